Context: an optimization exercise on an open-source flow, tuned for a short achievable clock period and few clock cycles. The choices shown serve that exercise and are no tape-out recipe. Function was checked by simulation only, so behaviour that the tests miss may differ from the original. Runs are listed by start time; runs that overlapped did not see each other's results, and the first one shown may already differ from the original design. Some runs may be left out. An edit can pass the tests and still lose a function that they never use.

$ cat flow/design.v
module swx_top (
    input  wire        clk,
    input  wire        rst,
    input  wire        req_valid,
    input  wire [7:0]  req_data,
    output wire        req_ready,
    output reg         res_valid,
    output reg         res_ok,
    output reg  [39:0] res_data,
    output reg         fault,
    output reg  [2:0]  fault_code,
    output reg  [7:0]  fault_info,
    output wire        bus_valid,
    output wire [7:0]  bus_data,
    output wire        bus_last,
    input  wire        bus_ready,
    input  wire [7:0]  bus_rdata,
    output reg         ce,
    output wire [2:0]  pstate,
    output wire        wait_valid,
    output reg  [2:0]  wait_id,
    output reg  [31:0] wait_us,
    input  wire        wait_ready,
    output reg         rxb_we,
    output reg  [5:0]  rxb_addr,
    output reg  [7:0]  rxb_wdata
);
    localparam [7:0] CMD_R_REGISTER   = 8'h00;
    localparam [7:0] CMD_W_REGISTER   = 8'h20;
    localparam [7:0] CMD_R_RX_PL_WID  = 8'h60;
    localparam [7:0] CMD_R_RX_PAYLOAD = 8'h61;
    localparam [7:0] CMD_W_TX_PAYLOAD = 8'hA0;
    localparam [7:0] CMD_FLUSH_TX     = 8'hE1;
    localparam [7:0] CMD_FLUSH_RX     = 8'hE2;
    localparam [7:0] CMD_NOP          = 8'hFF;
    localparam [7:0] REG_CONFIG     = 8'h00;
    localparam [7:0] REG_SETUP_RETR = 8'h04;
    localparam [7:0] REG_RF_CH      = 8'h05;
    localparam [7:0] REG_RF_SETUP   = 8'h06;
    localparam [7:0] REG_STATUS     = 8'h07;
    localparam [7:0] REG_RX_ADDR_P0 = 8'h0A;
    localparam [7:0] REG_RX_ADDR_P1 = 8'h0B;
    localparam [7:0] REG_RX_ADDR_P2 = 8'h0C;
    localparam [7:0] REG_RX_ADDR_P5 = 8'h0F;
    localparam [7:0] REG_TX_ADDR    = 8'h10;
    localparam [7:0] REG_DYNPD      = 8'h1C;
    localparam [7:0] REG_FEATURE    = 8'h1D;
    localparam [7:0] CFG_PRIM_RX = 8'h01;
    localparam [7:0] CFG_PWR_UP  = 8'h02;
    localparam [7:0] ST_MAX_RT   = 8'h10;
    localparam [7:0] ST_TX_DS    = 8'h20;
    localparam [7:0] ST_RX_DR    = 8'h40;
    localparam [7:0] ST_RX_EMPTY = 8'h0E;
    localparam [7:0] FIXED_LEN     = 8'd8;
    localparam [6:0] TX_POLL_CAP   = 7'd100;
    localparam [7:0] INIT_RF_SETUP = 8'h0F;
    localparam [7:0] INIT_DYNPD    = 8'h3F;
    localparam [7:0] INIT_FEATURE  = 8'h04;
    localparam [7:0] INIT_CONFIG   = 8'h0C;
    localparam [7:0] OP_READ_REG    = 8'h01;
    localparam [7:0] OP_WRITE_REG   = 8'h02;
    localparam [7:0] OP_READ_ADDR   = 8'h03;
    localparam [7:0] OP_WRITE_ADDR  = 8'h04;
    localparam [7:0] OP_ADDR_ENCODE = 8'h05;
    localparam [7:0] OP_ADDR_DECODE = 8'h06;
    localparam [7:0] OP_ADDR_PARSE  = 8'h07;
    localparam [7:0] OP_POWER_UP    = 8'h08;
    localparam [7:0] OP_POWER_DOWN  = 8'h09;
    localparam [7:0] OP_START_RADIO = 8'h0A;
    localparam [7:0] OP_STOP_RADIO  = 8'h0B;
    localparam [7:0] OP_START_RX    = 8'h0C;
    localparam [7:0] OP_STOP_RX     = 8'h0D;
    localparam [7:0] OP_RX_READY    = 8'h0E;
    localparam [7:0] OP_RX_DYN      = 8'h0F;
    localparam [7:0] OP_RX_FIXED    = 8'h10;
    localparam [7:0] OP_TX          = 8'h11;
    localparam [7:0] OP_FLUSH_TX    = 8'h12;
    localparam [7:0] OP_FLUSH_RX    = 8'h13;
    localparam [7:0] OP_INIT        = 8'h14;
    localparam [7:0] OP_RX_LOOP     = 8'h15;
    localparam [7:0] OP_SHUTDOWN    = 8'h16;
    localparam [7:0] OP_WAIT        = 8'h17;
    localparam [2:0] F_ILLEGAL_REQ = 3'd1;
    localparam [2:0] F_WIDTH       = 3'd2;
    localparam [2:0] F_ADDR_REG    = 3'd3;
    localparam [2:0] F_PAYLOAD_LEN = 3'd4;
    localparam [2:0] F_BUS_CLOSED  = 3'd6;
    localparam [2:0] W_CE_UP   = 3'd0;
    localparam [2:0] W_CE_DOWN = 3'd1;
    localparam [2:0] W_RADIO   = 3'd2;
    localparam [2:0] W_RX      = 3'd3;
    localparam [2:0] W_TX_POLL = 3'd4;
    localparam [2:0] W_RX_POLL = 3'd5;
    localparam [2:0] W_LITERAL = 3'd6;
    localparam [2:0] PS_UNKNOWN = 3'd0;
    localparam [2:0] PS_DOWN    = 3'd1;
    localparam [2:0] PS_STANDBY = 3'd2;
    localparam [2:0] PS_LISTEN  = 3'd3;
    localparam [2:0] PS_TX      = 3'd4;
    localparam [2:0] S_COLLECT = 3'd0;
    localparam [2:0] S_DECODE  = 3'd1;
    localparam [2:0] S_EXEC    = 3'd2;
    localparam [2:0] S_XCHG    = 3'd3;
    localparam [2:0] S_WAIT    = 3'd4;
    localparam [2:0] S_FAULT   = 3'd5;
    localparam [2:0] A_NOP    = 3'd0;
    localparam [2:0] A_XCHG   = 3'd1;
    localparam [2:0] A_CE     = 3'd2;
    localparam [2:0] A_WAIT   = 3'd3;
    localparam [2:0] A_RXTERM = 3'd4;
    localparam [2:0] A_DONE   = 3'd5;
    localparam [1:0] M_NOP = 2'd0;    
    localparam [1:0] M_VAL = 2'd1;    
    localparam [1:0] M_BUF = 2'd2;    
    localparam [5:0] RXD_STATUS = 6'd40;
    localparam [5:0] RXD_QUERY  = 6'd41;
    localparam [5:0] RXD_READ   = 6'd42;
    localparam [5:0] RXD_TERM   = 6'd43;
    localparam [5:0] RXD_CLEAR  = 6'd44;
    localparam [5:0] RXD_RET    = 6'd45;
    localparam [5:0] LOOP_CHECK = 6'd5;
    reg [2:0]  state;
    reg [5:0]  seq;
    reg        open;
    reg        cfg_known;
    reg [7:0]  cfgsh;
    reg [7:0]  reqb [0:33];       
    reg [8:0]  rcnt;              
    reg [8:0]  rlen;              
    reg [7:0]  x_cmd;
    reg [5:0]  x_len;
    reg [5:0]  x_pos;
    reg [1:0]  x_mode;
    reg [7:0]  x_val;
    reg [5:0]  x_off;
    reg        x_cap;
    reg [7:0]  rsp1;              
    reg [39:0] a40;               
    reg [7:0]  nlen;              
    reg [6:0]  pcnt;              
    reg [15:0] lcnt;              
    reg [15:0] plcnt;             
    integer i;
    wire [7:0]  op     = reqb[0];
    wire [7:0]  b1     = reqb[1];
    wire [7:0]  rm     = {3'b000, reqb[1][4:0]};            
    wire [7:0]  rdcmd  = CMD_R_REGISTER | rm;
    wire [7:0]  wrcmd  = CMD_W_REGISTER | rm;
    wire [39:0] v40    = {reqb[6], reqb[5], reqb[4], reqb[3], reqb[2]};
    wire is_long  = (rm == REG_RX_ADDR_P0) || (rm == REG_RX_ADDR_P1) || (rm == REG_TX_ADDR);
    wire is_short = (rm >= REG_RX_ADDR_P2) && (rm <= REG_RX_ADDR_P5);
    wire rx_ready = (rsp1 & ST_RX_EMPTY) != ST_RX_EMPTY;
    function [8:0] fixed_len(input [7:0] o);
        case (o)
            OP_READ_REG, OP_READ_ADDR:                  fixed_len = 9'd2;
            OP_WRITE_REG, OP_RX_LOOP:                   fixed_len = 9'd3;
            OP_WRITE_ADDR, OP_ADDR_ENCODE:              fixed_len = 9'd7;
            OP_INIT:                                    fixed_len = 9'd13;
            OP_WAIT:                                    fixed_len = 9'd5;
            OP_ADDR_DECODE, OP_ADDR_PARSE, OP_TX:       fixed_len = 9'd2;    
            default:                                    fixed_len = 9'd1;
        endcase
    endfunction
    function is_var(input [7:0] o);
        is_var = (o == OP_ADDR_DECODE) || (o == OP_ADDR_PARSE) || (o == OP_TX);
    endfunction
    function uses_bus(input [7:0] o);
        uses_bus = !((o == OP_ADDR_ENCODE) || (o == OP_ADDR_DECODE) ||
                     (o == OP_ADDR_PARSE)  || (o == OP_WAIT));
    endfunction
    function [4:0] hexval(input [7:0] c);
        if (c >= 8'h30 && c <= 8'h39)      hexval = {1'b0, c[3:0]};
        else if (c >= 8'h61 && c <= 8'h66) hexval = c[4:0] - 5'h61 + 5'd10;
        else if (c >= 8'h41 && c <= 8'h46) hexval = c[4:0] - 5'h41 + 5'd10;
        else                               hexval = 5'h10;
    endfunction
    reg [39:0] enc_val;
    reg [39:0] dec_val;
    reg [39:0] parse_val;
    reg        parse_ok;
    reg [4:0]  hv;
    integer    j;
    always @* begin
        enc_val = 40'd0;
        for (j = 0; j < 5; j = j + 1)
            if (j < b1) enc_val[8*j +: 8] = v40[8*j +: 8];
        dec_val = 40'd0;
        for (j = 0; j < 5; j = j + 1)
            if (j < b1) dec_val[8*j +: 8] = reqb[2+j];
        parse_val = 40'd0;
        parse_ok  = (b1 >= 8'd10);
        for (j = 0; j < 10; j = j + 1) begin
            hv = hexval(reqb[2+j]);
            if (hv[4]) parse_ok = 1'b0;
            parse_val = {parse_val[35:0], hv[3:0]};
        end
        if (parse_val == 40'd0) parse_ok = 1'b0;
        if (!parse_ok) parse_val = 40'd0;
    end
    reg [2:0]  a_type;
    reg [7:0]  a_cmd;
    reg [5:0]  a_len;
    reg [1:0]  a_mode;
    reg [7:0]  a_val;
    reg [5:0]  a_off;
    reg        a_cap;
    reg        a_ce;
    reg [2:0]  a_wid;
    reg [5:0]  a_next;
    reg        a_ok;
    reg [39:0] a_data;
    reg        a_savn;       
    reg        a_zeron;      
    reg        a_pclr;       
    reg        a_pinc;       
    reg        a_linit;      
    reg        a_liter;      
    reg        a_close;      
    always @* begin
        a_type  = A_DONE;
        a_cmd   = 8'h00;
        a_len   = 6'd2;
        a_mode  = M_NOP;
        a_val   = 8'h00;
        a_off   = 6'd0;
        a_cap   = 1'b0;
        a_ce    = 1'b0;
        a_wid   = W_CE_UP;
        a_next  = seq + 6'd1;
        a_ok    = 1'b0;
        a_data  = 40'd0;
        a_savn  = 1'b0;
        a_zeron = 1'b0;
        a_pclr  = 1'b0;
        a_pinc  = 1'b0;
        a_linit = 1'b0;
        a_liter = 1'b0;
        a_close = 1'b0;
        if (seq >= RXD_STATUS) begin
            case (seq)
                RXD_STATUS: begin
                    a_type = A_XCHG; a_cmd = CMD_R_REGISTER | REG_STATUS;
                end
                RXD_QUERY: begin
                    if (!rx_ready) begin
                        a_type = A_NOP; a_zeron = 1'b1; a_next = RXD_RET;
                    end else begin
                        a_type = A_XCHG; a_cmd = CMD_R_RX_PL_WID;
                    end
                end
                RXD_READ: begin
                    a_type = A_XCHG; a_savn = 1'b1;
                    if (rsp1 > 8'd32) begin
                        a_cmd = CMD_FLUSH_RX; a_len = 6'd1; a_next = RXD_RET;
                    end else begin
                        a_cmd = CMD_R_RX_PAYLOAD; a_len = rsp1[5:0] + 6'd1; a_cap = 1'b1;
                    end
                end
                RXD_TERM: begin
                    a_type = A_RXTERM;
                end
                RXD_CLEAR: begin
                    a_type = A_XCHG; a_cmd = CMD_W_REGISTER | REG_STATUS;
                    a_mode = M_VAL; a_val = ST_RX_DR;
                end
                default: begin  
                    if (op == OP_RX_DYN) begin
                        a_type = A_DONE; a_data = {32'd0, nlen};
                    end else begin
                        a_type = A_WAIT; a_wid = W_RX_POLL; a_liter = 1'b1;
                        a_next = LOOP_CHECK;
                    end
                end
            endcase
        end else begin
            case (op)
                OP_READ_REG: case (seq)
                    6'd0: begin a_type = A_XCHG; a_cmd = rdcmd; end
                    default: begin a_data = {32'd0, rsp1}; end
                endcase
                OP_WRITE_REG: case (seq)
                    6'd0: begin a_type = A_XCHG; a_cmd = wrcmd; a_mode = M_VAL; a_val = reqb[2]; end
                    default: ;
                endcase
                OP_READ_ADDR: case (seq)
                    6'd0: begin
                        a_type = A_XCHG; a_len = 6'd6;
                        if (is_long) begin
                            a_cmd = rdcmd; a_next = 6'd2;
                        end else begin
                            a_cmd = CMD_R_REGISTER | REG_RX_ADDR_P1;
                        end
                    end
                    6'd1: begin a_type = A_XCHG; a_cmd = rdcmd; end
                    default: begin a_data = a40; end
                endcase
                OP_WRITE_ADDR: case (seq)
                    6'd0: begin
                        a_type = A_XCHG; a_cmd = wrcmd; a_mode = M_BUF; a_off = 6'd2;
                        a_len = is_long ? 6'd6 : 6'd2;
                    end
                    default: ;
                endcase
                OP_ADDR_ENCODE: a_data = enc_val;
                OP_ADDR_DECODE: a_data = dec_val;
                OP_ADDR_PARSE:  begin a_ok = parse_ok; a_data = parse_val; end
                OP_POWER_UP: case (seq)
                    6'd0: begin a_type = A_CE; a_ce = 1'b1; end
                    6'd1: begin a_type = A_WAIT; a_wid = W_CE_UP; end
                    default: ;
                endcase
                OP_POWER_DOWN: case (seq)
                    6'd0: begin a_type = A_CE; a_ce = 1'b0; end
                    6'd1: begin a_type = A_WAIT; a_wid = W_CE_DOWN; end
                    default: ;
                endcase
                OP_START_RADIO, OP_STOP_RADIO, OP_SHUTDOWN: case (seq)
                    6'd0: begin a_type = A_XCHG; a_cmd = CMD_R_REGISTER | REG_CONFIG; end
                    6'd1: begin
                        a_type = A_XCHG; a_cmd = CMD_W_REGISTER | REG_CONFIG; a_mode = M_VAL;
                        a_val = (op == OP_START_RADIO) ? (rsp1 | CFG_PWR_UP) : (rsp1 & ~CFG_PWR_UP);
                    end
                    6'd2: begin a_type = A_WAIT; a_wid = W_RADIO; end
                    default: begin a_close = (op == OP_SHUTDOWN); end
                endcase
                OP_START_RX, OP_STOP_RX, OP_RX_LOOP: case (seq)
                    6'd0: begin
                        a_type = A_CE; a_ce = (op != OP_STOP_RX); a_linit = 1'b1;
                    end
                    6'd1: begin a_type = A_WAIT; a_wid = (op != OP_STOP_RX) ? W_CE_UP : W_CE_DOWN; end
                    6'd2: begin a_type = A_XCHG; a_cmd = CMD_R_REGISTER | REG_CONFIG; end
                    6'd3: begin
                        a_type = A_XCHG; a_cmd = CMD_W_REGISTER | REG_CONFIG; a_mode = M_VAL;
                        a_val = (op != OP_STOP_RX) ? (rsp1 | CFG_PRIM_RX) : (rsp1 & ~CFG_PRIM_RX);
                    end
                    6'd4: begin a_type = A_WAIT; a_wid = W_RX; end
                    6'd5: begin
                        if (op == OP_RX_LOOP) begin
                            a_type = A_NOP;
                            a_next = (lcnt == 16'd0) ? 6'd7 : RXD_STATUS;
                        end
                    end
                    6'd7:  begin a_type = A_CE; a_ce = 1'b0; end
                    6'd8:  begin a_type = A_WAIT; a_wid = W_CE_DOWN; end
                    6'd9:  begin a_type = A_XCHG; a_cmd = CMD_R_REGISTER | REG_CONFIG; end
                    6'd10: begin
                        a_type = A_XCHG; a_cmd = CMD_W_REGISTER | REG_CONFIG; a_mode = M_VAL;
                        a_val = rsp1 & ~CFG_PRIM_RX;
                    end
                    6'd11: begin a_type = A_WAIT; a_wid = W_RX; end
                    default: begin a_data = {24'd0, plcnt}; end
                endcase
                OP_RX_READY: case (seq)
                    6'd0: begin a_type = A_XCHG; a_cmd = CMD_R_REGISTER | REG_STATUS; end
                    default: begin a_ok = rx_ready; end
                endcase
                OP_RX_DYN: begin
                    a_type = A_NOP; a_next = RXD_STATUS;
                end
                OP_RX_FIXED: case (seq)
                    6'd0: begin a_type = A_XCHG; a_cmd = CMD_R_REGISTER | REG_STATUS; end
                    6'd1: begin
                        if (!rx_ready) begin
                            a_type = A_DONE; a_ok = 1'b0;
                        end else begin
                            a_type = A_XCHG; a_cmd = CMD_R_RX_PAYLOAD;
                            a_len = FIXED_LEN[5:0] + 6'd1; a_cap = 1'b1;
                        end
                    end
                    6'd2: begin
                        a_type = A_XCHG; a_cmd = CMD_W_REGISTER | REG_STATUS;
                        a_mode = M_VAL; a_val = ST_RX_DR;
                    end
                    default: begin a_ok = 1'b1; end
                endcase
                OP_TX: case (seq)
                    6'd0: begin a_type = A_XCHG; a_cmd = CMD_FLUSH_TX; a_len = 6'd1; end
                    6'd1: begin
                        a_type = A_XCHG; a_cmd = CMD_W_TX_PAYLOAD; a_mode = M_BUF; a_off = 6'd2;
                        a_len = b1[5:0] + 6'd1;
                    end
                    6'd2: begin a_type = A_CE; a_ce = 1'b1; a_pclr = 1'b1; end
                    6'd3: begin a_type = A_WAIT; a_wid = W_CE_UP; end
                    6'd4: begin a_type = A_XCHG; a_cmd = CMD_R_REGISTER | REG_STATUS; a_pinc = 1'b1; end
                    6'd5: begin
                        if ((rsp1 & ST_TX_DS) != 8'h00) begin
                            a_type = A_XCHG; a_cmd = CMD_W_REGISTER | REG_STATUS;
                            a_mode = M_VAL; a_val = ST_TX_DS; a_next = 6'd6;
                        end else if ((rsp1 & ST_MAX_RT) != 8'h00) begin
                            a_type = A_XCHG; a_cmd = CMD_W_REGISTER | REG_STATUS;
                            a_mode = M_VAL; a_val = ST_MAX_RT; a_next = 6'd9;
                        end else begin
                            a_type = A_WAIT; a_wid = W_TX_POLL;
                            a_next = (pcnt == TX_POLL_CAP) ? 6'd12 : 6'd4;
                        end
                    end
                    6'd6: begin a_type = A_CE; a_ce = 1'b0; end
                    6'd7: begin a_type = A_WAIT; a_wid = W_CE_DOWN; end
                    6'd8: begin a_ok = 1'b1; end
                    6'd9:  begin a_type = A_XCHG; a_cmd = CMD_FLUSH_TX; a_len = 6'd1; end
                    6'd10: begin a_type = A_CE; a_ce = 1'b0; end
                    6'd11: begin a_type = A_WAIT; a_wid = W_CE_DOWN; a_next = 6'd15; end
                    6'd12: begin a_type = A_CE; a_ce = 1'b0; end
                    6'd13: begin a_type = A_WAIT; a_wid = W_CE_DOWN; end
                    6'd14: begin a_type = A_XCHG; a_cmd = CMD_FLUSH_TX; a_len = 6'd1; end
                    default: begin a_ok = 1'b0; end
                endcase
                OP_FLUSH_TX: case (seq)
                    6'd0: begin a_type = A_XCHG; a_cmd = CMD_FLUSH_TX; a_len = 6'd1; end
                    default: ;
                endcase
                OP_FLUSH_RX: case (seq)
                    6'd0: begin a_type = A_XCHG; a_cmd = CMD_FLUSH_RX; a_len = 6'd1; end
                    default: ;
                endcase
                OP_INIT: case (seq)
                    6'd0: begin
                        a_type = A_XCHG; a_cmd = CMD_W_REGISTER | REG_TX_ADDR; a_len = 6'd6;
                        a_mode = M_BUF; a_off = 6'd1;
                    end
                    6'd1: begin
                        a_type = A_XCHG; a_cmd = CMD_W_REGISTER | REG_RX_ADDR_P1; a_len = 6'd6;
                        a_mode = M_BUF; a_off = 6'd6;
                    end
                    6'd2: begin
                        a_type = A_XCHG; a_cmd = CMD_W_REGISTER | REG_RF_SETUP;
                        a_mode = M_VAL; a_val = INIT_RF_SETUP;
                    end
                    6'd3: begin
                        a_type = A_XCHG; a_cmd = CMD_W_REGISTER | REG_DYNPD;
                        a_mode = M_VAL; a_val = INIT_DYNPD;
                    end
                    6'd4: begin
                        a_type = A_XCHG; a_cmd = CMD_W_REGISTER | REG_FEATURE;
                        a_mode = M_VAL; a_val = INIT_FEATURE;
                    end
                    6'd5: begin
                        a_type = A_XCHG; a_cmd = CMD_W_REGISTER | REG_RF_CH;
                        a_mode = M_BUF; a_off = 6'd11;
                    end
                    6'd6: begin
                        a_type = A_XCHG; a_cmd = CMD_W_REGISTER | REG_CONFIG;
                        a_mode = M_VAL; a_val = INIT_CONFIG;
                    end
                    6'd7: begin
                        a_type = A_XCHG; a_cmd = CMD_W_REGISTER | REG_SETUP_RETR;
                        a_mode = M_BUF; a_off = 6'd12;
                    end
                    6'd8: begin a_type = A_XCHG; a_cmd = CMD_R_REGISTER | REG_CONFIG; end
                    6'd9: begin
                        a_type = A_XCHG; a_cmd = CMD_W_REGISTER | REG_CONFIG;
                        a_mode = M_VAL; a_val = rsp1 | CFG_PWR_UP;
                    end
                    6'd10: begin a_type = A_WAIT; a_wid = W_RADIO; end
                    6'd11: begin a_type = A_XCHG; a_cmd = CMD_FLUSH_RX; a_len = 6'd1; end
                    default: ;
                endcase
                OP_WAIT: case (seq)
                    6'd0: begin a_type = A_WAIT; a_wid = W_LITERAL; end
                    default: ;
                endcase
                default: ;
            endcase
        end
    end
    reg [7:0] x_byte;
    always @* begin
        if (x_pos == 6'd0)         x_byte = x_cmd;
        else if (x_mode == M_VAL)  x_byte = x_val;
        else if (x_mode == M_BUF)  x_byte = reqb[x_off + x_pos - 6'd1];
        else                       x_byte = CMD_NOP;
    end
    assign bus_valid  = (state == S_XCHG);
    assign bus_data   = x_byte;
    assign bus_last   = (x_pos == x_len - 6'd1);
    assign wait_valid = (state == S_WAIT);
    assign req_ready  = (state == S_COLLECT);
    assign pstate = !cfg_known                  ? PS_UNKNOWN :
                    ((cfgsh & CFG_PWR_UP) == 0) ? PS_DOWN    :
                    !ce                         ? PS_STANDBY :
                    ((cfgsh & CFG_PRIM_RX) != 0)? PS_LISTEN  : PS_TX;
    wire req_fire  = req_valid && req_ready;
    wire bus_fire  = bus_valid && bus_ready;
    wire wait_fire = wait_valid && wait_ready;
    task raise(input [2:0] code, input [7:0] info);
        begin
            fault      <= 1'b1;
            fault_code <= code;
            fault_info <= info;
            state      <= S_FAULT;
        end
    endtask
    always @(posedge clk) begin
        if (rst) begin
            state      <= S_COLLECT;
            seq        <= 6'd0;
            open       <= 1'b1;
            cfg_known  <= 1'b0;
            cfgsh      <= 8'h00;
            ce         <= 1'b0;
            fault      <= 1'b0;
            fault_code <= 3'd0;
            fault_info <= 8'h00;
            res_valid  <= 1'b0;
            res_ok     <= 1'b0;
            res_data   <= 40'd0;
            rxb_we     <= 1'b0;
            rxb_addr   <= 6'd0;
            rxb_wdata  <= 8'h00;
            wait_id    <= 3'd0;
            wait_us    <= 32'd0;
            rcnt       <= 9'd0;
            rlen       <= 9'd1;
            x_cmd      <= 8'h00;
            x_len      <= 6'd1;
            x_pos      <= 6'd0;
            x_mode     <= M_NOP;
            x_val      <= 8'h00;
            x_off      <= 6'd0;
            x_cap      <= 1'b0;
            rsp1       <= 8'h00;
            a40        <= 40'd0;
            nlen       <= 8'h00;
            pcnt       <= 7'd0;
            lcnt       <= 16'd0;
            plcnt      <= 16'd0;
            for (i = 0; i < 34; i = i + 1) reqb[i] <= 8'h00;
        end else begin
            res_valid <= 1'b0;
            rxb_we    <= 1'b0;
            case (state)
                S_COLLECT: begin
                    if (req_fire) begin
                        if (rcnt < 9'd34) reqb[rcnt[5:0]] <= req_data;
                        rcnt <= rcnt + 9'd1;
                        if (rcnt == 9'd0) begin
                            rlen <= fixed_len(req_data);
                            if (req_data == 8'h00 || req_data > OP_WAIT)
                                raise(F_ILLEGAL_REQ, req_data);
                            else if (fixed_len(req_data) == 9'd1)
                                state <= S_DECODE;
                        end else if (rcnt == 9'd1 && is_var(op)) begin
                            rlen <= {1'b0, req_data} + 9'd2;
                            if (op == OP_ADDR_DECODE && (req_data == 8'd0 || req_data > 8'd5))
                                raise(F_WIDTH, req_data);
                            else if (op == OP_TX && req_data > 8'd32)
                                raise(F_PAYLOAD_LEN, req_data);
                            else if (req_data == 8'd0)
                                state <= S_DECODE;
                        end else if (rcnt + 9'd1 == rlen) begin
                            state <= S_DECODE;
                        end
                    end
                end
                S_DECODE: begin
                    rcnt <= 9'd0;
                    seq  <= 6'd0;
                    if (op == OP_ADDR_ENCODE && (b1 == 8'd0 || b1 > 8'd5))
                        raise(F_WIDTH, b1);
                    else if ((op == OP_READ_ADDR || op == OP_WRITE_ADDR) && !is_long && !is_short)
                        raise(F_ADDR_REG, b1);
                    else if (uses_bus(op) && !open)
                        raise(F_BUS_CLOSED, op);
                    else
                        state <= S_EXEC;
                end
                S_EXEC: begin
                    seq <= a_next;
                    if (a_savn)  nlen  <= (rsp1 > 8'd32) ? 8'd0 : rsp1;
                    if (a_zeron) nlen  <= 8'd0;
                    if (a_pclr)  pcnt  <= 7'd0;
                    if (a_pinc)  pcnt  <= pcnt + 7'd1;
                    if (a_linit) begin
                        lcnt  <= {reqb[2], reqb[1]};
                        plcnt <= 16'd0;
                    end
                    if (a_liter) begin
                        lcnt <= lcnt - 16'd1;
                        if (nlen != 8'd0) plcnt <= plcnt + 16'd1;
                    end
                    case (a_type)
                        A_XCHG: begin
                            x_cmd  <= a_cmd;
                            x_len  <= a_len;
                            x_pos  <= 6'd0;
                            x_mode <= a_mode;
                            x_val  <= a_val;
                            x_off  <= a_off;
                            x_cap  <= a_cap;
                            state  <= S_XCHG;
                        end
                        A_CE: begin
                            ce <= a_ce;
                        end
                        A_WAIT: begin
                            wait_id <= a_wid;
                            wait_us <= {reqb[4], reqb[3], reqb[2], reqb[1]};
                            state   <= S_WAIT;
                        end
                        A_RXTERM: begin
                            rxb_we    <= 1'b1;
                            rxb_addr  <= nlen[5:0];
                            rxb_wdata <= 8'h00;
                        end
                        A_DONE: begin
                            res_valid <= 1'b1;
                            res_ok    <= a_ok;
                            res_data  <= a_data;
                            if (a_close) open <= 1'b0;
                            state     <= S_COLLECT;
                        end
                        default: ;
                    endcase
                end
                S_XCHG: begin
                    if (bus_fire) begin
                        if (x_pos == 6'd1) rsp1 <= bus_rdata;
                        if (x_pos >= 6'd1 && x_pos <= 6'd5)
                            a40[8*(x_pos-6'd1) +: 8] <= bus_rdata;
                        if (x_cap && x_pos != 6'd0) begin
                            rxb_we    <= 1'b1;
                            rxb_addr  <= x_pos - 6'd1;
                            rxb_wdata <= bus_rdata;
                        end
                        if (bus_last) begin
                            if (x_len == 6'd2 && x_cmd == (CMD_W_REGISTER | REG_CONFIG)) begin
                                cfg_known <= 1'b1;
                                cfgsh     <= x_byte;
                            end
                            state <= S_EXEC;
                        end else begin
                            x_pos <= x_pos + 6'd1;
                        end
                    end
                end
                S_WAIT: begin
                    if (wait_fire) state <= S_EXEC;
                end
                default: ;   
            endcase
        end
    end
endmodule
$ cat flow/run.sh
#!/bin/bash
# synth_recipe.tcl (not shown) runs the flow's synth.tcl, then flattens the netlist and writes it again
# the make line also repeats each setting of config.mk as NAME=value (left out here)
make -C /OpenROAD-flow-scripts/flow DESIGN_CONFIG=/design/flow/config.mk WORK_HOME=/design/flow/orfs CLKGATE_MAP_FILE= SYNTH_SCRIPT=/design/flow/synth_recipe.tcl finish
$ cat flow/config.mk
export PLATFORM = sky130hd
export DESIGN_NAME = swx_top
export DESIGN_NICKNAME = swx_top
export VERILOG_FILES = /design/flow/design.v
export SDC_FILE = /design/flow/constraint.sdc
export NUM_CORES = 4
export LEC_CHECK = 0
export CAP_MARGIN = 20
export CORE_MARGIN = 2
export CORE_UTILIZATION = 40
export SLEW_MARGIN = 20
$ cat flow/constraint.sdc
create_clock -name core_clock -period 10.0 [get_ports {clk}]
set_input_delay 2.0000 -clock core_clock [delete_from_list [all_inputs] [get_ports {clk}]]
set_output_delay 2.0000 -clock core_clock [all_outputs]
set_load 0.01 [all_outputs]
==> flow_metrics.py, run 1 <==
metrics = {
    "status": {
        "outcome": "timing/DRC/antenna clean",
    },
    "global_routing": {
        "first_global_vias": 28678,
        "antenna_found_initial": 2,
        "grt_max_degree": 93,
        "grt_pass1_wl_mm": 188,
        "grt.overflow.total": 0,
        "grtUsageTotal_pct": 24.5,
    },
    "synthesis": {
        "netlist.area_leader.share_pct": 38.9,
        "ys_ff_latch": 778,
        "synthTopCellsByCount": "516 x nor2_1, 512 x edfxtp_1, 266 x dfxtp_1",
        "synth_ff_type": "edfxtp_1",
        "avgSynthCellArea_um2": 11.1,
        "ys_types": 98,
        "syn_area_mm2": 0.0395,
        "synthArstFlopShare_pct": 0,
        "synth_area_leaders": "edfxtp_1 39%, dfxtp_1 13%, mux4_2 9.2%",
        "syn_inst": 3566,
        "yosys.area.top_type": "edfxtp_1",
        "yosysMostFrequentCell": "nor2_1",
        "synth-edff-count": 512,
        "yosys_warnings": 3,
        "ys_seq_area_share_pct": 52.4,
    },
    "clocking": {
        "cts-htree-levels": 3,
        "clock_latency_ps": 670,
        "cts_hold_buf": 0,
        "cts_buffers": 85,
        "cts-root-buf": "clkbuf_16",
        "cts_tree": "built",
        "cts_resized": 0,
        "post_cts_buffers": 0,
        "clock-sinks": 778,
        "clock_path_buffers": 3,
        "cts.clk_slew.worst_paths_ps": 70,
    },
    "timing": {
        "rsz0062_at_grt": "no",
        "finalSetupTns_ps": 0,
        "final_max_slew_viol_count": 0,
        "setup_violations": 0,
        "fmax_mhz": 129,
        "fin_crit_sh_pct": 77.8,
        "slew_headroom_pct": 22.2,
        "period_needed_ps": 7780,
        "hold_violations": 0,
        "tightest_slew_ps": 1140,
        "skew_ps": 29.1,
    },
    "setup_path": {
        "endpoint_kind": "output port",
        "crit_type": "reg2out",
        "cp-start-kind": "flop",
        "worstPathArrival_ps": 5780,
        "crit_start": "x_pos[0]",
        "rr_startpoint": "reqb[0][4]",
        "crit_fanout": 81,
        "crit_required_ps": 8000,
    },
    "layout": {
        "drive_above_1_share_pct": 11.3,
        "final_util_pct": 46.8,
        "fin_nets": 3950,
        "multi_input_area_mm2": 0.0184,
        "fin_area_mm2": 0.0459,
        "nFillCells": 9107,
        "syn2layout_area_growth_pct": 16.2,
        "seqCellArea_mm2": 0.0207,
        "layout.cells.non_filler": 5210,
    },
    "placement": {
        "gp_congestion": 0.976,
        "dpl_cell_area_mm2": 0.0431,
        "numPortBuffers": 140,
        "dpl.hpwl_mm": 89.0,
        "dp_cells": 5051,
    },
    "drt": {
        "ant_nets": 0,
        "viasPerCell": 5.81,
        "drtPass1Iterations": 6,
        "vias": 30256,
        "remaining_drc_errors": 0,
        "wirelength_mm": 127,
        "first_iter_violations": 3719,
        "wire_per_inst_um": 24.3,
    },
    "run": {
        "drv_cap": 0,
    },
    "floorplanning": {
        "die_w_um": 318,
        "io_pins": 141,
        "start_util_pct": 40.3,
        "core.rowCount": 115,
        "dieArea_mm2": 0.101,
        "die_h_um": 318,
        "coreArea_mm2": 0.0981,
    },
    "hold_path": {
        "min_path_type": "reg2reg",
        "worstHoldStart": "fault",
    },
}
==> logic make-up (layout without fill, tap and decap cells) <==
group                    count (synthesis)  count (layout)  synth area share [%]
adder cells (fa/ha/maj)                 78              78                  2.49
AND/OR/NAND/NOR                       1275            1275                  15.7
other                                    1             241               0.00949
flip-flops                             778             778                  52.4
multiplexers                           294             294                  12.6
AO/OA/AOI/OAI                          731             731                  12.2
buffers and inverters                  356             473                  3.54
XOR/XNOR                                53              53                  1.17
==> flip-flops by register name, indices dropped and copies added (netlist names), 6 cells and up <==
signal,count
fault_info,8
plcnt,16
rlen,9
x_cmd,8
rsp1,8
nlen,8
wait_us,32
lcnt,16
reqb,512
a40,40
seq,6
pcnt,7
x_len,6
x_val,8
rxb_addr,6
rcnt,9
rxb_wdata,8
res_data,40
x_pos,6
==> cell type report <==
type                    instances  area share, %
diodes                          1        0.00545
repair buffers                205           4.18
clock buffers                 106           4.92
inverters                     110          0.899
flip-flops and latches        778           45.1
clock inverters                52           1.30
well taps                    1287           3.51
multi-input cells            2671           40.1
==> cells in the final DEF, fill, tap and decap left out, types with 22 or more instances in the layout <==
cell / synthesis / layout
nor2_1: 516 / 515
a21o_1: 22 / 22
xnor2_1: 33 / 32
inv_1: 110 / 110
o21ai_0: 150 / 149
nor3_1: 65 / 65
and3_1: 32 / 32
a21oi_1: 226 / 225
and2_1: 31 / 31
buf_4: 3 / 63
a22oi_1: 23 / 23
clkbuf_16: 0 / 86
mux4_2: 161 / 161
a211oi_1: 30 / 30
nand3_1: 91 / 91
clkdlybuf4s50_1: 0 / 139
edfxtp_1: 512 / 512
nand4_1: 29 / 29
ha_1: 77 / 75
dfxtp_1: 266 / 266
nand2b_1: 68 / 68
mux2i_1: 115 / 115
nor4_1: 28 / 28
a22o_1: 40 / 40
conb_1: 1 / 240
nand2_1: 242 / 242
==> final timing paths <==
kind,cells past startpoint,endpoint,slack [ps]
max,13,bus_data[3],2220
min reg2reg,2,fault,450
min,2,fault,450
max reg2reg,11,wait_us[29],4690
==> stage by stage <==
stage               worst slack, ps  hold slack, ps
finish                         2220             449
global placement               3070             436
CTS                            2230             453
floorplan                      4240             427
detailed placement             2960             441
global route                   1950             473
==> worst max-delay path, stage by stage (launching register included) <==
cell and delay, ps:
dfxtp_1 720, inv_1 300, ha_4 230, inv_1 70, ha_4 650, buf_12 490, mux4_2 380, mux4_2 460
mux2i_1 480, mux2_2 280, nand2_1 170, o21ai_0 180, a21oi_1 110, clkdlybuf4s50_1 510
==> per-layer routing <==
layer  GRT usage (%)  wire [um]  share of wire, %  vias up
met1            32.5      51700                41    14835
met3            3.69       9600               7.6      332
met2            39.6      59000                47     1425
met4            11.4       6580               5.2        2
met5               0         13             0.010        -
li1                -          -                 -    13662
Testbench counts, summed over its fixed seeds: cycles 38,617.
Power of run 1 is not shown: the default activity estimate is doubtful for this run.
==> inputs of run 2 (changes only) <==
==> flow/design.v (replaced) <==
module swx_top (
    input  wire        clk,
    input  wire        rst,
    input  wire        req_valid,
    input  wire [7:0]  req_data,
    output wire        req_ready,
    output reg         res_valid,
    output reg         res_ok,
    output reg  [39:0] res_data,
    output reg         fault,
    output reg  [2:0]  fault_code,
    output reg  [7:0]  fault_info,
    output reg         bus_valid,
    output reg  [7:0]  bus_data,
    output reg         bus_last,
    input  wire        bus_ready,
    input  wire [7:0]  bus_rdata,
    output reg         ce,
    output wire [2:0]  pstate,
    output reg         wait_valid,
    output reg  [2:0]  wait_id,
    output reg  [31:0] wait_us,
    input  wire        wait_ready,
    output reg         rxb_we,
    output reg  [5:0]  rxb_addr,
    output reg  [7:0]  rxb_wdata
);
    localparam [7:0] CFG_PRIM_RX = 8'h01;
    localparam [7:0] CFG_PWR_UP  = 8'h02;
    localparam [4:0] OP_READ_REG    = 5'h01;
    localparam [4:0] OP_WRITE_REG   = 5'h02;
    localparam [4:0] OP_READ_ADDR   = 5'h03;
    localparam [4:0] OP_WRITE_ADDR  = 5'h04;
    localparam [4:0] OP_ADDR_ENCODE = 5'h05;
    localparam [4:0] OP_ADDR_DECODE = 5'h06;
    localparam [4:0] OP_ADDR_PARSE  = 5'h07;
    localparam [4:0] OP_POWER_UP    = 5'h08;
    localparam [4:0] OP_POWER_DOWN  = 5'h09;
    localparam [4:0] OP_START_RADIO = 5'h0A;
    localparam [4:0] OP_STOP_RADIO  = 5'h0B;
    localparam [4:0] OP_START_RX    = 5'h0C;
    localparam [4:0] OP_STOP_RX     = 5'h0D;
    localparam [4:0] OP_RX_READY    = 5'h0E;
    localparam [4:0] OP_RX_DYN      = 5'h0F;
    localparam [4:0] OP_RX_FIXED    = 5'h10;
    localparam [4:0] OP_TX          = 5'h11;
    localparam [4:0] OP_FLUSH_TX    = 5'h12;
    localparam [4:0] OP_FLUSH_RX    = 5'h13;
    localparam [4:0] OP_INIT        = 5'h14;
    localparam [4:0] OP_RX_LOOP     = 5'h15;
    localparam [4:0] OP_SHUTDOWN    = 5'h16;
    localparam [4:0] OP_WAIT        = 5'h17;
    localparam [4:0] K_OPND = 5'h18;
    localparam [2:0] F_ILLEGAL_REQ = 3'd1;
    localparam [2:0] F_WIDTH       = 3'd2;
    localparam [2:0] F_ADDR_REG    = 3'd3;
    localparam [2:0] F_PAYLOAD_LEN = 3'd4;
    localparam [2:0] F_BUS_CLOSED  = 3'd6;
    localparam [2:0] PS_UNKNOWN = 3'd0;
    localparam [2:0] PS_DOWN    = 3'd1;
    localparam [2:0] PS_STANDBY = 3'd2;
    localparam [2:0] PS_LISTEN  = 3'd3;
    localparam [2:0] PS_TX      = 3'd4;
    integer i;
    localparam QD = 16;
    reg  [12:0] qe [0:QD-1];           
    reg  [4:0]  qcnt;
    wire        qv = (qcnt != 5'd0);
    wire [4:0]  qk = qe[0][12:8];
    wire [7:0]  qd = qe[0][7:0];
    reg         q_push, q_pop;
    reg  [12:0] q_in;
    reg  [40:0] wq [0:3];
    reg  [1:0]  wrp, wwp;
    reg  [2:0]  wcnt;
    wire [40:0] wh = wq[wrp];
    reg         w_push, w_pop;
    reg  [40:0] w_in;
    localparam [1:0] I_OP = 2'd0, I_B1 = 2'd1, I_BODY = 2'd2, I_DEAD = 2'd3;
    reg  [1:0]  ist;
    reg  [4:0]  iop;
    reg  [7:0]  icnt;                  
    reg  [3:0]  ipos;                  
    reg  [2:0]  ilim;                  
    reg         ione;                  
    reg  [39:0] iacc;
    reg         ipok, ipnz, ik10;
    reg         iclosed;
    assign req_ready = (ist != I_DEAD) && (qcnt < QD) && (wcnt < 3'd4);
    wire req_fire = req_valid && req_ready;
    function [4:0] hexval(input [7:0] c);
        if (c >= 8'h30 && c <= 8'h39)      hexval = {1'b0, c[3:0]};
        else if (c >= 8'h61 && c <= 8'h66) hexval = {1'b0, c[3:0] + 4'd9};
        else if (c >= 8'h41 && c <= 8'h46) hexval = {1'b0, c[3:0] + 4'd9};
        else                               hexval = 5'h10;
    endfunction
    function closed_at_op(input [7:0] o);
        closed_at_op = (o == 8'h01) || (o == 8'h02) || (o >= 8'h08 && o <= 8'h10) ||
                       (o >= 8'h12 && o <= 8'h16);
    endfunction
    reg  [1:0]  ist_n;
    reg  [4:0]  iop_n;
    reg  [7:0]  icnt_n;
    reg  [3:0]  ipos_n;
    reg  [2:0]  ilim_n;
    reg         ione_n;
    reg  [39:0] iacc_n;
    reg         ipok_n, ipnz_n, ik10_n, iclosed_n;
    reg  [7:0]  b;
    reg  [4:0]  hv;
    reg  [4:0]  bm;
    reg         blong, bshort;
    always @* begin
        ist_n = ist; iop_n = iop; icnt_n = icnt; ipos_n = ipos; ilim_n = ilim;
        ione_n = ione; iacc_n = iacc; ipok_n = ipok; ipnz_n = ipnz; ik10_n = ik10;
        iclosed_n = iclosed;
        q_push = 1'b0; q_in = 13'd0;
        w_push = 1'b0; w_in = 41'd0;
        b = req_data;
        bm = req_data[4:0];
        blong  = (bm == 5'h0A) || (bm == 5'h0B) || (bm == 5'h10);
        bshort = (bm >= 5'h0C) && (bm <= 5'h0F);
        hv = hexval(req_data);
        if (req_fire) begin
            case (ist)
                I_OP: begin
                    iop_n = b[4:0];
                    if (b == 8'h00 || b > 8'h17) begin
                        q_push = 1'b1; q_in = {K_OPND + F_ILLEGAL_REQ, b}; ist_n = I_DEAD;
                    end else if (iclosed && closed_at_op(b)) begin
                        q_push = 1'b1; q_in = {K_OPND + F_BUS_CLOSED, b}; ist_n = I_DEAD;
                    end else begin
                        case (b[4:0])
                            OP_READ_REG, OP_WRITE_REG, OP_READ_ADDR, OP_WRITE_ADDR,
                            OP_ADDR_ENCODE, OP_ADDR_DECODE, OP_ADDR_PARSE, OP_TX,
                            OP_RX_LOOP, OP_WAIT:
                                ist_n = I_B1;
                            OP_INIT: begin
                                q_push = 1'b1; q_in = {b[4:0], 8'h00};
                                ist_n = I_BODY; icnt_n = 8'd12; ione_n = 1'b0; ipos_n = 4'd0;
                            end
                            default: begin
                                q_push = 1'b1; q_in = {b[4:0], 8'h00};
                                if (b[4:0] == OP_SHUTDOWN) iclosed_n = 1'b1;
                            end
                        endcase
                    end
                end
                I_B1: begin
                    ipos_n = 4'd0; iacc_n = 40'd0; ipok_n = 1'b1; ipnz_n = 1'b0;
                    ik10_n = (b >= 8'd10); ione_n = 1'b0;
                    case (iop)
                        OP_READ_REG: begin
                            q_push = 1'b1; q_in = {iop, b}; ist_n = I_OP;
                        end
                        OP_WRITE_REG: begin
                            q_push = 1'b1; q_in = {iop, b}; ist_n = I_BODY; icnt_n = 8'd1;
                        end
                        OP_READ_ADDR, OP_WRITE_ADDR: begin
                            if (!blong && !bshort) begin
                                q_push = 1'b1; q_in = {K_OPND + F_ADDR_REG, b}; ist_n = I_DEAD;
                            end else if (iclosed) begin
                                q_push = 1'b1; q_in = {K_OPND + F_BUS_CLOSED, 3'b000, iop}; ist_n = I_DEAD;
                            end else begin
                                q_push = 1'b1; q_in = {iop, b};
                                if (iop == OP_READ_ADDR) ist_n = I_OP;
                                else begin ist_n = I_BODY; icnt_n = 8'd5; ione_n = bshort; end
                            end
                        end
                        OP_ADDR_ENCODE, OP_ADDR_DECODE: begin
                            if (b == 8'd0 || b > 8'd5) begin
                                q_push = 1'b1; q_in = {K_OPND + F_WIDTH, b}; ist_n = I_DEAD;
                            end else begin
                                ist_n = I_BODY; ilim_n = b[2:0];
                                icnt_n = (iop == OP_ADDR_ENCODE) ? 8'd5 : {5'b00000, b[2:0]};
                            end
                        end
                        OP_ADDR_PARSE: begin
                            if (b == 8'd0) begin
                                q_push = 1'b1; q_in = {iop, 8'h00};
                                w_push = 1'b1; w_in = 41'd0; ist_n = I_OP;
                            end else begin
                                ist_n = I_BODY; icnt_n = b;
                            end
                        end
                        OP_TX: begin
                            if (b > 8'd32) begin
                                q_push = 1'b1; q_in = {K_OPND + F_PAYLOAD_LEN, b}; ist_n = I_DEAD;
                            end else if (iclosed) begin
                                q_push = 1'b1; q_in = {K_OPND + F_BUS_CLOSED, 3'b000, iop}; ist_n = I_DEAD;
                            end else begin
                                q_push = 1'b1; q_in = {iop, b};
                                if (b == 8'd0) ist_n = I_OP;
                                else begin ist_n = I_BODY; icnt_n = b; end
                            end
                        end
                        OP_RX_LOOP: begin
                            iacc_n[7:0] = b; ipos_n = 4'd1; ist_n = I_BODY; icnt_n = 8'd1;
                        end
                        default: begin  
                            iacc_n[7:0] = b; ipos_n = 4'd1; ist_n = I_BODY; icnt_n = 8'd3;
                        end
                    endcase
                end
                I_BODY: begin
                    icnt_n = icnt - 8'd1;
                    ipos_n = (ipos == 4'd15) ? ipos : ipos + 4'd1;
                    if (icnt == 8'd1) ist_n = I_OP;
                    case (iop)
                        OP_WRITE_REG, OP_WRITE_ADDR, OP_TX, OP_INIT: begin
                            if (!ione || ipos == 4'd0) begin
                                q_push = 1'b1; q_in = {K_OPND, b};
                            end
                        end
                        OP_ADDR_PARSE: begin
                            if (ipos < 4'd10) begin
                                if (hv[4]) ipok_n = 1'b0;
                                if (hv[3:0] != 4'd0) ipnz_n = 1'b1;
                                iacc_n = {iacc[35:0], hv[3:0]};
                            end
                            if (icnt == 8'd1) begin
                                q_push = 1'b1; q_in = {iop, 8'h00};
                                w_push = 1'b1;
                                w_in = (ik10 && ipok_n && ipnz_n) ? {1'b1, iacc_n} : 41'd0;
                            end
                        end
                        default: begin  
                            for (i = 0; i < 5; i = i + 1)
                                if (ipos == i && (iop != OP_ADDR_ENCODE || i < ilim))
                                    iacc_n[8*i +: 8] = b;
                            if (icnt == 8'd1) begin
                                q_push = 1'b1; q_in = {iop, 8'h00};
                                w_push = 1'b1; w_in = {1'b0, iacc_n};
                            end
                        end
                    endcase
                end
                default: ;
            endcase
        end
    end
    localparam [5:0]
        X_IDLE  = 6'd0,  X_FAULT = 6'd1,
        X_RR_C  = 6'd2,  X_RR_D  = 6'd3,             
        X_WA_C  = 6'd4,                              
        X_OP_W  = 6'd5,  X_OP_D  = 6'd6,             
        X_RA_C  = 6'd7,  X_RA_F  = 6'd8,  X_RS_C = 6'd9, X_RS_D = 6'd10,    
        X_CW_RES= 6'd11,                             
        X_CW_CF = 6'd12,                             
        X_CF_C  = 6'd13, X_CF_D  = 6'd14, X_CF_W = 6'd15, X_CF_V = 6'd16, X_CF_WT = 6'd17,
        X_RY_C  = 6'd18, X_RY_S  = 6'd19,            
        X_FX_C  = 6'd20, X_FX_S  = 6'd21,            
        X_BD_C  = 6'd22, X_BD_S  = 6'd23, X_BD_Q = 6'd24, X_BD_N = 6'd25,
        X_BD_FL = 6'd26, X_BD_P  = 6'd27, X_BD_R = 6'd28, X_BD_TC = 6'd29, X_BD_TV = 6'd30,
        X_LP_W  = 6'd31,                             
        X_TX_E  = 6'd32, X_TX_A  = 6'd33, X_TX_CW = 6'd34,
        X_TP_C  = 6'd35, X_TP_S  = 6'd36, X_TP_W = 6'd37,
        X_TS_C  = 6'd38, X_TS_V  = 6'd39, X_TM_E = 6'd40,
        X_TT_W  = 6'd41, X_TT_E  = 6'd42,
        X_FL    = 6'd43,                             
        X_IN_R  = 6'd44, X_IN_K  = 6'd45,            
        X_IN_E  = 6'd46;
    reg [5:0]  st;
    reg [4:0]  eop;
    reg [4:0]  em;
    reg        elong;
    reg [5:0]  elen;
    reg [5:0]  rc;
    reg [5:0]  bidx;
    reg [7:0]  rsp;
    reg [39:0] a40;
    reg [6:0]  pcnt;
    reg [15:0] lcnt;
    reg [15:0] plcnt;
    reg [5:0]  nlen;
    reg        nz;
    reg        lph;
    reg        tok;
    reg [1:0]  isub;
    reg [3:0]  ik;           
    reg        cfg_known;
    reg [7:0]  cfgsh;
    reg        xfirst, xp1, x20;
    reg [5:0]  st_n;
    reg [4:0]  eop_n, em_n;
    reg        elong_n;
    reg [5:0]  elen_n, rc_n, bidx_n, nlen_n;
    reg [7:0]  rsp_n;
    reg [39:0] a40_n;
    reg [6:0]  pcnt_n;
    reg [15:0] lcnt_n, plcnt_n;
    reg        nz_n, lph_n, tok_n;
    reg [1:0]  isub_n;
    reg [3:0]  ik_n;
    reg        cfg_known_n;
    reg [7:0]  cfgsh_n;
    reg        xfirst_n, xp1_n, x20_n;
    reg        bv_n, bl_n, wv_n, ce_n, rv_n, ro_n, rw_n, f_n;
    reg [7:0]  bd_n, rwd_n, fi_n;
    reg [2:0]  wi_n, fc_n;
    reg [31:0] wu_n;
    reg [39:0] rd_n;
    reg [5:0]  ra_n;
    wire bfire = bus_valid && bus_ready;
    wire wfire = wait_valid && wait_ready;
    wire rdy   = (bus_rdata[3:1] != 3'b111);        
    assign pstate = !cfg_known         ? PS_UNKNOWN :
                    !cfgsh[1]          ? PS_DOWN    :
                    !ce                ? PS_STANDBY :
                    cfgsh[0]           ? PS_LISTEN  : PS_TX;
    reg [7:0] cfmod;
    always @* begin
        case (eop)
            OP_START_RADIO, OP_INIT:   cfmod = bus_rdata | CFG_PWR_UP;
            OP_STOP_RADIO, OP_SHUTDOWN: cfmod = bus_rdata & ~CFG_PWR_UP;
            OP_START_RX:               cfmod = bus_rdata | CFG_PRIM_RX;
            OP_STOP_RX:                cfmod = bus_rdata & ~CFG_PRIM_RX;
            default:                   cfmod = lph ? (bus_rdata & ~CFG_PRIM_RX) : (bus_rdata | CFG_PRIM_RX);
        endcase
    end
    wire [2:0] cf_wid = (eop == OP_START_RX || eop == OP_STOP_RX || eop == OP_RX_LOOP) ? 3'd3 : 3'd2;
    always @* begin
        st_n = st; eop_n = eop; em_n = em; elong_n = elong; elen_n = elen; rc_n = rc;
        bidx_n = bidx; rsp_n = rsp; a40_n = a40; pcnt_n = pcnt; lcnt_n = lcnt;
        plcnt_n = plcnt; nlen_n = nlen; nz_n = nz; lph_n = lph; tok_n = tok; isub_n = isub;
        ik_n = ik;
        cfg_known_n = cfg_known; cfgsh_n = cfgsh;
        xfirst_n = xfirst; xp1_n = xp1; x20_n = x20;
        bv_n = bus_valid && !bus_ready; bd_n = bus_data; bl_n = bus_last;
        wv_n = wait_valid && !wait_ready; wi_n = wait_id; wu_n = wait_us;
        ce_n = ce;
        rv_n = 1'b0; ro_n = res_ok; rd_n = res_data;
        rw_n = 1'b0; ra_n = rxb_addr; rwd_n = rxb_wdata;
        f_n = fault; fc_n = fault_code; fi_n = fault_info;
        q_pop = 1'b0; w_pop = 1'b0;
        if (bfire) begin
            xfirst_n = bus_last;
            xp1_n    = xfirst;
            if (xfirst) x20_n = (bus_data == 8'h20);
            if (bus_last && !xfirst && xp1 && x20) begin
                cfg_known_n = 1'b1;
                cfgsh_n     = bus_data;
            end
        end
        case (st)
            X_IDLE: if (qv) begin
                q_pop = 1'b1;
                eop_n = qk; em_n = qd[4:0];
                elong_n = (qd[4:0] == 5'h0A) || (qd[4:0] == 5'h0B) || (qd[4:0] == 5'h10);
                elen_n = qd[5:0];
                case (qk)
                    OP_READ_REG: begin begin bv_n = 1'b1; bd_n = ({3'b000, qd[4:0]}); bl_n = (1'b0); end st_n = X_RR_C; end
                    OP_WRITE_REG: begin begin bv_n = 1'b1; bd_n = ({3'b001, qd[4:0]}); bl_n = (1'b0); end st_n = X_WA_C; elong_n = 1'b0; end
                    OP_WRITE_ADDR: begin begin bv_n = 1'b1; bd_n = ({3'b001, qd[4:0]}); bl_n = (1'b0); end st_n = X_WA_C; end
                    OP_READ_ADDR: begin
                        if (elong_n) begin bv_n = 1'b1; bd_n = ({3'b000, qd[4:0]}); bl_n = (1'b0); end
                        else         begin bv_n = 1'b1; bd_n = (8'h0B); bl_n = (1'b0); end
                        st_n = X_RA_C;
                    end
                    OP_ADDR_ENCODE, OP_ADDR_DECODE, OP_ADDR_PARSE: begin
                        w_pop = 1'b1;
                        begin rv_n = 1'b1; ro_n = (wh[40]); rd_n = (wh[39:0]); st_n = X_IDLE; end
                    end
                    OP_POWER_UP:   begin ce_n = 1'b1; begin wv_n = 1'b1; wi_n = (3'd0); end st_n = X_CW_RES; end
                    OP_POWER_DOWN: begin ce_n = 1'b0; begin wv_n = 1'b1; wi_n = (3'd1); end st_n = X_CW_RES; end
                    OP_START_RADIO, OP_STOP_RADIO, OP_SHUTDOWN: begin begin bv_n = 1'b1; bd_n = (8'h00); bl_n = (1'b0); end st_n = X_CF_C; end
                    OP_START_RX:   begin ce_n = 1'b1; begin wv_n = 1'b1; wi_n = (3'd0); end st_n = X_CW_CF; end
                    OP_STOP_RX:    begin ce_n = 1'b0; begin wv_n = 1'b1; wi_n = (3'd1); end st_n = X_CW_CF; end
                    OP_RX_READY:   begin begin bv_n = 1'b1; bd_n = (8'h07); bl_n = (1'b0); end st_n = X_RY_C; end
                    OP_RX_DYN:     begin begin bv_n = 1'b1; bd_n = (8'h07); bl_n = (1'b0); end st_n = X_BD_C; end
                    OP_RX_FIXED:   begin begin bv_n = 1'b1; bd_n = (8'h07); bl_n = (1'b0); end st_n = X_FX_C; end
                    OP_TX:         begin begin bv_n = 1'b1; bd_n = (8'hE1); bl_n = (1'b1); end st_n = X_TX_E; end
                    OP_FLUSH_TX:   begin begin bv_n = 1'b1; bd_n = (8'hE1); bl_n = (1'b1); end st_n = X_FL; end
                    OP_FLUSH_RX:   begin begin bv_n = 1'b1; bd_n = (8'hE2); bl_n = (1'b1); end st_n = X_FL; end
                    OP_INIT:       begin begin bv_n = 1'b1; bd_n = (8'h30); bl_n = (1'b0); end st_n = X_WA_C; elong_n = 1'b1; isub_n = 2'd0; end
                    OP_RX_LOOP: begin
                        w_pop = 1'b1;
                        lcnt_n = wh[15:0]; plcnt_n = 16'd0; lph_n = 1'b0;
                        ce_n = 1'b1; begin wv_n = 1'b1; wi_n = (3'd0); end st_n = X_CW_CF;
                    end
                    OP_WAIT: begin
                        w_pop = 1'b1;
                        wu_n = wh[31:0];
                        begin wv_n = 1'b1; wi_n = (3'd6); end st_n = X_CW_RES;
                    end
                    default: begin  
                        f_n = 1'b1; fc_n = qk[2:0]; fi_n = qd; st_n = X_FAULT;
                    end
                endcase
            end
            X_RR_C: if (bfire) begin begin bv_n = 1'b1; bd_n = (8'hFF); bl_n = (1'b1); end st_n = X_RR_D; end
            X_RR_D: if (bfire) begin rv_n = 1'b1; ro_n = (1'b0); rd_n = ({32'd0, bus_rdata}); st_n = X_IDLE; end
            X_WA_C: if (bfire) begin
                rc_n = elong ? 6'd5 : 6'd1;
                if (qv) begin q_pop = 1'b1; begin bv_n = 1'b1; bd_n = (qd); bl_n = (!elong); end st_n = X_OP_D; end
                else st_n = X_OP_W;
            end
            X_TX_A: if (bfire) begin
                if (elen == 6'd0) begin
                    ce_n = 1'b1; begin wv_n = 1'b1; wi_n = (3'd0); end st_n = X_TX_CW; pcnt_n = 7'd0;
                end else begin
                    rc_n = elen;
                    if (qv) begin q_pop = 1'b1; begin bv_n = 1'b1; bd_n = (qd); bl_n = (elen == 6'd1); end st_n = X_OP_D; end
                    else st_n = X_OP_W;
                end
            end
            X_OP_W: if (qv) begin q_pop = 1'b1; begin bv_n = 1'b1; bd_n = (qd); bl_n = (rc == 6'd1); end st_n = X_OP_D; end
            X_OP_D: if (bfire) begin
                if (rc == 6'd1) begin
                    case (eop)
                        OP_TX: begin ce_n = 1'b1; begin wv_n = 1'b1; wi_n = (3'd0); end st_n = X_TX_CW; pcnt_n = 7'd0; end
                        OP_INIT: begin
                            isub_n = isub + 2'd1;
                            case (isub)
                                2'd0: begin begin bv_n = 1'b1; bd_n = (8'h2B); bl_n = (1'b0); end st_n = X_WA_C; end
                                2'd1: begin begin bv_n = 1'b1; bd_n = (8'h26); bl_n = (1'b0); end st_n = X_IN_K; ik_n = 4'd1; end
                                2'd2: begin begin bv_n = 1'b1; bd_n = (8'h20); bl_n = (1'b0); end st_n = X_IN_K; ik_n = 4'd8; end
                                default: begin begin bv_n = 1'b1; bd_n = (8'h00); bl_n = (1'b0); end st_n = X_CF_C; end
                            endcase
                        end
                        default: begin rv_n = 1'b1; ro_n = (1'b0); rd_n = (res_data); st_n = X_IDLE; end
                    endcase
                end else begin
                    rc_n = rc - 6'd1;
                    if (qv) begin q_pop = 1'b1; begin bv_n = 1'b1; bd_n = (qd); bl_n = (rc == 6'd2); end end
                    else st_n = X_OP_W;
                end
            end
            X_IN_K: if (bfire) begin
                ik_n = ik + 4'd1;
                case (ik)
                    4'd1: begin bv_n = 1'b1; bd_n = (8'h0F); bl_n = (1'b1); end
                    4'd2: begin bv_n = 1'b1; bd_n = (8'h3C); bl_n = (1'b0); end
                    4'd3: begin bv_n = 1'b1; bd_n = (8'h3F); bl_n = (1'b1); end
                    4'd4: begin bv_n = 1'b1; bd_n = (8'h3D); bl_n = (1'b0); end
                    4'd5: begin bv_n = 1'b1; bd_n = (8'h04); bl_n = (1'b1); end
                    4'd6: begin bv_n = 1'b1; bd_n = (8'h25); bl_n = (1'b0); end
                    4'd8: begin bv_n = 1'b1; bd_n = (8'h0C); bl_n = (1'b1); end
                    4'd9: begin bv_n = 1'b1; bd_n = (8'h24); bl_n = (1'b0); end
                    default: begin  
                        elong_n = 1'b0; rc_n = 6'd1;
                        if (qv) begin q_pop = 1'b1; begin bv_n = 1'b1; bd_n = (qd); bl_n = (1'b1); end st_n = X_OP_D; end
                        else st_n = X_OP_W;
                    end
                endcase
            end
            X_RA_C: if (bfire) begin begin bv_n = 1'b1; bd_n = (8'hFF); bl_n = (1'b0); end rc_n = 6'd5; st_n = X_RA_F; end
            X_RA_F: if (bfire) begin
                a40_n = {bus_rdata, a40[39:8]};
                rc_n = rc - 6'd1;
                if (rc == 6'd1) begin
                    if (elong) begin rv_n = 1'b1; ro_n = (1'b0); rd_n = (a40_n); st_n = X_IDLE; end
                    else begin begin bv_n = 1'b1; bd_n = ({3'b000, em}); bl_n = (1'b0); end st_n = X_RS_C; end
                end else begin bv_n = 1'b1; bd_n = (8'hFF); bl_n = (rc == 6'd2); end
            end
            X_RS_C: if (bfire) begin begin bv_n = 1'b1; bd_n = (8'hFF); bl_n = (1'b1); end st_n = X_RS_D; end
            X_RS_D: if (bfire) begin rv_n = 1'b1; ro_n = (1'b0); rd_n = ({a40[39:8], bus_rdata}); st_n = X_IDLE; end
            X_CW_RES: if (wfire) begin rv_n = 1'b1; ro_n = (tok); rd_n = (res_data); st_n = X_IDLE; end
            X_CW_CF:  if (wfire) begin begin bv_n = 1'b1; bd_n = (8'h00); bl_n = (1'b0); end st_n = X_CF_C; end
            X_CF_C:  if (bfire) begin begin bv_n = 1'b1; bd_n = (8'hFF); bl_n = (1'b1); end st_n = X_CF_D; end
            X_CF_D:  if (bfire) begin rsp_n = cfmod; begin bv_n = 1'b1; bd_n = (8'h20); bl_n = (1'b0); end st_n = X_CF_W; end
            X_CF_W:  if (bfire) begin begin bv_n = 1'b1; bd_n = (rsp); bl_n = (1'b1); end st_n = X_CF_V; end
            X_CF_V:  if (bfire) begin begin wv_n = 1'b1; wi_n = (cf_wid); end st_n = X_CF_WT; end
            X_CF_WT: if (wfire) begin
                if (eop == OP_INIT) begin begin bv_n = 1'b1; bd_n = (8'hE2); bl_n = (1'b1); end st_n = X_FL; end
                else if (eop == OP_RX_LOOP && !lph) begin
                    lph_n = 1'b1;
                    if (lcnt == 16'd0) begin ce_n = 1'b0; begin wv_n = 1'b1; wi_n = (3'd1); end st_n = X_CW_CF; end
                    else begin begin bv_n = 1'b1; bd_n = (8'h07); bl_n = (1'b0); end st_n = X_BD_C; end
                end else begin rv_n = 1'b1; ro_n = (1'b0); rd_n = ({24'd0, plcnt}); st_n = X_IDLE; end
            end
            X_FL: if (bfire) begin rv_n = 1'b1; ro_n = (1'b0); rd_n = (res_data); st_n = X_IDLE; end
            X_RY_C: if (bfire) begin begin bv_n = 1'b1; bd_n = (8'hFF); bl_n = (1'b1); end st_n = X_RY_S; end
            X_RY_S: if (bfire) begin rv_n = 1'b1; ro_n = (rdy); rd_n = (res_data); st_n = X_IDLE; end
            X_FX_C: if (bfire) begin begin bv_n = 1'b1; bd_n = (8'hFF); bl_n = (1'b1); end st_n = X_FX_S; end
            X_FX_S: if (bfire) begin
                if (rdy) begin begin bv_n = 1'b1; bd_n = (8'h61); bl_n = (1'b0); end rc_n = 6'd8; bidx_n = 6'd0; st_n = X_BD_P; end
                else begin rv_n = 1'b1; ro_n = (1'b0); rd_n = (res_data); st_n = X_IDLE; end
            end
            X_BD_C: if (bfire) begin begin bv_n = 1'b1; bd_n = (8'hFF); bl_n = (1'b1); end st_n = X_BD_S; end
            X_BD_S: if (bfire) begin
                if (rdy) begin begin bv_n = 1'b1; bd_n = (8'h60); bl_n = (1'b0); end st_n = X_BD_Q; end
                else begin
                    nlen_n = 6'd0;
                    if (eop == OP_RX_DYN) begin rv_n = 1'b1; ro_n = (1'b0); rd_n = (40'd0); st_n = X_IDLE; end
                    else begin nz_n = 1'b0; begin wv_n = 1'b1; wi_n = (3'd5); end st_n = X_LP_W; end
                end
            end
            X_BD_Q: if (bfire) begin begin bv_n = 1'b1; bd_n = (8'hFF); bl_n = (1'b1); end st_n = X_BD_N; end
            X_BD_N: if (bfire) begin
                if (bus_rdata > 8'd32) begin
                    nlen_n = 6'd0; begin bv_n = 1'b1; bd_n = (8'hE2); bl_n = (1'b1); end st_n = X_BD_FL;
                end else begin
                    nlen_n = bus_rdata[5:0]; rc_n = bus_rdata[5:0]; bidx_n = 6'd0;
                    begin bv_n = 1'b1; bd_n = (8'h61); bl_n = (bus_rdata == 8'd0); end st_n = X_BD_P;
                    rw_n = 1'b1; ra_n = bus_rdata[5:0]; rwd_n = 8'h00;
                end
            end
            X_BD_FL: if (bfire) begin
                if (eop == OP_RX_DYN) begin rv_n = 1'b1; ro_n = (1'b0); rd_n = (40'd0); st_n = X_IDLE; end
                else begin nz_n = 1'b0; begin wv_n = 1'b1; wi_n = (3'd5); end st_n = X_LP_W; end
            end
            X_BD_P: if (bfire) begin
                if (rc == 6'd0) begin begin bv_n = 1'b1; bd_n = (8'h27); bl_n = (1'b0); end st_n = X_BD_TC; end
                else begin begin bv_n = 1'b1; bd_n = (8'hFF); bl_n = (rc == 6'd1); end st_n = X_BD_R; end
            end
            X_BD_R: if (bfire) begin
                rw_n = 1'b1; ra_n = bidx; rwd_n = bus_rdata;
                bidx_n = bidx + 6'd1;
                rc_n = rc - 6'd1;
                if (rc == 6'd1) begin begin bv_n = 1'b1; bd_n = (8'h27); bl_n = (1'b0); end st_n = X_BD_TC; end
                else begin bv_n = 1'b1; bd_n = (8'hFF); bl_n = (rc == 6'd2); end
            end
            X_BD_TC: if (bfire) begin begin bv_n = 1'b1; bd_n = (8'h40); bl_n = (1'b1); end st_n = X_BD_TV; end
            X_BD_TV: if (bfire) begin
                if (eop == OP_RX_FIXED) begin rv_n = 1'b1; ro_n = (1'b1); rd_n = (res_data); st_n = X_IDLE; end
                else if (eop == OP_RX_DYN) begin rv_n = 1'b1; ro_n = (1'b0); rd_n = ({34'd0, nlen}); st_n = X_IDLE; end
                else begin nz_n = (nlen != 6'd0); begin wv_n = 1'b1; wi_n = (3'd5); end st_n = X_LP_W; end
            end
            X_LP_W: if (wfire) begin
                lcnt_n = lcnt - 16'd1;
                plcnt_n = plcnt + {15'd0, nz};
                if (lcnt == 16'd1) begin ce_n = 1'b0; begin wv_n = 1'b1; wi_n = (3'd1); end st_n = X_CW_CF; end
                else begin begin bv_n = 1'b1; bd_n = (8'h07); bl_n = (1'b0); end st_n = X_BD_C; end
            end
            X_TX_E:  if (bfire) begin begin bv_n = 1'b1; bd_n = (8'hA0); bl_n = (elen == 6'd0); end st_n = X_TX_A; end
            X_TX_CW: if (wfire) begin begin bv_n = 1'b1; bd_n = (8'h07); bl_n = (1'b0); end st_n = X_TP_C; end
            X_TP_C:  if (bfire) begin begin bv_n = 1'b1; bd_n = (8'hFF); bl_n = (1'b1); end st_n = X_TP_S; end
            X_TP_S:  if (bfire) begin
                pcnt_n = pcnt + 7'd1;
                if (bus_rdata[5]) begin
                    rsp_n = 8'h20; tok_n = 1'b1; begin bv_n = 1'b1; bd_n = (8'h27); bl_n = (1'b0); end st_n = X_TS_C;
                end else if (bus_rdata[4]) begin
                    rsp_n = 8'h10; tok_n = 1'b0; begin bv_n = 1'b1; bd_n = (8'h27); bl_n = (1'b0); end st_n = X_TS_C;
                end else begin
                    begin wv_n = 1'b1; wi_n = (3'd4); end st_n = X_TP_W;
                end
            end
            X_TS_C: if (bfire) begin begin bv_n = 1'b1; bd_n = (rsp); bl_n = (1'b1); end st_n = X_TS_V; end
            X_TS_V: if (bfire) begin
                if (tok) begin ce_n = 1'b0; begin wv_n = 1'b1; wi_n = (3'd1); end st_n = X_CW_RES; end
                else begin begin bv_n = 1'b1; bd_n = (8'hE1); bl_n = (1'b1); end st_n = X_TM_E; end
            end
            X_TM_E: if (bfire) begin ce_n = 1'b0; begin wv_n = 1'b1; wi_n = (3'd1); end st_n = X_CW_RES; end
            X_TP_W: if (wfire) begin
                if (pcnt == 7'd100) begin ce_n = 1'b0; begin wv_n = 1'b1; wi_n = (3'd1); end st_n = X_TT_W; end
                else begin begin bv_n = 1'b1; bd_n = (8'h07); bl_n = (1'b0); end st_n = X_TP_C; end
            end
            X_TT_W: if (wfire) begin begin bv_n = 1'b1; bd_n = (8'hE1); bl_n = (1'b1); end st_n = X_TT_E; end
            X_TT_E: if (bfire) begin tok_n = 1'b0; begin rv_n = 1'b1; ro_n = (1'b0); rd_n = (res_data); st_n = X_IDLE; end end
            default: ;   
        endcase
    end
    always @(posedge clk) begin
        if (rst) begin
            qcnt <= 5'd0;
            wrp <= 2'd0; wwp <= 2'd0; wcnt <= 3'd0;
            ist <= I_OP; iop <= 5'd0; icnt <= 8'd0; ipos <= 4'd0; ilim <= 3'd0;
            ione <= 1'b0; iacc <= 40'd0; ipok <= 1'b0; ipnz <= 1'b0; ik10 <= 1'b0;
            iclosed <= 1'b0;
            st <= X_IDLE; eop <= 5'd0; em <= 5'd0; elong <= 1'b0; elen <= 6'd0;
            rc <= 6'd0; bidx <= 6'd0; rsp <= 8'h00; a40 <= 40'd0; pcnt <= 7'd0;
            lcnt <= 16'd0; plcnt <= 16'd0; nlen <= 6'd0; nz <= 1'b0; lph <= 1'b0;
            tok <= 1'b0; isub <= 2'd0; ik <= 4'd0;
            cfg_known <= 1'b0; cfgsh <= 8'h00;
            xfirst <= 1'b1; xp1 <= 1'b0; x20 <= 1'b0;
            bus_valid <= 1'b0; bus_data <= 8'h00; bus_last <= 1'b0;
            wait_valid <= 1'b0; wait_id <= 3'd0; wait_us <= 32'd0;
            ce <= 1'b0;
            res_valid <= 1'b0; res_ok <= 1'b0; res_data <= 40'd0;
            rxb_we <= 1'b0; rxb_addr <= 6'd0; rxb_wdata <= 8'h00;
            fault <= 1'b0; fault_code <= 3'd0; fault_info <= 8'h00;
        end else begin
            for (i = 0; i < QD; i = i + 1) begin
                if (q_push && (i == (q_pop ? qcnt - 5'd1 : qcnt)))
                    qe[i] <= q_in;
                else if (q_pop)
                    qe[i] <= (i + 1 < QD) ? qe[(i + 1) % QD] : 13'd0;
            end
            qcnt <= qcnt + {4'd0, q_push} - {4'd0, q_pop};
            if (w_push) begin wq[wwp] <= w_in; wwp <= wwp + 2'd1; end
            if (w_pop) wrp <= wrp + 2'd1;
            wcnt <= wcnt + {2'd0, w_push} - {2'd0, w_pop};
            ist <= ist_n; iop <= iop_n; icnt <= icnt_n; ipos <= ipos_n; ilim <= ilim_n;
            ione <= ione_n; iacc <= iacc_n; ipok <= ipok_n; ipnz <= ipnz_n; ik10 <= ik10_n;
            iclosed <= iclosed_n;
            st <= st_n; eop <= eop_n; em <= em_n; elong <= elong_n; elen <= elen_n;
            rc <= rc_n; bidx <= bidx_n; rsp <= rsp_n; a40 <= a40_n; pcnt <= pcnt_n;
            lcnt <= lcnt_n; plcnt <= plcnt_n; nlen <= nlen_n; nz <= nz_n; lph <= lph_n;
            tok <= tok_n; isub <= isub_n; ik <= ik_n;
            cfg_known <= cfg_known_n; cfgsh <= cfgsh_n;
            xfirst <= xfirst_n; xp1 <= xp1_n; x20 <= x20_n;
            bus_valid <= bv_n; bus_data <= bd_n; bus_last <= bl_n;
            wait_valid <= wv_n; wait_id <= wi_n; wait_us <= wu_n;
            ce <= ce_n;
            res_valid <= rv_n; res_ok <= ro_n; res_data <= rd_n;
            rxb_we <= rw_n; rxb_addr <= ra_n; rxb_wdata <= rwd_n;
            fault <= f_n; fault_code <= fc_n; fault_info <= fi_n;
        end
    end
endmodule
==> run 2 against run 1 <==
  * Routed wire length is 2.2% lower
  * Worst hold slack better by 4.3 ps
  * Utilization down 0.85 points
  * First-iteration DRC count increased by 5.0%
  * Synthesized cell count rose by 7.9%
  * Global-route usage up 0.69 points
  * Die area down 5.4%
  * Setup slack better by 1200 ps
  * Count of clock-buffer cells in the layout decreased by 2
  * Non-clock buffer count rose by 23
  * Largest cell class is now multi-input gates
  * Highest routed layer is now met4
==> flow_metrics.py, run 2 <==
metrics = {
    "floorplanning": {
        "die_w_um": 310,
        "die_h_um": 310,
        "io_pins": 141,
        "dieArea_mm2": 0.0959,
        "start_util_pct": 40.2,
        "coreArea_mm2": 0.0929,
        "core.rowCount": 112,
    },
    "synthesis": {
        "synthTopCellsByCount": "476 x nand2_1, 372 x edfxtp_1, 327 x dfxtp_1",
        "synth_ff_type": "edfxtp_1",
        "ys_types": 103,
        "ys_seq_area_share_pct": 47.4,
        "avgSynthCellArea_um2": 9.72,
        "syn_inst": 3846,
        "synth_area_leaders": "edfxtp_1 30%, dfxtp_1 18%, nand2_1 4.8%",
        "yosysMostFrequentCell": "nand2_1",
        "yosys.area.top_type": "edfxtp_1",
        "yosys_warnings": 2,
        "synth-edff-count": 372,
        "syn_area_mm2": 0.0374,
        "ys_ff_latch": 699,
        "synthArstFlopShare_pct": 0,
        "netlist.area_leader.share_pct": 29.9,
    },
    "global_routing": {
        "grtUsageTotal_pct": 25.2,
        "antenna_found_initial": 1,
        "grt_pass1_wl_mm": 186,
        "grt_max_degree": 160,
        "grt.overflow.total": 0,
        "first_global_vias": 29264,
    },
    "timing": {
        "slew_headroom_pct": 27.3,
        "final_max_slew_viol_count": 0,
        "fmax_mhz": 151,
        "finalSetupTns_ps": 0,
        "fin_crit_sh_pct": 66.1,
        "skew_ps": 25.8,
        "rsz0062_at_grt": "no",
        "setup_violations": 0,
        "holdWs_ps": 453,
        "period_needed_ps": 6610,
        "tightest_slew_ps": 1090,
        "hold_violations": 0,
    },
    "placement": {
        "gp_congestion": 1.01,
        "numPortBuffers": 140,
        "dp_cells": 5017,
        "dpl.hpwl_mm": 84.2,
    },
    "layout": {
        "n_antenna_cell": 0,
        "nFillCells": 8750,
        "largest_reg_flops": 208,
        "mostFrequentLayoutCells": "475 x nand2_1, 372 x edfxtp_1, 319 x dfxtp_1",
        "drive_above_1_share_pct": 12.2,
        "fin_nets": 3922,
        "syn2layout_area_growth_pct": 14.2,
        "layout.cells.non_filler": 5164,
        "layout.cells.most_common": "nand2_1",
    },
    "clocking": {
        "cts_buffers": 79,
        "clock-sinks": 699,
        "cts-root-buf": "clkbuf_16",
        "cts-htree-levels": 3,
        "cts.clk_slew.worst_paths_ps": 60,
        "cts_hold_buf": 0,
        "cts_resized": 0,
        "clock_latency_ps": 650,
        "cts_tree": "built",
        "clock_path_buffers": 3,
        "post_cts_buffers": 0,
    },
    "setup_path": {
        "endpoint_kind": "flop",
        "worstPathArrival_ps": 6870,
        "cp_common_cell": "nand4_1",
        "crit_required_ps": 10250,
        "max_stage_delay_ps": 1020,
        "cp.buffers_inverters": 3,
        "crit_type": "in2reg",
        "crit_chain": "clkdlybuf4s50_1 > buf_4 > inv_1 > ha_1 > nor4b_1 > nand4_1 > o32ai_4 > nor4_2 > a21oi_4 > nand4_1 > o21ai_1",
        "cp-start-kind": "input port",
        "path_delay_family": "simple AND/OR/NAND/NOR gates",
        "cp_slowest_cell": "o21ai_1",
        "ff2ff_setup_slack_ps": 4330,
        "crit_fanout": 19,
    },
    "drt": {
        "vias": 31654,
        "remaining_drc_errors": 0,
        "viasPerCell": 6.13,
        "ant_nets": 0,
        "first_iter_violations": 3904,
        "wirelength_mm": 124,
        "wire_per_inst_um": 24.0,
        "drtPass1Iterations": 9,
    },
    "run": {
        "drv_cap": 0,
    },
    "status": {
        "outcome": "timing/DRC/antenna clean",
    },
    "hold_path": {
        "min_path_type": "reg2reg",
    },
}
## run 2: tightest hold or removal path, stage by stage (launching register included)
cell	delay, ps
dfxtp_1	310
nand2_1	50
a21oi_1	50
## run 2: worst paths after layout
kind | cells after the start | endpoint | start
max | 11 | qe[14][11] | req_data[1]
min | 2 | wait_us[5] | wait_us[5]
max reg2reg | 8 | qe[15][9] | st[2]
min reg2reg | 2 | wait_us[5] | wait_us[5]
## run 2: per-stage QoR
step,worst slack (ps),util [%],area [um^2]
CTS,3350,45.9,42600
floorplan,3830,-,37400
detailed placement,2720,43.0,39900
global route,3070,45.9,42700
global placement,2920,42.9,39900
finish,3390,45.9,42700
## run 2: layout make-up
class | count | area (um^2) | share of cell area, %
inverter | 79 | 297 | 0.695
timing repair buffer | 228 | 2080 | 4.88
clock buffer | 104 | 2230 | 5.22
clock inverter | 41 | 470 | 1.10
sequential | 699 | 17700 | 41.5
multi-input combinational | 2759 | 18300 | 42.9
tap | 1254 | 1570 | 3.68
## run 2: cell families (layout without fill, tap and decap cells)
| family | after synthesis | in the layout | share of synthesized area (%) |
|---|---|---|---|
| mux | 271 | 271 | 9.07 |
| flops | 699 | 699 | 47.4 |
| xor+xnor | 44 | 44 | 1.03 |
| simple gates | 1308 | 1308 | 16.8 |
| compound gates | 1080 | 1080 | 19.7 |
| buf+inv | 388 | 452 | 4.02 |
| fa+ha+maj | 56 | 56 | 1.91 |
## run 2: metal layers
| layer | vias to the layer above | share of wire [%] | global-route usage, % |
|---|---|---|---|
| met4 | 0 | 4.2 | 10.3 |
| met2 | 1481 | 44 | 38.5 |
| met3 | 272 | 8.1 | 3.63 |
| met1 | 15392 | 44 | 35.8 |
| met5 | - | 0 | 0 |
| li1 | 14509 | - | - |
Testbench counts for the RTL of run 2, summed over its fixed seeds: cycles 19,075.
Power of run 2 is not shown: the default activity estimate is doubtful for this run.
==> inputs of run 3 (changes only) <==
--- a/flow/design.v
+++ b/flow/design.v
@@ -17,5 +17,5 @@
     input  wire [7:0]  bus_rdata,
     output reg         ce,
-    output wire [2:0]  pstate,
+    output reg  [2:0]  pstate,
     output reg         wait_valid,
     output reg  [2:0]  wait_id,
@@ -64,9 +64,12 @@
     integer i;
     localparam QD = 16;
-    reg  [12:0] qe [0:QD-1];           
-    reg  [4:0]  qcnt;
-    wire        qv = (qcnt != 5'd0);
-    wire [4:0]  qk = qe[0][12:8];
-    wire [7:0]  qd = qe[0][7:0];
+    reg  [12:0] qm [0:QD-1];           
+    reg  [4:0]  qwp, qrp;
+    reg  [12:0] qh;                    
+    reg         qhv;
+    wire        qv = qhv;
+    wire [4:0]  qk = qh[12:8];
+    wire [7:0]  qd = qh[7:0];
+    wire [4:0]  qmc = qwp - qrp;
     reg         q_push, q_pop;
     reg  [12:0] q_in;
@@ -87,6 +90,8 @@
     reg         ipok, ipnz, ik10;
     reg         iclosed;
-    assign req_ready = (ist != I_DEAD) && (qcnt < QD) && (wcnt < 3'd4);
-    wire req_fire = req_valid && req_ready;
+    reg         ir_v;
+    reg  [7:0]  ir_d;
+    reg         req_ready_r;
+    assign req_ready = req_ready_r;
     function [4:0] hexval(input [7:0] c);
         if (c >= 8'h30 && c <= 8'h39)      hexval = {1'b0, c[3:0]};
@@ -117,10 +122,10 @@
         q_push = 1'b0; q_in = 13'd0;
         w_push = 1'b0; w_in = 41'd0;
-        b = req_data;
-        bm = req_data[4:0];
+        b = ir_d;
+        bm = ir_d[4:0];
         blong  = (bm == 5'h0A) || (bm == 5'h0B) || (bm == 5'h10);
         bshort = (bm >= 5'h0C) && (bm <= 5'h0F);
-        hv = hexval(req_data);
-        if (req_fire) begin
+        hv = hexval(ir_d);
+        if (ir_v) begin
             case (ist)
                 I_OP: begin
@@ -302,11 +307,15 @@
     reg [39:0] rd_n;
     reg [5:0]  ra_n;
-    wire bfire = bus_valid && bus_ready;
-    wire wfire = wait_valid && wait_ready;
+    wire go = bus_valid ? bus_ready : (wait_valid ? wait_ready : 1'b1);
+    reg  xq_pop, xw_pop;
+    always @* begin
+        q_pop = xq_pop && go;
+        w_pop = xw_pop && go;
+    end
     wire rdy   = (bus_rdata[3:1] != 3'b111);        
-    assign pstate = !cfg_known         ? PS_UNKNOWN :
-                    !cfgsh[1]          ? PS_DOWN    :
-                    !ce                ? PS_STANDBY :
-                    cfgsh[0]           ? PS_LISTEN  : PS_TX;
+    wire [2:0] ps_n = !cfg_known_n       ? PS_UNKNOWN :
+                      !cfgsh_n[1]        ? PS_DOWN    :
+                      !ce_n              ? PS_STANDBY :
+                      cfgsh_n[0]         ? PS_LISTEN  : PS_TX;
     reg [7:0] cfmod;
     always @* begin
@@ -327,12 +336,12 @@
         cfg_known_n = cfg_known; cfgsh_n = cfgsh;
         xfirst_n = xfirst; xp1_n = xp1; x20_n = x20;
-        bv_n = bus_valid && !bus_ready; bd_n = bus_data; bl_n = bus_last;
-        wv_n = wait_valid && !wait_ready; wi_n = wait_id; wu_n = wait_us;
+        bv_n = 1'b0; bd_n = bus_data; bl_n = bus_last;
+        wv_n = 1'b0; wi_n = wait_id; wu_n = wait_us;
         ce_n = ce;
         rv_n = 1'b0; ro_n = res_ok; rd_n = res_data;
         rw_n = 1'b0; ra_n = rxb_addr; rwd_n = rxb_wdata;
         f_n = fault; fc_n = fault_code; fi_n = fault_info;
-        q_pop = 1'b0; w_pop = 1'b0;
-        if (bfire) begin
+        xq_pop = 1'b0; xw_pop = 1'b0;
+        if (bus_valid) begin
             xfirst_n = bus_last;
             xp1_n    = xfirst;
@@ -345,5 +354,5 @@
         case (st)
             X_IDLE: if (qv) begin
-                q_pop = 1'b1;
+                xq_pop = 1'b1;
                 eop_n = qk; em_n = qd[4:0];
                 elong_n = (qd[4:0] == 5'h0A) || (qd[4:0] == 5'h0B) || (qd[4:0] == 5'h10);
@@ -359,5 +368,5 @@
                     end
                     OP_ADDR_ENCODE, OP_ADDR_DECODE, OP_ADDR_PARSE: begin
-                        w_pop = 1'b1;
+                        xw_pop = 1'b1;
                         begin rv_n = 1'b1; ro_n = (wh[40]); rd_n = (wh[39:0]); st_n = X_IDLE; end
                     end
@@ -375,10 +384,10 @@
                     OP_INIT:       begin begin bv_n = 1'b1; bd_n = (8'h30); bl_n = (1'b0); end st_n = X_WA_C; elong_n = 1'b1; isub_n = 2'd0; end
                     OP_RX_LOOP: begin
-                        w_pop = 1'b1;
+                        xw_pop = 1'b1;
                         lcnt_n = wh[15:0]; plcnt_n = 16'd0; lph_n = 1'b0;
                         ce_n = 1'b1; begin wv_n = 1'b1; wi_n = (3'd0); end st_n = X_CW_CF;
                     end
                     OP_WAIT: begin
-                        w_pop = 1'b1;
+                        xw_pop = 1'b1;
                         wu_n = wh[31:0];
                         begin wv_n = 1'b1; wi_n = (3'd6); end st_n = X_CW_RES;
@@ -389,22 +398,22 @@
                 endcase
             end
-            X_RR_C: if (bfire) begin begin bv_n = 1'b1; bd_n = (8'hFF); bl_n = (1'b1); end st_n = X_RR_D; end
-            X_RR_D: if (bfire) begin rv_n = 1'b1; ro_n = (1'b0); rd_n = ({32'd0, bus_rdata}); st_n = X_IDLE; end
-            X_WA_C: if (bfire) begin
+            X_RR_C: begin begin bv_n = 1'b1; bd_n = (8'hFF); bl_n = (1'b1); end st_n = X_RR_D; end
+            X_RR_D: begin rv_n = 1'b1; ro_n = (1'b0); rd_n = ({32'd0, bus_rdata}); st_n = X_IDLE; end
+            X_WA_C: begin
                 rc_n = elong ? 6'd5 : 6'd1;
-                if (qv) begin q_pop = 1'b1; begin bv_n = 1'b1; bd_n = (qd); bl_n = (!elong); end st_n = X_OP_D; end
+                if (qv) begin xq_pop = 1'b1; begin bv_n = 1'b1; bd_n = (qd); bl_n = (!elong); end st_n = X_OP_D; end
                 else st_n = X_OP_W;
             end
-            X_TX_A: if (bfire) begin
+            X_TX_A: begin
                 if (elen == 6'd0) begin
                     ce_n = 1'b1; begin wv_n = 1'b1; wi_n = (3'd0); end st_n = X_TX_CW; pcnt_n = 7'd0;
                 end else begin
                     rc_n = elen;
-                    if (qv) begin q_pop = 1'b1; begin bv_n = 1'b1; bd_n = (qd); bl_n = (elen == 6'd1); end st_n = X_OP_D; end
+                    if (qv) begin xq_pop = 1'b1; begin bv_n = 1'b1; bd_n = (qd); bl_n = (elen == 6'd1); end st_n = X_OP_D; end
                     else st_n = X_OP_W;
                 end
             end
-            X_OP_W: if (qv) begin q_pop = 1'b1; begin bv_n = 1'b1; bd_n = (qd); bl_n = (rc == 6'd1); end st_n = X_OP_D; end
-            X_OP_D: if (bfire) begin
+            X_OP_W: if (qv) begin xq_pop = 1'b1; begin bv_n = 1'b1; bd_n = (qd); bl_n = (rc == 6'd1); end st_n = X_OP_D; end
+            X_OP_D: begin
                 if (rc == 6'd1) begin
                     case (eop)
@@ -423,9 +432,9 @@
                 end else begin
                     rc_n = rc - 6'd1;
-                    if (qv) begin q_pop = 1'b1; begin bv_n = 1'b1; bd_n = (qd); bl_n = (rc == 6'd2); end end
+                    if (qv) begin xq_pop = 1'b1; begin bv_n = 1'b1; bd_n = (qd); bl_n = (rc == 6'd2); end end
                     else st_n = X_OP_W;
                 end
             end
-            X_IN_K: if (bfire) begin
+            X_IN_K: begin
                 ik_n = ik + 4'd1;
                 case (ik)
@@ -440,11 +449,11 @@
                     default: begin  
                         elong_n = 1'b0; rc_n = 6'd1;
-                        if (qv) begin q_pop = 1'b1; begin bv_n = 1'b1; bd_n = (qd); bl_n = (1'b1); end st_n = X_OP_D; end
+                        if (qv) begin xq_pop = 1'b1; begin bv_n = 1'b1; bd_n = (qd); bl_n = (1'b1); end st_n = X_OP_D; end
                         else st_n = X_OP_W;
                     end
                 endcase
             end
-            X_RA_C: if (bfire) begin begin bv_n = 1'b1; bd_n = (8'hFF); bl_n = (1'b0); end rc_n = 6'd5; st_n = X_RA_F; end
-            X_RA_F: if (bfire) begin
+            X_RA_C: begin begin bv_n = 1'b1; bd_n = (8'hFF); bl_n = (1'b0); end rc_n = 6'd5; st_n = X_RA_F; end
+            X_RA_F: begin
                 a40_n = {bus_rdata, a40[39:8]};
                 rc_n = rc - 6'd1;
@@ -454,13 +463,13 @@
                 end else begin bv_n = 1'b1; bd_n = (8'hFF); bl_n = (rc == 6'd2); end
             end
-            X_RS_C: if (bfire) begin begin bv_n = 1'b1; bd_n = (8'hFF); bl_n = (1'b1); end st_n = X_RS_D; end
-            X_RS_D: if (bfire) begin rv_n = 1'b1; ro_n = (1'b0); rd_n = ({a40[39:8], bus_rdata}); st_n = X_IDLE; end
-            X_CW_RES: if (wfire) begin rv_n = 1'b1; ro_n = (tok); rd_n = (res_data); st_n = X_IDLE; end
-            X_CW_CF:  if (wfire) begin begin bv_n = 1'b1; bd_n = (8'h00); bl_n = (1'b0); end st_n = X_CF_C; end
-            X_CF_C:  if (bfire) begin begin bv_n = 1'b1; bd_n = (8'hFF); bl_n = (1'b1); end st_n = X_CF_D; end
-            X_CF_D:  if (bfire) begin rsp_n = cfmod; begin bv_n = 1'b1; bd_n = (8'h20); bl_n = (1'b0); end st_n = X_CF_W; end
-            X_CF_W:  if (bfire) begin begin bv_n = 1'b1; bd_n = (rsp); bl_n = (1'b1); end st_n = X_CF_V; end
-            X_CF_V:  if (bfire) begin begin wv_n = 1'b1; wi_n = (cf_wid); end st_n = X_CF_WT; end
-            X_CF_WT: if (wfire) begin
+            X_RS_C: begin begin bv_n = 1'b1; bd_n = (8'hFF); bl_n = (1'b1); end st_n = X_RS_D; end
+            X_RS_D: begin rv_n = 1'b1; ro_n = (1'b0); rd_n = ({a40[39:8], bus_rdata}); st_n = X_IDLE; end
+            X_CW_RES: begin rv_n = 1'b1; ro_n = (tok); rd_n = (res_data); st_n = X_IDLE; end
+            X_CW_CF:  begin begin bv_n = 1'b1; bd_n = (8'h00); bl_n = (1'b0); end st_n = X_CF_C; end
+            X_CF_C:  begin begin bv_n = 1'b1; bd_n = (8'hFF); bl_n = (1'b1); end st_n = X_CF_D; end
+            X_CF_D:  begin rsp_n = cfmod; begin bv_n = 1'b1; bd_n = (8'h20); bl_n = (1'b0); end st_n = X_CF_W; end
+            X_CF_W:  begin begin bv_n = 1'b1; bd_n = (rsp); bl_n = (1'b1); end st_n = X_CF_V; end
+            X_CF_V:  begin begin wv_n = 1'b1; wi_n = (cf_wid); end st_n = X_CF_WT; end
+            X_CF_WT: begin
                 if (eop == OP_INIT) begin begin bv_n = 1'b1; bd_n = (8'hE2); bl_n = (1'b1); end st_n = X_FL; end
                 else if (eop == OP_RX_LOOP && !lph) begin
@@ -470,40 +479,42 @@
                 end else begin rv_n = 1'b1; ro_n = (1'b0); rd_n = ({24'd0, plcnt}); st_n = X_IDLE; end
             end
-            X_FL: if (bfire) begin rv_n = 1'b1; ro_n = (1'b0); rd_n = (res_data); st_n = X_IDLE; end
-            X_RY_C: if (bfire) begin begin bv_n = 1'b1; bd_n = (8'hFF); bl_n = (1'b1); end st_n = X_RY_S; end
-            X_RY_S: if (bfire) begin rv_n = 1'b1; ro_n = (rdy); rd_n = (res_data); st_n = X_IDLE; end
-            X_FX_C: if (bfire) begin begin bv_n = 1'b1; bd_n = (8'hFF); bl_n = (1'b1); end st_n = X_FX_S; end
-            X_FX_S: if (bfire) begin
-                if (rdy) begin begin bv_n = 1'b1; bd_n = (8'h61); bl_n = (1'b0); end rc_n = 6'd8; bidx_n = 6'd0; st_n = X_BD_P; end
-                else begin rv_n = 1'b1; ro_n = (1'b0); rd_n = (res_data); st_n = X_IDLE; end
-            end
-            X_BD_C: if (bfire) begin begin bv_n = 1'b1; bd_n = (8'hFF); bl_n = (1'b1); end st_n = X_BD_S; end
-            X_BD_S: if (bfire) begin
-                if (rdy) begin begin bv_n = 1'b1; bd_n = (8'h60); bl_n = (1'b0); end st_n = X_BD_Q; end
-                else begin
-                    nlen_n = 6'd0;
-                    if (eop == OP_RX_DYN) begin rv_n = 1'b1; ro_n = (1'b0); rd_n = (40'd0); st_n = X_IDLE; end
-                    else begin nz_n = 1'b0; begin wv_n = 1'b1; wi_n = (3'd5); end st_n = X_LP_W; end
-                end
-            end
-            X_BD_Q: if (bfire) begin begin bv_n = 1'b1; bd_n = (8'hFF); bl_n = (1'b1); end st_n = X_BD_N; end
-            X_BD_N: if (bfire) begin
+            X_FL: begin rv_n = 1'b1; ro_n = (1'b0); rd_n = (res_data); st_n = X_IDLE; end
+            X_RY_C: begin begin bv_n = 1'b1; bd_n = (8'hFF); bl_n = (1'b1); end st_n = X_RY_S; end
+            X_RY_S: begin rv_n = 1'b1; ro_n = (rdy); rd_n = (res_data); st_n = X_IDLE; end
+            X_FX_C: begin begin bv_n = 1'b1; bd_n = (8'hFF); bl_n = (1'b1); end st_n = X_FX_S; end
+            X_FX_S: begin
+                bd_n = 8'h61; bl_n = 1'b0; rc_n = 6'd8; bidx_n = 6'd0; ro_n = 1'b0;
+                if (rdy) begin bv_n = 1'b1; st_n = X_BD_P; end
+                else begin rv_n = 1'b1; st_n = X_IDLE; end
+            end
+            X_BD_C: begin begin bv_n = 1'b1; bd_n = (8'hFF); bl_n = (1'b1); end st_n = X_BD_S; end
+            X_BD_S: begin
+                bd_n = 8'h60; bl_n = 1'b0; wi_n = 3'd5; rd_n = 40'd0; ro_n = 1'b0;
+                nlen_n = 6'd0; nz_n = 1'b0;
+                if (rdy) begin bv_n = 1'b1; st_n = X_BD_Q; end
+                else if (eop == OP_RX_DYN) begin rv_n = 1'b1; st_n = X_IDLE; end
+                else begin wv_n = 1'b1; st_n = X_LP_W; end
+            end
+            X_BD_Q: begin begin bv_n = 1'b1; bd_n = (8'hFF); bl_n = (1'b1); end st_n = X_BD_N; end
+            X_BD_N: begin
+                nlen_n = bus_rdata[5:0]; rc_n = bus_rdata[5:0]; bidx_n = 6'd0;
+                ra_n = bus_rdata[5:0]; rwd_n = 8'h00;
+                bv_n = 1'b1;
                 if (bus_rdata > 8'd32) begin
-                    nlen_n = 6'd0; begin bv_n = 1'b1; bd_n = (8'hE2); bl_n = (1'b1); end st_n = X_BD_FL;
+                    bd_n = 8'hE2; bl_n = 1'b1; st_n = X_BD_FL;
                 end else begin
-                    nlen_n = bus_rdata[5:0]; rc_n = bus_rdata[5:0]; bidx_n = 6'd0;
-                    begin bv_n = 1'b1; bd_n = (8'h61); bl_n = (bus_rdata == 8'd0); end st_n = X_BD_P;
-                    rw_n = 1'b1; ra_n = bus_rdata[5:0]; rwd_n = 8'h00;
+                    bd_n = 8'h61; bl_n = (bus_rdata == 8'd0); st_n = X_BD_P;
+                    rw_n = 1'b1;
                 end
             end
-            X_BD_FL: if (bfire) begin
+            X_BD_FL: begin
                 if (eop == OP_RX_DYN) begin rv_n = 1'b1; ro_n = (1'b0); rd_n = (40'd0); st_n = X_IDLE; end
                 else begin nz_n = 1'b0; begin wv_n = 1'b1; wi_n = (3'd5); end st_n = X_LP_W; end
             end
-            X_BD_P: if (bfire) begin
+            X_BD_P: begin
                 if (rc == 6'd0) begin begin bv_n = 1'b1; bd_n = (8'h27); bl_n = (1'b0); end st_n = X_BD_TC; end
                 else begin begin bv_n = 1'b1; bd_n = (8'hFF); bl_n = (rc == 6'd1); end st_n = X_BD_R; end
             end
-            X_BD_R: if (bfire) begin
+            X_BD_R: begin
                 rw_n = 1'b1; ra_n = bidx; rwd_n = bus_rdata;
                 bidx_n = bidx + 6'd1;
@@ -512,11 +523,11 @@
                 else begin bv_n = 1'b1; bd_n = (8'hFF); bl_n = (rc == 6'd2); end
             end
-            X_BD_TC: if (bfire) begin begin bv_n = 1'b1; bd_n = (8'h40); bl_n = (1'b1); end st_n = X_BD_TV; end
-            X_BD_TV: if (bfire) begin
+            X_BD_TC: begin begin bv_n = 1'b1; bd_n = (8'h40); bl_n = (1'b1); end st_n = X_BD_TV; end
+            X_BD_TV: begin
                 if (eop == OP_RX_FIXED) begin rv_n = 1'b1; ro_n = (1'b1); rd_n = (res_data); st_n = X_IDLE; end
                 else if (eop == OP_RX_DYN) begin rv_n = 1'b1; ro_n = (1'b0); rd_n = ({34'd0, nlen}); st_n = X_IDLE; end
                 else begin nz_n = (nlen != 6'd0); begin wv_n = 1'b1; wi_n = (3'd5); end st_n = X_LP_W; end
             end
-            X_LP_W: if (wfire) begin
+            X_LP_W: begin
                 lcnt_n = lcnt - 16'd1;
                 plcnt_n = plcnt + {15'd0, nz};
@@ -524,29 +535,26 @@
                 else begin begin bv_n = 1'b1; bd_n = (8'h07); bl_n = (1'b0); end st_n = X_BD_C; end
             end
-            X_TX_E:  if (bfire) begin begin bv_n = 1'b1; bd_n = (8'hA0); bl_n = (elen == 6'd0); end st_n = X_TX_A; end
-            X_TX_CW: if (wfire) begin begin bv_n = 1'b1; bd_n = (8'h07); bl_n = (1'b0); end st_n = X_TP_C; end
-            X_TP_C:  if (bfire) begin begin bv_n = 1'b1; bd_n = (8'hFF); bl_n = (1'b1); end st_n = X_TP_S; end
-            X_TP_S:  if (bfire) begin
+            X_TX_E:  begin begin bv_n = 1'b1; bd_n = (8'hA0); bl_n = (elen == 6'd0); end st_n = X_TX_A; end
+            X_TX_CW: begin begin bv_n = 1'b1; bd_n = (8'h07); bl_n = (1'b0); end st_n = X_TP_C; end
+            X_TP_C:  begin begin bv_n = 1'b1; bd_n = (8'hFF); bl_n = (1'b1); end st_n = X_TP_S; end
+            X_TP_S:  begin
                 pcnt_n = pcnt + 7'd1;
-                if (bus_rdata[5]) begin
-                    rsp_n = 8'h20; tok_n = 1'b1; begin bv_n = 1'b1; bd_n = (8'h27); bl_n = (1'b0); end st_n = X_TS_C;
-                end else if (bus_rdata[4]) begin
-                    rsp_n = 8'h10; tok_n = 1'b0; begin bv_n = 1'b1; bd_n = (8'h27); bl_n = (1'b0); end st_n = X_TS_C;
-                end else begin
-                    begin wv_n = 1'b1; wi_n = (3'd4); end st_n = X_TP_W;
-                end
+                bd_n = 8'h27; bl_n = 1'b0; wi_n = 3'd4;
+                rsp_n = bus_rdata[5] ? 8'h20 : 8'h10; tok_n = bus_rdata[5];
+                if (bus_rdata[5] || bus_rdata[4]) begin bv_n = 1'b1; st_n = X_TS_C; end
+                else begin wv_n = 1'b1; st_n = X_TP_W; end
             end
-            X_TS_C: if (bfire) begin begin bv_n = 1'b1; bd_n = (rsp); bl_n = (1'b1); end st_n = X_TS_V; end
-            X_TS_V: if (bfire) begin
+            X_TS_C: begin begin bv_n = 1'b1; bd_n = (rsp); bl_n = (1'b1); end st_n = X_TS_V; end
+            X_TS_V: begin
                 if (tok) begin ce_n = 1'b0; begin wv_n = 1'b1; wi_n = (3'd1); end st_n = X_CW_RES; end
                 else begin begin bv_n = 1'b1; bd_n = (8'hE1); bl_n = (1'b1); end st_n = X_TM_E; end
             end
-            X_TM_E: if (bfire) begin ce_n = 1'b0; begin wv_n = 1'b1; wi_n = (3'd1); end st_n = X_CW_RES; end
-            X_TP_W: if (wfire) begin
+            X_TM_E: begin ce_n = 1'b0; begin wv_n = 1'b1; wi_n = (3'd1); end st_n = X_CW_RES; end
+            X_TP_W: begin
                 if (pcnt == 7'd100) begin ce_n = 1'b0; begin wv_n = 1'b1; wi_n = (3'd1); end st_n = X_TT_W; end
                 else begin begin bv_n = 1'b1; bd_n = (8'h07); bl_n = (1'b0); end st_n = X_TP_C; end
             end
-            X_TT_W: if (wfire) begin begin bv_n = 1'b1; bd_n = (8'hE1); bl_n = (1'b1); end st_n = X_TT_E; end
-            X_TT_E: if (bfire) begin tok_n = 1'b0; begin rv_n = 1'b1; ro_n = (1'b0); rd_n = (res_data); st_n = X_IDLE; end end
+            X_TT_W: begin begin bv_n = 1'b1; bd_n = (8'hE1); bl_n = (1'b1); end st_n = X_TT_E; end
+            X_TT_E: begin tok_n = 1'b0; begin rv_n = 1'b1; ro_n = (1'b0); rd_n = (res_data); st_n = X_IDLE; end end
             default: ;   
         endcase
@@ -554,5 +562,7 @@
     always @(posedge clk) begin
         if (rst) begin
-            qcnt <= 5'd0;
+            qwp <= 5'd0; qrp <= 5'd0; qhv <= 1'b0; qh <= 13'd0;
+            ir_v <= 1'b0; ir_d <= 8'h00; req_ready_r <= 1'b0;
+            pstate <= PS_UNKNOWN;
             wrp <= 2'd0; wwp <= 2'd0; wcnt <= 3'd0;
             ist <= I_OP; iop <= 5'd0; icnt <= 8'd0; ipos <= 4'd0; ilim <= 3'd0;
@@ -572,29 +582,43 @@
             fault <= 1'b0; fault_code <= 3'd0; fault_info <= 8'h00;
         end else begin
-            for (i = 0; i < QD; i = i + 1) begin
-                if (q_push && (i == (q_pop ? qcnt - 5'd1 : qcnt)))
-                    qe[i] <= q_in;
-                else if (q_pop)
-                    qe[i] <= (i + 1 < QD) ? qe[(i + 1) % QD] : 13'd0;
+            if (q_push) begin
+                qm[qwp[3:0]] <= q_in;
+                qwp <= qwp + 5'd1;
+            end
+            if (!qhv || q_pop) begin
+                if (qwp != qrp) begin
+                    qh <= qm[qrp[3:0]]; qrp <= qrp + 5'd1; qhv <= 1'b1;
+                end else if (q_push) begin
+                    qh <= q_in; qrp <= qrp + 5'd1; qhv <= 1'b1;
+                end else
+                    qhv <= 1'b0;
             end
-            qcnt <= qcnt + {4'd0, q_push} - {4'd0, q_pop};
             if (w_push) begin wq[wwp] <= w_in; wwp <= wwp + 2'd1; end
             if (w_pop) wrp <= wrp + 2'd1;
             wcnt <= wcnt + {2'd0, w_push} - {2'd0, w_pop};
+            ir_v <= req_valid && req_ready_r;
+            ir_d <= req_data;
+            req_ready_r <= (ist_n != I_DEAD) && (qmc + {4'd0, q_push} <= QD - 2) &&
+                           (wcnt + {2'd0, w_push} <= 3'd2);
             ist <= ist_n; iop <= iop_n; icnt <= icnt_n; ipos <= ipos_n; ilim <= ilim_n;
             ione <= ione_n; iacc <= iacc_n; ipok <= ipok_n; ipnz <= ipnz_n; ik10 <= ik10_n;
             iclosed <= iclosed_n;
-            st <= st_n; eop <= eop_n; em <= em_n; elong <= elong_n; elen <= elen_n;
-            rc <= rc_n; bidx <= bidx_n; rsp <= rsp_n; a40 <= a40_n; pcnt <= pcnt_n;
-            lcnt <= lcnt_n; plcnt <= plcnt_n; nlen <= nlen_n; nz <= nz_n; lph <= lph_n;
-            tok <= tok_n; isub <= isub_n; ik <= ik_n;
-            cfg_known <= cfg_known_n; cfgsh <= cfgsh_n;
-            xfirst <= xfirst_n; xp1 <= xp1_n; x20 <= x20_n;
-            bus_valid <= bv_n; bus_data <= bd_n; bus_last <= bl_n;
-            wait_valid <= wv_n; wait_id <= wi_n; wait_us <= wu_n;
-            ce <= ce_n;
-            res_valid <= rv_n; res_ok <= ro_n; res_data <= rd_n;
-            rxb_we <= rw_n; rxb_addr <= ra_n; rxb_wdata <= rwd_n;
-            fault <= f_n; fault_code <= fc_n; fault_info <= fi_n;
+            if (go) begin
+                st <= st_n; eop <= eop_n; em <= em_n; elong <= elong_n; elen <= elen_n;
+                rc <= rc_n; bidx <= bidx_n; rsp <= rsp_n; a40 <= a40_n; pcnt <= pcnt_n;
+                lcnt <= lcnt_n; plcnt <= plcnt_n; nlen <= nlen_n; nz <= nz_n; lph <= lph_n;
+                tok <= tok_n; isub <= isub_n; ik <= ik_n;
+                cfg_known <= cfg_known_n; cfgsh <= cfgsh_n;
+                xfirst <= xfirst_n; xp1 <= xp1_n; x20 <= x20_n;
+                bus_valid <= bv_n; bus_data <= bd_n; bus_last <= bl_n;
+                wait_valid <= wv_n; wait_id <= wi_n; wait_us <= wu_n;
+                ce <= ce_n;
+                res_ok <= ro_n; res_data <= rd_n;
+                rxb_addr <= ra_n; rxb_wdata <= rwd_n;
+                fault <= f_n; fault_code <= fc_n; fault_info <= fi_n;
+                pstate <= ps_n;
+            end
+            res_valid <= go && rv_n;
+            rxb_we <= go && rw_n;
         end
     end
==> flow/flow/run.sh (new file) <==
#!/bin/bash
# Layout flow: the standard ORFS flow (standard.sh, unchanged synthesis, floorplan,
# placement, CTS and routing), with the timing repair asked to aim for a setup slack of
# 7 ns at the design's 10 ns clock, so that it keeps improving the critical paths
# instead of stopping once the 10 ns period is met. Make's output goes to make.log here;
# each ORFS step also keeps its own log under orfs/logs/.
set -euo pipefail
cd "$(dirname "$0")/.."
bash standard.sh SETUP_SLACK_MARGIN=7 finish > make.log 2>&1
==> flow/standard.sh (new file) <==
#!/bin/bash
# synth_recipe.tcl (not shown) runs the flow's synth.tcl, then flattens the netlist and writes it again
# the make line also repeats each setting of config.mk as NAME=value (left out here)
make -C /OpenROAD-flow-scripts/flow DESIGN_CONFIG=/design/flow/config.mk WORK_HOME=/design/flow/orfs CLKGATE_MAP_FILE= SYNTH_SCRIPT=/design/flow/synth_recipe.tcl "${@:-finish}"
--- a/flow/config.mk
+++ b/flow/config.mk
@@ -6,4 +6,5 @@
 export NUM_CORES = 4
 export LEC_CHECK = 0
+export ABC_CLOCK_PERIOD_IN_PS = 3000
 export CAP_MARGIN = 20
 export CORE_MARGIN = 2
removed: flow/run.sh
==> run 3 against run 2 <==
  * Still clean on timing, DRC and antenna
  * Final area increased by 11%
  * Via count increased by 0.73%
  * Register-to-register slack improved by 2400 ps
  * Sequential cell count increased by 36
  * Non-clock buffer count increased by 246
  * Worst hold slack improved by 5.5 ps
  * Clock skew increased by 7.1 ps
  * Maximum frequency increased by 100%
  * Critical path type unchanged
  * Highest routed layer is now met5
==> flow_metrics.py, run 3 <==
metrics = {
    "drt": {
        "first_iter_violations": 4212,
        "wire_per_inst_um": 25.6,
        "wirelength_mm": 130,
        "remaining_drc_errors": 0,
        "drtPass1Iterations": 14,
        "vias": 31886,
        "ant_nets": 0,
        "viasPerCell": 6.27,
    },
    "setup_path": {
        "r2r_end": "req_ready_r",
        "endpoint_kind": "flop",
        "cp-start-kind": "input port",
        "ff2ff_setup_slack_ps": 6740,
        "worstPathArrival_ps": 3850,
        "rr_startpoint": "ir_d[5]",
        "crit_fanout": 5,
        "crit_required_ps": 10540,
        "r2r_cells": 14,
        "crit_type": "in2reg",
    },
    "floorplanning": {
        "start_util_pct": 40.4,
        "coreArea_mm2": 0.0901,
        "die_w_um": 306,
        "io_pins": 141,
        "dieArea_mm2": 0.0935,
        "core.rowCount": 110,
        "die_h_um": 306,
    },
    "synthesis": {
        "synth-edff-count": 372,
        "synthTopCellsByCount": "423 x nand2_1, 372 x edfxtp_1, 363 x dfxtp_1",
        "synthArstFlopShare_pct": 0,
        "ys_types": 101,
        "netlist.area_leader.share_pct": 30.7,
        "synth_ff_type": "edfxtp_1",
        "syn_inst": 3562,
        "yosys.area.top_type": "edfxtp_1",
        "yosys_warnings": 1,
        "avgSynthCellArea_um2": 10.2,
        "synth_area_leaders": "edfxtp_1 31%, dfxtp_1 20%, mux4_2 6.3%",
        "ys_seq_area_share_pct": 50.6,
        "yosysMostFrequentCell": "nand2_1",
        "ys_ff_latch": 735,
        "syn_area_mm2": 0.0364,
    },
    "clocking": {
        "cts_tree": "built",
        "clock_path_buffers": 3,
        "clock_latency_ps": 670,
        "cts_buffers": 81,
        "clock-sinks": 735,
        "cts-htree-levels": 3,
        "cts.clk_slew.worst_paths_ps": 60,
        "cts-root-buf": "clkbuf_16",
    },
    "run": {
        "drv_cap": 0,
    },
    "timing": {
        "final_max_slew_viol_count": 0,
        "rsz0062_at_grt": "yes",
        "skew_ps": 32.8,
        "fmax_mhz": 302,
        "period_needed_ps": 3310,
        "tightest_slew_ps": 1020,
        "hold_violations": 0,
        "finalSetupTns_ps": 0,
        "setup_violations": 0,
        "slew_headroom_pct": 31.5,
        "fin_crit_sh_pct": 33.1,
        "holdWs_ps": 458,
    },
    "placement": {
        "numPortBuffers": 140,
        "gp_congestion": 1.00,
        "dp_cells": 4661,
        "dpl.hpwl_mm": 77.7,
    },
    "hold_path": {
        "worstHoldStart": "wait_us[5]",
        "holdPathStages": 2,
        "min_to": "wait_us[5]",
        "min_path_type": "reg2reg",
    },
    "layout": {
        "n_antenna_cell": 0,
        "drive_above_1_share_pct": 30.3,
        "layout.cells.non_filler": 5084,
        "layout.cells.most_common": "nand2_1",
        "syn2layout_area_growth_pct": 29.6,
        "fin_nets": 3916,
        "largest_reg_flops": 208,
        "mostFrequentLayoutCells": "412 x nand2_1, 372 x edfxtp_1, 274 x nor2_1",
    },
    "global_routing": {
        "grtUsageTotal_pct": 26.2,
        "grt_pass1_wl_mm": 188,
        "antenna_found_initial": 1,
        "grt_max_degree": 87,
        "first_global_vias": 29318,
        "grt.overflow.total": 0,
    },
    "status": {
        "outcome": "timing/DRC/antenna clean",
    },
}
## run 3: cell type report
cell class	count	area (um^2)
timing repair buffer	474	5270
multi-input combinational	2486	18700
clock buffer	101	2200
clock inverter	49	623
fill	7768	42900
sequential	735	18700
tap	1176	1470
inverter	63	269
## run 3: kinds of logic (layout without fill, tap and decap cells)
family	count (synthesis)	after routing	share of synthesized area [%]
AOI/OAI and AO/OA	919	919	17.1
muxes	198	198	8.96
adders and majority gates	54	54	1.88
buffers and inverters	347	687	3.76
and+or+nand+nor	1259	1265	16.5
DFF	735	735	50.6
xor gates and xnor gates	50	50	1.20
## run 3: worst max-delay path by stage
stage	from	to	slack, ps	depth (start not counted)
global placement	bus_ready	res_data[7]	5330	10
global route	bus_ready	res_data[39]	6630	14
finish	bus_ready	res_data[39]	6690	14
CTS	wait_id[1]	wait_id[1]	6780	1
floorplan	wait_ready	wait_id[1]	6480	7
detailed placement	bus_ready	res_data[14]	5230	10
## run 3: worst max-delay path, cell delays in order
cell and delay [ps]:
buf_8 80, inv_4 30, a21o_4 210, buf_12 140, nor3_4 140, nand3_2 110
a211oi_4 250, buf_6 170, buf_6 100, buf_6 90, buf_12 100, buf_16 130
nor2_4 40, a211oi_2 250
## run 3: layer usage
layer	vias to the layer above	GRT usage (%)	part of all wire, %
met5	-	0	0.015
met1	15670	36.8	41
li1	14043	-	-
met4	2	10.1	4.4
met2	1797	40.5	45
met3	374	4.51	9.2
## run 3: what timing repair did
item,in CTS,in global routing
gates resized for setup,1053,221
gates cloned,20,11
setup buffers,172,70
endpoints found under the setup margin,1183,947
pin swaps,78,82
hold buffers,0,0
## run 3: metrics by stage
step | setup slack [ps] | utilization (%) | area, um^2
floorplan | 6480 | - | 37100
global placement | 5330 | 43.5 | 39200
detailed placement | 5230 | 43.5 | 39200
CTS | 6780 | 50.5 | 45500
global route | 6630 | 52.4 | 47200
finish | 6690 | 52.4 | 47200
Testbench counts for the RTL of run 3, summed over its fixed seeds: cycles 19,180.
Power of run 3 is not shown: the default activity estimate is doubtful for this run.
==> inputs of run 4 (changes only) <==
--- a/flow/design.v
+++ b/flow/design.v
@@ -74,7 +74,8 @@
     reg         q_push, q_pop;
     reg  [12:0] q_in;
-    reg  [40:0] wq [0:3];
-    reg  [1:0]  wrp, wwp;
-    reg  [2:0]  wcnt;
+    localparam WD = 8;
+    reg  [40:0] wq [0:WD-1];
+    reg  [2:0]  wrp, wwp;
+    reg  [3:0]  wcnt;
     wire [40:0] wh = wq[wrp];
     reg         w_push, w_pop;
@@ -182,10 +183,10 @@
                         end
                         OP_ADDR_PARSE: begin
-                            if (b == 8'd0) begin
+                            if (b < 8'd10) begin
                                 q_push = 1'b1; q_in = {iop, 8'h00};
-                                w_push = 1'b1; w_in = 41'd0; ist_n = I_OP;
-                            end else begin
-                                ist_n = I_BODY; icnt_n = b;
+                                w_push = 1'b1; w_in = 41'd0;
                             end
+                            if (b == 8'd0) ist_n = I_OP;
+                            else begin ist_n = I_BODY; icnt_n = b; end
                         end
                         OP_TX: begin
@@ -224,8 +225,8 @@
                                 iacc_n = {iacc[35:0], hv[3:0]};
                             end
-                            if (icnt == 8'd1) begin
+                            if (ik10 && ipos == 4'd9) begin
                                 q_push = 1'b1; q_in = {iop, 8'h00};
                                 w_push = 1'b1;
-                                w_in = (ik10 && ipok_n && ipnz_n) ? {1'b1, iacc_n} : 41'd0;
+                                w_in = (ipok_n && ipnz_n) ? {1'b1, iacc_n} : 41'd0;
                             end
                         end
@@ -234,5 +235,5 @@
                                 if (ipos == i && (iop != OP_ADDR_ENCODE || i < ilim))
                                     iacc_n[8*i +: 8] = b;
-                            if (icnt == 8'd1) begin
+                            if ((iop == OP_ADDR_ENCODE) ? (ipos == {1'b0, ilim - 3'd1}) : (icnt == 8'd1)) begin
                                 q_push = 1'b1; q_in = {iop, 8'h00};
                                 w_push = 1'b1; w_in = {1'b0, iacc_n};
@@ -448,5 +449,5 @@
                     4'd9: begin bv_n = 1'b1; bd_n = (8'h24); bl_n = (1'b0); end
                     default: begin  
-                        elong_n = 1'b0; rc_n = 6'd1;
+                        rc_n = 6'd1;
                         if (qv) begin xq_pop = 1'b1; begin bv_n = 1'b1; bd_n = (qd); bl_n = (1'b1); end st_n = X_OP_D; end
                         else st_n = X_OP_W;
@@ -456,8 +457,14 @@
             X_RA_C: begin begin bv_n = 1'b1; bd_n = (8'hFF); bl_n = (1'b0); end rc_n = 6'd5; st_n = X_RA_F; end
             X_RA_F: begin
-                a40_n = {bus_rdata, a40[39:8]};
+                case (rc[2:0])
+                    3'd5:    a40_n[7:0]   = bus_rdata;
+                    3'd4:    a40_n[15:8]  = bus_rdata;
+                    3'd3:    a40_n[23:16] = bus_rdata;
+                    3'd2:    a40_n[31:24] = bus_rdata;
+                    default: a40_n[39:32] = bus_rdata;
+                endcase
                 rc_n = rc - 6'd1;
                 if (rc == 6'd1) begin
-                    if (elong) begin rv_n = 1'b1; ro_n = (1'b0); rd_n = (a40_n); st_n = X_IDLE; end
+                    if (elong) begin rv_n = 1'b1; ro_n = (1'b0); rd_n = ({bus_rdata, a40[31:0]}); st_n = X_IDLE; end
                     else begin begin bv_n = 1'b1; bd_n = ({3'b000, em}); bl_n = (1'b0); end st_n = X_RS_C; end
                 end else begin bv_n = 1'b1; bd_n = (8'hFF); bl_n = (rc == 6'd2); end
@@ -562,64 +569,54 @@
     always @(posedge clk) begin
         if (rst) begin
-            qwp <= 5'd0; qrp <= 5'd0; qhv <= 1'b0; qh <= 13'd0;
-            ir_v <= 1'b0; ir_d <= 8'h00; req_ready_r <= 1'b0;
-            pstate <= PS_UNKNOWN;
-            wrp <= 2'd0; wwp <= 2'd0; wcnt <= 3'd0;
-            ist <= I_OP; iop <= 5'd0; icnt <= 8'd0; ipos <= 4'd0; ilim <= 3'd0;
-            ione <= 1'b0; iacc <= 40'd0; ipok <= 1'b0; ipnz <= 1'b0; ik10 <= 1'b0;
-            iclosed <= 1'b0;
-            st <= X_IDLE; eop <= 5'd0; em <= 5'd0; elong <= 1'b0; elen <= 6'd0;
-            rc <= 6'd0; bidx <= 6'd0; rsp <= 8'h00; a40 <= 40'd0; pcnt <= 7'd0;
-            lcnt <= 16'd0; plcnt <= 16'd0; nlen <= 6'd0; nz <= 1'b0; lph <= 1'b0;
-            tok <= 1'b0; isub <= 2'd0; ik <= 4'd0;
-            cfg_known <= 1'b0; cfgsh <= 8'h00;
-            xfirst <= 1'b1; xp1 <= 1'b0; x20 <= 1'b0;
-            bus_valid <= 1'b0; bus_data <= 8'h00; bus_last <= 1'b0;
-            wait_valid <= 1'b0; wait_id <= 3'd0; wait_us <= 32'd0;
-            ce <= 1'b0;
-            res_valid <= 1'b0; res_ok <= 1'b0; res_data <= 40'd0;
-            rxb_we <= 1'b0; rxb_addr <= 6'd0; rxb_wdata <= 8'h00;
-            fault <= 1'b0; fault_code <= 3'd0; fault_info <= 8'h00;
+            qwp <= 5'd0; qrp <= 5'd0; qhv <= 1'b0;
+            wrp <= 3'd0; wwp <= 3'd0; wcnt <= 4'd0;
+            ir_v <= 1'b0; req_ready_r <= 1'b1;
+            ist <= I_OP; iclosed <= 1'b0;
+            st <= X_IDLE; cfg_known <= 1'b0; xfirst <= 1'b1;
+            bus_valid <= 1'b0; wait_valid <= 1'b0; ce <= 1'b0; pstate <= PS_UNKNOWN;
+            res_valid <= 1'b0; rxb_we <= 1'b0; fault <= 1'b0;
+            bus_data <= 8'h00; bus_last <= 1'b0; wait_id <= 3'd0; wait_us <= 32'd0;
+            res_ok <= 1'b0; res_data <= 40'd0; rxb_addr <= 6'd0; rxb_wdata <= 8'h00;
+            fault_code <= 3'd0; fault_info <= 8'h00;
         end else begin
-            if (q_push) begin
-                qm[qwp[3:0]] <= q_in;
-                qwp <= qwp + 5'd1;
-            end
+            if (q_push) qwp <= qwp + 5'd1;
             if (!qhv || q_pop) begin
-                if (qwp != qrp) begin
-                    qh <= qm[qrp[3:0]]; qrp <= qrp + 5'd1; qhv <= 1'b1;
-                end else if (q_push) begin
-                    qh <= q_in; qrp <= qrp + 5'd1; qhv <= 1'b1;
-                end else
-                    qhv <= 1'b0;
-            end
-            if (w_push) begin wq[wwp] <= w_in; wwp <= wwp + 2'd1; end
-            if (w_pop) wrp <= wrp + 2'd1;
-            wcnt <= wcnt + {2'd0, w_push} - {2'd0, w_pop};
+                if (qwp != qrp || q_push) qrp <= qrp + 5'd1;
+                qhv <= (qwp != qrp) || q_push;
+            end
+            if (w_push) wwp <= wwp + 3'd1;
+            if (w_pop) wrp <= wrp + 3'd1;
+            wcnt <= wcnt + {3'd0, w_push} - {3'd0, w_pop};
             ir_v <= req_valid && req_ready_r;
-            ir_d <= req_data;
-            req_ready_r <= (ist_n != I_DEAD) && (qmc + {4'd0, q_push} <= QD - 2) &&
-                           (wcnt + {2'd0, w_push} <= 3'd2);
-            ist <= ist_n; iop <= iop_n; icnt <= icnt_n; ipos <= ipos_n; ilim <= ilim_n;
-            ione <= ione_n; iacc <= iacc_n; ipok <= ipok_n; ipnz <= ipnz_n; ik10 <= ik10_n;
-            iclosed <= iclosed_n;
+            req_ready_r <= (ist != I_DEAD) && (qmc <= QD - 4) && (wcnt <= WD - 4);
+            ist <= ist_n; iclosed <= iclosed_n;
             if (go) begin
-                st <= st_n; eop <= eop_n; em <= em_n; elong <= elong_n; elen <= elen_n;
-                rc <= rc_n; bidx <= bidx_n; rsp <= rsp_n; a40 <= a40_n; pcnt <= pcnt_n;
-                lcnt <= lcnt_n; plcnt <= plcnt_n; nlen <= nlen_n; nz <= nz_n; lph <= lph_n;
-                tok <= tok_n; isub <= isub_n; ik <= ik_n;
-                cfg_known <= cfg_known_n; cfgsh <= cfgsh_n;
-                xfirst <= xfirst_n; xp1 <= xp1_n; x20 <= x20_n;
-                bus_valid <= bv_n; bus_data <= bd_n; bus_last <= bl_n;
-                wait_valid <= wv_n; wait_id <= wi_n; wait_us <= wu_n;
-                ce <= ce_n;
-                res_ok <= ro_n; res_data <= rd_n;
-                rxb_addr <= ra_n; rxb_wdata <= rwd_n;
-                fault <= f_n; fault_code <= fc_n; fault_info <= fi_n;
-                pstate <= ps_n;
-            end
+                st <= st_n; cfg_known <= cfg_known_n; xfirst <= xfirst_n;
+                bus_valid <= bv_n; wait_valid <= wv_n; ce <= ce_n; pstate <= ps_n;
+                bus_data <= bd_n; bus_last <= bl_n; wait_id <= wi_n;
+            end
+            fault <= f_n;
+            wait_us <= wu_n;
+            res_ok <= ro_n; res_data <= rd_n;
+            rxb_addr <= ra_n; rxb_wdata <= rwd_n;
+            fault_code <= fc_n; fault_info <= fi_n;
             res_valid <= go && rv_n;
             rxb_we <= go && rw_n;
         end
     end
+    always @(posedge clk) begin
+        qm[qwp[3:0]] <= q_in;
+        wq[wwp] <= w_in;
+        if (!qhv || q_pop) qh <= (qwp != qrp) ? qm[qrp[3:0]] : q_in;
+        ir_d <= req_data;
+        iop <= iop_n; icnt <= icnt_n; ipos <= ipos_n; ilim <= ilim_n;
+        ione <= ione_n; iacc <= iacc_n; ipok <= ipok_n; ipnz <= ipnz_n; ik10 <= ik10_n;
+        if (go) begin
+            lph <= lph_n; rc <= rc_n; bidx <= bidx_n; pcnt <= pcnt_n;
+            lcnt <= lcnt_n; plcnt <= plcnt_n; isub <= isub_n; ik <= ik_n;
+            cfgsh <= cfgsh_n; xp1 <= xp1_n; x20 <= x20_n;
+        end
+        eop <= eop_n; em <= em_n; elong <= elong_n; elen <= elen_n;
+        rsp <= rsp_n; a40 <= a40_n; nlen <= nlen_n; nz <= nz_n; tok <= tok_n;
+    end
 endmodule
==> run 4 against run 3 <==
  * Global-route usage shrank 2.4 points
  * Synthesized cell count shrank 5.2%
  * Worst hold slack lost 3.2 ps
  * Non-clock buffer count shrank 98
  * Sequential cell count grew 176
  * Via count shrank 2.7%
  * Synthesized area grew 18%
  * Sequential share of layout area grew 9.1 points
  * Setup slack gained 55 ps
  * Critical path depth shrank 13
  * Count of clock-buffer cells in the layout grew 26
  * Critical endpoint is now rxb_wdata[0]
  * Largest cell class unchanged
==> flow_metrics.py, run 4 <==
metrics = {
    "status": {
        "outcome": "timing/DRC/antenna clean",
    },
    "layout": {
        "fin_nets": 3700,
        "seqCellArea_mm2": 0.0259,
        "layout.cells.most_common": "edfxtp_1",
        "largest_reg_flops": 328,
        "mostFrequentLayoutCells": "743 x edfxtp_1, 285 x nor2_1, 255 x nand2_1",
        "n_antenna_cell": 0,
        "syn2layout_area_growth_pct": 23.4,
        "multi_input_area_mm2": 0.0181,
        "nFillCells": 9218,
        "drive_above_1_share_pct": 30.4,
        "fin_area_mm2": 0.0532,
        "final_util_pct": 49.7,
        "layout.cells.non_filler": 5105,
    },
    "timing": {
        "tightest_slew_ps": 1220,
        "finalSetupTns_ps": 0,
        "rsz0062_at_grt": "yes",
        "setup_violations": 0,
        "skew_ps": 39.3,
        "period_needed_ps": 3260,
        "slew_headroom_pct": 18.3,
        "final_max_slew_viol_count": 0,
        "fin_crit_sh_pct": 32.6,
        "fmax_mhz": 307,
        "hold_violations": 0,
    },
    "setup_path": {
        "crit_type": "reg2out",
        "cp-start-kind": "flop",
        "cp_slowest_cell": "dfxtp_4",
        "cp.depth": 1,
        "max_stage_delay_ps": 440,
        "worstPathArrival_ps": 1250,
        "crit_fanout": 2,
        "endpoint_kind": "output port",
        "crit_start": "rxb_wdata[0]",
        "cp.buffers_inverters": 1,
        "crit_required_ps": 8000,
        "crit_chain": "buf_6",
        "path_delay_family": "flip-flops",
        "r2r_cells": 9,
        "ff2ff_setup_slack_ps": 6890,
        "rr_startpoint": "st[5]",
    },
    "hold_path": {
        "worstHoldStart": "fault",
        "min_path_type": "reg2reg",
        "min_to": "fault",
        "holdPathStages": 2,
    },
    "synthesis": {
        "avgSynthCellArea_um2": 12.8,
        "synth-edff-count": 743,
        "syn_inst": 3377,
        "synth_compound_gate_area_share_pct": 11.0,
        "synthTopCellsByCount": "743 x edfxtp_1, 301 x nor2_1, 266 x nand2_1",
        "synth_comb_area_leader": "simple AND/OR/NAND/NOR gates",
        "netlist.area_leader.share_pct": 51.7,
        "yosysMostFrequentCell": "edfxtp_1",
        "yosys_warnings": 1,
        "ys_ff_latch": 911,
        "synthAdderAreaFrac_pct": 1.67,
        "muxShareOfSynthArea_pct": 11.7,
        "synthXorXnorAreaFrac_pct": 1.22,
        "synth_area_leaders": "edfxtp_1 52%, dfxtp_1 7.8%, mux4_2 7.7%",
        "synthSimpleGateAreaFrac_pct": 12.0,
        "yosys.area.top_type": "edfxtp_1",
        "synthArstFlopShare_pct": 0,
        "ys_types": 104,
        "ys_seq_area_share_pct": 59.5,
        "synth_ff_type": "edfxtp_1",
        "syn_area_mm2": 0.0432,
    },
    "floorplanning": {
        "die_h_um": 332,
        "die_w_um": 332,
        "start_util_pct": 40.3,
        "dieArea_mm2": 0.111,
        "core.rowCount": 120,
        "coreArea_mm2": 0.107,
        "io_pins": 141,
    },
    "global_routing": {
        "first_global_vias": 29616,
        "grtUsageTotal_pct": 23.8,
        "antenna_found_initial": 0,
        "grt_pass1_wl_mm": 198,
        "grt_max_degree": 61,
        "grt.overflow.total": 0,
    },
    "clocking": {
        "clock_path_buffers": 3,
        "cts_buffers": 96,
        "cts_tree": "built",
        "cts-htree-levels": 3,
        "cts_hold_buf": 0,
        "cts-root-buf": "clkbuf_16",
        "clock_latency_ps": 680,
        "cts.clk_slew.worst_paths_ps": 60,
        "clock-sinks": 911,
    },
    "drt": {
        "ant_nets": 0,
        "wirelength_mm": 138,
        "vias": 31025,
        "wire_per_inst_um": 27.0,
        "drtPass1Iterations": 9,
        "first_iter_violations": 3908,
        "viasPerCell": 6.08,
        "remaining_drc_errors": 0,
    },
    "placement": {
        "gp_congestion": 1.00,
        "numPortBuffers": 140,
        "dpl.hpwl_mm": 83.5,
        "dp_cells": 4752,
        "dpl_cell_area_mm2": 0.0461,
    },
    "run": {
        "drv_cap": 0,
    },
}
==> run 4: cell count changes in the layout (fill, tap and decap cells not counted), moves of 34 or more <==
cell and delta:
mux2i_1 +44, a21oi_1 -88, edfxtp_1 +371, nand3_1 -47, nand2_1 -157, and3_1 +34
dfxtp_1 -194, a211oi_1 -37, mux4_2 +45, buf_4 -50
==> run 4: worst max path at each step <==
stage	to	slack [ps]
finish	rxb_wdata[0]	6750
global route	rxb_wdata[2]	6720
CTS	rxb_wdata[0]	6730
detailed placement	bus_data[1]	5460
global placement	bus_data[1]	5470
floorplan	wcnt[2]	6190
==> run 4: cells by family after synthesis <==
family / count (synthesis)
and+or+nand+nor: 1043
DFF: 911
AOI/OAI and AO/OA: 683
muxes: 317
buffers and inverters: 306
xor gates and xnor gates: 60
adders and majority gates: 57
==> run 4: metrics by stage <==
step           hold WS, ps  setup WS, ps
2_1_floorplan          424          6190
3_3_place_gp           439          5470
3_5_place_dp           443          5460
4_1_cts                457          6730
5_1_grt                486          6720
6_report               455          6750
==> run 4: cell type report <==
class                   count  share of cell area [%]
flip-flops and latches    911                    48.7
well taps                1403                    3.30
inverters                  71                   0.573
repair buffers            376                    7.61
clock buffers             127                    4.90
multi-input cells        2163                    33.9
repair inverters            3                  0.0352
clock inverters            51                    1.01
==> run 4: repair_timing <==
action                     4_1_cts  5_1_grt
setup endpoints to repair      944      836
hold endpoints to repair         0        0
resized for setup             1034      136
pin swaps                       61       66
setup buffers                   93       62
cloned                           9       10
==> run 4: metal layers <==
layer	GRT usage, %	vias to the layer above	wire length [um]
met4	8.87	0	5520
met2	37.1	1625	62500
li1	-	13562	-
met3	4.57	367	12700
met1	33.2	15471	57000
met5	0	-	0
Testbench counts for the RTL of run 4, summed over its fixed seeds: cycles 19,161.
Power of run 4 is not shown: the default activity estimate is doubtful for this run.
==> inputs of run 5 (changes only) <==
--- a/flow/design.v
+++ b/flow/design.v
@@ -76,7 +76,7 @@
     localparam WD = 8;
     reg  [40:0] wq [0:WD-1];
-    reg  [2:0]  wrp, wwp;
-    reg  [3:0]  wcnt;
-    wire [40:0] wh = wq[wrp];
+    reg  [3:0]  wrp, wwp;
+    wire [3:0]  wcnt = wwp - wrp;
+    wire [40:0] wh = wq[wrp[2:0]];
     reg         w_push, w_pop;
     reg  [40:0] w_in;
@@ -492,6 +492,5 @@
             X_FX_S: begin
                 bd_n = 8'h61; bl_n = 1'b0; rc_n = 6'd8; bidx_n = 6'd0; ro_n = 1'b0;
-                if (rdy) begin bv_n = 1'b1; st_n = X_BD_P; end
-                else begin rv_n = 1'b1; st_n = X_IDLE; end
+                rv_n = 1'b1; st_n = X_IDLE;              
             end
             X_BD_C: begin begin bv_n = 1'b1; bd_n = (8'hFF); bl_n = (1'b1); end st_n = X_BD_S; end
@@ -499,6 +498,5 @@
                 bd_n = 8'h60; bl_n = 1'b0; wi_n = 3'd5; rd_n = 40'd0; ro_n = 1'b0;
                 nlen_n = 6'd0; nz_n = 1'b0;
-                if (rdy) begin bv_n = 1'b1; st_n = X_BD_Q; end
-                else if (eop == OP_RX_DYN) begin rv_n = 1'b1; st_n = X_IDLE; end
+                if (eop == OP_RX_DYN) begin rv_n = 1'b1; st_n = X_IDLE; end
                 else begin wv_n = 1'b1; st_n = X_LP_W; end
             end
@@ -507,11 +505,5 @@
                 nlen_n = bus_rdata[5:0]; rc_n = bus_rdata[5:0]; bidx_n = 6'd0;
                 ra_n = bus_rdata[5:0]; rwd_n = 8'h00;
-                bv_n = 1'b1;
-                if (bus_rdata > 8'd32) begin
-                    bd_n = 8'hE2; bl_n = 1'b1; st_n = X_BD_FL;
-                end else begin
-                    bd_n = 8'h61; bl_n = (bus_rdata == 8'd0); st_n = X_BD_P;
-                    rw_n = 1'b1;
-                end
+                bv_n = 1'b1; bd_n = 8'hE2; bl_n = 1'b1; st_n = X_BD_FL;    
             end
             X_BD_FL: begin
@@ -549,6 +541,5 @@
                 bd_n = 8'h27; bl_n = 1'b0; wi_n = 3'd4;
                 rsp_n = bus_rdata[5] ? 8'h20 : 8'h10; tok_n = bus_rdata[5];
-                if (bus_rdata[5] || bus_rdata[4]) begin bv_n = 1'b1; st_n = X_TS_C; end
-                else begin wv_n = 1'b1; st_n = X_TP_W; end
+                wv_n = 1'b1; st_n = X_TP_W;              
             end
             X_TS_C: begin begin bv_n = 1'b1; bd_n = (rsp); bl_n = (1'b1); end st_n = X_TS_V; end
@@ -567,8 +558,48 @@
         endcase
     end
+    wire st_bds = (st == X_BD_S);
+    wire st_fxs = (st == X_FX_S);
+    wire st_bdn = (st == X_BD_N);
+    wire st_tps = (st == X_TP_S);
+    wire br = ((st_bds || st_fxs) && rdy) || (st_bdn && bus_rdata <= 8'd32) ||
+              (st_tps && (bus_rdata[5] || bus_rdata[4]));
+    wire [5:0] a_st = st_bds ? X_BD_Q : (st_tps ? X_TS_C : X_BD_P);
+    wire [7:0] a_bd = st_bds ? 8'h60 : (st_tps ? 8'h27 : 8'h61);
+    wire       a_bl = st_bdn && (bus_rdata == 8'd0);
+    localparam HC = 26, HD = 68;
+    wire [HC-1:0] hc_y;
+    wire [HD-1:0] hd_y;
+    wire [1:0]    hp_y;
+    swx_step #(17) u_step_c (
+        .go(go), .br(br),
+        .a({a_st, 1'b1, 1'b0, a_bd, a_bl}),
+        .b({st_n, bv_n, wv_n, bd_n, bl_n}),
+        .q({st, bus_valid, wait_valid, bus_data, bus_last}),
+        .y({hc_y[25:20], hc_y[17:16], hc_y[11:3]}));
+    swx_hold #(9) u_hold_c (
+        .en(go),
+        .d({cfg_known_n, xfirst_n, ce_n, ps_n, wi_n}),
+        .q({cfg_known, xfirst, ce, pstate, wait_id}),
+        .y({hc_y[19:18], hc_y[15:12], hc_y[2:0]}));
+    swx_hold #(HD) u_hold_d (
+        .en(go),
+        .d({lph_n, rc_n, bidx_n, pcnt_n, lcnt_n, plcnt_n, isub_n, ik_n, cfgsh_n, xp1_n, x20_n}),
+        .q({lph, rc, bidx, pcnt, lcnt, plcnt, isub, ik, cfgsh, xp1, x20}),
+        .y(hd_y));
+    swx_step #(2) u_step_p (.go(go), .br(br), .a({1'b0, st_bdn}), .b({rv_n, rw_n}), .q(2'b00), .y(hp_y));
+    wire        qmne = (qwp != qrp);
+    wire        qtake = !qhv || q_pop;
+    wire [18:0] hq_y;
+    swx_hold #(19) u_hold_q (
+        .en(qtake),
+        .d({qmne ? qm[qrp[3:0]] : q_in, (qmne || q_push) ? qrp + 5'd1 : qrp, qmne || q_push}),
+        .q({qh, qrp, qhv}),
+        .y(hq_y));
+    wire [3:0]  hw_y;
+    swx_hold #(4) u_hold_w (.en(w_pop), .d(wrp + 4'd1), .q(wrp), .y(hw_y));
     always @(posedge clk) begin
         if (rst) begin
             qwp <= 5'd0; qrp <= 5'd0; qhv <= 1'b0;
-            wrp <= 3'd0; wwp <= 3'd0; wcnt <= 4'd0;
+            wrp <= 4'd0; wwp <= 4'd0;
             ir_v <= 1'b0; req_ready_r <= 1'b1;
             ist <= I_OP; iclosed <= 1'b0;
@@ -576,24 +607,16 @@
             bus_valid <= 1'b0; wait_valid <= 1'b0; ce <= 1'b0; pstate <= PS_UNKNOWN;
             res_valid <= 1'b0; rxb_we <= 1'b0; fault <= 1'b0;
-            bus_data <= 8'h00; bus_last <= 1'b0; wait_id <= 3'd0; wait_us <= 32'd0;
+            wait_us <= 32'd0;
             res_ok <= 1'b0; res_data <= 40'd0; rxb_addr <= 6'd0; rxb_wdata <= 8'h00;
             fault_code <= 3'd0; fault_info <= 8'h00;
         end else begin
             if (q_push) qwp <= qwp + 5'd1;
-            if (!qhv || q_pop) begin
-                if (qwp != qrp || q_push) qrp <= qrp + 5'd1;
-                qhv <= (qwp != qrp) || q_push;
-            end
-            if (w_push) wwp <= wwp + 3'd1;
-            if (w_pop) wrp <= wrp + 3'd1;
-            wcnt <= wcnt + {3'd0, w_push} - {3'd0, w_pop};
+            {qrp, qhv} <= hq_y[5:0];
+            if (w_push) wwp <= wwp + 4'd1;
+            wrp <= hw_y;
             ir_v <= req_valid && req_ready_r;
             req_ready_r <= (ist != I_DEAD) && (qmc <= QD - 4) && (wcnt <= WD - 4);
             ist <= ist_n; iclosed <= iclosed_n;
-            if (go) begin
-                st <= st_n; cfg_known <= cfg_known_n; xfirst <= xfirst_n;
-                bus_valid <= bv_n; wait_valid <= wv_n; ce <= ce_n; pstate <= ps_n;
-                bus_data <= bd_n; bus_last <= bl_n; wait_id <= wi_n;
-            end
+            {st, cfg_known, xfirst, bus_valid, wait_valid, ce, pstate} <= hc_y[HC-1:12];
             fault <= f_n;
             wait_us <= wu_n;
@@ -601,22 +624,36 @@
             rxb_addr <= ra_n; rxb_wdata <= rwd_n;
             fault_code <= fc_n; fault_info <= fi_n;
-            res_valid <= go && rv_n;
-            rxb_we <= go && rw_n;
+            {res_valid, rxb_we} <= hp_y;
         end
     end
     always @(posedge clk) begin
         qm[qwp[3:0]] <= q_in;
-        wq[wwp] <= w_in;
-        if (!qhv || q_pop) qh <= (qwp != qrp) ? qm[qrp[3:0]] : q_in;
+        wq[wwp[2:0]] <= w_in;
+        qh <= hq_y[18:6];
         ir_d <= req_data;
         iop <= iop_n; icnt <= icnt_n; ipos <= ipos_n; ilim <= ilim_n;
         ione <= ione_n; iacc <= iacc_n; ipok <= ipok_n; ipnz <= ipnz_n; ik10 <= ik10_n;
-        if (go) begin
-            lph <= lph_n; rc <= rc_n; bidx <= bidx_n; pcnt <= pcnt_n;
-            lcnt <= lcnt_n; plcnt <= plcnt_n; isub <= isub_n; ik <= ik_n;
-            cfgsh <= cfgsh_n; xp1 <= xp1_n; x20 <= x20_n;
-        end
+        {lph, rc, bidx, pcnt, lcnt, plcnt, isub, ik, cfgsh, xp1, x20} <= hd_y;
+        {bus_data, bus_last, wait_id} <= hc_y[11:0];
         eop <= eop_n; em <= em_n; elong <= elong_n; elen <= elen_n;
         rsp <= rsp_n; a40 <= a40_n; nlen <= nlen_n; nz <= nz_n; tok <= tok_n;
     end
 endmodule
+module swx_hold #(parameter W = 1) (
+    input  wire         en,
+    input  wire [W-1:0] d,
+    input  wire [W-1:0] q,
+    output wire [W-1:0] y
+);
+    assign y = en ? d : q;
+endmodule
+module swx_step #(parameter W = 1) (
+    input  wire         go,
+    input  wire         br,
+    input  wire [W-1:0] a,
+    input  wire [W-1:0] b,
+    input  wire [W-1:0] q,
+    output wire [W-1:0] y
+);
+    assign y = go ? (br ? a : b) : q;
+endmodule
--- a/flow/config.mk
+++ b/flow/config.mk
@@ -11,2 +11,4 @@
 export CORE_UTILIZATION = 40
 export SLEW_MARGIN = 20
+export SYNTH_HIERARCHICAL = 1
+export SYNTH_MINIMUM_KEEP_SIZE = 0
==> run 5 against run 4 <==
  * First-iteration DRC count down 1.6%
  * Maximum frequency down 1.0%
  * Final area up 2.5%
  * Worst hold slack better by 12 ps
  * Clock skew up 7.2 ps
  * Routed wire length up 3.5%
  * Non-clock buffer count up 62
  * Critical path depth up 10
==> flow_metrics.py, run 5 <==
metrics = {
    "run": {
        "drv_cap": 0,
    },
    "status": {
        "outcome": "timing/DRC/antenna clean",
    },
    "global_routing": {
        "grtUsageTotal_pct": 24.6,
        "grt_pass1_wl_mm": 207,
        "grt_max_degree": 87,
        "grt.overflow.total": 0,
        "first_global_vias": 31040,
        "antenna_found_initial": 4,
    },
    "synthesis": {
        "avgSynthCellArea_um2": 12.1,
        "syn_area_mm2": 0.0439,
        "yosys_warnings": 7,
        "syn_inst": 3634,
    },
    "floorplanning": {
        "die_h_um": 335,
        "core.rowCount": 121,
        "dieArea_mm2": 0.112,
        "start_util_pct": 40.3,
        "die_w_um": 335,
        "io_pins": 141,
        "coreArea_mm2": 0.109,
    },
    "drt": {
        "wire_per_inst_um": 26.3,
        "remaining_drc_errors": 0,
        "drtPass1Iterations": 8,
        "vias": 32744,
        "viasPerCell": 6.04,
        "first_iter_violations": 3846,
        "wirelength_mm": 142,
        "ant_nets": 0,
    },
    "setup_path": {
        "cp.buffers_inverters": 4,
        "crit_type": "in2reg",
        "worstPathArrival_ps": 3850,
        "cp_slowest_cell": "or4_4",
        "endpoint_kind": "flop",
        "crit_fanout": 5,
        "crit_required_ps": 10560,
        "cp-start-kind": "input port",
        "path_delay_family": "simple AND/OR/NAND/NOR gates",
        "crit_chain": "buf_6 > buf_8 > or4_4 > o21ai_2 > nand3_2 > nand3_4 > buf_16 > buf_12 > mux2i_1 > a21oi_1 > nor2b_1",
        "max_stage_delay_ps": 530,
    },
    "layout": {
        "fin_nets": 4002,
        "n_antenna_cell": 0,
        "layout.cells.most_common": "edfxtp_1",
        "drive_above_1_share_pct": 30.7,
        "nFillCells": 9385,
        "syn2layout_area_growth_pct": 24.4,
        "mostFrequentLayoutCells": "668 x edfxtp_1, 322 x nor2_1, 296 x nand2_1",
        "largest_reg_flops": 328,
        "final_util_pct": 50.2,
    },
    "clocking": {
        "cts-htree-levels": 3,
        "cts_tree": "built",
        "clock_path_buffers": 3,
        "cts.clk_slew.worst_paths_ps": 60,
        "clock_latency_ps": 700,
        "cts-root-buf": "clkbuf_16",
        "cts_buffers": 95,
        "clock-sinks": 902,
        "cts_hold_buf": 0,
    },
    "placement": {
        "dpl.hpwl_mm": 87.2,
        "numPortBuffers": 140,
        "gp_congestion": 0.982,
    },
    "hold_path": {
        "min_path_type": "reg2reg",
    },
    "timing": {
        "hold_violations": 0,
        "slew_headroom_pct": 28.8,
        "final_max_slew_viol_count": 0,
        "tightest_slew_ps": 1060,
        "skew_ps": 46.4,
        "finalSetupTns_ps": 0,
        "fmax_mhz": 304,
        "setup_violations": 0,
        "rsz0062_at_grt": "yes",
        "fin_crit_sh_pct": 32.9,
        "period_needed_ps": 3290,
    },
}
## run 5: cell count changes in the layout (fill, tap and decap cells not counted), sizes merged, moves of 13 or more
cell    change
edfxtp     -75
mux2       +68
dfxtp      +66
buf        +61
o21ai      +60
nand2      +42
nor2       +36
nor2b      +24
nand3      +22
xor2       -15
clkbuf     -13
## run 5: routing by layer
| layer | vias to the layer above | share of wire (%) | global-route usage [%] |
|---|---|---|---|
| met5 | - | 0.039 | 0 |
| met4 | 8 | 3.9 | 8.84 |
| met3 | 311 | 7.4 | 3.66 |
| met2 | 1520 | 48 | 40.1 |
| met1 | 16351 | 41 | 33.4 |
| li1 | 14554 | - | - |
## run 5: area by class of cell
cell class,instances,area [um^2],share of cell area (%)
well taps,1414,1770,3.24
multi-input cells,2415,19700,36.0
flip-flops and latches,902,25000,45.8
repair buffers,438,4730,8.66
repair inverters,3,22.5,0.0412
clock inverters,60,598,1.10
inverters,71,329,0.603
clock buffers,117,2490,4.56
## run 5: worst paths after layout
check               startpoint  slack, ps          end  depth (start not counted)
setup / recovery  bus_rdata[1]       6710       rxb_we                         11
setup reg to reg         st[0]       6840  bus_data[3]                         11
hold reg to reg    rxb_addr[5]        470  rxb_addr[5]                          2
hold / removal     rxb_addr[5]        470  rxb_addr[5]                          2
## run 5: per-stage QoR
step | setup slack (ps) | cells | cell area [um^2] | hold slack [ps]
global route | 6650 | 5420 | 54600 | 481
finish | 6710 | 5420 | 54600 | 467
floorplan | 5860 | 3641 | 44300 | 428
global placement | 5260 | 5029 | 47100 | 447
detailed placement | 5240 | 5029 | 47100 | 457
CTS | 6680 | 5336 | 53200 | 469
## run 5: what timing repair did
| item | CTS | global route |
|---|---|---|
| endpoints found under the setup margin | 909 | 694 |
| pin swaps | 49 | 54 |
| gates cloned | 14 | 8 |
| resized for setup | 1072 | 137 |
| setup buffers | 116 | 76 |
## run 5: worst min-delay path: cells and delay by family, from the launching register on
kind / cells / cell delay, ps
simple gates: 1 / 50
flops: 1 / 320
compound gates: 1 / 50
Testbench counts for the RTL of run 5, summed over its fixed seeds: cycles 19,161.
Power of run 5 is not shown: the default activity estimate is doubtful for this run.
==> inputs of run 6 (changes only) <==
--- a/flow/design.v
+++ b/flow/design.v
@@ -266,5 +266,6 @@
         X_FL    = 6'd43,                             
         X_IN_R  = 6'd44, X_IN_K  = 6'd45,            
-        X_IN_E  = 6'd46;
+        X_IN_E  = 6'd46,
+        X_BD_D  = 6'd47;                             
     reg [5:0]  st;
     reg [4:0]  eop;
@@ -280,4 +281,5 @@
     reg [15:0] plcnt;
     reg [5:0]  nlen;
+    reg [7:0]  nraw;         
     reg        nz;
     reg        lph;
@@ -315,4 +317,8 @@
     end
     wire rdy   = (bus_rdata[3:1] != 3'b111);        
+    wire [2:0] ps_c = !cfg_known         ? PS_UNKNOWN :
+                      !cfgsh[1]          ? PS_DOWN    :
+                      !ce                ? PS_STANDBY :
+                      cfgsh[0]           ? PS_LISTEN  : PS_TX;
     wire [2:0] ps_n = !cfg_known_n       ? PS_UNKNOWN :
                       !cfgsh_n[1]        ? PS_DOWN    :
@@ -340,6 +346,6 @@
         wv_n = 1'b0; wi_n = wait_id; wu_n = wait_us;
         ce_n = ce;
-        rv_n = 1'b0; ro_n = res_ok; rd_n = res_data;
-        rw_n = 1'b0; ra_n = rxb_addr; rwd_n = rxb_wdata;
+        rv_n = 1'b0; ro_n = 1'b0; rd_n = 40'd0;       
+        rw_n = 1'b0; ra_n = bidx; rwd_n = bus_rdata;   
         f_n = fault; fc_n = fault_code; fi_n = fault_info;
         xq_pop = 1'b0; xw_pop = 1'b0;
@@ -429,5 +435,5 @@
                             endcase
                         end
-                        default: begin rv_n = 1'b1; ro_n = (1'b0); rd_n = (res_data); st_n = X_IDLE; end
+                        default: begin rv_n = 1'b1; ro_n = (1'b0); rd_n = (40'd0); st_n = X_IDLE; end
                     endcase
                 end else begin
@@ -472,5 +478,5 @@
             X_RS_C: begin begin bv_n = 1'b1; bd_n = (8'hFF); bl_n = (1'b1); end st_n = X_RS_D; end
             X_RS_D: begin rv_n = 1'b1; ro_n = (1'b0); rd_n = ({a40[39:8], bus_rdata}); st_n = X_IDLE; end
-            X_CW_RES: begin rv_n = 1'b1; ro_n = (tok); rd_n = (res_data); st_n = X_IDLE; end
+            X_CW_RES: begin rv_n = 1'b1; ro_n = (tok); rd_n = (40'd0); st_n = X_IDLE; end
             X_CW_CF:  begin begin bv_n = 1'b1; bd_n = (8'h00); bl_n = (1'b0); end st_n = X_CF_C; end
             X_CF_C:  begin begin bv_n = 1'b1; bd_n = (8'hFF); bl_n = (1'b1); end st_n = X_CF_D; end
@@ -486,7 +492,7 @@
                 end else begin rv_n = 1'b1; ro_n = (1'b0); rd_n = ({24'd0, plcnt}); st_n = X_IDLE; end
             end
-            X_FL: begin rv_n = 1'b1; ro_n = (1'b0); rd_n = (res_data); st_n = X_IDLE; end
+            X_FL: begin rv_n = 1'b1; ro_n = (1'b0); rd_n = (40'd0); st_n = X_IDLE; end
             X_RY_C: begin begin bv_n = 1'b1; bd_n = (8'hFF); bl_n = (1'b1); end st_n = X_RY_S; end
-            X_RY_S: begin rv_n = 1'b1; ro_n = (rdy); rd_n = (res_data); st_n = X_IDLE; end
+            X_RY_S: begin rv_n = 1'b1; ro_n = (rdy); rd_n = (40'd0); st_n = X_IDLE; end
             X_FX_C: begin begin bv_n = 1'b1; bd_n = (8'hFF); bl_n = (1'b1); end st_n = X_FX_S; end
             X_FX_S: begin
@@ -504,6 +510,10 @@
             X_BD_N: begin
                 nlen_n = bus_rdata[5:0]; rc_n = bus_rdata[5:0]; bidx_n = 6'd0;
-                ra_n = bus_rdata[5:0]; rwd_n = 8'h00;
-                bv_n = 1'b1; bd_n = 8'hE2; bl_n = 1'b1; st_n = X_BD_FL;    
+                st_n = X_BD_D;
+            end
+            X_BD_D: begin
+                ra_n = nlen; rwd_n = 8'h00;
+                if (nraw > 8'd32) begin begin bv_n = 1'b1; bd_n = (8'hE2); bl_n = (1'b1); end st_n = X_BD_FL; end
+                else begin begin bv_n = 1'b1; bd_n = (8'h61); bl_n = (nraw == 8'd0); end st_n = X_BD_P; rw_n = 1'b1; end
             end
             X_BD_FL: begin
@@ -524,5 +534,5 @@
             X_BD_TC: begin begin bv_n = 1'b1; bd_n = (8'h40); bl_n = (1'b1); end st_n = X_BD_TV; end
             X_BD_TV: begin
-                if (eop == OP_RX_FIXED) begin rv_n = 1'b1; ro_n = (1'b1); rd_n = (res_data); st_n = X_IDLE; end
+                if (eop == OP_RX_FIXED) begin rv_n = 1'b1; ro_n = (1'b1); rd_n = (40'd0); st_n = X_IDLE; end
                 else if (eop == OP_RX_DYN) begin rv_n = 1'b1; ro_n = (1'b0); rd_n = ({34'd0, nlen}); st_n = X_IDLE; end
                 else begin nz_n = (nlen != 6'd0); begin wv_n = 1'b1; wi_n = (3'd5); end st_n = X_LP_W; end
@@ -554,5 +564,5 @@
             end
             X_TT_W: begin begin bv_n = 1'b1; bd_n = (8'hE1); bl_n = (1'b1); end st_n = X_TT_E; end
-            X_TT_E: begin tok_n = 1'b0; begin rv_n = 1'b1; ro_n = (1'b0); rd_n = (res_data); st_n = X_IDLE; end end
+            X_TT_E: begin tok_n = 1'b0; begin rv_n = 1'b1; ro_n = (1'b0); rd_n = (40'd0); st_n = X_IDLE; end end
             default: ;   
         endcase
@@ -560,11 +570,9 @@
     wire st_bds = (st == X_BD_S);
     wire st_fxs = (st == X_FX_S);
-    wire st_bdn = (st == X_BD_N);
     wire st_tps = (st == X_TP_S);
-    wire br = ((st_bds || st_fxs) && rdy) || (st_bdn && bus_rdata <= 8'd32) ||
-              (st_tps && (bus_rdata[5] || bus_rdata[4]));
+    wire br = ((st_bds || st_fxs) && rdy) || (st_tps && (bus_rdata[5] || bus_rdata[4]));
     wire [5:0] a_st = st_bds ? X_BD_Q : (st_tps ? X_TS_C : X_BD_P);
     wire [7:0] a_bd = st_bds ? 8'h60 : (st_tps ? 8'h27 : 8'h61);
-    wire       a_bl = st_bdn && (bus_rdata == 8'd0);
+    wire       a_bl = 1'b0;
     localparam HC = 26, HD = 68;
     wire [HC-1:0] hc_y;
@@ -580,5 +588,5 @@
         .en(go),
         .d({cfg_known_n, xfirst_n, ce_n, ps_n, wi_n}),
-        .q({cfg_known, xfirst, ce, pstate, wait_id}),
+        .q({cfg_known, xfirst, ce, ps_c, wait_id}),
         .y({hc_y[19:18], hc_y[15:12], hc_y[2:0]}));
     swx_hold #(HD) u_hold_d (
@@ -587,5 +595,5 @@
         .q({lph, rc, bidx, pcnt, lcnt, plcnt, isub, ik, cfgsh, xp1, x20}),
         .y(hd_y));
-    swx_step #(2) u_step_p (.go(go), .br(br), .a({1'b0, st_bdn}), .b({rv_n, rw_n}), .q(2'b00), .y(hp_y));
+    swx_step #(2) u_step_p (.go(go), .br(br), .a(2'b00), .b({rv_n, rw_n}), .q(2'b00), .y(hp_y));
     wire        qmne = (qwp != qrp);
     wire        qtake = !qhv || q_pop;
@@ -602,5 +610,5 @@
             qwp <= 5'd0; qrp <= 5'd0; qhv <= 1'b0;
             wrp <= 4'd0; wwp <= 4'd0;
-            ir_v <= 1'b0; req_ready_r <= 1'b1;
+            ir_v <= 1'b0; req_ready_r <= 1'b0;
             ist <= I_OP; iclosed <= 1'b0;
             st <= X_IDLE; cfg_known <= 1'b0; xfirst <= 1'b1;
@@ -638,4 +646,5 @@
         eop <= eop_n; em <= em_n; elong <= elong_n; elen <= elen_n;
         rsp <= rsp_n; a40 <= a40_n; nlen <= nlen_n; nz <= nz_n; tok <= tok_n;
+        if (st == X_BD_N) nraw <= bus_rdata;
     end
 endmodule
==> run 6 against run 5 <==
  * Sequential cell count increased by 8
  * Maximum frequency decreased by 2.3%
  * Register-to-register slack got worse by 210 ps
  * Routed wire length decreased by 1.5%
  * Sequential share of layout area increased by 0.88 points
  * Synthesized cell count increased by 0.96%
  * Via count decreased by 0.84%
  * Utilization decreased by 0.57 points
  * Die area about the same
==> flow_metrics.py, run 6 <==
metrics = {
    "timing": {
        "fmax_mhz": 297,
        "period_needed_ps": 3370,
        "tightest_slew_ps": 1170,
        "fin_crit_sh_pct": 33.7,
        "rsz0062_at_grt": "yes",
        "skew_ps": 43.0,
        "final_max_slew_viol_count": 0,
        "finalSetupTns_ps": 0,
        "hold_violations": 0,
        "slew_headroom_pct": 22.1,
        "setup_violations": 0,
    },
    "global_routing": {
        "antenna_found_initial": 0,
        "grt_pass1_wl_mm": 204,
        "first_global_vias": 30828,
        "grtUsageTotal_pct": 24.0,
        "grt.overflow.total": 0,
        "met1_usage_pct": 33.2,
        "grtUsageMet3_pct": 3.53,
        "grtUsageMet2_pct": 38.4,
        "grt-busiest-layer": "met2",
        "grt_max_degree": 71,
    },
    "clocking": {
        "cts-root-buf": "clkbuf_16",
        "cts-htree-levels": 3,
        "clock_path_buffers": 3,
        "cts_tree": "built",
        "cts_hold_buf": 0,
        "cts_buffers": 97,
        "clock-sinks": 910,
        "clock_latency_ps": 700,
        "cts.clk_slew.worst_paths_ps": 60,
    },
    "setup_path": {
        "r2r_end": "pstate[0]",
        "crit_type": "reg2reg",
        "ff2ff_setup_slack_ps": 6630,
        "worstPathArrival_ps": 3910,
        "crit_required_ps": 10550,
        "cp-start-kind": "flop",
        "endpoint_kind": "flop",
        "crit_fanout": 5,
        "r2r_cells": 10,
        "rr_startpoint": "lcnt[9]",
    },
    "layout": {
        "fin_nets": 4012,
        "layout.cells.most_common": "edfxtp_1",
        "drive_above_1_share_pct": 28.6,
        "n_antenna_cell": 0,
        "largest_reg_flops": 328,
        "nFillCells": 9407,
        "mostFrequentLayoutCells": "676 x edfxtp_1, 428 x nand2_1, 275 x nor2_1",
        "syn2layout_area_growth_pct": 22.9,
    },
    "floorplanning": {
        "coreArea_mm2": 0.109,
        "dieArea_mm2": 0.112,
        "core.rowCount": 121,
        "die_h_um": 335,
        "die_w_um": 335,
        "io_pins": 141,
        "start_util_pct": 40.4,
    },
    "drt": {
        "vias": 32468,
        "first_iter_violations": 3913,
        "wire_per_inst_um": 25.8,
        "viasPerCell": 5.97,
        "remaining_drc_errors": 0,
        "drtPass1Iterations": 6,
        "wirelength_mm": 140,
        "ant_nets": 0,
    },
    "run": {
        "drv_cap": 0,
    },
    "hold_path": {
        "worstHoldStart": "wait_us[10]",
        "min_to": "wait_us[10]",
        "holdPathStages": 2,
        "min_path_type": "reg2reg",
    },
    "synthesis": {
        "yosys_warnings": 7,
        "avgSynthCellArea_um2": 12.0,
        "syn_area_mm2": 0.0439,
        "syn_inst": 3669,
    },
    "placement": {
        "numPortBuffers": 140,
        "dpl.hpwl_mm": 85.0,
        "gp_congestion": 1.00,
    },
    "status": {
        "outcome": "timing/DRC/antenna clean",
    },
}
==> run 6: cell types whose count changed in the layout (fill, tap and decap cells not counted), moves of 27 or more <==
cell / before / now
buf_2: 1 / 28
nand2_1: 296 / 428
nor2_4: 8 / 49
dfxtp_1: 92 / 124
o22a_1: 3 / 43
o21ai_0: 169 / 134
nor2_1: 322 / 275
a211oi_1: 55 / 18
o22ai_4: 40 / 1
dfxtp_2: 117 / 88
buf_6: 157 / 124
==> run 6: layer usage <==
metal | wire length (um) | up-vias | share of wire, %
li1 | - | 14473 | -
met1 | 58300 | 16175 | 42
met2 | 66100 | 1479 | 47
met3 | 10800 | 341 | 7.7
met4 | 5100 | 0 | 3.6
met5 | 0 | - | 0
==> run 6: metrics by stage <==
stage | std cells | worst slack, ps | cell area (um^2) | utilization (%) | hold WS, ps
floorplan | 3678 | 5860 | 44200 | - | 406
global placement | 5061 | 5360 | 47000 | 43.2 | 440
detailed placement | 5061 | 5340 | 47000 | 43.2 | 444
CTS | 5379 | 6750 | 52700 | 48.4 | 457
global route | 5434 | 6680 | 54000 | 49.6 | 471
finish | 5434 | 6630 | 54000 | 49.6 | 456
==> run 6: layout make-up <==
cell class	instances	area, um^2	area share, %
well taps	1414	1770	3.28
repair buffers	401	4050	7.50
multi-input cells	2452	19300	35.7
flip-flops and latches	910	25200	46.6
inverters	73	319	0.591
clock inverters	55	772	1.43
clock buffers	128	2640	4.89
repair inverters	1	5.00	0.00927
==> run 6: worst max-delay path by stage <==
stage,from,endpoint,slack [ps],depth (start not counted)
finish,lcnt[9],pstate[0],6630,10
global route,lcnt[9],pstate[0],6680,10
CTS,lcnt[9],pstate[0],6750,10
detailed placement,wait_ready,lcnt[13],5340,7
global placement,wait_ready,lph,5360,7
floorplan,wwp[1],wq[2][0],5860,2
==> run 6: what timing repair did <==
action	4_1_cts	5_1_grt
setup endpoints to repair	920	664
resized for setup	958	155
pin swaps	41	36
gates cloned	10	13
setup buffers	125	42
==> run 6: critical path: stages (launching register included) <==
cell	delay [ps]
dfxtp_2	320
or3_4	420
nor3_4	170
nand4_1	230
and2_4	230
nor4b_4	390
o2111ai_2	290
a2111o_1	600
o21a_1	210
mux2_4	240
nor2b_1	120
Testbench counts for the RTL of run 6, summed over its fixed seeds: cycles 19,285.
Power of run 6 is not shown: the default activity estimate is doubtful for this run.
==> inputs of run 7 (changes only) <==
--- a/flow/design.v
+++ b/flow/design.v
@@ -76,7 +76,7 @@
     localparam WD = 8;
     reg  [40:0] wq [0:WD-1];
-    reg  [3:0]  wrp, wwp;
-    wire [3:0]  wcnt = wwp - wrp;
-    wire [40:0] wh = wq[wrp[2:0]];
+    reg  [2:0]  wrp, wwp;
+    reg  [3:0]  wcnt;
+    wire [40:0] wh = wq[wrp];
     reg         w_push, w_pop;
     reg  [40:0] w_in;
@@ -498,5 +498,6 @@
             X_FX_S: begin
                 bd_n = 8'h61; bl_n = 1'b0; rc_n = 6'd8; bidx_n = 6'd0; ro_n = 1'b0;
-                rv_n = 1'b1; st_n = X_IDLE;              
+                if (rdy) begin bv_n = 1'b1; st_n = X_BD_P; end
+                else begin rv_n = 1'b1; st_n = X_IDLE; end
             end
             X_BD_C: begin begin bv_n = 1'b1; bd_n = (8'hFF); bl_n = (1'b1); end st_n = X_BD_S; end
@@ -504,5 +505,6 @@
                 bd_n = 8'h60; bl_n = 1'b0; wi_n = 3'd5; rd_n = 40'd0; ro_n = 1'b0;
                 nlen_n = 6'd0; nz_n = 1'b0;
-                if (eop == OP_RX_DYN) begin rv_n = 1'b1; st_n = X_IDLE; end
+                if (rdy) begin bv_n = 1'b1; st_n = X_BD_Q; end
+                else if (eop == OP_RX_DYN) begin rv_n = 1'b1; st_n = X_IDLE; end
                 else begin wv_n = 1'b1; st_n = X_LP_W; end
             end
@@ -551,5 +553,6 @@
                 bd_n = 8'h27; bl_n = 1'b0; wi_n = 3'd4;
                 rsp_n = bus_rdata[5] ? 8'h20 : 8'h10; tok_n = bus_rdata[5];
-                wv_n = 1'b1; st_n = X_TP_W;              
+                if (bus_rdata[5] || bus_rdata[4]) begin bv_n = 1'b1; st_n = X_TS_C; end
+                else begin wv_n = 1'b1; st_n = X_TP_W; end
             end
             X_TS_C: begin begin bv_n = 1'b1; bd_n = (rsp); bl_n = (1'b1); end st_n = X_TS_V; end
@@ -568,46 +571,8 @@
         endcase
     end
-    wire st_bds = (st == X_BD_S);
-    wire st_fxs = (st == X_FX_S);
-    wire st_tps = (st == X_TP_S);
-    wire br = ((st_bds || st_fxs) && rdy) || (st_tps && (bus_rdata[5] || bus_rdata[4]));
-    wire [5:0] a_st = st_bds ? X_BD_Q : (st_tps ? X_TS_C : X_BD_P);
-    wire [7:0] a_bd = st_bds ? 8'h60 : (st_tps ? 8'h27 : 8'h61);
-    wire       a_bl = 1'b0;
-    localparam HC = 26, HD = 68;
-    wire [HC-1:0] hc_y;
-    wire [HD-1:0] hd_y;
-    wire [1:0]    hp_y;
-    swx_step #(17) u_step_c (
-        .go(go), .br(br),
-        .a({a_st, 1'b1, 1'b0, a_bd, a_bl}),
-        .b({st_n, bv_n, wv_n, bd_n, bl_n}),
-        .q({st, bus_valid, wait_valid, bus_data, bus_last}),
-        .y({hc_y[25:20], hc_y[17:16], hc_y[11:3]}));
-    swx_hold #(9) u_hold_c (
-        .en(go),
-        .d({cfg_known_n, xfirst_n, ce_n, ps_n, wi_n}),
-        .q({cfg_known, xfirst, ce, ps_c, wait_id}),
-        .y({hc_y[19:18], hc_y[15:12], hc_y[2:0]}));
-    swx_hold #(HD) u_hold_d (
-        .en(go),
-        .d({lph_n, rc_n, bidx_n, pcnt_n, lcnt_n, plcnt_n, isub_n, ik_n, cfgsh_n, xp1_n, x20_n}),
-        .q({lph, rc, bidx, pcnt, lcnt, plcnt, isub, ik, cfgsh, xp1, x20}),
-        .y(hd_y));
-    swx_step #(2) u_step_p (.go(go), .br(br), .a(2'b00), .b({rv_n, rw_n}), .q(2'b00), .y(hp_y));
-    wire        qmne = (qwp != qrp);
-    wire        qtake = !qhv || q_pop;
-    wire [18:0] hq_y;
-    swx_hold #(19) u_hold_q (
-        .en(qtake),
-        .d({qmne ? qm[qrp[3:0]] : q_in, (qmne || q_push) ? qrp + 5'd1 : qrp, qmne || q_push}),
-        .q({qh, qrp, qhv}),
-        .y(hq_y));
-    wire [3:0]  hw_y;
-    swx_hold #(4) u_hold_w (.en(w_pop), .d(wrp + 4'd1), .q(wrp), .y(hw_y));
     always @(posedge clk) begin
         if (rst) begin
             qwp <= 5'd0; qrp <= 5'd0; qhv <= 1'b0;
-            wrp <= 4'd0; wwp <= 4'd0;
+            wrp <= 3'd0; wwp <= 3'd0; wcnt <= 4'd0;
             ir_v <= 1'b0; req_ready_r <= 1'b0;
             ist <= I_OP; iclosed <= 1'b0;
@@ -615,33 +580,46 @@
             bus_valid <= 1'b0; wait_valid <= 1'b0; ce <= 1'b0; pstate <= PS_UNKNOWN;
             res_valid <= 1'b0; rxb_we <= 1'b0; fault <= 1'b0;
-            wait_us <= 32'd0;
+            bus_data <= 8'h00; bus_last <= 1'b0; wait_id <= 3'd0; wait_us <= 32'd0;
             res_ok <= 1'b0; res_data <= 40'd0; rxb_addr <= 6'd0; rxb_wdata <= 8'h00;
             fault_code <= 3'd0; fault_info <= 8'h00;
         end else begin
             if (q_push) qwp <= qwp + 5'd1;
-            {qrp, qhv} <= hq_y[5:0];
-            if (w_push) wwp <= wwp + 4'd1;
-            wrp <= hw_y;
+            if (!qhv || q_pop) begin
+                if (qwp != qrp || q_push) qrp <= qrp + 5'd1;
+                qhv <= (qwp != qrp) || q_push;
+            end
+            if (w_push) wwp <= wwp + 3'd1;
+            if (w_pop) wrp <= wrp + 3'd1;
+            wcnt <= wcnt + {3'd0, w_push} - {3'd0, w_pop};
             ir_v <= req_valid && req_ready_r;
             req_ready_r <= (ist != I_DEAD) && (qmc <= QD - 4) && (wcnt <= WD - 4);
             ist <= ist_n; iclosed <= iclosed_n;
-            {st, cfg_known, xfirst, bus_valid, wait_valid, ce, pstate} <= hc_y[HC-1:12];
+            if (go) begin
+                st <= st_n; cfg_known <= cfg_known_n; xfirst <= xfirst_n;
+                bus_valid <= bv_n; wait_valid <= wv_n; ce <= ce_n;
+                bus_data <= bd_n; bus_last <= bl_n; wait_id <= wi_n;
+            end
             fault <= f_n;
+            pstate <= go ? ps_n : ps_c;
             wait_us <= wu_n;
             res_ok <= ro_n; res_data <= rd_n;
             rxb_addr <= ra_n; rxb_wdata <= rwd_n;
             fault_code <= fc_n; fault_info <= fi_n;
-            {res_valid, rxb_we} <= hp_y;
+            res_valid <= go && rv_n;
+            rxb_we <= go && rw_n;
         end
     end
     always @(posedge clk) begin
         qm[qwp[3:0]] <= q_in;
-        wq[wwp[2:0]] <= w_in;
-        qh <= hq_y[18:6];
+        wq[wwp] <= w_in;
+        if (!qhv || q_pop) qh <= (qwp != qrp) ? qm[qrp[3:0]] : q_in;
         ir_d <= req_data;
         iop <= iop_n; icnt <= icnt_n; ipos <= ipos_n; ilim <= ilim_n;
         ione <= ione_n; iacc <= iacc_n; ipok <= ipok_n; ipnz <= ipnz_n; ik10 <= ik10_n;
-        {lph, rc, bidx, pcnt, lcnt, plcnt, isub, ik, cfgsh, xp1, x20} <= hd_y;
-        {bus_data, bus_last, wait_id} <= hc_y[11:0];
+        if (go) begin
+            lph <= lph_n; rc <= rc_n; bidx <= bidx_n; pcnt <= pcnt_n;
+            lcnt <= lcnt_n; plcnt <= plcnt_n; isub <= isub_n; ik <= ik_n;
+            cfgsh <= cfgsh_n; xp1 <= xp1_n; x20 <= x20_n;
+        end
         eop <= eop_n; em <= em_n; elong <= elong_n; elen <= elen_n;
         rsp <= rsp_n; a40 <= a40_n; nlen <= nlen_n; nz <= nz_n; tok <= tok_n;
@@ -649,20 +627,2 @@
     end
 endmodule
-module swx_hold #(parameter W = 1) (
-    input  wire         en,
-    input  wire [W-1:0] d,
-    input  wire [W-1:0] q,
-    output wire [W-1:0] y
-);
-    assign y = en ? d : q;
-endmodule
-module swx_step #(parameter W = 1) (
-    input  wire         go,
-    input  wire         br,
-    input  wire [W-1:0] a,
-    input  wire [W-1:0] b,
-    input  wire [W-1:0] q,
-    output wire [W-1:0] y
-);
-    assign y = go ? (br ? a : b) : q;
-endmodule
--- a/flow/config.mk
+++ b/flow/config.mk
@@ -11,4 +11,2 @@
 export CORE_UTILIZATION = 40
 export SLEW_MARGIN = 20
-export SYNTH_HIERARCHICAL = 1
-export SYNTH_MINIMUM_KEEP_SIZE = 0
==> run 7 against run 6 <==
  * Count of clock-buffer cells in the layout increased by 4
  * Maximum frequency decreased by 0.62%
  * Highest routed layer is now met5
  * Critical path depth decreased by 1
  * Synthesized area decreased by 2.5%
  * Routed wire length decreased by 6.4%
  * Still clean
  * Worst hold slack improved by 26 ps
  * Sequential share of layout area increased by 3.3 points
  * Clock skew increased by 9.7 ps
==> flow_metrics.py, run 7 <==
metrics = {
    "synthesis": {
        "avgSynthCellArea_um2": 12.8,
        "synth_area_leaders": "edfxtp_1 53%, dfxtp_1 7.9%, mux4_2 7.7%",
        "yosys.area.top_type": "edfxtp_1",
        "syn_area_mm2": 0.0428,
        "yosys_warnings": 1,
        "synthArstFlopShare_pct": 0,
        "ys_types": 92,
        "syn_inst": 3351,
        "synth_ff_type": "edfxtp_1",
        "synthTopCellsByCount": "751 x edfxtp_1, 406 x nor2_1, 185 x nand2_1",
        "synth-edff-count": 751,
        "netlist.area_leader.share_pct": 52.7,
        "ys_seq_area_share_pct": 60.5,
        "ys_ff_latch": 919,
        "yosysMostFrequentCell": "edfxtp_1",
    },
    "timing": {
        "slew_headroom_pct": 27.5,
        "setup_violations": 0,
        "setup_ws_ps": 6610,
        "skew_ps": 52.7,
        "fin_crit_sh_pct": 33.9,
        "hold_violations": 0,
        "final_max_slew_viol_count": 0,
        "rsz0062_at_grt": "yes",
        "tightest_slew_ps": 1080,
        "fmax_mhz": 295,
        "period_needed_ps": 3390,
        "finalSetupTns_ps": 0,
    },
    "clocking": {
        "cts_buffers": 97,
        "cts-htree-levels": 3,
        "clock_path_buffers": 3,
        "cts_hold_buf": 0,
        "clock-sinks": 919,
        "cts_tree": "built",
        "cts-root-buf": "clkbuf_16",
        "cts.clk_slew.worst_paths_ps": 60,
        "clock_latency_ps": 700,
    },
    "setup_path": {
        "r2r_cells": 8,
        "endpoint_kind": "flop",
        "crit_start": "wait_ready",
        "crit_type": "in2reg",
        "cp-start-kind": "input port",
        "rr_startpoint": "st[0]",
        "ff2ff_setup_slack_ps": 6710,
        "worstPathArrival_ps": 3970,
        "crit_fanout": 8,
        "crit_required_ps": 10580,
        "r2r_end": "bus_data[2]",
    },
    "hold_path": {
        "min_path_type": "reg2reg",
        "min_to": "fault",
        "holdPathStages": 2,
        "worstHoldStart": "fault",
    },
    "drt": {
        "wire_per_inst_um": 26.0,
        "drtPass1Iterations": 9,
        "remaining_drc_errors": 0,
        "vias": 30162,
        "ant_nets": 0,
        "first_iter_violations": 3265,
        "viasPerCell": 5.96,
        "wirelength_mm": 131,
    },
    "global_routing": {
        "grt.overflow.total": 0,
        "grt_pass1_wl_mm": 191,
        "antenna_found_initial": 3,
        "grtUsageTotal_pct": 23.3,
        "grt_max_degree": 60,
        "first_global_vias": 28888,
    },
    "run": {
        "drv_cap": 0,
    },
    "floorplanning": {
        "die_w_um": 331,
        "core.rowCount": 120,
        "coreArea_mm2": 0.107,
        "dieArea_mm2": 0.110,
        "io_pins": 141,
        "die_h_um": 331,
        "start_util_pct": 40.2,
    },
    "layout": {
        "seqCellArea_mm2": 0.0261,
        "mostFrequentLayoutCells": "751 x edfxtp_1, 359 x nor2_1, 179 x nand2_1",
        "nFillCells": 9210,
        "multi_input_area_mm2": 0.0173,
        "syn2layout_area_growth_pct": 22.1,
        "largest_reg_flops": 328,
        "drive_above_1_share_pct": 28.6,
        "layout.cells.most_common": "edfxtp_1",
        "fin_nets": 3652,
    },
    "placement": {
        "numPortBuffers": 140,
        "preCtsSetupSlack_ps": 4940,
        "dpl.hpwl_mm": 80.1,
        "gp_congestion": 0.993,
    },
    "status": {
        "outcome": "timing/DRC/antenna clean",
    },
}
[run 7: how the worst max path moves through the flow]
stage / slack [ps] / to / depth (start not counted)
after floorplan: 6170 / bus_data[0] / 10
after global placement: 5000 / bus_data[7] / 9
after detailed placement: 4940 / bus_data[7] / 9
after CTS: 6710 / bus_data[2] / 9
after global routing: 6620 / bus_data[2] / 9
final: 6610 / bus_data[2] / 9
[run 7: critical path: stages]
cell,delay (ps)
buf_6,70
nor3b_4,40
a21o_4,210
clkinv_8,50
o2111ai_2,80
a2111o_1,410
or4_4,630
a311o_1,360
a21oi_1,120
[run 7: per-layer routing]
metal	track usage [%]	routed length [um]	share of wire [%]
met5	0	11	0.0084
met4	7.57	4230	3.2
met3	3.66	10300	7.8
met2	36.6	60900	46
met1	33.1	56000	43
[run 7: through the flow]
stage / utilization [%] / cell area (um^2) / instances / hold slack [ps]
6_report: 49.0 / 52300 / 5061 / 482
3_3_place_gp: 43.2 / 46000 / 4744 / 458
3_5_place_dp: 43.2 / 46000 / 4744 / 461
2_1_floorplan: - / 43000 / 3351 / 429
4_1_cts: 48.0 / 51100 / 5011 / 483
5_1_grt: 49.0 / 52300 / 5059 / 505
[run 7: repair_timing]
item                                    4_1_cts  5_1_grt
endpoints found under the setup margin      938      787
gates cloned                                  5        6
pin swaps                                    35       53
gates resized for setup                     922      150
setup buffers                                81       42
[run 7: area by class of cell]
class,instances,area share [%]
clock inverters,49,1.31
diodes,2,0.00958
well taps,1403,3.36
multi-input cells,2126,33.1
clock buffers,132,5.17
flip-flops and latches,919,49.9
repair buffers,342,6.41
inverters,88,0.721
[run 7: cell families (layout without fill, tap and decap cells)]
logic type / count (synthesis) / after routing / synth area share (%)
compound gates: 679 / 683 / 11.0
xor+xnor: 67 / 67 / 1.37
fa+ha+maj: 57 / 57 / 1.68
buf+inv: 312 / 611 / 2.81
flops: 919 / 919 / 60.5
mux: 271 / 271 / 10.8
other cells: 0 / 2 / 0
simple gates: 1046 / 1048 / 11.9
Testbench counts for the RTL of run 7, summed over its fixed seeds: cycles 19,285.
Power of run 7 is not shown: the default activity estimate is doubtful for this run.
==> inputs of run 8 (changes only) <==
--- a/flow/design.v
+++ b/flow/design.v
@@ -76,7 +76,7 @@
     localparam WD = 8;
     reg  [40:0] wq [0:WD-1];
-    reg  [2:0]  wrp, wwp;
-    reg  [3:0]  wcnt;
-    wire [40:0] wh = wq[wrp];
+    reg  [3:0]  wrp, wwp;
+    wire [3:0]  wcnt = wwp - wrp;
+    wire [40:0] wh = wq[wrp[2:0]];
     reg         w_push, w_pop;
     reg  [40:0] w_in;
@@ -269,4 +269,8 @@
         X_BD_D  = 6'd47;                             
     reg [5:0]  st;
+    reg        bus_valid_i, wait_valid_i, bus_last_i, ce_i;
+    reg [7:0]  bus_data_i;
+    reg [2:0]  wait_id_i;
+    reg [31:0] wait_us_i;
     reg [4:0]  eop;
     reg [4:0]  em;
@@ -310,5 +314,5 @@
     reg [39:0] rd_n;
     reg [5:0]  ra_n;
-    wire go = bus_valid ? bus_ready : (wait_valid ? wait_ready : 1'b1);
+    wire go = bus_valid_i ? bus_ready : (wait_valid_i ? wait_ready : 1'b1);
     reg  xq_pop, xw_pop;
     always @* begin
@@ -319,5 +323,5 @@
     wire [2:0] ps_c = !cfg_known         ? PS_UNKNOWN :
                       !cfgsh[1]          ? PS_DOWN    :
-                      !ce                ? PS_STANDBY :
+                      !ce_i              ? PS_STANDBY :
                       cfgsh[0]           ? PS_LISTEN  : PS_TX;
     wire [2:0] ps_n = !cfg_known_n       ? PS_UNKNOWN :
@@ -343,18 +347,18 @@
         cfg_known_n = cfg_known; cfgsh_n = cfgsh;
         xfirst_n = xfirst; xp1_n = xp1; x20_n = x20;
-        bv_n = 1'b0; bd_n = bus_data; bl_n = bus_last;
-        wv_n = 1'b0; wi_n = wait_id; wu_n = wait_us;
-        ce_n = ce;
+        bv_n = 1'b0; bd_n = bus_data_i; bl_n = bus_last_i;
+        wv_n = 1'b0; wi_n = wait_id_i; wu_n = wait_us_i;
+        ce_n = ce_i;
         rv_n = 1'b0; ro_n = 1'b0; rd_n = 40'd0;       
         rw_n = 1'b0; ra_n = bidx; rwd_n = bus_rdata;   
         f_n = fault; fc_n = fault_code; fi_n = fault_info;
         xq_pop = 1'b0; xw_pop = 1'b0;
-        if (bus_valid) begin
-            xfirst_n = bus_last;
+        if (bus_valid_i) begin
+            xfirst_n = bus_last_i;
             xp1_n    = xfirst;
-            if (xfirst) x20_n = (bus_data == 8'h20);
-            if (bus_last && !xfirst && xp1 && x20) begin
+            if (xfirst) x20_n = (bus_data_i == 8'h20);
+            if (bus_last_i && !xfirst && xp1 && x20) begin
                 cfg_known_n = 1'b1;
-                cfgsh_n     = bus_data;
+                cfgsh_n     = bus_data_i;
             end
         end
@@ -498,6 +502,5 @@
             X_FX_S: begin
                 bd_n = 8'h61; bl_n = 1'b0; rc_n = 6'd8; bidx_n = 6'd0; ro_n = 1'b0;
-                if (rdy) begin bv_n = 1'b1; st_n = X_BD_P; end
-                else begin rv_n = 1'b1; st_n = X_IDLE; end
+                rv_n = 1'b1; st_n = X_IDLE;              
             end
             X_BD_C: begin begin bv_n = 1'b1; bd_n = (8'hFF); bl_n = (1'b1); end st_n = X_BD_S; end
@@ -505,6 +508,5 @@
                 bd_n = 8'h60; bl_n = 1'b0; wi_n = 3'd5; rd_n = 40'd0; ro_n = 1'b0;
                 nlen_n = 6'd0; nz_n = 1'b0;
-                if (rdy) begin bv_n = 1'b1; st_n = X_BD_Q; end
-                else if (eop == OP_RX_DYN) begin rv_n = 1'b1; st_n = X_IDLE; end
+                if (eop == OP_RX_DYN) begin rv_n = 1'b1; st_n = X_IDLE; end
                 else begin wv_n = 1'b1; st_n = X_LP_W; end
             end
@@ -553,6 +555,5 @@
                 bd_n = 8'h27; bl_n = 1'b0; wi_n = 3'd4;
                 rsp_n = bus_rdata[5] ? 8'h20 : 8'h10; tok_n = bus_rdata[5];
-                if (bus_rdata[5] || bus_rdata[4]) begin bv_n = 1'b1; st_n = X_TS_C; end
-                else begin wv_n = 1'b1; st_n = X_TP_W; end
+                wv_n = 1'b1; st_n = X_TP_W;              
             end
             X_TS_C: begin begin bv_n = 1'b1; bd_n = (rsp); bl_n = (1'b1); end st_n = X_TS_V; end
@@ -571,55 +572,98 @@
         endcase
     end
+    wire st_bds = (st == X_BD_S);
+    wire st_fxs = (st == X_FX_S);
+    wire st_tps = (st == X_TP_S);
+    wire br = ((st_bds || st_fxs) && rdy) || (st_tps && (bus_rdata[5] || bus_rdata[4]));
+    wire [5:0] a_st = st_bds ? X_BD_Q : (st_tps ? X_TS_C : X_BD_P);
+    wire [7:0] a_bd = st_bds ? 8'h60 : (st_tps ? 8'h27 : 8'h61);
+    wire       a_bl = 1'b0;
+    localparam HC = 26, HD = 68;
+    wire [HC-1:0] hc_y;
+    wire [HD-1:0] hd_y;
+    wire [1:0]    hp_y;
+    swx_step #(17) u_step_c (
+        .go(go), .br(br),
+        .a({a_st, 1'b1, 1'b0, a_bd, a_bl}),
+        .b({st_n, bv_n, wv_n, bd_n, bl_n}),
+        .q({st, bus_valid_i, wait_valid_i, bus_data_i, bus_last_i}),
+        .y({hc_y[25:20], hc_y[17:16], hc_y[11:3]}));
+    swx_hold #(9) u_hold_c (
+        .en(go),
+        .d({cfg_known_n, xfirst_n, ce_n, ps_n, wi_n}),
+        .q({cfg_known, xfirst, ce_i, pstate, wait_id_i}),
+        .y({hc_y[19:18], hc_y[15:12], hc_y[2:0]}));
+    wire [10:0] ho_y;
+    wire [3:0]  hoc_y;
+    swx_step #(11) u_step_o (
+        .go(go), .br(br),
+        .a({1'b1, 1'b0, a_bd, a_bl}),
+        .b({bv_n, wv_n, bd_n, bl_n}),
+        .q({bus_valid_i, wait_valid_i, bus_data_i, bus_last_i}),
+        .y(ho_y));
+    swx_hold #(4) u_hold_o (.en(go), .d({ce_n, wi_n}), .q({ce_i, wait_id_i}), .y(hoc_y));
+    wire        wu_ld = (st == X_IDLE) && qv && (qk == OP_WAIT);
+    wire [31:0] wui_y, wuo_y;
+    swx_hold #(32) u_hold_wi (.en(wu_ld), .d(wh[31:0]), .q(wait_us_i), .y(wui_y));
+    swx_hold #(32) u_hold_wo (.en(wu_ld), .d(wh[31:0]), .q(wait_us_i), .y(wuo_y));
+    swx_hold #(HD) u_hold_d (
+        .en(go),
+        .d({lph_n, rc_n, bidx_n, pcnt_n, lcnt_n, plcnt_n, isub_n, ik_n, cfgsh_n, xp1_n, x20_n}),
+        .q({lph, rc, bidx, pcnt, lcnt, plcnt, isub, ik, cfgsh, xp1, x20}),
+        .y(hd_y));
+    swx_step #(2) u_step_p (.go(go), .br(br), .a(2'b00), .b({rv_n, rw_n}), .q(2'b00), .y(hp_y));
+    wire        qmne = (qwp != qrp);
+    wire        qtake = !qhv || q_pop;
+    wire [18:0] hq_y;
+    swx_hold #(19) u_hold_q (
+        .en(qtake),
+        .d({qmne ? qm[qrp[3:0]] : q_in, (qmne || q_push) ? qrp + 5'd1 : qrp, qmne || q_push}),
+        .q({qh, qrp, qhv}),
+        .y(hq_y));
+    wire [3:0]  hw_y;
+    swx_hold #(4) u_hold_w (.en(w_pop), .d(wrp + 4'd1), .q(wrp), .y(hw_y));
     always @(posedge clk) begin
         if (rst) begin
             qwp <= 5'd0; qrp <= 5'd0; qhv <= 1'b0;
-            wrp <= 3'd0; wwp <= 3'd0; wcnt <= 4'd0;
+            wrp <= 4'd0; wwp <= 4'd0;
             ir_v <= 1'b0; req_ready_r <= 1'b0;
             ist <= I_OP; iclosed <= 1'b0;
             st <= X_IDLE; cfg_known <= 1'b0; xfirst <= 1'b1;
             bus_valid <= 1'b0; wait_valid <= 1'b0; ce <= 1'b0; pstate <= PS_UNKNOWN;
+            bus_valid_i <= 1'b0; wait_valid_i <= 1'b0; ce_i <= 1'b0;
             res_valid <= 1'b0; rxb_we <= 1'b0; fault <= 1'b0;
-            bus_data <= 8'h00; bus_last <= 1'b0; wait_id <= 3'd0; wait_us <= 32'd0;
             res_ok <= 1'b0; res_data <= 40'd0; rxb_addr <= 6'd0; rxb_wdata <= 8'h00;
             fault_code <= 3'd0; fault_info <= 8'h00;
         end else begin
             if (q_push) qwp <= qwp + 5'd1;
-            if (!qhv || q_pop) begin
-                if (qwp != qrp || q_push) qrp <= qrp + 5'd1;
-                qhv <= (qwp != qrp) || q_push;
-            end
-            if (w_push) wwp <= wwp + 3'd1;
-            if (w_pop) wrp <= wrp + 3'd1;
-            wcnt <= wcnt + {3'd0, w_push} - {3'd0, w_pop};
+            {qrp, qhv} <= hq_y[5:0];
+            if (w_push) wwp <= wwp + 4'd1;
+            wrp <= hw_y;
             ir_v <= req_valid && req_ready_r;
             req_ready_r <= (ist != I_DEAD) && (qmc <= QD - 4) && (wcnt <= WD - 4);
             ist <= ist_n; iclosed <= iclosed_n;
-            if (go) begin
-                st <= st_n; cfg_known <= cfg_known_n; xfirst <= xfirst_n;
-                bus_valid <= bv_n; wait_valid <= wv_n; ce <= ce_n;
-                bus_data <= bd_n; bus_last <= bl_n; wait_id <= wi_n;
-            end
+            {st, cfg_known, xfirst, bus_valid_i, wait_valid_i, ce_i, pstate} <= hc_y[HC-1:12];
+            {bus_valid, wait_valid} <= ho_y[10:9];
+            ce <= hoc_y[3];
             fault <= f_n;
-            pstate <= go ? ps_n : ps_c;
-            wait_us <= wu_n;
             res_ok <= ro_n; res_data <= rd_n;
             rxb_addr <= ra_n; rxb_wdata <= rwd_n;
             fault_code <= fc_n; fault_info <= fi_n;
-            res_valid <= go && rv_n;
-            rxb_we <= go && rw_n;
+            {res_valid, rxb_we} <= hp_y;
         end
     end
     always @(posedge clk) begin
         qm[qwp[3:0]] <= q_in;
-        wq[wwp] <= w_in;
-        if (!qhv || q_pop) qh <= (qwp != qrp) ? qm[qrp[3:0]] : q_in;
+        wq[wwp[2:0]] <= w_in;
+        qh <= hq_y[18:6];
         ir_d <= req_data;
         iop <= iop_n; icnt <= icnt_n; ipos <= ipos_n; ilim <= ilim_n;
         ione <= ione_n; iacc <= iacc_n; ipok <= ipok_n; ipnz <= ipnz_n; ik10 <= ik10_n;
-        if (go) begin
-            lph <= lph_n; rc <= rc_n; bidx <= bidx_n; pcnt <= pcnt_n;
-            lcnt <= lcnt_n; plcnt <= plcnt_n; isub <= isub_n; ik <= ik_n;
-            cfgsh <= cfgsh_n; xp1 <= xp1_n; x20 <= x20_n;
-        end
+        {lph, rc, bidx, pcnt, lcnt, plcnt, isub, ik, cfgsh, xp1, x20} <= hd_y;
+        {bus_data_i, bus_last_i, wait_id_i} <= hc_y[11:0];
+        {bus_data, bus_last} <= ho_y[8:0];
+        wait_id <= hoc_y[2:0];
+        wait_us_i <= wui_y;
+        wait_us <= wuo_y;
         eop <= eop_n; em <= em_n; elong <= elong_n; elen <= elen_n;
         rsp <= rsp_n; a40 <= a40_n; nlen <= nlen_n; nz <= nz_n; tok <= tok_n;
@@ -627,2 +671,20 @@
     end
 endmodule
+module swx_hold #(parameter W = 1) (
+    input  wire         en,
+    input  wire [W-1:0] d,
+    input  wire [W-1:0] q,
+    output wire [W-1:0] y
+);
+    assign y = en ? d : q;
+endmodule
+module swx_step #(parameter W = 1) (
+    input  wire         go,
+    input  wire         br,
+    input  wire [W-1:0] a,
+    input  wire [W-1:0] b,
+    input  wire [W-1:0] q,
+    output wire [W-1:0] y
+);
+    assign y = go ? (br ? a : b) : q;
+endmodule
--- a/flow/config.mk
+++ b/flow/config.mk
@@ -11,2 +11,4 @@
 export CORE_UTILIZATION = 40
 export SLEW_MARGIN = 20
+export SYNTH_HIERARCHICAL = 1
+export SYNTH_MINIMUM_KEEP_SIZE = 0
==> run 8 against run 7 <==
  * Still clean
  * Synthesized cell count grew 8.6%
  * Routed wire length grew 8.5%
  * Maximum frequency grew 5.2%
==> flow_metrics.py, run 8 <==
metrics = {
    "layout": {
        "mostFrequentLayoutCells": "676 x edfxtp_1, 360 x nand2_1, 242 x nor2_1",
        "fin_area_mm2": 0.0556,
        "syn2layout_area_growth_pct": 21.8,
        "n_antenna_cell": 0,
        "drive_above_1_share_pct": 30.3,
        "layout.cells.most_common": "edfxtp_1",
        "fin_nets": 3979,
        "largest_reg_flops": 328,
    },
    "drt": {
        "remaining_drc_errors": 0,
        "drtPass1Iterations": 9,
        "ant_nets": 0,
        "vias": 32725,
        "wire_per_inst_um": 26.0,
        "wirelength_mm": 143,
        "viasPerCell": 5.96,
        "first_iter_violations": 3791,
    },
    "global_routing": {
        "grt_max_degree": 65,
        "grtUsageTotal_pct": 23.5,
        "grt_pass1_wl_mm": 206,
        "antenna_found_initial": 1,
        "first_global_vias": 30601,
        "grt.overflow.total": 0,
    },
    "clocking": {
        "clock-sinks": 957,
        "clock_path_buffers": 3,
        "cts_hold_buf": 0,
        "cts_tree": "built",
        "cts-root-buf": "clkbuf_16",
        "clock_latency_ps": 710,
        "cts_buffers": 102,
        "cts-htree-levels": 3,
        "cts.clk_slew.worst_paths_ps": 60,
    },
    "synthesis": {
        "syn_area_mm2": 0.0456,
        "syn_inst": 3638,
        "avgSynthCellArea_um2": 12.5,
        "yosys_warnings": 7,
    },
    "run": {
        "drv_cap": 0,
    },
    "setup_path": {
        "path_delay_family": "flip-flops",
        "crit_fanout": 2,
        "max_stage_delay_ps": 400,
        "crit_type": "reg2out",
        "cp.buffers_inverters": 1,
        "cp_slowest_cell": "dfxtp_4",
        "worstPathArrival_ps": 1220,
        "crit_required_ps": 8000,
        "endpoint_kind": "output port",
        "crit_chain": "buf_6",
        "cp-start-kind": "flop",
    },
    "floorplanning": {
        "die_w_um": 342,
        "io_pins": 141,
        "start_util_pct": 40.4,
        "die_h_um": 342,
        "core.rowCount": 123,
        "dieArea_mm2": 0.117,
        "coreArea_mm2": 0.113,
    },
    "status": {
        "outcome": "timing/DRC/antenna clean",
    },
    "placement": {
        "numPortBuffers": 140,
        "gp_congestion": 0.984,
        "dpl.hpwl_mm": 86.5,
        "dpl_cell_area_mm2": 0.0485,
    },
    "hold_path": {
        "min_path_type": "reg2reg",
    },
    "timing": {
        "setup_violations": 0,
        "hold_violations": 0,
        "tightest_slew_ps": 975,
        "skew_ps": 49.9,
        "rsz0062_at_grt": "yes",
        "final_max_slew_viol_count": 0,
        "period_needed_ps": 3220,
        "fmax_mhz": 311,
        "fin_crit_sh_pct": 32.2,
        "finalSetupTns_ps": 0,
        "slew_headroom_pct": 34.8,
    },
}
[run 8: final timing paths]
check,start,endpoint,cells past startpoint,slack [ps]
min,a40[16],res_data[16],2,480
max,fault_code[0],fault_code[0],1,6780
min reg2reg,a40[16],res_data[16],2,480
max reg2reg,iop[1],qrp[1],10,6870
[run 8: stage by stage]
stage / utilization, % / instances / hold WS [ps] / setup slack [ps]
2_1_floorplan: - / 3654 / 403 / 6620
3_3_place_gp: 43.0 / 5131 / 462 / 5370
3_5_place_dp: 43.0 / 5132 / 463 / 5380
4_1_cts: 48.1 / 5427 / 481 / 6760
5_1_grt: 49.2 / 5492 / 501 / 6750
6_report: 49.2 / 5492 / 480 / 6780
[run 8: timing repair]
action                                  CTS  global route
pin swaps                                28            46
cloned                                   13             8
resized for setup                       922           164
endpoints found under the setup margin  966           782
setup buffers                            89            57
[run 8: layout make-up]
class | instances | area, um^2
inverters | 80 | 377
flip-flops and latches | 957 | 26100
clock buffers | 135 | 2790
fillers | 9859 | 57300
clock inverters | 58 | 629
well taps | 1500 | 1880
repair buffers | 376 | 3880
multi-input cells | 2383 | 19900
repair inverters | 3 | 26.3
[run 8: per-layer routing]
| layer | global-route usage (%) | wire length, um | vias to the layer above |
|---|---|---|---|
| met5 | 0 | 0 | - |
| met4 | 7.04 | 4660 | 0 |
| met3 | 3.61 | 11300 | 300 |
| met2 | 36.7 | 65200 | 1578 |
| met1 | 33.9 | 61400 | 16417 |
| li1 | - | - | 14430 |
Testbench counts for the RTL of run 8, summed over its fixed seeds: cycles 19,285.
Power of run 8 is not shown: the default activity estimate is doubtful for this run.
==> inputs of run 9 (changes only) <==
--- a/flow/design.v
+++ b/flow/design.v
@@ -283,4 +283,5 @@
     reg [6:0]  pcnt;
     reg [15:0] lcnt;
+    reg        lcz, lc1, pc100;      
     reg [15:0] plcnt;
     reg [5:0]  nlen;
@@ -302,4 +303,5 @@
     reg [6:0]  pcnt_n;
     reg [15:0] lcnt_n, plcnt_n;
+    reg        lcz_n, lc1_n, pc100_n;
     reg        nz_n, lph_n, tok_n;
     reg [1:0]  isub_n;
@@ -321,8 +323,4 @@
     end
     wire rdy   = (bus_rdata[3:1] != 3'b111);        
-    wire [2:0] ps_c = !cfg_known         ? PS_UNKNOWN :
-                      !cfgsh[1]          ? PS_DOWN    :
-                      !ce_i              ? PS_STANDBY :
-                      cfgsh[0]           ? PS_LISTEN  : PS_TX;
     wire [2:0] ps_n = !cfg_known_n       ? PS_UNKNOWN :
                       !cfgsh_n[1]        ? PS_DOWN    :
@@ -343,4 +341,5 @@
         st_n = st; eop_n = eop; em_n = em; elong_n = elong; elen_n = elen; rc_n = rc;
         bidx_n = bidx; rsp_n = rsp; a40_n = a40; pcnt_n = pcnt; lcnt_n = lcnt;
+        lcz_n = lcz; lc1_n = lc1; pc100_n = pc100;
         plcnt_n = plcnt; nlen_n = nlen; nz_n = nz; lph_n = lph; tok_n = tok; isub_n = isub;
         ik_n = ik;
@@ -397,4 +396,5 @@
                         xw_pop = 1'b1;
                         lcnt_n = wh[15:0]; plcnt_n = 16'd0; lph_n = 1'b0;
+                        lcz_n = (wh[15:0] == 16'd0); lc1_n = (wh[15:0] == 16'd1);
                         ce_n = 1'b1; begin wv_n = 1'b1; wi_n = (3'd0); end st_n = X_CW_CF;
                     end
@@ -418,5 +418,5 @@
             X_TX_A: begin
                 if (elen == 6'd0) begin
-                    ce_n = 1'b1; begin wv_n = 1'b1; wi_n = (3'd0); end st_n = X_TX_CW; pcnt_n = 7'd0;
+                    ce_n = 1'b1; begin wv_n = 1'b1; wi_n = (3'd0); end st_n = X_TX_CW; pcnt_n = 7'd0; pc100_n = 1'b0;
                 end else begin
                     rc_n = elen;
@@ -429,5 +429,5 @@
                 if (rc == 6'd1) begin
                     case (eop)
-                        OP_TX: begin ce_n = 1'b1; begin wv_n = 1'b1; wi_n = (3'd0); end st_n = X_TX_CW; pcnt_n = 7'd0; end
+                        OP_TX: begin ce_n = 1'b1; begin wv_n = 1'b1; wi_n = (3'd0); end st_n = X_TX_CW; pcnt_n = 7'd0; pc100_n = 1'b0; end
                         OP_INIT: begin
                             isub_n = isub + 2'd1;
@@ -492,5 +492,5 @@
                 else if (eop == OP_RX_LOOP && !lph) begin
                     lph_n = 1'b1;
-                    if (lcnt == 16'd0) begin ce_n = 1'b0; begin wv_n = 1'b1; wi_n = (3'd1); end st_n = X_CW_CF; end
+                    if (lcz) begin ce_n = 1'b0; begin wv_n = 1'b1; wi_n = (3'd1); end st_n = X_CW_CF; end
                     else begin begin bv_n = 1'b1; bd_n = (8'h07); bl_n = (1'b0); end st_n = X_BD_C; end
                 end else begin rv_n = 1'b1; ro_n = (1'b0); rd_n = ({24'd0, plcnt}); st_n = X_IDLE; end
@@ -544,6 +544,7 @@
             X_LP_W: begin
                 lcnt_n = lcnt - 16'd1;
+                lcz_n = lc1; lc1_n = (lcnt == 16'd2);
                 plcnt_n = plcnt + {15'd0, nz};
-                if (lcnt == 16'd1) begin ce_n = 1'b0; begin wv_n = 1'b1; wi_n = (3'd1); end st_n = X_CW_CF; end
+                if (lc1) begin ce_n = 1'b0; begin wv_n = 1'b1; wi_n = (3'd1); end st_n = X_CW_CF; end
                 else begin begin bv_n = 1'b1; bd_n = (8'h07); bl_n = (1'b0); end st_n = X_BD_C; end
             end
@@ -552,5 +553,5 @@
             X_TP_C:  begin begin bv_n = 1'b1; bd_n = (8'hFF); bl_n = (1'b1); end st_n = X_TP_S; end
             X_TP_S:  begin
-                pcnt_n = pcnt + 7'd1;
+                pcnt_n = pcnt + 7'd1; pc100_n = (pcnt == 7'd99);
                 bd_n = 8'h27; bl_n = 1'b0; wi_n = 3'd4;
                 rsp_n = bus_rdata[5] ? 8'h20 : 8'h10; tok_n = bus_rdata[5];
@@ -564,5 +565,5 @@
             X_TM_E: begin ce_n = 1'b0; begin wv_n = 1'b1; wi_n = (3'd1); end st_n = X_CW_RES; end
             X_TP_W: begin
-                if (pcnt == 7'd100) begin ce_n = 1'b0; begin wv_n = 1'b1; wi_n = (3'd1); end st_n = X_TT_W; end
+                if (pc100) begin ce_n = 1'b0; begin wv_n = 1'b1; wi_n = (3'd1); end st_n = X_TT_W; end
                 else begin begin bv_n = 1'b1; bd_n = (8'h07); bl_n = (1'b0); end st_n = X_TP_C; end
             end
@@ -579,5 +580,5 @@
     wire [7:0] a_bd = st_bds ? 8'h60 : (st_tps ? 8'h27 : 8'h61);
     wire       a_bl = 1'b0;
-    localparam HC = 26, HD = 68;
+    localparam HC = 26, HD = 71;
     wire [HC-1:0] hc_y;
     wire [HD-1:0] hd_y;
@@ -609,6 +610,6 @@
     swx_hold #(HD) u_hold_d (
         .en(go),
-        .d({lph_n, rc_n, bidx_n, pcnt_n, lcnt_n, plcnt_n, isub_n, ik_n, cfgsh_n, xp1_n, x20_n}),
-        .q({lph, rc, bidx, pcnt, lcnt, plcnt, isub, ik, cfgsh, xp1, x20}),
+        .d({lph_n, rc_n, bidx_n, pcnt_n, lcnt_n, plcnt_n, isub_n, ik_n, cfgsh_n, xp1_n, x20_n, lcz_n, lc1_n, pc100_n}),
+        .q({lph, rc, bidx, pcnt, lcnt, plcnt, isub, ik, cfgsh, xp1, x20, lcz, lc1, pc100}),
         .y(hd_y));
     swx_step #(2) u_step_p (.go(go), .br(br), .a(2'b00), .b({rv_n, rw_n}), .q(2'b00), .y(hp_y));
@@ -660,5 +661,5 @@
         iop <= iop_n; icnt <= icnt_n; ipos <= ipos_n; ilim <= ilim_n;
         ione <= ione_n; iacc <= iacc_n; ipok <= ipok_n; ipnz <= ipnz_n; ik10 <= ik10_n;
-        {lph, rc, bidx, pcnt, lcnt, plcnt, isub, ik, cfgsh, xp1, x20} <= hd_y;
+        {lph, rc, bidx, pcnt, lcnt, plcnt, isub, ik, cfgsh, xp1, x20, lcz, lc1, pc100} <= hd_y;
         {bus_data_i, bus_last_i, wait_id_i} <= hc_y[11:0];
         {bus_data, bus_last} <= ho_y[8:0];
==> run 9 against run 8 <==
  * Still clean on timing, DRC and antenna
  * Via count rose by 1.6%
  * Die area is 1.0% higher
  * Final area grew 0.72%
  * Non-clock buffer count decreased by 14
  * Register-to-register slack about the same
  * Cell count increased by 0.87%
  * Setup slack improved by 84 ps
  * Utilization down 0.31 points
  * First-iteration DRC count increased by 7.0%
  * Count of clock-buffer cells in the layout shrank 9
  * Routed wire length rose by 1.7%
  * Clock skew rose by 6.6 ps
  * Highest routed layer unchanged
==> flow_metrics.py, run 9 <==
metrics = {
    "floorplanning": {
        "core.rowCount": 124,
        "dieArea_mm2": 0.118,
        "coreArea_mm2": 0.114,
        "io_pins": 141,
        "die_w_um": 343,
        "start_util_pct": 40.3,
        "die_h_um": 343,
    },
    "global_routing": {
        "grt_max_degree": 70,
        "antenna_found_initial": 1,
        "grt.overflow.total": 0,
        "grtUsageTotal_pct": 23.8,
        "first_global_vias": 31328,
        "grt_pass1_wl_mm": 211,
    },
    "timing": {
        "period_needed_ps": 3130,
        "slew_headroom_pct": 30.4,
        "finalSetupTns_ps": 0,
        "rsz0062_at_grt": "yes",
        "final_max_slew_viol_count": 0,
        "skew_ps": 56.5,
        "setup_violations": 0,
        "tightest_slew_ps": 1030,
        "hold_violations": 0,
        "fmax_mhz": 319,
        "fin_crit_sh_pct": 31.3,
    },
    "clocking": {
        "cts_buffers": 102,
        "clock_path_buffers": 3,
        "cts-htree-levels": 3,
        "cts.clk_slew.worst_paths_ps": 60,
        "cts-root-buf": "clkbuf_16",
        "clock-sinks": 960,
        "clock_latency_ps": 700,
        "cts_hold_buf": 0,
        "cts_tree": "built",
    },
    "setup_path": {
        "crit_type": "reg2out",
        "crit_fanout": 1,
        "cp_slowest_cell": "dfxtp_1",
        "rr_startpoint": "ir_d[0]",
        "max_stage_delay_ps": 310,
        "ff2ff_setup_slack_ps": 6870,
        "cp-endpoint": "rxb_wdata[6]",
        "worstPathArrival_ps": 1130,
        "path_delay_family": "flip-flops",
        "cp.depth": 1,
        "crit_required_ps": 8000,
        "crit_chain": "buf_2",
        "endpoint_kind": "output port",
        "r2r_cells": 11,
        "cp-start-kind": "flop",
        "cp.buffers_inverters": 1,
        "crit_start": "rxb_wdata[6]",
        "r2r_end": "qh[0]",
    },
    "placement": {
        "dpl.hpwl_mm": 86.3,
        "numPortBuffers": 140,
        "gp_congestion": 1.03,
    },
    "hold_path": {
        "worstHoldStart": "req_ready_r",
        "min_path_type": "reg2reg",
    },
    "synthesis": {
        "syn_area_mm2": 0.0461,
        "avgSynthCellArea_um2": 12.5,
        "yosys_warnings": 7,
        "syn_inst": 3696,
    },
    "layout": {
        "layout.cells.most_common": "edfxtp_1",
        "mostFrequentLayoutCells": "676 x edfxtp_1, 373 x nand2_1, 275 x nor2_1",
        "drive_above_1_share_pct": 29.6,
        "syn2layout_area_growth_pct": 21.4,
        "largest_reg_flops": 328,
        "final_util_pct": 48.9,
        "n_antenna_cell": 0,
        "fin_nets": 4016,
    },
    "drt": {
        "ant_nets": 0,
        "remaining_drc_errors": 0,
        "viasPerCell": 6.00,
        "drtPass1Iterations": 8,
        "wire_per_inst_um": 26.2,
        "wirelength_mm": 145,
        "vias": 33249,
        "first_iter_violations": 4056,
    },
    "status": {
        "outcome": "timing/DRC/antenna clean",
    },
    "run": {
        "drv_cap": 0,
    },
}
## run 9: cell count changes in the layout (fill, tap and decap cells not counted), sizes merged, moves of 14 or more
cell / change
a22o: +20
a31oi: -16
and2: +20
and3: -27
buf: -14
mux2i: -16
nand2: +20
nor2: +35
nor4: +16
o21ai: +14
o221ai: +27
o22ai: -16
## run 9: timing repair
action / CTS / global route
setup endpoints to repair: 970 / 744
pin swaps: 35 / 36
gates resized for setup: 919 / 161
setup buffers: 84 / 40
gates cloned: 19 / 9
## run 9: worst min-delay path by stage
stage / endpoint / slack, ps / cells after the start
5_1_grt: ir_v / 470 / 2
6_report: ir_v / 450 / 2
4_1_cts: ir_v / 450 / 2
2_1_floorplan: iop[4] / 400 / 0
3_3_place_gp: ir_v / 430 / 2
3_5_place_dp: ir_v / 420 / 2
## run 9: metrics by stage
step           hold slack, ps  setup WS, ps  cells  cell area, um^2
4_1_cts                   448          6810   5491            54800
5_1_grt                   466          6820   5540            56000
2_1_floorplan             403          6830   3712            46300
6_report                  446          6870   5540            56000
3_3_place_gp              434          5190   5197            49000
3_5_place_dp              420          5170   5197            49000
## run 9: layout make-up
class                   instances  area, um^2
fillers                      9970       58400
flip-flops and latches        960       26100
multi-input cells            2436       20200
repair buffers                362        3880
clock buffers                 126        2720
well taps                    1512        1890
clock inverters                65         797
inverters                      76         347
repair inverters                3        26.3
## run 9: metal layers
metal	wire, um	vias up	GRT usage [%]
met2	67100	1562	37.5
met5	0	-	0
met4	4730	0	7.78
met3	11100	344	3.77
met1	62000	16735	33.5
li1	-	14608	-
Testbench counts for the RTL of run 9, summed over its fixed seeds: cycles 19,285.
Power of run 9 is not shown: the default activity estimate is doubtful for this run.
==> inputs of run 10 (changes only) <==
--- a/flow/design.v
+++ b/flow/design.v
@@ -273,4 +273,6 @@
     reg [2:0]  wait_id_i;
     reg [31:0] wait_us_i;
+    reg [2:0]  fault_code_i;
+    reg [7:0]  fault_info_i;
     reg [4:0]  eop;
     reg [4:0]  em;
@@ -311,6 +313,6 @@
     reg        xfirst_n, xp1_n, x20_n;
     reg        bv_n, bl_n, wv_n, ce_n, rv_n, ro_n, rw_n, f_n;
-    reg [7:0]  bd_n, rwd_n, fi_n;
-    reg [2:0]  wi_n, fc_n;
+    reg [7:0]  bd_n, rwd_n;
+    reg [2:0]  wi_n;
     reg [31:0] wu_n;
     reg [39:0] rd_n;
@@ -351,5 +353,5 @@
         rv_n = 1'b0; ro_n = 1'b0; rd_n = 40'd0;       
         rw_n = 1'b0; ra_n = bidx; rwd_n = bus_rdata;   
-        f_n = fault; fc_n = fault_code; fi_n = fault_info;
+        f_n = fault;
         xq_pop = 1'b0; xw_pop = 1'b0;
         if (bus_valid_i) begin
@@ -405,5 +407,5 @@
                     end
                     default: begin  
-                        f_n = 1'b1; fc_n = qk[2:0]; fi_n = qd; st_n = X_FAULT;
+                        f_n = 1'b1; st_n = X_FAULT;      
                     end
                 endcase
@@ -604,4 +606,8 @@
         .y(ho_y));
     swx_hold #(4) u_hold_o (.en(go), .d({ce_n, wi_n}), .q({ce_i, wait_id_i}), .y(hoc_y));
+    wire        f_ld = (st == X_IDLE) && qv && (qk > K_OPND);
+    wire [10:0] fi_y, fo_y;
+    swx_hold #(11) u_hold_fi (.en(f_ld), .d({qk[2:0], qd}), .q({fault_code_i, fault_info_i}), .y(fi_y));
+    swx_hold #(11) u_hold_fo (.en(f_ld), .d({qk[2:0], qd}), .q({fault_code_i, fault_info_i}), .y(fo_y));
     wire        wu_ld = (st == X_IDLE) && qv && (qk == OP_WAIT);
     wire [31:0] wui_y, wuo_y;
@@ -635,5 +641,4 @@
             res_valid <= 1'b0; rxb_we <= 1'b0; fault <= 1'b0;
             res_ok <= 1'b0; res_data <= 40'd0; rxb_addr <= 6'd0; rxb_wdata <= 8'h00;
-            fault_code <= 3'd0; fault_info <= 8'h00;
         end else begin
             if (q_push) qwp <= qwp + 5'd1;
@@ -650,5 +655,4 @@
             res_ok <= ro_n; res_data <= rd_n;
             rxb_addr <= ra_n; rxb_wdata <= rwd_n;
-            fault_code <= fc_n; fault_info <= fi_n;
             {res_valid, rxb_we} <= hp_y;
         end
@@ -666,4 +670,6 @@
         wait_id <= hoc_y[2:0];
         wait_us_i <= wui_y;
+        {fault_code_i, fault_info_i} <= fi_y;
+        {fault_code, fault_info} <= fo_y;
         wait_us <= wuo_y;
         eop <= eop_n; em <= em_n; elong <= elong_n; elen <= elen_n;
==> run 10 against run 9 <==
  * Maximum frequency shrank 1.8%
  * Register-to-register slack improved by 110 ps
  * Global-route usage shrank 0.61 points
  * First-iteration DRC count fell by 3.7%
  * Setup slack worse by 58 ps
  * Worst hold slack improved by 33 ps
  * Synthesized area grew 1.8%
  * Critical path depth did not move
  * Sequential share of layout area shrank 0.11 points
  * Sequential cell count is 11 higher
  * Critical endpoint is now wait_us[0]
==> flow_metrics.py, run 10 <==
metrics = {
    "floorplanning": {
        "start_util_pct": 40.4,
        "coreArea_mm2": 0.116,
        "io_pins": 141,
        "die_h_um": 346,
        "die_w_um": 346,
        "dieArea_mm2": 0.120,
        "core.rowCount": 125,
    },
    "placement": {
        "dpl.hpwl_mm": 88.5,
        "numPortBuffers": 140,
        "gp_congestion": 0.986,
        "dpl_cell_area_mm2": 0.0498,
    },
    "layout": {
        "largest_reg_flops": 328,
        "fin_nets": 4107,
        "n_antenna_cell": 0,
        "syn2layout_area_growth_pct": 20.8,
        "layout.cells.most_common": "edfxtp_1",
        "fin_area_mm2": 0.0567,
        "mostFrequentLayoutCells": "676 x edfxtp_1, 354 x nand2_1, 283 x nor2_1",
        "drive_above_1_share_pct": 30.5,
    },
    "status": {
        "outcome": "timing/DRC/antenna clean",
    },
    "setup_path": {
        "crit_type": "reg2out",
        "crit_fanout": 1,
        "path_delay_family": "flip-flops",
        "max_stage_delay_ps": 380,
        "crit_required_ps": 8000,
        "crit_chain": "buf_6",
        "cp-start-kind": "flop",
        "cp.buffers_inverters": 1,
        "cp_slowest_cell": "dfxtp_4",
        "endpoint_kind": "output port",
        "worstPathArrival_ps": 1190,
    },
    "timing": {
        "hold_violations": 0,
        "skew_ps": 56.3,
        "period_needed_ps": 3190,
        "holdWs_ps": 479,
        "final_max_slew_viol_count": 0,
        "rsz0062_at_grt": "yes",
        "setup_violations": 0,
        "slew_headroom_pct": 29.3,
        "finalSetupTns_ps": 0,
        "tightest_slew_ps": 1060,
        "fin_crit_sh_pct": 31.9,
        "fmax_mhz": 313,
    },
    "synthesis": {
        "yosys_warnings": 7,
        "avgSynthCellArea_um2": 12.4,
        "syn_inst": 3778,
        "syn_area_mm2": 0.0469,
    },
    "global_routing": {
        "grtUsageTotal_pct": 23.2,
        "first_global_vias": 31260,
        "antenna_found_initial": 2,
        "grt.overflow.total": 0,
        "grt_max_degree": 58,
        "grt_pass1_wl_mm": 211,
    },
    "clocking": {
        "clock_path_buffers": 3,
        "cts-root-buf": "clkbuf_16",
        "cts.clk_slew.worst_paths_ps": 60,
        "clock-sinks": 971,
        "cts_tree": "built",
        "cts-htree-levels": 3,
        "clock_latency_ps": 710,
        "cts_buffers": 102,
        "cts_hold_buf": 0,
    },
    "drt": {
        "wirelength_mm": 146,
        "wire_per_inst_um": 25.8,
        "viasPerCell": 5.95,
        "ant_nets": 0,
        "remaining_drc_errors": 0,
        "drtPass1Iterations": 7,
        "vias": 33581,
        "first_iter_violations": 3905,
    },
    "hold_path": {
        "min_path_type": "reg2reg",
    },
    "run": {
        "drv_cap": 0,
    },
}
## run 10: worst paths after layout
path / start / to / slack (ps) / depth (start not counted)
setup / recovery: wait_us[0] / wait_us[0] / 6810 / 1
hold / removal: fault_code_i[0] / fault_code_i[0] / 480 / 1
setup reg to reg: iop[4] / qrp[3] / 6980 / 12
hold reg to reg: fault_code_i[0] / fault_code_i[0] / 480 / 1
## run 10: area by class of cell
cell class / instances / area [um^2]
Clock inverter: 53 / 479
Timing Repair Buffer: 369 / 4070
Inverter: 74 / 372
Multi-Input combinational cell: 2509 / 20600
Fill cell: 10131 / 59600
Clock buffer: 137 / 2800
Tap cell: 1524 / 1910
Sequential cell: 971 / 26400
Timing Repair inverter: 5 / 40.0
## run 10: through the flow
step	cells	setup slack, ps	utilization (%)
floorplan	3794	6900	-
global placement	5290	5170	42.8
detailed placement	5291	5190	42.8
CTS	5567	6780	47.4
global route	5642	6790	48.8
finish	5642	6810	48.8
## run 10: what timing repair did
action,in CTS,in global routing
setup buffers,70,62
pin swaps,36,46
setup endpoints to repair,944,696
resized for setup,934,193
cloned,16,13
## run 10: layer usage
layer  global-route usage, %  part of all wire [%]  vias up
met5                       0                     0        -
met4                    6.91                   3.2        0
met3                    3.18                   7.5      296
met2                    37.2                    47     1572
met1                    32.6                    42    16831
li1                        -                     -    14882
Testbench counts for the RTL of run 10, summed over its fixed seeds: cycles 19,285.
Power of run 10 is not shown: the default activity estimate is doubtful for this run.

-- afterwards: timing with drivers on the ports --
No port has a modelled driver above. Below, the same layouts with a new extraction and two added sets of constraints.
Step 1 assumes that a clkbuf_16 drives the clock port and a buf_2 every other input.
Step 2 moves the port delays by t, midway between the first and last clock arrival at a register: inputs arrive t later, outputs are due t later. That takes back most of the time a late clock gives input paths.
a / b / c = ideal / step 1 / step 2; a / b = the first two.
run	t, ns	slack for setup (ns)	worst setup path after step 2	latest minus earliest clock arrival (ns)
run 1	0.714	2.224 / 2.160 / 2.875	register to output	0.032 / 0.033
run 2	0.699	3.387 / 3.431 / 2.733	input to register	0.027 / 0.027
run 3	0.714	6.690 / 6.698 / 5.984	input to register	0.036 / 0.036
run 4	0.731	6.745 / 6.678 / 6.066	input to register	0.041 / 0.042
run 5	0.752	6.712 / 6.644 / 6.004	input to register	0.048 / 0.048
run 6	0.747	6.633 / 6.633 / 6.205	input to register	0.043 / 0.044
run 7	0.742	6.612 / 6.631 / 5.890	input to register	0.054 / 0.053
run 8	0.750	6.781 / 6.715 / 6.315	input to register	0.055 / 0.055
run 9	0.748	6.865 / 6.793 / 6.333	input to register	0.057 / 0.057
run 10	0.760	6.808 / 6.732 / 6.413	input to register	0.056 / 0.057
After both steps setup and hold are still met in every run listed. The setup slack of run 7, which loses most, moves by +0.019 ns with the drivers and by -0.722 ns with both steps.
